This is an optimization exercise on Yosys and OpenROAD, whose aim is small area, a short achievable clock period and few clock cycles, not a production implementation. Where RTL was checked, it was by simulation tests only, not by an equivalence proof against the original. Runs are listed by start time; runs that overlapped did not see each other's results, and the first one shown may already differ from the original design. Some runs may be left out. An edit can pass the tests and still lose a function that they never use. Only the layout flow was run in runs 1, 2, 5 to 7 and 10; the RTL was not checked for function there. Power figures rest on the tool's default switching activity, not on a simulated workload.

===== flow/design.v =====
module fzac_coder (
    input  wire        clk,
    input  wire        rst,
    input  wire        cmd_valid,
    output wire        cmd_ready,
    input  wire [7:0]  cmd_op,
    input  wire [31:0] cmd_a0,
    input  wire [31:0] cmd_a1,
    input  wire [31:0] cmd_a2,
    output reg         rsp_valid,
    output reg  [2:0]  rsp_err,
    output reg  [31:0] rsp_res,
    output wire        out_valid,
    input  wire        out_ready,
    output wire [7:0]  out_data,
    input  wire        in_valid,
    output wire        in_ready,
    input  wire [7:0]  in_data,
    input  wire        in_end
);
    localparam [7:0] OP_NOP          = 8'h00;
    localparam [7:0] OP_SOFT_RESET   = 8'h01;
    localparam [7:0] OP_ENC_START    = 8'h10;
    localparam [7:0] OP_ENC_INTERVAL = 8'h11;
    localparam [7:0] OP_ENC_CLOSE    = 8'h12;
    localparam [7:0] OP_DEC_START    = 8'h20;
    localparam [7:0] OP_DEC_COUNT    = 8'h21;
    localparam [7:0] OP_DEC_REMOVE   = 8'h22;
    localparam [2:0] E_OK       = 3'd0;
    localparam [2:0] E_ILLEGAL  = 3'd1;
    localparam [2:0] E_PROTOCOL = 3'd2;
    localparam [2:0] E_INTERVAL = 3'd3;
    localparam [2:0] E_DESYNC   = 3'd4;
    localparam [26:0] TOP_VALUE     = 27'h7FFFFFF;
    localparam [26:0] FIRST_QUARTER = 27'h2000000;
    localparam [26:0] HALF          = 27'h4000000;
    localparam [26:0] THIRD_QUARTER = 27'h6000000;
    localparam [31:0] MAX_TOTAL     = 32'h02000000;
    localparam [1:0] M_IDLE = 2'd0;
    localparam [1:0] M_ENC  = 2'd1;
    localparam [1:0] M_DEC  = 2'd2;
    localparam [4:0] S_IDLE   = 5'd0;
    localparam [4:0] S_DECODE = 5'd1;
    localparam [4:0] S_MULH   = 5'd2;
    localparam [4:0] S_DIVH   = 5'd3;
    localparam [4:0] S_MULL   = 5'd4;
    localparam [4:0] S_DIVL   = 5'd5;
    localparam [4:0] S_ERENORM = 5'd6;
    localparam [4:0] S_FOLLOW = 5'd7;
    localparam [4:0] S_DRENORM = 5'd8;
    localparam [4:0] S_PRIME  = 5'd9;
    localparam [4:0] S_CLOSE  = 5'd10;
    localparam [4:0] S_PAD    = 5'd11;
    localparam [4:0] S_DRAIN  = 5'd12;
    localparam [4:0] S_MULC   = 5'd13;
    localparam [4:0] S_DIVC   = 5'd14;
    localparam [4:0] S_RESP   = 5'd15;
    reg [4:0]  state;
    reg [1:0]  mode;
    reg        closed;
    reg        eos;
    reg [7:0]  op;
    reg [31:0] a0, a1, a2;
    reg [26:0] low, high, value;
    reg [15:0] btf;
    reg        fbit;         
    reg [6:0]  oacc;
    reg [2:0]  ocnt;
    reg [7:0]  obuf;
    reg        obuf_v;
    reg [7:0]  ibyte;
    reg [3:0]  icnt;
    reg [4:0]  vbits;
    reg [4:0]  pcnt;         
    reg [27:0] div_rem;
    reg [27:0] div_n;        
    reg [27:0] div_d;
    reg [4:0]  div_cnt;
    reg [27:0] qh;
    reg [2:0]  err;
    reg [31:0] res;
    assign cmd_ready = (state == S_IDLE);
    assign out_valid = obuf_v;
    assign out_data  = obuf;
    wire l_ok = ($signed(a0) >= 0) && ($signed(a0) < $signed(a1)) &&
                ($signed(a1) <= $signed(a2)) && ($signed(a2) <= $signed(MAX_TOTAL));
    wire t_ok = ($signed(a2) >= 1) && ($signed(a2) <= $signed(MAX_TOTAL));
    wire [27:0] range = {1'b0, high} - {1'b0, low} + 28'd1;
    reg  [27:0] mul_a;
    reg  [25:0] mul_b;
    always @(*) begin
        case (state)
            S_MULH:  begin mul_a = range; mul_b = a1[25:0]; end
            S_MULL:  begin mul_a = range; mul_b = a0[25:0]; end
            default: begin mul_a = {1'b0, value} - {1'b0, low} + 28'd1; mul_b = a2[25:0]; end
        endcase
    end
    wire [53:0] prod   = mul_a * mul_b;
    wire [53:0] prod_c = prod - 54'd1;
    wire [53:0] dividend = (state == S_MULC) ? prod_c : prod;
    wire [28:0] div_sh  = {div_rem, div_n[27]};
    wire        div_ge  = (div_sh >= {1'b0, div_d});
    wire [28:0] div_sub = div_sh - {1'b0, div_d};   
    wire [27:0] div_rem_nx = div_ge ? div_sub[27:0] : div_sh[27:0];
    wire [27:0] div_n_nx   = {div_n[26:0], div_ge};
    wire [27:0] newlow_w  = {1'b0, low} + div_n_nx;
    wire [27:0] newhigh_w = {1'b0, low} + qh - 28'd1;
    wire e1 = (high < HALF);
    wire e2 = (low >= HALF);
    wire e3 = (low >= FIRST_QUARTER) && (high < THIRD_QUARTER);
    wire put_full = (ocnt == 3'd7);
    wire can_put  = !put_full || !obuf_v || out_ready;
    wire bit_need_byte = (icnt == 4'd0);
    wire bit_virtual   = bit_need_byte && !in_valid && in_end;
    wire bit_real      = !bit_need_byte;
    wire bit_val       = ibyte[icnt[2:0] - 3'd1];
    wire read_state    = (state == S_PRIME && pcnt != 5'd0) ||
                         (state == S_DRENORM && (e1 || e2 || e3));
    assign in_ready    = read_state && bit_need_byte;
    task put_bit(input b);
        begin
            if (put_full) begin
                obuf   <= {oacc, b};
                obuf_v <= 1'b1;
                ocnt   <= 3'd0;
                oacc   <= 7'd0;
            end else begin
                oacc <= {oacc[5:0], b};
                ocnt <= ocnt + 3'd1;
            end
        end
    endtask
    always @(posedge clk) begin
        rsp_valid <= 1'b0;
        if (obuf_v && out_ready)
            obuf_v <= 1'b0;
        if (rst) begin
            state   <= S_IDLE;
            mode    <= M_IDLE;
            closed  <= 1'b0;
            eos     <= 1'b0;
            low     <= 27'd0;
            high    <= TOP_VALUE;
            value   <= 27'd0;
            btf     <= 16'd0;
            fbit    <= 1'b0;
            oacc    <= 7'd0;
            ocnt    <= 3'd0;
            obuf    <= 8'd0;
            obuf_v  <= 1'b0;
            ibyte   <= 8'd0;
            icnt    <= 4'd0;
            vbits   <= 5'd27;
            pcnt    <= 5'd0;
            rsp_err <= 3'd0;
            rsp_res <= 32'd0;
            err     <= 3'd0;
            res     <= 32'd0;
            op      <= 8'd0;
            a0      <= 32'd0;
            a1      <= 32'd0;
            a2      <= 32'd0;
            div_rem <= 28'd0;
            div_n   <= 28'd0;
            div_d   <= 28'd0;
            div_cnt <= 5'd0;
            qh      <= 28'd0;
        end else begin
            case (state)
                S_IDLE: begin
                    if (cmd_valid) begin
                        op    <= cmd_op;
                        a0    <= cmd_a0;
                        a1    <= cmd_a1;
                        a2    <= cmd_a2;
                        err   <= E_OK;
                        res   <= 32'd0;
                        state <= S_DECODE;
                    end
                end
                S_DECODE: begin
                    case (op)
                        OP_NOP: state <= S_RESP;
                        OP_SOFT_RESET: state <= S_DRAIN;
                        OP_ENC_START: begin
                            if (mode != M_IDLE) begin
                                err <= E_PROTOCOL;
                            end else begin
                                mode   <= M_ENC;
                                closed <= 1'b0;
                                low    <= 27'd0;
                                high   <= TOP_VALUE;
                                btf    <= 16'd0;
                                oacc   <= 7'd0;
                                ocnt   <= 3'd0;
                            end
                            state <= S_RESP;
                        end
                        OP_DEC_START: begin
                            if (mode != M_IDLE) begin
                                err   <= E_PROTOCOL;
                                state <= S_RESP;
                            end else begin
                                mode  <= M_DEC;
                                low   <= 27'd0;
                                high  <= TOP_VALUE;
                                value <= 27'd0;
                                vbits <= 5'd27;
                                eos   <= 1'b0;
                                icnt  <= 4'd0;
                                pcnt  <= 5'd27;
                                state <= S_PRIME;
                            end
                        end
                        OP_ENC_INTERVAL: begin
                            if (mode != M_ENC || closed) begin
                                err <= E_PROTOCOL; state <= S_RESP;
                            end else if (!l_ok) begin
                                err <= E_INTERVAL; state <= S_RESP;
                            end else begin
                                state <= S_MULH;
                            end
                        end
                        OP_ENC_CLOSE: begin
                            if (mode != M_ENC || closed) begin
                                err <= E_PROTOCOL; state <= S_RESP;
                            end else begin
                                btf   <= btf + 16'd1;
                                state <= S_CLOSE;
                            end
                        end
                        OP_DEC_COUNT: begin
                            if (mode != M_DEC || eos) begin
                                err <= E_PROTOCOL; state <= S_RESP;
                            end else if (!t_ok) begin
                                err <= E_INTERVAL; state <= S_RESP;
                            end else begin
                                state <= S_MULC;
                            end
                        end
                        OP_DEC_REMOVE: begin
                            if (mode != M_DEC || eos) begin
                                err <= E_PROTOCOL; state <= S_RESP;
                            end else if (!l_ok) begin
                                err <= E_INTERVAL; state <= S_RESP;
                            end else begin
                                state <= S_MULH;
                            end
                        end
                        default: begin
                            err   <= E_ILLEGAL;
                            state <= S_RESP;
                        end
                    endcase
                end
                S_MULH: begin
                    div_rem <= {2'b00, dividend[53:28]};
                    div_n   <= dividend[27:0];
                    div_d   <= {2'b00, a2[25:0]};
                    div_cnt <= 5'd27;
                    state   <= S_DIVH;
                end
                S_DIVH: begin
                    div_rem <= div_rem_nx;
                    div_n   <= div_n_nx;
                    div_cnt <= div_cnt - 5'd1;
                    if (div_cnt == 5'd0) begin
                        qh    <= div_n_nx;
                        state <= S_MULL;
                    end
                end
                S_MULL: begin
                    div_rem <= {2'b00, dividend[53:28]};
                    div_n   <= dividend[27:0];
                    div_d   <= {2'b00, a2[25:0]};
                    div_cnt <= 5'd27;
                    state   <= S_DIVL;
                end
                S_DIVL: begin
                    div_rem <= div_rem_nx;
                    div_n   <= div_n_nx;
                    div_cnt <= div_cnt - 5'd1;
                    if (div_cnt == 5'd0) begin
                        if (op == OP_DEC_REMOVE) begin
                            if ({1'b0, value} < newlow_w || {1'b0, value} > newhigh_w) begin
                                err   <= E_DESYNC;
                                state <= S_RESP;
                            end else begin
                                low   <= newlow_w[26:0];
                                high  <= newhigh_w[26:0];
                                state <= S_DRENORM;
                            end
                        end else begin
                            low   <= newlow_w[26:0];
                            high  <= newhigh_w[26:0];
                            state <= S_ERENORM;
                        end
                    end
                end
                S_ERENORM: begin
                    if (e1 || e2) begin
                        if (can_put) begin
                            put_bit(e2);
                            fbit <= !e2;
                            low  <= {low[25:0], 1'b0};
                            high <= {high[25:0], 1'b1};
                            if (btf != 16'd0)
                                state <= S_FOLLOW;
                        end
                    end else if (e3) begin
                        btf  <= btf + 16'd1;
                        low  <= {low[25:0] - FIRST_QUARTER[25:0], 1'b0};
                        high <= {high[25:0] - FIRST_QUARTER[25:0], 1'b1};
                    end else begin
                        state <= S_RESP;
                    end
                end
                S_FOLLOW: begin
                    if (btf == 16'd0) begin
                        state <= (op == OP_ENC_CLOSE) ? S_PAD : S_ERENORM;
                    end else if (can_put) begin
                        put_bit(fbit);
                        btf <= btf - 16'd1;
                        if (btf == 16'd1)
                            state <= (op == OP_ENC_CLOSE) ? S_PAD : S_ERENORM;
                    end
                end
                S_CLOSE: begin
                    if (can_put) begin
                        put_bit(!(low < FIRST_QUARTER));
                        fbit  <= (low < FIRST_QUARTER);
                        state <= S_FOLLOW;
                    end
                end
                S_PAD: begin
                    if (ocnt == 3'd0) begin
                        state <= S_DRAIN;
                    end else if (!obuf_v || out_ready) begin
                        obuf   <= {oacc, 1'b0} << (3'd7 - ocnt);
                        obuf_v <= 1'b1;
                        oacc   <= 7'd0;
                        ocnt   <= 3'd0;
                        state  <= S_DRAIN;
                    end
                end
                S_DRAIN: begin
                    if (!obuf_v || out_ready) begin
                        if (op == OP_SOFT_RESET) begin
                            mode   <= M_IDLE;
                            closed <= 1'b0;
                            eos    <= 1'b0;
                            low    <= 27'd0;
                            high   <= TOP_VALUE;
                            value  <= 27'd0;
                            btf    <= 16'd0;
                            oacc   <= 7'd0;
                            ocnt   <= 3'd0;
                            icnt   <= 4'd0;
                            vbits  <= 5'd27;
                        end else begin
                            closed <= 1'b1;
                        end
                        state <= S_RESP;
                    end
                end
                S_PRIME: begin
                    if (pcnt == 5'd0) begin
                        state <= S_RESP;
                    end else if (bit_real) begin
                        value <= {value[25:0], bit_val};
                        icnt  <= icnt - 4'd1;
                        pcnt  <= pcnt - 5'd1;
                    end else if (in_valid) begin
                        ibyte <= in_data;
                        icnt  <= 4'd8;
                    end else if (in_end) begin
                        value <= {value[25:0], 1'b0};
                        pcnt  <= pcnt - 5'd1;
                        if (vbits != 5'd0) begin
                            vbits <= vbits - 5'd1;
                            if (vbits == 5'd1) eos <= 1'b1;
                        end
                    end
                end
                S_DRENORM: begin
                    if (!e1 && !e2 && !e3) begin
                        state <= S_RESP;
                    end else if (bit_real || bit_virtual) begin
                        if (e1) begin
                            low   <= {low[25:0], 1'b0};
                            high  <= {high[25:0], 1'b1};
                            value <= {value[25:0], bit_real ? bit_val : 1'b0};
                        end else if (e2) begin
                            low   <= {low[25:0], 1'b0};
                            high  <= {high[25:0], 1'b1};
                            value <= {value[25:0], bit_real ? bit_val : 1'b0};
                        end else begin
                            low   <= {low[25:0] - FIRST_QUARTER[25:0], 1'b0};
                            high  <= {high[25:0] - FIRST_QUARTER[25:0], 1'b1};
                            value <= {value[25:0] - FIRST_QUARTER[25:0], bit_real ? bit_val : 1'b0};
                        end
                        if (bit_real) begin
                            icnt <= icnt - 4'd1;
                        end else if (vbits != 5'd0) begin
                            vbits <= vbits - 5'd1;
                            if (vbits == 5'd1) eos <= 1'b1;
                        end
                    end else if (in_valid) begin
                        ibyte <= in_data;
                        icnt  <= 4'd8;
                    end
                end
                S_MULC: begin
                    div_rem <= {2'b00, dividend[53:28]};
                    div_n   <= dividend[27:0];
                    div_d   <= range;
                    div_cnt <= 5'd27;
                    state   <= S_DIVC;
                end
                S_DIVC: begin
                    div_rem <= div_rem_nx;
                    div_n   <= div_n_nx;
                    div_cnt <= div_cnt - 5'd1;
                    if (div_cnt == 5'd0) begin
                        res   <= {4'd0, div_n_nx};
                        state <= S_RESP;
                    end
                end
                S_RESP: begin
                    rsp_valid <= 1'b1;
                    rsp_err   <= err;
                    rsp_res   <= (err == E_OK) ? res : 32'd0;
                    state     <= S_IDLE;
                end
                default: state <= S_IDLE;
            endcase
        end
    end
endmodule

===== flow/run.sh =====
#!/bin/bash
# synth_recipe.tcl (not shown) runs the flow's synth.tcl, then flattens the netlist and writes it again
# the make line also repeats each setting of config.mk as NAME=value (left out here)
make -C /OpenROAD-flow-scripts/flow DESIGN_CONFIG=/design/flow/config.mk WORK_HOME=/design/flow/orfs CLKGATE_MAP_FILE= SYNTH_SCRIPT=/design/flow/synth_recipe.tcl finish

===== flow/config.mk =====
export PLATFORM = sky130hd
export DESIGN_NAME = fzac_coder
export DESIGN_NICKNAME = fzac_coder
export VERILOG_FILES = /design/flow/design.v
export SDC_FILE = /design/flow/constraint.sdc
export NUM_CORES = 4
export LEC_CHECK = 0
export CAP_MARGIN = 20
export CORE_MARGIN = 2
export CORE_UTILIZATION = 40
export SLEW_MARGIN = 20

===== flow/constraint.sdc =====
create_clock -name core_clock -period 13.0 [get_ports {clk}]
set_input_delay 2.6000 -clock core_clock [delete_from_list [all_inputs] [get_ports {clk}]]
set_output_delay 2.6000 -clock core_clock [all_outputs]
set_load 0.01 [all_outputs]

==> impl_metrics.prom, run 1 <==
# TYPE chip_impl_metric gauge
chip_impl_info{name="run_status",value="complete, no violations"} 1
chip_impl_metric{name="count_of_flip_flops_with_a_built_in_enable_after_synthesis",unit=""} 0
chip_impl_metric{name="first_iter_violations",unit=""} 4192
chip_impl_metric{name="critical_path_required",unit="ns"} 13.53
chip_impl_info{name="synth_comb_area_leader",value="adder cells"} 1
chip_impl_info{name="final_cell_mix",value="inv_1 (961), nand2_1 (881), nor2_1 (836), fa_1 (627), ha_1 (542)"} 1
chip_impl_metric{name="globalplace.congestion",unit=""} 0.964
chip_impl_metric{name="yosys.area_share.adder",unit=""} 0.354
chip_impl_metric{name="finish.instance_area",unit="um^2"} 60100
chip_impl_metric{name="final.period_utilization",unit=""} 0.942
chip_impl_metric{name="std_cell_rows",unit=""} 135
chip_impl_metric{name="vias_per_cell",unit=""} 5.68
chip_impl_metric{name="synthesis.instances",unit=""} 6908
chip_impl_metric{name="min_delay_path_depth",unit=""} 2
chip_impl_metric{name="fillerInstances",unit=""} 13600
chip_impl_metric{name="hpwl_reported_at_the_end_of_detailed_placement",unit="um"} 160000
chip_impl_info{name="critical-path-top-cell-by-count",value="fa_1"} 1
chip_impl_metric{name="timing_hold_violations_final",unit=""} 0
chip_impl_metric{name="yosysTopAreaCellShare",unit=""} 0.230
chip_impl_metric{name="yosys-mux-area-fraction",unit=""} 0.0153
chip_impl_metric{name="maxSlewHeadroom",unit=""} 0.231
chip_impl_info{name="clk_root_buffer_cell",value="clkbuf_16"} 1
chip_impl_metric{name="fin_worst_skew",unit="ns"} 0.0324
chip_impl_info{name="worstHoldPathType",value="reg2reg"} 1
chip_impl_metric{name="io_buffer_count",unit=""} 160
chip_impl_info{name="worstSetupPathType",value="reg2reg"} 1
chip_impl_metric{name="drt_first_pass_iters",unit=""} 6
chip_impl_metric{name="setup_viol",unit=""} 0
chip_impl_metric{name="cts_setup_buffers",unit=""} 0
chip_impl_metric{name="synthXorXnorAreaFrac",unit=""} 0.0341
chip_impl_metric{name="area.sequential",unit="um^2"} 8630
chip_impl_metric{name="timing.final.crit_period",unit="ns"} 12.24
chip_impl_info{name="worstSetupStartpointType",value="register"} 1
chip_impl_metric{name="syn_to_final_growth",unit="%"} 10.0
chip_impl_metric{name="timing.reg2reg.worst_path_depth",unit=""} 39
chip_impl_metric{name="worst_path_largest_cell_delay",unit="ns"} 0.68
chip_impl_info{name="synth_largest_area_cell",value="fa_1"} 1
chip_impl_metric{name="finalMaxSlewViolations",unit=""} 0
chip_impl_metric{name="vias",unit=""} 49600
chip_impl_metric{name="cts_buffers",unit=""} 52
chip_impl_metric{name="post_synth_num_cell_types",unit=""} 97
chip_impl_metric{name="pre_cts_ws",unit="ns"} 0.747
chip_impl_metric{name="synth-seq-cells",unit=""} 431
chip_impl_metric{name="seq_area_frac_synth",unit=""} 0.158
chip_impl_metric{name="io-pin-count",unit=""} 165
chip_impl_info{name="cp_slowest_cell",value="a2111oi_0"} 1
chip_impl_metric{name="max-cap-violations",unit=""} 0
chip_impl_info{name="most_frequent_standard_cell_in_the_layout_excluding_fill_and_tap_cells",value="inv_1"} 1
chip_impl_metric{name="tightest_slew",unit="ns"} 1.15
chip_impl_metric{name="grt_start_max_net_pins",unit=""} 108
chip_impl_metric{name="setup_total_negative_slack",unit="ns"} 0
chip_impl_metric{name="basic_gate_share_of_the_synthesized_area_counting_and_or_nand_and_nor_cells",unit=""} 0.186
chip_impl_metric{name="die_area",unit="um^2"} 140000
chip_impl_metric{name="timing.fmax",unit="GHz"} 0.0817
chip_impl_metric{name="number_of_buffers_on_the_longest_clock_path",unit=""} 3
chip_impl_metric{name="core_region_area",unit="um^2"} 135000
chip_impl_metric{name="critical_path_arrival",unit="ns"} 12.78
chip_impl_metric{name="placed_cell_area",unit="um^2"} 58300
chip_impl_metric{name="antenna_found_initial",unit=""} 16
chip_impl_metric{name="synth_warnings",unit=""} 1
chip_impl_metric{name="cts-htree-levels",unit=""} 2
chip_impl_metric{name="drive_above_1_share",unit=""} 0.0466
chip_impl_metric{name="holdWs",unit="ns"} 0.453
chip_impl_metric{name="multiInputGateArea",unit="um^2"} 41300
chip_impl_metric{name="post-route-drc-count",unit=""} 0
chip_impl_info{name="biggest_area_contributors_in_the_synthesized_netlist",value="fa_1 (23%), dfxtp_1 (16%), ha_1 (12%)"} 1
chip_impl_metric{name="clk_pin_slew",unit="ns"} 0.06
chip_impl_info{name="endpoint_kind",value="register"} 1
chip_impl_metric{name="timing.final.ws_setup",unit="ns"} 0.756
chip_impl_metric{name="crit_path_max_fanout",unit=""} 12
chip_impl_metric{name="grt_pass1_vias",unit=""} 49400
chip_impl_metric{name="avgRoutedWirePerCell",unit="um"} 22.9
chip_impl_metric{name="syn_area_per_cell",unit="um^2"} 7.91
chip_impl_metric{name="routed_wirelength",unit="um"} 200000
chip_impl_metric{name="cts.sink_count",unit=""} 431
chip_impl_metric{name="fp.dieH",unit="um"} 374
chip_impl_metric{name="grt_pass1_wl",unit="um"} 305000
chip_impl_metric{name="insertion_delay",unit="ns"} 0.68
chip_impl_metric{name="postSynth.asyncResetShare",unit=""} 0
chip_impl_info{name="rsz0062_at_grt",value="no"} 1
chip_impl_metric{name="mappedNetlistArea",unit="um^2"} 54700
chip_impl_metric{name="finish.net_count",unit=""} 8192
chip_impl_metric{name="grt_util_all_layers",unit=""} 0.284
chip_impl_metric{name="antenna_violating_nets_post_route",unit=""} 0
chip_impl_metric{name="gr-total-overflow",unit=""} 0
chip_impl_metric{name="post_synthesis_compound_gate_area_fraction",unit=""} 0.163
chip_impl_metric{name="die_width",unit="um"} 374
chip_impl_info{name="ys.flop_type",value="dfxtp_1"} 1
chip_impl_metric{name="start_util",unit=""} 0.404
chip_impl_info{name="tritoncts",value="built"} 1
==> path summary, 6_finish.rpt <==
path                            start                        to  slack, ns
setup / recovery  low[0]$_SDFFE_PP0P_  div_rem[22]$_SDFFE_PP0P_       0.76
hold / removal    qh[14]$_SDFFE_PP0P_       qh[14]$_SDFFE_PP0P_       0.45
setup reg to reg  low[0]$_SDFFE_PP0P_  div_rem[22]$_SDFFE_PP0P_       0.76
hold reg to reg   qh[14]$_SDFFE_PP0P_       qh[14]$_SDFFE_PP0P_       0.45
==> per-stage QoR <==
stage,instances,util
floorplan,6911,-
global placement,8632,0.430
detailed placement,8632,0.430
CTS,8730,0.444
global route,8734,0.444
finish,8734,0.444
==> layer usage <==
layer  routed length, um  GRT usage
met2               92800      0.470
met4               10200      0.129
met1               82400      0.367
met3               14200     0.0412
met5                  54          0
==> cell usage after synthesis, drive strengths merged (70+ instances only) <==
library cell,instances
inv,961
nand2,887
nor2,840
fa,627
ha,542
a21oi,496
dfxtp,431
clkbuf,322
o21ai,172
a21o,145
xnor2,134
a211oi,126
nand3,117
a22oi,112
nor3,98
xor2,79
nand2b,70
==> registers in the layout, indices dropped and copies added, names as in the netlist, 27 cells and up <==
register	count
div_d	28
high	27
a2	32
res	28
a1	32
value	27
low	27
div_n	28
div_rem	28
a0	32
rsp_res	28
qh	28
==> critical path: cells and delay by family, from the launching register on <==
family                     cells  cell delay, ns
AOI/OAI and AO/OA             13            2.82
xor gates and xnor gates       3            0.63
adders and majority gates     11            4.95
buffers and inverters          4            0.29
DFF                            1            0.40
muxes                          1            0.54
and+or+nand+nor                7            2.48
==> what timing repair did <==
action / in CTS / in global routing
endpoints found under the setup margin: 0 / 5
resized for setup: 0 / 2
hold buffers: 0 / 0
==> area by class of cell <==
type                    count  share of cell area
repair buffers            283              0.0423
well taps                1781              0.0370
diodes                      4            0.000166
multi-input cells        5176               0.686
clock inverters            30             0.00691
inverters                 961              0.0600
flip-flops and latches    431               0.143
clock buffers              68              0.0240
==> kinds of logic (layout without fill, tap and decap cells) <==
| group | after synthesis | count (layout) |
|---|---|---|
| and+or+nand+nor | 2328 | 2328 |
| AOI/OAI and AO/OA | 1384 | 1384 |
| buffers and inverters | 1304 | 1342 |
| adders and majority gates | 1169 | 1169 |
| DFF | 431 | 431 |
| xor gates and xnor gates | 213 | 213 |
| muxes | 78 | 78 |
| other | 1 | 8 |
Power of run 1 is left out: the tool's default activity adds up to more than one toggle a clock period on the data nets, which glitch-free logic cannot reach.
==> run 2, diff against run 1 <==
==> flow/design.v (replaced) <==
module fzac_coder (
    input  wire        clk,
    input  wire        rst,
    input  wire        cmd_valid,
    output wire        cmd_ready,
    input  wire [7:0]  cmd_op,
    input  wire [31:0] cmd_a0,
    input  wire [31:0] cmd_a1,
    input  wire [31:0] cmd_a2,
    output reg         rsp_valid,
    output reg  [2:0]  rsp_err,
    output reg  [31:0] rsp_res,
    output wire        out_valid,
    input  wire        out_ready,
    output wire [7:0]  out_data,
    input  wire        in_valid,
    output wire        in_ready,
    input  wire [7:0]  in_data,
    input  wire        in_end
);
    localparam [7:0] OP_NOP          = 8'h00;
    localparam [7:0] OP_SOFT_RESET   = 8'h01;
    localparam [7:0] OP_ENC_START    = 8'h10;
    localparam [7:0] OP_ENC_INTERVAL = 8'h11;
    localparam [7:0] OP_ENC_CLOSE    = 8'h12;
    localparam [7:0] OP_DEC_START    = 8'h20;
    localparam [7:0] OP_DEC_COUNT    = 8'h21;
    localparam [7:0] OP_DEC_REMOVE   = 8'h22;
    localparam [2:0] E_OK       = 3'd0;
    localparam [2:0] E_ILLEGAL  = 3'd1;
    localparam [2:0] E_PROTOCOL = 3'd2;
    localparam [2:0] E_INTERVAL = 3'd3;
    localparam [2:0] E_DESYNC   = 3'd4;
    localparam [26:0] TOP_VALUE     = 27'h7FFFFFF;
    localparam [1:0] M_IDLE = 2'd0;
    localparam [1:0] M_ENC  = 2'd1;
    localparam [1:0] M_DEC  = 2'd2;
    localparam [3:0] S_IDLE    = 4'd0;
    localparam [3:0] S_ITER    = 4'd1;
    localparam [3:0] S_FIN     = 4'd2;
    localparam [3:0] S_FIN2    = 4'd3;
    localparam [3:0] S_ERENORM = 4'd4;
    localparam [3:0] S_FOLLOW  = 4'd5;
    localparam [3:0] S_DRENORM = 4'd6;
    localparam [3:0] S_PRIME   = 4'd7;
    localparam [3:0] S_CLOSE   = 4'd8;
    localparam [3:0] S_PAD     = 4'd9;
    localparam [3:0] S_CDRAIN  = 4'd10;
    localparam [3:0] S_SDRAIN  = 4'd11;
    localparam [1:0] C_EINT = 2'd0;
    localparam [1:0] C_DCNT = 2'd1;
    localparam [1:0] C_DREM = 2'd2;
    reg [3:0]  state;
    reg [1:0]  mode;
    reg        closed;
    reg        eos;
    reg        closing;
    reg [1:0]  cop;
    reg        pend;
    reg        cmd_ready_r;
    reg [7:0]  op_r;
    reg [25:0] a0r;           
    reg [27:0] a1r;           
    reg [27:0] a2r;           
    reg        f0, f1, f2;    
    reg [26:0] low, high, value;
    reg [15:0] btf;
    reg        fbit;
    reg [6:0]  oacc;
    reg [2:0]  ocnt;
    reg [7:0]  obuf;
    reg        obuf_v;
    reg [7:0]  ib;
    reg [3:0]  icnt;
    reg [7:0]  nb;
    reg        nbv;
    reg        in_ready_r;
    reg        in_end_r;
    reg [4:0]  vbits;
    reg [4:0]  pcnt;
    reg [27:0] qh, qph;       
    reg [26:0] ql, qpl;       
    reg [26:0] acch;
    reg [24:0] accl;
    reg [4:0]  cnt;
    assign cmd_ready = cmd_ready_r;
    assign out_valid = obuf_v;
    assign out_data  = obuf;
    assign in_ready  = in_ready_r;
    wire l_ok = !f0 && !f1 && !f2 && (a0r < a1r[25:0]) && (a1r[25:0] <= a2r[25:0]) &&
                (a2r[25:0] <= 26'h2000000);
    wire t_ok = !f2 && (a2r[25:0] != 26'd0) && (a2r[25:0] <= 26'h2000000);
    wire [27:0] range = {1'b0, high} - {1'b0, low} + 28'd1;
    wire [27:0] vcnt  = {1'b0, value} - {1'b0, low} + 28'd1;
    wire [27:0] t0  = {2'b00, a2r[25:0]};
    wire        z16 = (t0[27:12] == 16'd0);
    wire [27:0] t1  = z16 ? {t0[11:0], 16'd0} : t0;
    wire        z8  = (t1[27:20] == 8'd0);
    wire [27:0] t2  = z8 ? {t1[19:0], 8'd0} : t1;
    wire        z4  = (t2[27:24] == 4'd0);
    wire [27:0] t3  = z4 ? {t2[23:0], 4'd0} : t2;
    wire        z2  = (t3[27:26] == 2'd0);
    wire [27:0] t4  = z2 ? {t3[25:0], 2'd0} : t3;
    wire        z1  = !t4[27];
    wire [27:0] tn  = z1 ? {t4[26:0], 1'b0} : t4;
    wire [4:0]  tsteps = 5'd28 - {z16, z8, z4, z2, z1};
    wire        rz2 = (range[27:26] == 2'd0);
    wire        rz1 = !range[27] && range[26];
    wire [27:0] rn  = rz2 ? {range[25:0], 2'd0} : rz1 ? {range[26:0], 1'b0} : range;
    wire [4:0]  rsteps = rz2 ? 5'd26 : rz1 ? 5'd27 : 5'd28;
    wire        mbit = qh[27];
    wire [28:0] sh   = {1'b0, acch, 1'b0} + (mbit ? {1'b0, a1r} : 29'd0);
    wire [29:0] xh1  = {1'b0, sh} - {2'b00, a2r};
    wire [29:0] xh2  = {1'b0, sh} - {1'b0, a2r, 1'b0};
    wire        dh2  = !xh2[29];
    wire        dh1  = !xh1[29];
    wire [26:0] acch_nx = dh2 ? xh2[26:0] : dh1 ? xh1[26:0] : sh[26:0];
    wire [27:0] qh_nx   = {dh2 ? qph[26:0] : qh[26:0], dh1 && !dh2};
    wire [27:0] qph_nx  = {(dh1 || dh2) ? qph[26:0] : qh[26:0], !(dh1 && !dh2)};
    wire [26:0] sl   = {1'b0, accl, 1'b0} + (mbit ? {2'b00, a0r[24:0]} : 27'd0);
    wire [27:0] xl1  = {1'b0, sl} - {2'b00, a2r[25:0]};
    wire [27:0] xl2  = {1'b0, sl} - {1'b0, a2r[25:0], 1'b0};
    wire        dl2  = !xl2[27];
    wire        dl1  = !xl1[27];
    wire [24:0] accl_nx = dl2 ? xl2[24:0] : dl1 ? xl1[24:0] : sl[24:0];
    wire [26:0] ql_nx   = {dl2 ? qpl[25:0] : ql[25:0], dl1 && !dl2};
    wire [26:0] qpl_nx  = {(dl1 || dl2) ? qpl[25:0] : ql[25:0], !(dl1 && !dl2)};
    wire [26:0] nl_w = low + ql;
    wire [27:0] nh_full = {1'b0, low} + qh - 28'd1;
    wire [26:0] nh_w = nh_full[26:0];
    wire e1 = !high[26];
    wire e2 = low[26];
    wire e3 = (low[26:25] == 2'b01) && (high[26:25] == 2'b10);
    wire eany = e1 || e2 || e3;
    wire put_full = (ocnt == 3'd7);
    wire can_put  = !put_full || !obuf_v;
    wire ib_have  = (icnt != 4'd0);
    wire bit_ok   = ib_have || nbv || in_end_r;
    wire bit_val  = ib_have ? ib[7] : (nbv ? nb[7] : 1'b0);
    wire bit_virt = !ib_have && !nbv;
    wire idle_like = (state == S_IDLE) || (state == S_ERENORM && !eany);
    wire [1:0] lo_nx = (e1 || e2) ? low[25:24]  : {1'b0, low[24]};
    wire [1:0] hi_nx = (e1 || e2) ? high[25:24] : {1'b1, high[24]};
    wire eany_nx = !hi_nx[1] || lo_nx[1] || (lo_nx == 2'b01 && hi_nx == 2'b10);
    wire eany_fin = !qh[26] || ql[26] || (ql[26:25] == 2'b01 && qh[26:25] == 2'b10);
    wire do_dec = idle_like && pend;
    task put_bit(input b);
        begin
            if (put_full) begin
                obuf   <= {oacc, b};
                obuf_v <= 1'b1;
                ocnt   <= 3'd0;
                oacc   <= 7'd0;
            end else begin
                oacc <= {oacc[5:0], b};
                ocnt <= ocnt + 3'd1;
            end
        end
    endtask
    task take_bit;
        begin
            if (ib_have) begin
                ib   <= {ib[6:0], 1'b0};
                icnt <= icnt - 4'd1;
            end else if (nbv) begin
                ib   <= {nb[6:0], 1'b0};
                icnt <= 4'd7;
                nbv  <= 1'b0;
            end else if (vbits != 5'd0) begin
                vbits <= vbits - 5'd1;
                if (vbits == 5'd1) eos <= 1'b1;
            end
        end
    endtask
    task respond(input [2:0] e);
        begin
            rsp_valid <= 1'b1;
            rsp_err   <= e;
            rsp_res   <= 32'd0;
        end
    endtask
    task release_cmd;
        begin
            pend        <= 1'b0;
            cmd_ready_r <= 1'b1;
        end
    endtask
    always @(posedge clk) begin
        if (rst) begin
            op_r <= 8'd0;
            a0r  <= 26'd0;
            f0   <= 1'b0;
            f1   <= 1'b0;
            f2   <= 1'b0;
            in_end_r <= 1'b0;
        end else begin
            in_end_r <= in_end;
            if (cmd_ready_r) begin
                op_r <= cmd_op;
                a0r  <= cmd_a0[25:0];
                f0   <= |cmd_a0[31:26];
                f1   <= |cmd_a1[31:26];
                f2   <= |cmd_a2[31:26];
            end
        end
    end
    always @(posedge clk) begin
        rsp_valid <= 1'b0;
        if (obuf_v && out_ready)
            obuf_v <= 1'b0;
        if (in_valid && in_ready_r) begin
            nb  <= in_data;
            nbv <= 1'b1;
            in_ready_r <= 1'b0;
        end
        if (rst) begin
            state   <= S_IDLE;
            mode    <= M_IDLE;
            closed  <= 1'b0;
            eos     <= 1'b0;
            closing <= 1'b0;
            cop     <= C_EINT;
            pend    <= 1'b0;
            cmd_ready_r <= 1'b1;
            a1r     <= 28'd0;
            a2r     <= 28'd0;
            low     <= 27'd0;
            high    <= TOP_VALUE;
            value   <= 27'd0;
            btf     <= 16'd0;
            fbit    <= 1'b0;
            oacc    <= 7'd0;
            ocnt    <= 3'd0;
            obuf    <= 8'd0;
            obuf_v  <= 1'b0;
            ib      <= 8'd0;
            icnt    <= 4'd0;
            nb      <= 8'd0;
            nbv     <= 1'b0;
            in_ready_r <= 1'b1;
            vbits   <= 5'd27;
            pcnt    <= 5'd0;
            rsp_err <= 3'd0;
            rsp_res <= 32'd0;
            qh      <= 28'd0;
            qph     <= 28'd0;
            ql      <= 27'd0;
            qpl     <= 27'd0;
            acch    <= 27'd0;
            accl    <= 25'd0;
            cnt     <= 5'd0;
        end else begin
            if (cmd_ready_r) begin
                a1r <= {2'b00, cmd_a1[25:0]};
                a2r <= {2'b00, cmd_a2[25:0]};
                if (cmd_valid) begin
                    pend        <= 1'b1;
                    cmd_ready_r <= 1'b0;
                end
            end
            if (do_dec) begin
                state <= S_IDLE;
                case (op_r)
                    OP_NOP: begin
                        respond(E_OK);
                        release_cmd;
                    end
                    OP_SOFT_RESET: begin
                        release_cmd;
                        state <= S_SDRAIN;
                    end
                    OP_ENC_START: begin
                        release_cmd;
                        if (mode != M_IDLE) begin
                            respond(E_PROTOCOL);
                        end else begin
                            respond(E_OK);
                            mode   <= M_ENC;
                            closed <= 1'b0;
                            low    <= 27'd0;
                            high   <= TOP_VALUE;
                            btf    <= 16'd0;
                            oacc   <= 7'd0;
                            ocnt   <= 3'd0;
                        end
                    end
                    OP_DEC_START: begin
                        release_cmd;
                        if (mode != M_IDLE) begin
                            respond(E_PROTOCOL);
                        end else begin
                            mode  <= M_DEC;
                            low   <= 27'd0;
                            high  <= TOP_VALUE;
                            value <= 27'd0;
                            vbits <= 5'd27;
                            eos   <= 1'b0;
                            icnt  <= 4'd0;
                            nbv   <= 1'b0;
                            in_ready_r <= 1'b1;
                            pcnt  <= 5'd27;
                            state <= S_PRIME;
                        end
                    end
                    OP_ENC_INTERVAL: begin
                        if (mode != M_ENC || closed) begin
                            respond(E_PROTOCOL); release_cmd;
                        end else if (!l_ok) begin
                            respond(E_INTERVAL); release_cmd;
                        end else begin
                            respond(E_OK);
                            cop   <= C_EINT;
                            qh    <= rn;
                            qph   <= rn;
                            ql    <= 27'd0;
                            qpl   <= 27'd0;
                            acch  <= 27'd0;
                            accl  <= 25'd0;
                            cnt   <= rsteps;
                            state <= S_ITER;
                        end
                    end
                    OP_ENC_CLOSE: begin
                        release_cmd;
                        if (mode != M_ENC || closed) begin
                            respond(E_PROTOCOL);
                        end else begin
                            btf     <= btf + 16'd1;
                            closing <= 1'b1;
                            state   <= S_CLOSE;
                        end
                    end
                    OP_DEC_COUNT: begin
                        if (mode != M_DEC || eos) begin
                            respond(E_PROTOCOL); release_cmd;
                        end else if (!t_ok) begin
                            respond(E_INTERVAL); release_cmd;
                        end else begin
                            cop   <= C_DCNT;
                            a1r   <= vcnt;
                            a2r   <= range;
                            qh    <= tn;
                            qph   <= tn;
                            ql    <= 27'd0;
                            qpl   <= 27'd0;
                            acch  <= 27'd0;
                            accl  <= 25'd0;
                            cnt   <= tsteps;
                            state <= S_ITER;
                        end
                    end
                    OP_DEC_REMOVE: begin
                        if (mode != M_DEC || eos) begin
                            respond(E_PROTOCOL); release_cmd;
                        end else if (!l_ok) begin
                            respond(E_INTERVAL); release_cmd;
                        end else begin
                            cop   <= C_DREM;
                            qh    <= rn;
                            qph   <= rn;
                            ql    <= 27'd0;
                            qpl   <= 27'd0;
                            acch  <= 27'd0;
                            accl  <= 25'd0;
                            cnt   <= rsteps;
                            state <= S_ITER;
                        end
                    end
                    default: begin
                        respond(E_ILLEGAL);
                        release_cmd;
                    end
                endcase
            end else begin
                case (state)
                    S_IDLE: ;
                    S_ITER: begin
                        acch <= acch_nx;
                        qh   <= qh_nx;
                        qph  <= qph_nx;
                        accl <= accl_nx;
                        ql   <= ql_nx;
                        qpl  <= qpl_nx;
                        cnt  <= cnt - 5'd1;
                        if (cnt == 5'd1)
                            state <= S_FIN;
                    end
                    S_FIN: begin
                        release_cmd;
                        case (cop)
                            C_EINT: begin
                                low   <= nl_w;
                                high  <= nh_w;
                                state <= S_ERENORM;
                            end
                            C_DCNT: begin
                                rsp_valid <= 1'b1;
                                rsp_err   <= E_OK;
                                rsp_res   <= {4'd0, qh - {27'd0, (acch == 27'd0)}};
                                state     <= S_IDLE;
                            end
                            default: begin
                                ql    <= nl_w;
                                qh    <= {1'b0, nh_w};
                                state <= S_FIN2;
                            end
                        endcase
                    end
                    S_FIN2: begin
                        if (value < ql || value > qh[26:0]) begin
                            respond(E_DESYNC);
                            state <= S_IDLE;
                        end else begin
                            low   <= ql;
                            high  <= qh[26:0];
                            if (eany_fin) begin
                                state <= S_DRENORM;
                            end else begin
                                respond(E_OK);
                                state <= S_IDLE;
                            end
                        end
                    end
                    S_ERENORM: begin
                        if (e1 || e2) begin
                            if (can_put) begin
                                put_bit(e2);
                                fbit <= !e2;
                                low  <= {low[25:0], 1'b0};
                                high <= {high[25:0], 1'b1};
                                if (btf != 16'd0)
                                    state <= S_FOLLOW;
                            end
                        end else if (e3) begin
                            btf  <= btf + 16'd1;
                            low  <= {1'b0, low[24:0], 1'b0};
                            high <= {1'b1, high[24:0], 1'b1};
                        end else begin
                            state <= S_IDLE;
                        end
                    end
                    S_FOLLOW: begin
                        if (btf == 16'd0) begin
                            state <= closing ? S_PAD : S_ERENORM;
                        end else if (can_put) begin
                            put_bit(fbit);
                            btf <= btf - 16'd1;
                            if (btf == 16'd1)
                                state <= closing ? S_PAD : S_ERENORM;
                        end
                    end
                    S_CLOSE: begin
                        if (can_put) begin
                            put_bit(low[26] | low[25]);
                            fbit  <= !(low[26] | low[25]);
                            state <= S_FOLLOW;
                        end
                    end
                    S_PAD: begin
                        if (ocnt == 3'd0) begin
                            state <= S_CDRAIN;
                        end else if (!obuf_v) begin
                            obuf   <= {oacc, 1'b0} << (3'd7 - ocnt);
                            obuf_v <= 1'b1;
                            oacc   <= 7'd0;
                            ocnt   <= 3'd0;
                            state  <= S_CDRAIN;
                        end
                    end
                    S_CDRAIN: begin
                        if (!obuf_v) begin
                            closed  <= 1'b1;
                            closing <= 1'b0;
                            respond(E_OK);
                            state   <= S_IDLE;
                        end
                    end
                    S_SDRAIN: begin
                        if (!obuf_v) begin
                            mode    <= M_IDLE;
                            closed  <= 1'b0;
                            closing <= 1'b0;
                            eos     <= 1'b0;
                            low     <= 27'd0;
                            high    <= TOP_VALUE;
                            value   <= 27'd0;
                            btf     <= 16'd0;
                            oacc    <= 7'd0;
                            ocnt    <= 3'd0;
                            icnt    <= 4'd0;
                            nbv     <= 1'b0;
                            in_ready_r <= 1'b1;
                            vbits   <= 5'd27;
                            respond(E_OK);
                            state   <= S_IDLE;
                        end
                    end
                    S_PRIME: begin
                        if (bit_ok) begin
                            value <= {value[25:0], bit_val};
                            pcnt  <= pcnt - 5'd1;
                            if (pcnt == 5'd1) begin
                                respond(E_OK);
                                state <= S_IDLE;
                            end
                            take_bit;
                            if (!ib_have && nbv) in_ready_r <= 1'b1;
                        end
                    end
                    S_DRENORM: begin
                        if (bit_ok) begin
                            if (!eany_nx) begin
                                respond(E_OK);
                                state <= S_IDLE;
                            end
                            if (e1 || e2) begin
                                low   <= {low[25:0], 1'b0};
                                high  <= {high[25:0], 1'b1};
                                value <= {value[25:0], bit_val};
                            end else begin
                                low   <= {1'b0, low[24:0], 1'b0};
                                high  <= {1'b1, high[24:0], 1'b1};
                                value <= {value[26], value[24:0], bit_val};
                            end
                            take_bit;
                            if (!ib_have && nbv) in_ready_r <= 1'b1;
                        end
                    end
                    default: state <= S_IDLE;
                endcase
            end
        end
    end
endmodule
==> run 2 against run 1 <==
  * Still clean on timing, DRC and antenna
  * Clock-buffer cell count grew 9
  * Synthesized cell count shrank 24%
  * Setup slack gained 5.1 ns
  * Worst hold slack lost 0.0068 ns
==> impl_metrics.prom, run 2 <==
# TYPE chip_impl_metric gauge
chip_impl_info{name="worstHoldPathType",value="reg2reg"} 1
chip_impl_info{name="tritoncts",value="built"} 1
chip_impl_metric{name="drive_above_1_share",unit=""} 0.0498
chip_impl_metric{name="syn_to_final_growth",unit="%"} 11.7
chip_impl_info{name="most_frequent_standard_cell_in_the_layout_excluding_fill_and_tap_cells",value="a21oi_1"} 1
chip_impl_metric{name="timing_hold_violations_final",unit=""} 0
chip_impl_metric{name="grt_util_all_layers",unit=""} 0.289
chip_impl_metric{name="core_region_area",unit="um^2"} 99900
chip_impl_metric{name="finish.net_count",unit=""} 5828
chip_impl_metric{name="syn_area_per_cell",unit="um^2"} 7.68
chip_impl_metric{name="maxSlewHeadroom",unit=""} 0.217
chip_impl_metric{name="count_of_flip_flops_with_a_built_in_enable_after_synthesis",unit=""} 0
chip_impl_metric{name="clk_pin_slew",unit="ns"} 0.06
chip_impl_metric{name="seq_area_frac_synth",unit=""} 0.225
chip_impl_metric{name="synthesis.instances",unit=""} 5243
chip_impl_metric{name="post_synthesis_compound_gate_area_fraction",unit=""} 0.279
chip_impl_metric{name="cts-htree-levels",unit=""} 2
chip_impl_metric{name="cts_buffers",unit=""} 57
chip_impl_metric{name="cts_setup_buffers",unit=""} 0
chip_impl_metric{name="io_buffer_count",unit=""} 160
chip_impl_metric{name="grt_pass1_wl",unit="um"} 232000
chip_impl_metric{name="fp.dieH",unit="um"} 321
chip_impl_metric{name="cts.hold.buffers_added",unit=""} 0
chip_impl_metric{name="io-pin-count",unit=""} 165
chip_impl_metric{name="final.period_utilization",unit=""} 0.546
chip_impl_metric{name="post-route-drc-count",unit=""} 0
chip_impl_info{name="ys.flop_type",value="dfxtp_1"} 1
chip_impl_info{name="synth_largest_area_cell",value="dfxtp_1"} 1
chip_impl_metric{name="avgRoutedWirePerCell",unit="um"} 23.5
chip_impl_metric{name="fillerInstances",unit=""} 10000
chip_impl_metric{name="critical_path_arrival",unit="ns"} 7.61
chip_impl_metric{name="cts.sink_count",unit=""} 452
chip_impl_metric{name="routed_wirelength",unit="um"} 154000
chip_impl_info{name="synth_comb_area_leader",value="compound AO/OA/AOI/OAI gates"} 1
chip_impl_metric{name="synthXorXnorAreaFrac",unit=""} 0.0540
chip_impl_metric{name="timing.fmax",unit="GHz"} 0.141
chip_impl_metric{name="mappedNetlistArea",unit="um^2"} 40200
chip_impl_metric{name="setup_viol",unit=""} 0
chip_impl_metric{name="vias",unit=""} 40700
chip_impl_info{name="final_cell_mix",value="a21oi_1 (487), nand2_1 (470), ha_1 (463), dfxtp_1 (451), nor2_1 (449)"} 1
chip_impl_metric{name="synth_warnings",unit=""} 1
chip_impl_metric{name="setup_total_negative_slack",unit="ns"} 0
chip_impl_metric{name="globalplace.congestion",unit=""} 0.971
chip_impl_metric{name="timing.final.crit_period",unit="ns"} 7.10
chip_impl_info{name="synth_most_common_cell",value="a21oi_1"} 1
chip_impl_metric{name="vias_per_cell",unit=""} 6.18
chip_impl_metric{name="finalMaxSlewViolations",unit=""} 0
chip_impl_metric{name="postSynth.asyncResetShare",unit=""} 0
chip_impl_metric{name="yosys-mux-area-fraction",unit=""} 0.0565
chip_impl_info{name="worstSetupStartpointType",value="register"} 1
chip_impl_metric{name="die_width",unit="um"} 321
chip_impl_info{name="worstSetupPathType",value="reg2reg"} 1
chip_impl_metric{name="max-cap-violations",unit=""} 0
chip_impl_metric{name="synth-seq-cells",unit=""} 452
chip_impl_metric{name="basic_gate_share_of_the_synthesized_area_counting_and_or_nand_and_nor_cells",unit=""} 0.184
chip_impl_metric{name="std_cell_rows",unit=""} 116
chip_impl_metric{name="number_of_buffers_on_the_longest_clock_path",unit=""} 3
chip_impl_metric{name="critical_path_required",unit="ns"} 13.51
chip_impl_info{name="rsz0062_at_grt",value="no"} 1
chip_impl_metric{name="drt_first_pass_iters",unit=""} 9
chip_impl_metric{name="antenna_violating_nets_post_route",unit=""} 0
chip_impl_metric{name="yosysTopAreaCellShare",unit=""} 0.225
chip_impl_metric{name="hpwl_reported_at_the_end_of_detailed_placement",unit="um"} 114000
chip_impl_metric{name="insertion_delay",unit="ns"} 0.68
chip_impl_metric{name="gr-total-overflow",unit=""} 0
chip_impl_metric{name="yosys.area_share.adder",unit=""} 0.149
chip_impl_metric{name="area.sequential",unit="um^2"} 9050
chip_impl_info{name="run_status",value="complete, no violations"} 1
chip_impl_metric{name="die_area",unit="um^2"} 103000
chip_impl_info{name="endpoint_kind",value="register"} 1
chip_impl_metric{name="fin_worst_skew",unit="ns"} 0.0388
chip_impl_info{name="clk_root_buffer_cell",value="clkbuf_16"} 1
chip_impl_metric{name="crit_path_max_fanout",unit=""} 69
chip_impl_metric{name="post_synth_num_cell_types",unit=""} 91
chip_impl_metric{name="grt_pass1_vias",unit=""} 37300
chip_impl_metric{name="first_iter_violations",unit=""} 3985
chip_impl_metric{name="start_util",unit=""} 0.403
chip_impl_metric{name="cts.repair.resized",unit=""} 0
chip_impl_metric{name="multiInputGateArea",unit="um^2"} 29200
chip_impl_info{name="synth_commonest_cells",value="a21oi_1 (490), nand2_1 (472), ha_1 (463), nor2_1 (453), dfxtp_1 (452)"} 1
chip_impl_metric{name="grt_start_max_net_pins",unit=""} 89
chip_impl_info{name="biggest_area_contributors_in_the_synthesized_netlist",value="dfxtp_1 (22%), ha_1 (14%), a21oi_1 (6.1%)"} 1
chip_impl_metric{name="tightest_slew",unit="ns"} 1.16
chip_impl_metric{name="antenna_found_initial",unit=""} 1
[run 2: changes by cell type in the layout (fill, tap and decap cells not counted), sizes merged, moves of 52 or more]
cell	delta
a22oi	-67
fa	-617
nand2	-415
a221oi	+52
nor2	-387
inv	-686
ha	-79
buf	-66
mux2i	+129
o21ai	+152
[run 2: final timing paths]
check	from	endpoint	slack, ns	depth (start not counted)
max	qh[27]$_SDFFE_PP0P_	qh[0]$_SDFFE_PP0P_	5.90	24
min	rsp_res[26]$_SDFFE_PP0P_	rsp_res[26]$_SDFFE_PP0P_	0.45	2
max reg2reg	qh[27]$_SDFFE_PP0P_	qh[0]$_SDFFE_PP0P_	5.90	24
min reg2reg	rsp_res[26]$_SDFFE_PP0P_	rsp_res[26]$_SDFFE_PP0P_	0.45	2
[run 2: metal layers]
layer,global-route usage,wire length (um),up-vias
met1,0.383,66400,19300
met4,0.137,7980,2
met3,0.0443,11900,327
li1,-,-,19300
met5,0,11,-
met2,0.458,68100,1697
[run 2: logic make-up (layout without fill, tap and decap cells)]
group / Yosys count / count (layout)
AOI/OAI and AO/OA: 1703 / 1703
xor gates and xnor gates: 248 / 248
adders and majority gates: 473 / 473
buffers and inverters: 564 / 602
DFF: 452 / 452
muxes: 223 / 223
other: 1 / 5
and+or+nand+nor: 1579 / 1579
[run 2: worst max-delay path, stage by stage (launching register included)]
cell and delay, ns:
dfxtp_1 0.49, buf_4 0.34, and2_1 0.18, ha_1 0.21, fa_1 0.42, a21o_1 0.18, a21oi_1 0.22, nor2b_1 0.10
a41o_1 0.28, o221ai_1 0.41, o22ai_1 0.20, o21a_1 0.20, nor2_1 0.13, xnor2_1 0.16, ha_1 0.38, and4_1 0.31
nand2_1 0.08, a211oi_1 0.38, o2111ai_1 0.22, a21oi_1 0.37, o32a_2 0.24, buf_4 0.63, nor2_1 0.21, a2111oi_0 0.47
a211oi_1 0.09
[run 2: final cells by class]
cell class | instances | share of cell area
Timing Repair Buffer | 217 | 0.0455
Clock inverter | 29 | 0.00654
Tap cell | 1298 | 0.0361
Sequential cell | 452 | 0.201
Clock buffer | 77 | 0.0367
Multi-Input combinational cell | 4230 | 0.650
Antenna cell | 1 | 0.0000557
Inverter | 279 | 0.0233
[run 2: per-stage QoR]
step           area (um^2)  hold slack [ns]  cells  setup WS, ns  utilization
2_1_floorplan        40300            0.425   5246          7.01            -
3_3_place_gp         43000            0.439   6475          6.16        0.430
3_5_place_dp         43000            0.442   6475          6.00        0.430
4_1_cts              44900            0.450   6581          5.98        0.450
5_1_grt              45000            0.465   6582          5.50        0.450
6_report             45000            0.447   6583          5.90        0.450
Power of run 2 is not shown: the default activity estimate is doubtful for this run.
==> run 3, diff against run 2 <==
--- a/flow/design.v
+++ b/flow/design.v
@@ -111,5 +111,13 @@
     wire        mbit = qh[27];
-    wire [28:0] sh   = {1'b0, acch, 1'b0} + (mbit ? {1'b0, a1r} : 29'd0);
-    wire [29:0] xh1  = {1'b0, sh} - {2'b00, a2r};
-    wire [29:0] xh2  = {1'b0, sh} - {1'b0, a2r, 1'b0};
+    wire [29:0] ah  = {2'b00, acch, 1'b0};
+    wire [29:0] bh  = mbit ? {2'b00, a1r} : 30'd0;
+    wire [29:0] nd1 = ~{2'b00, a2r};
+    wire [29:0] nd2 = ~{1'b0, a2r, 1'b0};
+    wire [29:0] sh  = ah + bh;
+    wire [29:0] uh1 = ah ^ bh ^ nd1;
+    wire [29:0] vh1 = (ah & bh) | (ah & nd1) | (bh & nd1);
+    wire [29:0] uh2 = ah ^ bh ^ nd2;
+    wire [29:0] vh2 = (ah & bh) | (ah & nd2) | (bh & nd2);
+    wire [29:0] xh1 = uh1 + {vh1[28:0], 1'b1};
+    wire [29:0] xh2 = uh2 + {vh2[28:0], 1'b1};
     wire        dh2  = !xh2[29];
@@ -119,5 +127,13 @@
     wire [27:0] qph_nx  = {(dh1 || dh2) ? qph[26:0] : qh[26:0], !(dh1 && !dh2)};
-    wire [26:0] sl   = {1'b0, accl, 1'b0} + (mbit ? {2'b00, a0r[24:0]} : 27'd0);
-    wire [27:0] xl1  = {1'b0, sl} - {2'b00, a2r[25:0]};
-    wire [27:0] xl2  = {1'b0, sl} - {1'b0, a2r[25:0], 1'b0};
+    wire [27:0] al  = {2'b00, accl, 1'b0};
+    wire [27:0] bl  = mbit ? {3'b000, a0r[24:0]} : 28'd0;
+    wire [27:0] ne1 = ~{2'b00, a2r[25:0]};
+    wire [27:0] ne2 = ~{1'b0, a2r[25:0], 1'b0};
+    wire [27:0] sl  = al + bl;
+    wire [27:0] ul1 = al ^ bl ^ ne1;
+    wire [27:0] vl1 = (al & bl) | (al & ne1) | (bl & ne1);
+    wire [27:0] ul2 = al ^ bl ^ ne2;
+    wire [27:0] vl2 = (al & bl) | (al & ne2) | (bl & ne2);
+    wire [27:0] xl1 = ul1 + {vl1[26:0], 1'b1};
+    wire [27:0] xl2 = ul2 + {vl2[26:0], 1'b1};
     wire        dl2  = !xl2[27];
==> run 3 against run 2 <==
  * Final cell count up 8.5%
  * Setup slack better by 0.98 ns
  * Sequential cell count unchanged
  * Utilization about the same
  * Non-clock buffer count up 26
  * Clock skew up 0.0059 ns
  * Die area up 8.6%
  * Critical endpoint is now qh[9]$_SDFFE_PP0P_
  * Wire length up 13%
==> impl_metrics.prom, run 3 <==
# TYPE chip_impl_metric gauge
chip_impl_metric{name="antenna_violating_nets_post_route",unit=""} 0
chip_impl_metric{name="cts_buffers",unit=""} 59
chip_impl_metric{name="area.sequential",unit="um^2"} 9050
chip_impl_metric{name="post_synth_num_cell_types",unit=""} 96
chip_impl_metric{name="grt_pass1_wl",unit="um"} 263000
chip_impl_metric{name="globalRouteMet2Util",unit=""} 0.475
chip_impl_info{name="synth_most_common_cell",value="a21oi_1"} 1
chip_impl_metric{name="p_leak",unit="nW"} 21.5
chip_impl_metric{name="multiInputGateArea",unit="um^2"} 31900
chip_impl_metric{name="io_buffer_count",unit=""} 160
chip_impl_metric{name="vias_per_cell",unit=""} 6.12
chip_impl_metric{name="gr-total-overflow",unit=""} 0
chip_impl_info{name="final_cell_mix",value="a21oi_1 (481), inv_1 (478), nand2_1 (474), ha_1 (466)"} 1
chip_impl_metric{name="synth-seq-cells",unit=""} 452
chip_impl_metric{name="postSynth.asyncResetShare",unit=""} 0
chip_impl_metric{name="totalPowerFinal",unit="mW"} 10.5
chip_impl_info{name="worstSetupStartpointType",value="register"} 1
chip_impl_metric{name="syn_area_per_cell",unit="um^2"} 7.74
chip_impl_info{name="ys.flop_type",value="dfxtp_1"} 1
chip_impl_metric{name="setup_total_negative_slack",unit="ns"} 0
chip_impl_metric{name="finalMaxSlewViolations",unit=""} 0
chip_impl_info{name="run_status",value="complete, no violations"} 1
chip_impl_metric{name="place_inst",unit=""} 7030
chip_impl_metric{name="finish.net_count",unit=""} 6372
chip_impl_metric{name="die_area",unit="um^2"} 112000
chip_impl_metric{name="finish.cell_count_without_fillers",unit=""} 7140
chip_impl_metric{name="insertion_delay",unit="ns"} 0.72
chip_impl_info{name="biggest_area_contributors_in_the_synthesized_netlist",value="dfxtp_1 (21%), ha_1 (13%), a21oi_1 (5.5%)"} 1
chip_impl_metric{name="synthesis.instances",unit=""} 5654
chip_impl_metric{name="fp.dieH",unit="um"} 335
chip_impl_info{name="most_frequent_standard_cell_in_the_layout_excluding_fill_and_tap_cells",value="a21oi_1"} 1
chip_impl_metric{name="clk_pin_slew",unit="ns"} 0.06
chip_impl_info{name="busiest_layer",value="met2"} 1
chip_impl_metric{name="drt_first_pass_iters",unit=""} 6
chip_impl_metric{name="mappedNetlistArea",unit="um^2"} 43800
chip_impl_metric{name="synth_warnings",unit=""} 1
chip_impl_metric{name="seq_area_frac_synth",unit=""} 0.207
chip_impl_metric{name="timing_hold_violations_final",unit=""} 0
chip_impl_metric{name="cts_setup_buffers",unit=""} 0
chip_impl_metric{name="std_cell_rows",unit=""} 121
chip_impl_info{name="endpoint_kind",value="register"} 1
chip_impl_info{name="synth_largest_area_cell",value="dfxtp_1"} 1
chip_impl_metric{name="setup_viol",unit=""} 0
chip_impl_metric{name="vias",unit=""} 43700
chip_impl_metric{name="max-cap-violations",unit=""} 0
chip_impl_metric{name="tightest_slew",unit="ns"} 1.13
chip_impl_metric{name="fin_worst_skew",unit="ns"} 0.0448
chip_impl_metric{name="critical_path_arrival",unit="ns"} 6.67
chip_impl_metric{name="count_of_flip_flops_with_a_built_in_enable_after_synthesis",unit=""} 0
chip_impl_metric{name="fillerInstances",unit=""} 10900
chip_impl_info{name="tritoncts",value="built"} 1
chip_impl_metric{name="vdd_ir_drop_max",unit="uV"} 231
chip_impl_metric{name="routed_wirelength",unit="um"} 175000
chip_impl_metric{name="grt_pass1_vias",unit=""} 41500
chip_impl_metric{name="first_iter_violations",unit=""} 4743
chip_impl_info{name="worstSetupPathType",value="reg2reg"} 1
chip_impl_metric{name="timing.fmax",unit="GHz"} 0.163
chip_impl_metric{name="post-route-drc-count",unit=""} 0
chip_impl_metric{name="power.density",unit="nW/um^2"} 215
chip_impl_info{name="rsz0062_at_grt",value="no"} 1
chip_impl_metric{name="crit_path_max_fanout",unit=""} 19
chip_impl_metric{name="met3_usage",unit=""} 0.0539
chip_impl_metric{name="worst-r2r-setup-slack",unit="ns"} 6.88
chip_impl_metric{name="io-pin-count",unit=""} 165
chip_impl_metric{name="globalplace.congestion",unit=""} 1.01
chip_impl_metric{name="cts.repair.resized",unit=""} 0
chip_impl_metric{name="cts.hold.buffers_added",unit=""} 0
chip_impl_metric{name="cts-htree-levels",unit=""} 2
chip_impl_metric{name="met1_track_utilization_from_global_routing",unit=""} 0.395
chip_impl_info{name="synth_commonest_cells",value="a21oi_1 (482), inv_1 (478), nand2_1 (475), ha_1 (466), nor2_1 (456)"} 1
chip_impl_metric{name="critical_path_required",unit="ns"} 13.55
chip_impl_metric{name="cts.sink_count",unit=""} 452
chip_impl_metric{name="number_of_buffers_on_the_longest_clock_path",unit=""} 3
chip_impl_metric{name="timing.final.crit_period",unit="ns"} 6.12
chip_impl_metric{name="final.period_utilization",unit=""} 0.471
chip_impl_metric{name="drive_above_1_share",unit=""} 0.0583
chip_impl_info{name="worstHoldPathType",value="reg2reg"} 1
chip_impl_metric{name="avgRoutedWirePerCell",unit="um"} 24.5
chip_impl_metric{name="die_width",unit="um"} 335
chip_impl_metric{name="start_util",unit=""} 0.403
chip_impl_metric{name="grt_start_max_net_pins",unit=""} 149
chip_impl_metric{name="core_region_area",unit="um^2"} 109000
chip_impl_metric{name="hpwl_reported_at_the_end_of_detailed_placement",unit="um"} 133000
chip_impl_metric{name="syn_to_final_growth",unit="%"} 11.8
chip_impl_info{name="clk_root_buffer_cell",value="clkbuf_16"} 1
chip_impl_metric{name="grt_util_all_layers",unit=""} 0.305
chip_impl_metric{name="maxSlewHeadroom",unit=""} 0.242
chip_impl_metric{name="antenna_found_initial",unit=""} 6
chip_impl_metric{name="yosysTopAreaCellShare",unit=""} 0.207
## run 3: cell count changes after synthesis, moves of 30 or more
cell / change
a22oi_1: +38
and2_1: -33
fa_1: +101
inv_1: +202
mux2_2: +30
mux2i_1: -33
nand3_1: +31
## run 3: per-stage QoR
stage / hold slack (ns) / instance area (um^2) / utilization / setup WS, ns
3_3_place_gp: 0.442 / 46800 / 0.431 / 7.15
6_report: 0.453 / 48900 / 0.450 / 6.88
4_1_cts: 0.458 / 48900 / 0.450 / 7.01
3_5_place_dp: 0.449 / 46800 / 0.431 / 6.95
2_1_floorplan: 0.430 / 43800 / - / 8.19
5_1_grt: 0.481 / 48900 / 0.450 / 6.51
## run 3: power by group
part	leakage, nW	switching (mW)	total (mW)	internal [mW]
Combinational	16.8	4.56	6.92	2.36
Clock	1.03	0.747	1.82	1.08
Sequential	3.68	0.253	1.80	1.54
Total	21.5	5.56	10.5	4.98
## run 3: worst max-delay path, cell delays in order (launching register included)
cell,delay (ns)
dfxtp_1,0.40
inv_1,0.15
ha_1,0.24
ha_1,0.23
fa_1,0.48
a211oi_1,0.34
o21ai_1,0.12
a221o_1,0.32
o31a_1,0.31
a221oi_2,0.50
o21ai_1,0.23
a41oi_1,0.84
nand2_1,0.76
or3_1,0.56
a31oi_1,0.34
o21ai_0,0.12
## run 3: layer usage
layer | vias to the layer above | part of all wire | wire length [um]
met4 | 8 | 0.066 | 11500
met3 | 509 | 0.079 | 13800
met5 | - | 0.00030 | 52
met2 | 1906 | 0.44 | 76400
li1 | 20500 | - | -
met1 | 20800 | 0.42 | 73200
## run 3: area by class of cell
type                       instances  area share
clock inverter                    26     0.00819
inverter                         484      0.0371
sequential                       452       0.185
tap                             1414      0.0362
antenna                            1   0.0000512
timing repair buffer             243      0.0458
clock buffer                      83      0.0349
multi-input combinational       4437       0.653
## run 3: worst paths after layout
path	from	end	depth (start not counted)
setup / recovery	low[0]$_SDFFE_PP0P_	qh[9]$_SDFFE_PP0P_	15
hold / removal	obuf[5]$_SDFFE_PP0P_	obuf[5]$_SDFFE_PP0P_	2
setup reg to reg	low[0]$_SDFFE_PP0P_	qh[9]$_SDFFE_PP0P_	15
hold reg to reg	obuf[5]$_SDFFE_PP0P_	obuf[5]$_SDFFE_PP0P_	2
## run 3: cells by family after synthesis
logic type,share of synthesized area
buf+inv,0.0671
mux,0.0527
flops,0.207
fa+ha+maj,0.184
compound gates,0.265
other cells,0.0000857
xor+xnor,0.0500
simple gates,0.174
Testbench counts for the RTL of run 3, summed over its fixed seeds: cycles 365,057.
==> run 4, diff against run 3 <==
==> flow/flow/run.sh (new file) <==
#!/bin/bash
# The standard layout, with ORFS timing repair aimed below the clock
# constraint (the SDC keeps the design's period) so the achieved period drops.
set -uo pipefail
MARGIN=8.5
bash standard.sh SETUP_SLACK_MARGIN=$MARGIN TNS_END_PERCENT=100 finish > make_finish.log 2>&1
==> flow/standard.sh (new file) <==
#!/bin/bash
# synth_recipe.tcl (not shown) runs the flow's synth.tcl, then flattens the netlist and writes it again
# the make line also repeats each setting of config.mk as NAME=value (left out here)
make -C /OpenROAD-flow-scripts/flow DESIGN_CONFIG=/design/flow/config.mk WORK_HOME=/design/flow/orfs CLKGATE_MAP_FILE= SYNTH_SCRIPT=/design/flow/synth_recipe.tcl "${@:-finish}"
removed: flow/run.sh
==> run 4 against run 3 <==
  * Still clean
  * Sequential cell count unchanged
  * Area after synthesis is the same
  * Final cell count grew 1.4%
  * Combinational power is 14% higher
  * Non-clock buffer count rose by 113
  * Worst hold slack worse by 0.00097 ns
  * Clock skew up 0.013 ns
  * Critical path type unchanged
==> impl_metrics.prom, run 4 <==
# TYPE chip_impl_metric gauge
chip_impl_metric{name="synthesis.instances",unit=""} 5654
chip_impl_metric{name="io-pin-count",unit=""} 165
chip_impl_info{name="synth_commonest_cells",value="a21oi_1 (482), inv_1 (478), nand2_1 (475), ha_1 (466), nor2_1 (456)"} 1
chip_impl_metric{name="finalCoreUtilization",unit=""} 0.469
chip_impl_info{name="ys.flop_type",value="dfxtp_1"} 1
chip_impl_metric{name="std_cell_rows",unit=""} 121
chip_impl_metric{name="insertion_delay",unit="ns"} 0.70
chip_impl_info{name="worstSetupPathType",value="reg2reg"} 1
chip_impl_metric{name="crit_path_max_fanout",unit=""} 25
chip_impl_metric{name="basic_gate_share_of_the_synthesized_area_counting_and_or_nand_and_nor_cells",unit=""} 0.174
chip_impl_info{name="tritoncts",value="built"} 1
chip_impl_metric{name="mappedNetlistArea",unit="um^2"} 43800
chip_impl_metric{name="placed_cell_area",unit="um^2"} 46700
chip_impl_info{name="synth_most_common_cell",value="a21oi_1"} 1
chip_impl_metric{name="yosys.area_share.adder",unit=""} 0.184
chip_impl_info{name="final_cell_mix",value="a21oi_1 (470), nand2_1 (462), inv_1 (460), ha_1 (448), nor2_1 (444)"} 1
chip_impl_metric{name="grt_util_all_layers",unit=""} 0.310
chip_impl_metric{name="finish.instance_area",unit="um^2"} 51000
chip_impl_info{name="clk_root_buffer_cell",value="clkbuf_16"} 1
chip_impl_metric{name="syn_area_per_cell",unit="um^2"} 7.74
chip_impl_info{name="synth_largest_area_cell",value="dfxtp_1"} 1
chip_impl_metric{name="synthXorXnorAreaFrac",unit=""} 0.0500
chip_impl_metric{name="vias_per_cell",unit=""} 6.20
chip_impl_metric{name="globalplace.congestion",unit=""} 0.999
chip_impl_metric{name="drt_first_pass_iters",unit=""} 9
chip_impl_metric{name="cts-htree-levels",unit=""} 2
chip_impl_info{name="rsz0062_at_grt",value="yes"} 1
chip_impl_metric{name="holdWs",unit="ns"} 0.452
chip_impl_metric{name="finalMaxSlewViolations",unit=""} 0
chip_impl_metric{name="timing_hold_violations_final",unit=""} 0
chip_impl_metric{name="hpwl_reported_at_the_end_of_detailed_placement",unit="um"} 131000
chip_impl_metric{name="timing.fmax",unit="GHz"} 0.221
chip_impl_metric{name="postSynth.asyncResetShare",unit=""} 0
chip_impl_metric{name="vdd_ir_drop_max",unit="uV"} 233
chip_impl_metric{name="die_area",unit="um^2"} 112000
chip_impl_metric{name="drive_above_1_share",unit=""} 0.105
chip_impl_metric{name="critical_path_required",unit="ns"} 13.53
chip_impl_metric{name="synth-seq-cells",unit=""} 452
chip_impl_info{name="worstSetupStartpointType",value="register"} 1
chip_impl_metric{name="final.period_utilization",unit=""} 0.348
chip_impl_metric{name="routed_wirelength",unit="um"} 182000
chip_impl_info{name="cpLargestDelayFamily",value="compound AO/OA/AOI/OAI gates"} 1
chip_impl_metric{name="antenna_found_initial",unit=""} 4
chip_impl_info{name="most_frequent_standard_cell_in_the_layout_excluding_fill_and_tap_cells",value="a21oi_1"} 1
chip_impl_metric{name="gr-total-overflow",unit=""} 0
chip_impl_metric{name="number_of_buffers_on_the_longest_clock_path",unit=""} 3
chip_impl_metric{name="tightest_slew",unit="ns"} 1.29
chip_impl_metric{name="post-route-drc-count",unit=""} 0
chip_impl_metric{name="setup_total_negative_slack",unit="ns"} 0
chip_impl_metric{name="timing.final.crit_period",unit="ns"} 4.52
chip_impl_metric{name="grt_pass1_vias",unit=""} 42000
chip_impl_info{name="crit_chain",value="buf_12 > buf_12 > buf_16 > and2_2 > fa_2 > ha_4 > a21o_1 > a211o_1 > a21o_1 > o21ai_2 > a211oi_4 > a41o_2 > a31oi_4 > buf_12 > nor2b_4 > buf_4 > buf_12 > mux2_2 > a22oi_1 > o21ai_0"} 1
chip_impl_info{name="endpoint_kind",value="register"} 1
chip_impl_metric{name="post_synth_num_cell_types",unit=""} 96
chip_impl_metric{name="fp.dieH",unit="um"} 335
chip_impl_metric{name="critical_path_arrival",unit="ns"} 5.05
chip_impl_metric{name="core_region_area",unit="um^2"} 109000
chip_impl_metric{name="grt_start_max_net_pins",unit=""} 133
chip_impl_metric{name="first_iter_violations",unit=""} 4512
chip_impl_metric{name="cts_buffers",unit=""} 57
chip_impl_info{name="synth_comb_area_leader",value="compound AO/OA/AOI/OAI gates"} 1
chip_impl_metric{name="vias",unit=""} 44900
chip_impl_metric{name="antenna_violating_nets_post_route",unit=""} 0
chip_impl_metric{name="fin_worst_skew",unit="ns"} 0.0582
chip_impl_info{name="biggest_area_contributors_in_the_synthesized_netlist",value="dfxtp_1 (21%), ha_1 (13%), a21oi_1 (5.5%)"} 1
chip_impl_metric{name="maxSlewHeadroom",unit=""} 0.131
chip_impl_metric{name="io_buffer_count",unit=""} 160
chip_impl_metric{name="die_width",unit="um"} 335
chip_impl_metric{name="clk_pin_slew",unit="ns"} 0.07
chip_impl_metric{name="avgRoutedWirePerCell",unit="um"} 25.1
chip_impl_metric{name="power.density",unit="nW/um^2"} 222
chip_impl_info{name="worstHoldPathType",value="reg2reg"} 1
chip_impl_metric{name="yosys-mux-area-fraction",unit=""} 0.0527
chip_impl_metric{name="count_of_flip_flops_with_a_built_in_enable_after_synthesis",unit=""} 0
chip_impl_info{name="run_status",value="complete, no violations"} 1
chip_impl_metric{name="syn_to_final_growth",unit="%"} 16.5
chip_impl_metric{name="worst_path_largest_cell_delay",unit="ns"} 0.37
chip_impl_metric{name="yosysTopAreaCellShare",unit=""} 0.207
chip_impl_metric{name="finish.net_count",unit=""} 6484
chip_impl_metric{name="p_leak",unit="nW"} 22.3
chip_impl_metric{name="cts.hold.buffers_added",unit=""} 0
chip_impl_metric{name="max-cap-violations",unit=""} 0
chip_impl_metric{name="synth_warnings",unit=""} 1
chip_impl_metric{name="setup_viol",unit=""} 0
chip_impl_info{name="cp_slowest_cell",value="dfxtp_4"} 1
chip_impl_metric{name="grt_pass1_wl",unit="um"} 266000
chip_impl_metric{name="start_util",unit=""} 0.403
chip_impl_metric{name="totalPowerFinal",unit="mW"} 11.3
chip_impl_metric{name="post_synthesis_compound_gate_area_fraction",unit=""} 0.265
chip_impl_metric{name="seq_area_frac_synth",unit=""} 0.207
chip_impl_info{name="critical-path-top-cell-by-count",value="buf_12"} 1
chip_impl_metric{name="critical_path.n_buffers_inverters",unit=""} 6
chip_impl_metric{name="cts.sink_count",unit=""} 452
-- run 4: kinds of logic (layout without fill, tap and decap cells) --
kind of cell               Yosys count  in the layout
and+or+nand+nor                   1625           1626
DFF                                452            452
xor gates and xnor gates           250            250
buffers and inverters              768            936
adders and majority gates          577            577
AOI/OAI and AO/OA                 1760           1760
other                                1              6
muxes                              221            221
-- run 4: final cells by class --
cell class | instances | area, um^2
diodes | 2 | 5.00
clock buffers | 76 | 1570
clock inverters | 20 | 205
fillers | 10700 | 57700
inverters | 484 | 1890
multi-input cells | 4438 | 32900
flip-flops and latches | 452 | 9120
well taps | 1414 | 1770
repair buffers | 356 | 3580
-- run 4: final timing paths --
path / start / slack [ns] / to / depth (start not counted)
min reg2reg: obuf[0]$_SDFFE_PP0P_ / 0.45 / obuf[0]$_SDFFE_PP0P_ / 2
max reg2reg: qh[27]$_SDFFE_PP0P_ / 8.48 / qph[10]$_SDFFE_PP0P_ / 20
max: qh[27]$_SDFFE_PP0P_ / 8.48 / qph[10]$_SDFFE_PP0P_ / 20
min: obuf[0]$_SDFFE_PP0P_ / 0.45 / obuf[0]$_SDFFE_PP0P_ / 2
-- run 4: what timing repair did --
action / in CTS / in global routing
gates resized for setup: 143 / 140
endpoints found under the setup margin: 214 / 154
pin swaps: 15 / 38
gates cloned: 13 / 2
setup buffers: 51 / 59
-- run 4: metal layers --
| layer | track usage | vias up | share of wire |
|---|---|---|---|
| met1 | 0.402 | 21500 | 0.41 |
| li1 | - | 20800 | - |
| met2 | 0.475 | 2177 | 0.43 |
| met3 | 0.0628 | 499 | 0.091 |
| met5 | 0 | - | 0.00053 |
| met4 | 0.186 | 8 | 0.066 |
-- run 4: worst reg2reg max path, stage by stage, from the launching register on --
cell      delay (ns)
dfxtp_4         0.37
buf_12          0.14
buf_12          0.12
buf_16          0.17
and2_2          0.24
fa_2            0.37
ha_4            0.28
a21o_1          0.18
a211o_1         0.32
a21o_1          0.19
o21ai_2         0.11
a211oi_4        0.08
a41o_2          0.33
a31oi_4         0.23
buf_12          0.14
nor2b_4         0.19
buf_4           0.16
buf_12          0.14
mux2_2          0.34
a22oi_1         0.17
o21ai_0         0.13
-- run 4: stage by stage --
step / cells / setup slack [ns]
after detailed placement: 7019 / 6.80
after floorplan: 5657 / 8.50
after global placement: 7019 / 6.90
after global routing: 7240 / 8.42
final: 7242 / 8.48
after CTS: 7179 / 8.31
-- run 4: power by group --
part | switching [mW] | internal [mW]
sequential | 0.258 | 1.55
clock | 0.708 | 0.881
combinational | 4.89 | 3.01
total | 5.86 | 5.44
==> run 5, diff against run 4 <==
--- a/flow/design.v
+++ b/flow/design.v
@@ -49,2 +49,3 @@
     localparam [3:0] S_SDRAIN  = 4'd11;
+    localparam [3:0] S_FINA    = 4'd12;
     localparam [1:0] C_EINT = 2'd0;
@@ -61,3 +62,3 @@
     reg [7:0]  op_r;
-    reg [25:0] a0r;           
+    reg [27:0] a0r;           
     reg [27:0] a1r;           
@@ -80,6 +81,6 @@
     reg [4:0]  pcnt;
-    reg [27:0] qh, qph;       
-    reg [26:0] ql, qpl;       
-    reg [26:0] acch;
-    reg [24:0] accl;
+    reg [27:0] qh, qmh, qph;  
+    reg [27:0] ql, qml, qpl;  
+    reg [29:0] wsh, wch;      
+    reg [29:0] wsl, wcl;      
     reg [4:0]  cnt;
@@ -89,3 +90,3 @@
     assign in_ready  = in_ready_r;
-    wire l_ok = !f0 && !f1 && !f2 && (a0r < a1r[25:0]) && (a1r[25:0] <= a2r[25:0]) &&
+    wire l_ok = !f0 && !f1 && !f2 && (a0r[25:0] < a1r[25:0]) && (a1r[25:0] <= a2r[25:0]) &&
                 (a2r[25:0] <= 26'h2000000);
@@ -106,2 +107,16 @@
     wire [4:0]  tsteps = 5'd28 - {z16, z8, z4, z2, z1};
+    function [27:0] tshift(input [27:0] x);
+        reg [27:0] y;
+        begin
+            y = x;
+            if (z16) y = {y[11:0], 16'd0};
+            if (z8)  y = {y[19:0], 8'd0};
+            if (z4)  y = {y[23:0], 4'd0};
+            if (z2)  y = {y[25:0], 2'd0};
+            if (z1)  y = {y[26:0], 1'b0};
+            tshift = y;
+        end
+    endfunction
+    wire [27:0] hn = tshift({2'b00, a1r[25:0]});
+    wire [27:0] ln = tshift({3'b000, a0r[24:0]});
     wire        rz2 = (range[27:26] == 2'd0);
@@ -110,38 +125,64 @@
     wire [4:0]  rsteps = rz2 ? 5'd26 : rz1 ? 5'd27 : 5'd28;
+    wire [27:0] vn  = rz2 ? {vcnt[25:0], 2'd0} : rz1 ? {vcnt[26:0], 1'b0} : vcnt;
     wire        mbit = qh[27];
-    wire [29:0] ah  = {2'b00, acch, 1'b0};
-    wire [29:0] bh  = mbit ? {2'b00, a1r} : 30'd0;
-    wire [29:0] nd1 = ~{2'b00, a2r};
-    wire [29:0] nd2 = ~{1'b0, a2r, 1'b0};
-    wire [29:0] sh  = ah + bh;
-    wire [29:0] uh1 = ah ^ bh ^ nd1;
-    wire [29:0] vh1 = (ah & bh) | (ah & nd1) | (bh & nd1);
-    wire [29:0] uh2 = ah ^ bh ^ nd2;
-    wire [29:0] vh2 = (ah & bh) | (ah & nd2) | (bh & nd2);
-    wire [29:0] xh1 = uh1 + {vh1[28:0], 1'b1};
-    wire [29:0] xh2 = uh2 + {vh2[28:0], 1'b1};
-    wire        dh2  = !xh2[29];
-    wire        dh1  = !xh1[29];
-    wire [26:0] acch_nx = dh2 ? xh2[26:0] : dh1 ? xh1[26:0] : sh[26:0];
-    wire [27:0] qh_nx   = {dh2 ? qph[26:0] : qh[26:0], dh1 && !dh2};
-    wire [27:0] qph_nx  = {(dh1 || dh2) ? qph[26:0] : qh[26:0], !(dh1 && !dh2)};
-    wire [27:0] al  = {2'b00, accl, 1'b0};
-    wire [27:0] bl  = mbit ? {3'b000, a0r[24:0]} : 28'd0;
-    wire [27:0] ne1 = ~{2'b00, a2r[25:0]};
-    wire [27:0] ne2 = ~{1'b0, a2r[25:0], 1'b0};
-    wire [27:0] sl  = al + bl;
-    wire [27:0] ul1 = al ^ bl ^ ne1;
-    wire [27:0] vl1 = (al & bl) | (al & ne1) | (bl & ne1);
-    wire [27:0] ul2 = al ^ bl ^ ne2;
-    wire [27:0] vl2 = (al & bl) | (al & ne2) | (bl & ne2);
-    wire [27:0] xl1 = ul1 + {vl1[26:0], 1'b1};
-    wire [27:0] xl2 = ul2 + {vl2[26:0], 1'b1};
-    wire        dl2  = !xl2[27];
-    wire        dl1  = !xl1[27];
-    wire [24:0] accl_nx = dl2 ? xl2[24:0] : dl1 ? xl1[24:0] : sl[24:0];
-    wire [26:0] ql_nx   = {dl2 ? qpl[25:0] : ql[25:0], dl1 && !dl2};
-    wire [26:0] qpl_nx  = {(dl1 || dl2) ? qpl[25:0] : ql[25:0], !(dl1 && !dl2)};
-    wire [26:0] nl_w = low + ql;
-    wire [27:0] nh_full = {1'b0, low} + qh - 28'd1;
-    wire [26:0] nh_w = nh_full[26:0];
+    wire [30:0] dv1  = {3'b000, a2r};
+    wire [30:0] dv2  = {2'b00, a2r, 1'b0};
+    function [3:0] pick(input [5:0] est, input dhi);
+        begin
+            if (!est[5] && (est[4] || est[3] || (!dhi && est[2] && est[1])))
+                pick = 4'b1000;                        
+            else if (!est[5])
+                pick = 4'b0100;                        
+            else if (est[4] && est[3] && est[2])
+                pick = 4'b0010;                        
+            else
+                pick = 4'b0001;                        
+        end
+    endfunction
+    wire [30:0] yah = {wsh, 1'b0};
+    wire [30:0] ybh = {wch, 1'b0};
+    wire [30:0] ych = mbit ? {3'b000, a1r} : 31'd0;
+    wire [30:0] s1h = yah ^ ybh ^ ych;
+    wire [30:0] c1h = {((yah & ybh) | (yah & ych) | (ybh & ych)), 1'b0};
+    wire [5:0]  esth = s1h[30:25] + c1h[30:25];
+    wire [3:0]  qdh = pick(esth, a2r[26]);
+    wire [30:0] vh  = qdh[3] ? ~dv2 : qdh[2] ? ~dv1 : qdh[1] ? 31'd0 : dv1;
+    wire [30:0] s2h = s1h ^ c1h ^ vh;
+    wire [30:0] c2h = {((s1h & c1h) | (s1h & vh) | (c1h & vh)), (qdh[3] | qdh[2])};
+    wire [27:0] qh_nx  = qdh[0] ? {qmh[26:0], 1'b1} : qdh[1] ? {qh[26:0], 1'b0} :
+                         qdh[2] ? {qh[26:0], 1'b1}  : {qph[26:0], 1'b0};
+    wire [27:0] qmh_nx = qdh[0] ? {qmh[26:0], 1'b0} : qdh[1] ? {qmh[26:0], 1'b1} :
+                         qdh[2] ? {qh[26:0], 1'b0}  : {qh[26:0], 1'b1};
+    wire [27:0] qph_nx = qdh[0] ? {qh[26:0], 1'b0}  : qdh[1] ? {qh[26:0], 1'b1} :
+                         qdh[2] ? {qph[26:0], 1'b0} : {qph[26:0], 1'b1};
+    wire [30:0] yal = {wsl, 1'b0};
+    wire [30:0] ybl = {wcl, 1'b0};
+    wire [30:0] ycl = mbit ? {3'b000, a0r} : 31'd0;
+    wire [30:0] s1l = yal ^ ybl ^ ycl;
+    wire [30:0] c1l = {((yal & ybl) | (yal & ycl) | (ybl & ycl)), 1'b0};
+    wire [5:0]  estl = s1l[30:25] + c1l[30:25];
+    wire [3:0]  qdl = pick(estl, a2r[26]);
+    wire [30:0] vl  = qdl[3] ? ~dv2 : qdl[2] ? ~dv1 : qdl[1] ? 31'd0 : dv1;
+    wire [30:0] s2l = s1l ^ c1l ^ vl;
+    wire [30:0] c2l = {((s1l & c1l) | (s1l & vl) | (c1l & vl)), (qdl[3] | qdl[2])};
+    wire [27:0] ql_nx  = qdl[0] ? {qml[26:0], 1'b1} : qdl[1] ? {ql[26:0], 1'b0} :
+                         qdl[2] ? {ql[26:0], 1'b1}  : {qpl[26:0], 1'b0};
+    wire [27:0] qml_nx = qdl[0] ? {qml[26:0], 1'b0} : qdl[1] ? {qml[26:0], 1'b1} :
+                         qdl[2] ? {ql[26:0], 1'b0}  : {ql[26:0], 1'b1};
+    wire [27:0] qpl_nx = qdl[0] ? {ql[26:0], 1'b0}  : qdl[1] ? {ql[26:0], 1'b1} :
+                         qdl[2] ? {qpl[26:0], 1'b0} : {qpl[26:0], 1'b1};
+    wire [29:0] wh_sum = wsh + wch;
+    wire [29:0] wl_sum = wsl + wcl;
+    wire        negh = wh_sum[29];
+    wire        negl = wl_sum[29];
+    wire        zh0 = ((wsh ^ wch) == {(wsh[28:0] | wch[28:0]), 1'b0});
+    wire [29:0] zp  = wsh ^ wch ^ {2'b00, a2r};
+    wire [29:0] zg  = {((wsh[28:0] & wch[28:0]) | (wsh[28:0] & {1'b0, a2r}) |
+                        (wch[28:0] & {1'b0, a2r})), 1'b0};
+    wire        zh1 = ((zp ^ zg) == {(zp[28:0] | zg[28:0]), 1'b0});
+    wire [27:0] qmh_m1 = qmh - 28'd1;
+    wire [27:0] cnt_res = negh ? (zh1 ? qmh_m1 : qmh) : (zh0 ? qmh : qh);
+    wire [26:0] low_m1 = low - 27'd1;
+    wire [26:0] nl_w = low + ql[26:0];
+    wire [26:0] nh_w = low_m1 + qh[26:0];
     wire e1 = !high[26];
@@ -206,3 +247,2 @@
             op_r <= 8'd0;
-            a0r  <= 26'd0;
             f0   <= 1'b0;
@@ -215,3 +255,2 @@
                 op_r <= cmd_op;
-                a0r  <= cmd_a0[25:0];
                 f0   <= |cmd_a0[31:26];
@@ -240,2 +279,3 @@
             cmd_ready_r <= 1'b1;
+            a0r     <= 28'd0;
             a1r     <= 28'd0;
@@ -261,7 +301,11 @@
             qh      <= 28'd0;
+            qmh     <= 28'd0;
             qph     <= 28'd0;
-            ql      <= 27'd0;
-            qpl     <= 27'd0;
-            acch    <= 27'd0;
-            accl    <= 25'd0;
+            ql      <= 28'd0;
+            qml     <= 28'd0;
+            qpl     <= 28'd0;
+            wsh     <= 30'd0;
+            wch     <= 30'd0;
+            wsl     <= 30'd0;
+            wcl     <= 30'd0;
             cnt     <= 5'd0;
@@ -269,2 +313,3 @@
             if (cmd_ready_r) begin
+                a0r <= {2'b00, cmd_a0[25:0]};
                 a1r <= {2'b00, cmd_a1[25:0]};
@@ -328,8 +373,15 @@
                             cop   <= C_EINT;
+                            a0r   <= ln;
+                            a1r   <= hn;
+                            a2r   <= tn;
                             qh    <= rn;
+                            qmh   <= rn;
                             qph   <= rn;
-                            ql    <= 27'd0;
-                            qpl   <= 27'd0;
-                            acch  <= 27'd0;
-                            accl  <= 25'd0;
+                            ql    <= 28'd0;
+                            qml   <= 28'd0;
+                            qpl   <= 28'd0;
+                            wsh   <= 30'd0;
+                            wch   <= 30'd0;
+                            wsl   <= 30'd0;
+                            wcl   <= 30'd0;
                             cnt   <= rsteps;
@@ -355,10 +407,9 @@
                             cop   <= C_DCNT;
-                            a1r   <= vcnt;
-                            a2r   <= range;
+                            a1r   <= vn;
+                            a2r   <= rn;
                             qh    <= tn;
+                            qmh   <= tn;
                             qph   <= tn;
-                            ql    <= 27'd0;
-                            qpl   <= 27'd0;
-                            acch  <= 27'd0;
-                            accl  <= 25'd0;
+                            wsh   <= 30'd0;
+                            wch   <= 30'd0;
                             cnt   <= tsteps;
@@ -374,8 +425,15 @@
                             cop   <= C_DREM;
+                            a0r   <= ln;
+                            a1r   <= hn;
+                            a2r   <= tn;
                             qh    <= rn;
+                            qmh   <= rn;
                             qph   <= rn;
-                            ql    <= 27'd0;
-                            qpl   <= 27'd0;
-                            acch  <= 27'd0;
-                            accl  <= 25'd0;
+                            ql    <= 28'd0;
+                            qml   <= 28'd0;
+                            qpl   <= 28'd0;
+                            wsh   <= 30'd0;
+                            wch   <= 30'd0;
+                            wsl   <= 30'd0;
+                            wcl   <= 30'd0;
                             cnt   <= rsteps;
@@ -393,7 +451,11 @@
                     S_ITER: begin
-                        acch <= acch_nx;
+                        wsh  <= s2h[29:0];
+                        wch  <= c2h[29:0];
                         qh   <= qh_nx;
+                        qmh  <= qmh_nx;
                         qph  <= qph_nx;
-                        accl <= accl_nx;
+                        wsl  <= s2l[29:0];
+                        wcl  <= c2l[29:0];
                         ql   <= ql_nx;
+                        qml  <= qml_nx;
                         qpl  <= qpl_nx;
@@ -405,23 +467,26 @@
                         release_cmd;
-                        case (cop)
-                            C_EINT: begin
-                                low   <= nl_w;
-                                high  <= nh_w;
-                                state <= S_ERENORM;
-                            end
-                            C_DCNT: begin
-                                rsp_valid <= 1'b1;
-                                rsp_err   <= E_OK;
-                                rsp_res   <= {4'd0, qh - {27'd0, (acch == 27'd0)}};
-                                state     <= S_IDLE;
-                            end
-                            default: begin
-                                ql    <= nl_w;
-                                qh    <= {1'b0, nh_w};
-                                state <= S_FIN2;
-                            end
-                        endcase
+                        qh <= negh ? qmh : qh;
+                        ql <= negl ? qml : ql;
+                        if (cop == C_DCNT) begin
+                            rsp_valid <= 1'b1;
+                            rsp_err   <= E_OK;
+                            rsp_res   <= {4'd0, cnt_res};
+                            state     <= S_IDLE;
+                        end else begin
+                            state     <= S_FINA;
+                        end
+                    end
+                    S_FINA: begin
+                        if (cop == C_EINT) begin
+                            low   <= nl_w;
+                            high  <= nh_w;
+                            state <= S_ERENORM;
+                        end else begin
+                            ql    <= {1'b0, nl_w};
+                            qh    <= {1'b0, nh_w};
+                            state <= S_FIN2;
+                        end
                     end
                     S_FIN2: begin
-                        if (value < ql || value > qh[26:0]) begin
+                        if (value < ql[26:0] || value > qh[26:0]) begin
                             respond(E_DESYNC);
@@ -429,3 +494,3 @@
                         end else begin
-                            low   <= ql;
+                            low   <= ql[26:0];
                             high  <= qh[26:0];
--- a/flow/flow/run.sh
+++ b/flow/flow/run.sh
@@ -4,3 +4,3 @@
 set -uo pipefail
-MARGIN=8.5
+MARGIN=9
 bash standard.sh SETUP_SLACK_MARGIN=$MARGIN TNS_END_PERCENT=100 finish > make_finish.log 2>&1
==> run 5 against run 4 <==
  * Die area increased by 17%
  * Non-clock buffer count increased by 244
  * Critical path depth decreased by 15
  * Worst hold slack improved by 0.0065 ns
  * First-iteration DRC count increased by 74%
==> impl_metrics.prom, run 5 <==
# TYPE chip_impl_metric gauge
chip_impl_info{name="run_status",value="complete, no violations"} 1
chip_impl_metric{name="first_iter_violations",unit=""} 7865
chip_impl_metric{name="finalMaxSlewViolations",unit=""} 0
chip_impl_metric{name="tightest_slew",unit="ns"} 1.24
chip_impl_info{name="biggest_area_contributors_in_the_synthesized_netlist",value="dfxtp_1 (22%), ha_1 (11%), a21oi_1 (5.9%)"} 1
chip_impl_metric{name="max-cap-violations",unit=""} 0
chip_impl_info{name="tritoncts",value="built"} 1
chip_impl_metric{name="die_area",unit="um^2"} 131000
chip_impl_info{name="endpoint_kind",value="register"} 1
chip_impl_metric{name="fin_worst_skew",unit="ns"} 0.0586
chip_impl_info{name="top_signal_layer_used",value="met5"} 1
chip_impl_info{name="final_cell_mix",value="nor2_1 (658), nand2_1 (568), a21oi_1 (531), dfxtp_1 (503), inv_1 (436)"} 1
chip_impl_metric{name="number_of_buffers_on_the_longest_clock_path",unit=""} 3
chip_impl_metric{name="globalplace.congestion",unit=""} 1.07
chip_impl_metric{name="drive_above_1_share",unit=""} 0.193
chip_impl_info{name="synth_largest_area_cell",value="dfxtp_1"} 1
chip_impl_metric{name="synthesis.instances",unit=""} 6753
chip_impl_metric{name="timing_hold_violations_final",unit=""} 0
chip_impl_info{name="worstSetupStartpointType",value="primary input"} 1
chip_impl_metric{name="fp.dieH",unit="um"} 362
chip_impl_metric{name="drt_first_pass_iters",unit=""} 9
chip_impl_info{name="cp_slowest_cell",value="mux2i_1"} 1
chip_impl_metric{name="cts_buffers",unit=""} 77
chip_impl_info{name="ys.flop_type",value="dfxtp_1"} 1
chip_impl_metric{name="count_of_flip_flops_with_a_built_in_enable_after_synthesis",unit=""} 0
chip_impl_metric{name="maxSlewHeadroom",unit=""} 0.152
chip_impl_metric{name="grt_start_max_net_pins",unit=""} 98
chip_impl_metric{name="antenna_violating_nets_post_route",unit=""} 0
chip_impl_metric{name="crit_path_max_fanout",unit=""} 2
chip_impl_metric{name="setup_viol",unit=""} 0
chip_impl_metric{name="cts-htree-levels",unit=""} 3
chip_impl_metric{name="syn_to_final_growth",unit="%"} 26.8
chip_impl_info{name="cp-endpoint",value="a2r[12]$_SDFF_PP0_"} 1
chip_impl_metric{name="post-route-drc-count",unit=""} 0
chip_impl_info{name="timing.critical_path.from",value="cmd_a2[12]"} 1
chip_impl_metric{name="cts.sink_count",unit=""} 575
chip_impl_info{name="clk_root_buffer_cell",value="clkbuf_16"} 1
chip_impl_metric{name="timing.fmax",unit="GHz"} 0.226
chip_impl_metric{name="grt_pass1_vias",unit=""} 52800
chip_impl_metric{name="seq_area_frac_synth",unit=""} 0.224
chip_impl_metric{name="vias_per_cell",unit=""} 6.61
chip_impl_metric{name="avgRoutedWirePerCell",unit="um"} 29.4
chip_impl_info{name="synth_most_common_cell",value="nor2_1"} 1
chip_impl_metric{name="core_region_area",unit="um^2"} 128000
chip_impl_metric{name="die_width",unit="um"} 362
chip_impl_metric{name="dr_wl_met2",unit="um"} 108000
chip_impl_metric{name="std_cell_rows",unit=""} 131
chip_impl_metric{name="io-pin-count",unit=""} 165
chip_impl_metric{name="vias",unit=""} 57400
chip_impl_metric{name="antenna_found_initial",unit=""} 9
chip_impl_info{name="crit_chain",value="clkdlybuf4s50_1 > mux2i_1 > a21oi_1 > a211oi_1 > a21oi_1"} 1
chip_impl_metric{name="synth-seq-cells",unit=""} 575
chip_impl_metric{name="start_util",unit=""} 0.403
chip_impl_metric{name="post_synth_num_cell_types",unit=""} 106
chip_impl_metric{name="yosysTopAreaCellShare",unit=""} 0.224
chip_impl_info{name="worstHoldPathType",value="reg2reg"} 1
chip_impl_metric{name="finish.net_count",unit=""} 7643
chip_impl_metric{name="worst_path_largest_cell_delay",unit="ns"} 0.96
chip_impl_metric{name="final.period_utilization",unit=""} 0.340
chip_impl_metric{name="cts.hold.buffers_added",unit=""} 0
chip_impl_info{name="rsz0062_at_grt",value="yes"} 1
chip_impl_metric{name="mappedNetlistArea",unit="um^2"} 51400
chip_impl_info{name="worstSetupPathType",value="in2reg"} 1
chip_impl_info{name="reg2reg_to",value="qh[24]$_SDFFE_PP0P_"} 1
chip_impl_metric{name="synth_warnings",unit=""} 1
chip_impl_info{name="most_frequent_standard_cell_in_the_layout_excluding_fill_and_tap_cells",value="nor2_1"} 1
chip_impl_metric{name="placed_cell_area",unit="um^2"} 54300
chip_impl_metric{name="setup_total_negative_slack",unit="ns"} 0
chip_impl_metric{name="route.met3.wl",unit="um"} 29800
chip_impl_metric{name="postSynth.asyncResetShare",unit=""} 0
chip_impl_info{name="timing.rr.start",value="qh[27]$_SDFFE_PP0P_"} 1
chip_impl_metric{name="hpwl_reported_at_the_end_of_detailed_placement",unit="um"} 166000
chip_impl_metric{name="timing.reg2reg.worst_path_depth",unit=""} 23
chip_impl_metric{name="critical_path_required",unit="ns"} 13.58
chip_impl_metric{name="worst-r2r-setup-slack",unit="ns"} 8.72
chip_impl_metric{name="grt_pass1_wl",unit="um"} 354000
chip_impl_metric{name="gr-total-overflow",unit=""} 0
chip_impl_metric{name="finish.instance_area",unit="um^2"} 65200
chip_impl_metric{name="finalCoreUtilization",unit=""} 0.511
chip_impl_metric{name="io_buffer_count",unit=""} 160
chip_impl_metric{name="grt_util_all_layers",unit=""} 0.357
chip_impl_metric{name="critical_path_arrival",unit="ns"} 5.01
chip_impl_metric{name="holdWs",unit="ns"} 0.459
chip_impl_metric{name="syn_area_per_cell",unit="um^2"} 7.61
chip_impl_metric{name="clk_pin_slew",unit="ns"} 0.06
chip_impl_info{name="critical-path-top-cell-by-count",value="a21oi_1"} 1
chip_impl_metric{name="routed_wirelength",unit="um"} 255000
chip_impl_metric{name="timing.final.crit_period",unit="ns"} 4.43
chip_impl_metric{name="insertion_delay",unit="ns"} 0.74
chip_impl_metric{name="wl_met1",unit="um"} 94300
chip_impl_info{name="synth_commonest_cells",value="nor2_1 (714), nand2_1 (613), a21oi_1 (606), dfxtp_1 (575), inv_1 (486)"} 1
run 5: changes by cell type after synthesis, moves of 39 or more:
cell,change
nor2_1,+258
clkbuf_1,+147
nand2_1,+138
a31oi_1,+129
a21oi_1,+124
dfxtp_1,+123
a21o_1,-67
o211ai_1,+50
buf_2,+40
a22oi_1,+39
xnor2_1,-39
run 5: worst max-delay path: cells and delay by family:
family	cells	cell delay, ns
buffers and inverters	1	0.42
AO/OA/AOI/OAI	3	1.01
multiplexers	1	0.96
run 5: layer usage:
metal,track usage,vias up
met3,0.0982,1097
met1,0.437,27600
met4,0.238,6
li1,-,24900
met2,0.547,3706
met5,0,-
run 5: layout make-up:
cell class              count  area, um^2
diodes                      2        5.00
clock buffers             109        2270
clock inverters            34         392
fillers                 12100       62400
inverters                 487        1890
multi-input cells        5208       39700
flip-flops and latches    575       11700
well taps                1662        2080
repair buffers            600        7130
run 5: cell families (layout without fill, tap and decap cells):
group	count (synthesis)	after routing	synth area share
AO/OA/AOI/OAI	2158	2158	0.282
AND/OR/NAND/NOR	2055	2066	0.182
buffers and inverters	985	1230	0.0749
adder cells (fa/ha/maj)	576	576	0.161
flip-flops	575	575	0.224
multiplexers	220	220	0.0452
XOR/XNOR	183	184	0.0312
other	1	6	0.0000730
run 5: worst min path at each step:
| stage | from | end | slack (ns) | depth (start not counted) |
|---|---|---|---|---|
| 5_1_grt | btf[15]$_SDFFE_PP0P_ | btf[15]$_SDFFE_PP0P_ | 0.48 | 1 |
| 3_5_place_dp | ib[1]$_SDFFE_PP0P_ | ib[1]$_SDFFE_PP0P_ | 0.45 | 2 |
| 2_1_floorplan | fbit$_SDFFE_PP0P_ | fbit$_SDFFE_PP0P_ | 0.43 | 2 |
| 3_3_place_gp | fbit$_SDFFE_PP0P_ | fbit$_SDFFE_PP0P_ | 0.45 | 2 |
| 4_1_cts | fbit$_SDFFE_PP0P_ | fbit$_SDFFE_PP0P_ | 0.46 | 2 |
| 6_report | rsp_err[1]$_SDFFE_PP0P_ | rsp_err[1]$_SDFFE_PP0P_ | 0.46 | 2 |
run 5: what timing repair did:
item,4_1_cts,5_1_grt
cloned,43,27
gates resized for setup,606,567
setup buffers,116,134
setup endpoints to repair,515,386
pin swaps,157,342
run 5: metrics by stage:
stage	setup WS, ns	std cells
6_report	8.57	8677
5_1_grt	8.64	8676
4_1_cts	8.83	8513
3_5_place_dp	6.86	8211
3_3_place_gp	6.84	8211
2_1_floorplan	9.00	6756
Power of run 5 is not shown: the default activity estimate is doubtful for this run.
==> run 6, diff against run 5 <==
--- a/flow/design.v
+++ b/flow/design.v
@@ -49,3 +49,2 @@
     localparam [3:0] S_SDRAIN  = 4'd11;
-    localparam [3:0] S_FINA    = 4'd12;
     localparam [1:0] C_EINT = 2'd0;
@@ -62,3 +61,3 @@
     reg [7:0]  op_r;
-    reg [27:0] a0r;           
+    reg [25:0] a0r;           
     reg [27:0] a1r;           
@@ -81,6 +80,6 @@
     reg [4:0]  pcnt;
-    reg [27:0] qh, qmh, qph;  
-    reg [27:0] ql, qml, qpl;  
-    reg [29:0] wsh, wch;      
-    reg [29:0] wsl, wcl;      
+    reg [27:0] qh, qph;       
+    reg [26:0] ql, qpl;       
+    reg [26:0] acch;
+    reg [24:0] accl;
     reg [4:0]  cnt;
@@ -90,3 +89,3 @@
     assign in_ready  = in_ready_r;
-    wire l_ok = !f0 && !f1 && !f2 && (a0r[25:0] < a1r[25:0]) && (a1r[25:0] <= a2r[25:0]) &&
+    wire l_ok = !f0 && !f1 && !f2 && (a0r < a1r[25:0]) && (a1r[25:0] <= a2r[25:0]) &&
                 (a2r[25:0] <= 26'h2000000);
@@ -107,16 +106,2 @@
     wire [4:0]  tsteps = 5'd28 - {z16, z8, z4, z2, z1};
-    function [27:0] tshift(input [27:0] x);
-        reg [27:0] y;
-        begin
-            y = x;
-            if (z16) y = {y[11:0], 16'd0};
-            if (z8)  y = {y[19:0], 8'd0};
-            if (z4)  y = {y[23:0], 4'd0};
-            if (z2)  y = {y[25:0], 2'd0};
-            if (z1)  y = {y[26:0], 1'b0};
-            tshift = y;
-        end
-    endfunction
-    wire [27:0] hn = tshift({2'b00, a1r[25:0]});
-    wire [27:0] ln = tshift({3'b000, a0r[24:0]});
     wire        rz2 = (range[27:26] == 2'd0);
@@ -125,64 +110,38 @@
     wire [4:0]  rsteps = rz2 ? 5'd26 : rz1 ? 5'd27 : 5'd28;
-    wire [27:0] vn  = rz2 ? {vcnt[25:0], 2'd0} : rz1 ? {vcnt[26:0], 1'b0} : vcnt;
     wire        mbit = qh[27];
-    wire [30:0] dv1  = {3'b000, a2r};
-    wire [30:0] dv2  = {2'b00, a2r, 1'b0};
-    function [3:0] pick(input [5:0] est, input dhi);
-        begin
-            if (!est[5] && (est[4] || est[3] || (!dhi && est[2] && est[1])))
-                pick = 4'b1000;                        
-            else if (!est[5])
-                pick = 4'b0100;                        
-            else if (est[4] && est[3] && est[2])
-                pick = 4'b0010;                        
-            else
-                pick = 4'b0001;                        
-        end
-    endfunction
-    wire [30:0] yah = {wsh, 1'b0};
-    wire [30:0] ybh = {wch, 1'b0};
-    wire [30:0] ych = mbit ? {3'b000, a1r} : 31'd0;
-    wire [30:0] s1h = yah ^ ybh ^ ych;
-    wire [30:0] c1h = {((yah & ybh) | (yah & ych) | (ybh & ych)), 1'b0};
-    wire [5:0]  esth = s1h[30:25] + c1h[30:25];
-    wire [3:0]  qdh = pick(esth, a2r[26]);
-    wire [30:0] vh  = qdh[3] ? ~dv2 : qdh[2] ? ~dv1 : qdh[1] ? 31'd0 : dv1;
-    wire [30:0] s2h = s1h ^ c1h ^ vh;
-    wire [30:0] c2h = {((s1h & c1h) | (s1h & vh) | (c1h & vh)), (qdh[3] | qdh[2])};
-    wire [27:0] qh_nx  = qdh[0] ? {qmh[26:0], 1'b1} : qdh[1] ? {qh[26:0], 1'b0} :
-                         qdh[2] ? {qh[26:0], 1'b1}  : {qph[26:0], 1'b0};
-    wire [27:0] qmh_nx = qdh[0] ? {qmh[26:0], 1'b0} : qdh[1] ? {qmh[26:0], 1'b1} :
-                         qdh[2] ? {qh[26:0], 1'b0}  : {qh[26:0], 1'b1};
-    wire [27:0] qph_nx = qdh[0] ? {qh[26:0], 1'b0}  : qdh[1] ? {qh[26:0], 1'b1} :
-                         qdh[2] ? {qph[26:0], 1'b0} : {qph[26:0], 1'b1};
-    wire [30:0] yal = {wsl, 1'b0};
-    wire [30:0] ybl = {wcl, 1'b0};
-    wire [30:0] ycl = mbit ? {3'b000, a0r} : 31'd0;
-    wire [30:0] s1l = yal ^ ybl ^ ycl;
-    wire [30:0] c1l = {((yal & ybl) | (yal & ycl) | (ybl & ycl)), 1'b0};
-    wire [5:0]  estl = s1l[30:25] + c1l[30:25];
-    wire [3:0]  qdl = pick(estl, a2r[26]);
-    wire [30:0] vl  = qdl[3] ? ~dv2 : qdl[2] ? ~dv1 : qdl[1] ? 31'd0 : dv1;
-    wire [30:0] s2l = s1l ^ c1l ^ vl;
-    wire [30:0] c2l = {((s1l & c1l) | (s1l & vl) | (c1l & vl)), (qdl[3] | qdl[2])};
-    wire [27:0] ql_nx  = qdl[0] ? {qml[26:0], 1'b1} : qdl[1] ? {ql[26:0], 1'b0} :
-                         qdl[2] ? {ql[26:0], 1'b1}  : {qpl[26:0], 1'b0};
-    wire [27:0] qml_nx = qdl[0] ? {qml[26:0], 1'b0} : qdl[1] ? {qml[26:0], 1'b1} :
-                         qdl[2] ? {ql[26:0], 1'b0}  : {ql[26:0], 1'b1};
-    wire [27:0] qpl_nx = qdl[0] ? {ql[26:0], 1'b0}  : qdl[1] ? {ql[26:0], 1'b1} :
-                         qdl[2] ? {qpl[26:0], 1'b0} : {qpl[26:0], 1'b1};
-    wire [29:0] wh_sum = wsh + wch;
-    wire [29:0] wl_sum = wsl + wcl;
-    wire        negh = wh_sum[29];
-    wire        negl = wl_sum[29];
-    wire        zh0 = ((wsh ^ wch) == {(wsh[28:0] | wch[28:0]), 1'b0});
-    wire [29:0] zp  = wsh ^ wch ^ {2'b00, a2r};
-    wire [29:0] zg  = {((wsh[28:0] & wch[28:0]) | (wsh[28:0] & {1'b0, a2r}) |
-                        (wch[28:0] & {1'b0, a2r})), 1'b0};
-    wire        zh1 = ((zp ^ zg) == {(zp[28:0] | zg[28:0]), 1'b0});
-    wire [27:0] qmh_m1 = qmh - 28'd1;
-    wire [27:0] cnt_res = negh ? (zh1 ? qmh_m1 : qmh) : (zh0 ? qmh : qh);
-    wire [26:0] low_m1 = low - 27'd1;
-    wire [26:0] nl_w = low + ql[26:0];
-    wire [26:0] nh_w = low_m1 + qh[26:0];
+    wire [29:0] ah  = {2'b00, acch, 1'b0};
+    wire [29:0] bh  = mbit ? {2'b00, a1r} : 30'd0;
+    wire [29:0] nd1 = ~{2'b00, a2r};
+    wire [29:0] nd2 = ~{1'b0, a2r, 1'b0};
+    wire [29:0] sh  = ah + bh;
+    wire [29:0] uh1 = ah ^ bh ^ nd1;
+    wire [29:0] vh1 = (ah & bh) | (ah & nd1) | (bh & nd1);
+    wire [29:0] uh2 = ah ^ bh ^ nd2;
+    wire [29:0] vh2 = (ah & bh) | (ah & nd2) | (bh & nd2);
+    wire [29:0] xh1 = uh1 + {vh1[28:0], 1'b1};
+    wire [29:0] xh2 = uh2 + {vh2[28:0], 1'b1};
+    wire        dh2  = !xh2[29];
+    wire        dh1  = !xh1[29];
+    wire [26:0] acch_nx = dh2 ? xh2[26:0] : dh1 ? xh1[26:0] : sh[26:0];
+    wire [27:0] qh_nx   = {dh2 ? qph[26:0] : qh[26:0], dh1 && !dh2};
+    wire [27:0] qph_nx  = {(dh1 || dh2) ? qph[26:0] : qh[26:0], !(dh1 && !dh2)};
+    wire [27:0] al  = {2'b00, accl, 1'b0};
+    wire [27:0] bl  = mbit ? {3'b000, a0r[24:0]} : 28'd0;
+    wire [27:0] ne1 = ~{2'b00, a2r[25:0]};
+    wire [27:0] ne2 = ~{1'b0, a2r[25:0], 1'b0};
+    wire [27:0] sl  = al + bl;
+    wire [27:0] ul1 = al ^ bl ^ ne1;
+    wire [27:0] vl1 = (al & bl) | (al & ne1) | (bl & ne1);
+    wire [27:0] ul2 = al ^ bl ^ ne2;
+    wire [27:0] vl2 = (al & bl) | (al & ne2) | (bl & ne2);
+    wire [27:0] xl1 = ul1 + {vl1[26:0], 1'b1};
+    wire [27:0] xl2 = ul2 + {vl2[26:0], 1'b1};
+    wire        dl2  = !xl2[27];
+    wire        dl1  = !xl1[27];
+    wire [24:0] accl_nx = dl2 ? xl2[24:0] : dl1 ? xl1[24:0] : sl[24:0];
+    wire [26:0] ql_nx   = {dl2 ? qpl[25:0] : ql[25:0], dl1 && !dl2};
+    wire [26:0] qpl_nx  = {(dl1 || dl2) ? qpl[25:0] : ql[25:0], !(dl1 && !dl2)};
+    wire [26:0] nl_w = low + ql;
+    wire [27:0] nh_full = {1'b0, low} + qh - 28'd1;
+    wire [26:0] nh_w = nh_full[26:0];
     wire e1 = !high[26];
@@ -247,2 +206,3 @@
             op_r <= 8'd0;
+            a0r  <= 26'd0;
             f0   <= 1'b0;
@@ -255,2 +215,3 @@
                 op_r <= cmd_op;
+                a0r  <= cmd_a0[25:0];
                 f0   <= |cmd_a0[31:26];
@@ -279,3 +240,2 @@
             cmd_ready_r <= 1'b1;
-            a0r     <= 28'd0;
             a1r     <= 28'd0;
@@ -301,11 +261,7 @@
             qh      <= 28'd0;
-            qmh     <= 28'd0;
             qph     <= 28'd0;
-            ql      <= 28'd0;
-            qml     <= 28'd0;
-            qpl     <= 28'd0;
-            wsh     <= 30'd0;
-            wch     <= 30'd0;
-            wsl     <= 30'd0;
-            wcl     <= 30'd0;
+            ql      <= 27'd0;
+            qpl     <= 27'd0;
+            acch    <= 27'd0;
+            accl    <= 25'd0;
             cnt     <= 5'd0;
@@ -313,3 +269,2 @@
             if (cmd_ready_r) begin
-                a0r <= {2'b00, cmd_a0[25:0]};
                 a1r <= {2'b00, cmd_a1[25:0]};
@@ -359,4 +314,6 @@
                             icnt  <= 4'd0;
-                            nbv   <= 1'b0;
-                            in_ready_r <= 1'b1;
+                            if (!(in_valid && in_ready_r)) begin
+                                nbv        <= 1'b0;
+                                in_ready_r <= 1'b1;
+                            end
                             pcnt  <= 5'd27;
@@ -373,15 +330,8 @@
                             cop   <= C_EINT;
-                            a0r   <= ln;
-                            a1r   <= hn;
-                            a2r   <= tn;
                             qh    <= rn;
-                            qmh   <= rn;
                             qph   <= rn;
-                            ql    <= 28'd0;
-                            qml   <= 28'd0;
-                            qpl   <= 28'd0;
-                            wsh   <= 30'd0;
-                            wch   <= 30'd0;
-                            wsl   <= 30'd0;
-                            wcl   <= 30'd0;
+                            ql    <= 27'd0;
+                            qpl   <= 27'd0;
+                            acch  <= 27'd0;
+                            accl  <= 25'd0;
                             cnt   <= rsteps;
@@ -407,9 +357,10 @@
                             cop   <= C_DCNT;
-                            a1r   <= vn;
-                            a2r   <= rn;
+                            a1r   <= vcnt;
+                            a2r   <= range;
                             qh    <= tn;
-                            qmh   <= tn;
                             qph   <= tn;
-                            wsh   <= 30'd0;
-                            wch   <= 30'd0;
+                            ql    <= 27'd0;
+                            qpl   <= 27'd0;
+                            acch  <= 27'd0;
+                            accl  <= 25'd0;
                             cnt   <= tsteps;
@@ -425,15 +376,8 @@
                             cop   <= C_DREM;
-                            a0r   <= ln;
-                            a1r   <= hn;
-                            a2r   <= tn;
                             qh    <= rn;
-                            qmh   <= rn;
                             qph   <= rn;
-                            ql    <= 28'd0;
-                            qml   <= 28'd0;
-                            qpl   <= 28'd0;
-                            wsh   <= 30'd0;
-                            wch   <= 30'd0;
-                            wsl   <= 30'd0;
-                            wcl   <= 30'd0;
+                            ql    <= 27'd0;
+                            qpl   <= 27'd0;
+                            acch  <= 27'd0;
+                            accl  <= 25'd0;
                             cnt   <= rsteps;
@@ -451,11 +395,7 @@
                     S_ITER: begin
-                        wsh  <= s2h[29:0];
-                        wch  <= c2h[29:0];
+                        acch <= acch_nx;
                         qh   <= qh_nx;
-                        qmh  <= qmh_nx;
                         qph  <= qph_nx;
-                        wsl  <= s2l[29:0];
-                        wcl  <= c2l[29:0];
+                        accl <= accl_nx;
                         ql   <= ql_nx;
-                        qml  <= qml_nx;
                         qpl  <= qpl_nx;
@@ -467,26 +407,23 @@
                         release_cmd;
-                        qh <= negh ? qmh : qh;
-                        ql <= negl ? qml : ql;
-                        if (cop == C_DCNT) begin
-                            rsp_valid <= 1'b1;
-                            rsp_err   <= E_OK;
-                            rsp_res   <= {4'd0, cnt_res};
-                            state     <= S_IDLE;
-                        end else begin
-                            state     <= S_FINA;
-                        end
-                    end
-                    S_FINA: begin
-                        if (cop == C_EINT) begin
-                            low   <= nl_w;
-                            high  <= nh_w;
-                            state <= S_ERENORM;
-                        end else begin
-                            ql    <= {1'b0, nl_w};
-                            qh    <= {1'b0, nh_w};
-                            state <= S_FIN2;
-                        end
+                        case (cop)
+                            C_EINT: begin
+                                low   <= nl_w;
+                                high  <= nh_w;
+                                state <= S_ERENORM;
+                            end
+                            C_DCNT: begin
+                                rsp_valid <= 1'b1;
+                                rsp_err   <= E_OK;
+                                rsp_res   <= {4'd0, qh - {27'd0, (acch == 27'd0)}};
+                                state     <= S_IDLE;
+                            end
+                            default: begin
+                                ql    <= nl_w;
+                                qh    <= {1'b0, nh_w};
+                                state <= S_FIN2;
+                            end
+                        endcase
                     end
                     S_FIN2: begin
-                        if (value < ql[26:0] || value > qh[26:0]) begin
+                        if (value < ql || value > qh[26:0]) begin
                             respond(E_DESYNC);
@@ -494,3 +431,3 @@
                         end else begin
-                            low   <= ql[26:0];
+                            low   <= ql;
                             high  <= qh[26:0];
--- a/flow/flow/run.sh
+++ b/flow/flow/run.sh
@@ -4,3 +4,3 @@
 set -uo pipefail
-MARGIN=9
+MARGIN=8.5
 bash standard.sh SETUP_SLACK_MARGIN=$MARGIN TNS_END_PERCENT=100 finish > make_finish.log 2>&1
--- a/flow/config.mk
+++ b/flow/config.mk
@@ -7,2 +7,3 @@
 export LEC_CHECK = 0
+export ABC_AREA = 1
 export CAP_MARGIN = 20
==> run 6 against run 5 <==
  * Synthesized cell count shrank 1.7%
  * Clock-buffer cell count shrank 35
  * Via count shrank 18%
  * Utilization shrank 5.5 points
  * First-iteration DRC count shrank 41%
  * Critical path type unchanged
  * Setup slack gained 0.029 ns
  * Area after synthesis shrank 14%
  * Still clean on timing, DRC and antenna
==> impl_metrics.prom, run 6 <==
# TYPE chip_impl_metric gauge
chip_impl_metric{name="antenna_violating_nets_post_route",unit=""} 0
chip_impl_metric{name="synth_warnings",unit=""} 1
chip_impl_info{name="timing.rr.start",value="qh[27]$_SDFFE_PP0P_"} 1
chip_impl_info{name="reg2reg_to",value="acch[14]$_SDFFE_PP0P_"} 1
chip_impl_metric{name="max-cap-violations",unit=""} 0
chip_impl_info{name="clk_root_buffer_cell",value="clkbuf_16"} 1
chip_impl_metric{name="count_of_flip_flops_with_a_built_in_enable_after_synthesis",unit=""} 0
chip_impl_metric{name="first_iter_violations",unit=""} 4650
chip_impl_metric{name="finish.net_count",unit=""} 7405
chip_impl_metric{name="hpwl_reported_at_the_end_of_detailed_placement",unit="um"} 136000
chip_impl_metric{name="cts.sink_count",unit=""} 452
chip_impl_metric{name="seq_area_frac_synth",unit=""} 0.206
chip_impl_info{name="hold-path-endpoint",value="ib[1]$_SDFFE_PP0P_"} 1
chip_impl_info{name="synth_commonest_cells",value="nand2_1 (1300), inv_1 (868), a21oi_1 (814), nor2_1 (546), o21ai_0 (495)"} 1
chip_impl_metric{name="critical_path_arrival",unit="ns"} 5.00
chip_impl_metric{name="route.met3.wl",unit="um"} 15500
chip_impl_info{name="top_signal_layer_used",value="met5"} 1
chip_impl_metric{name="setup_viol",unit=""} 0
chip_impl_metric{name="start_util",unit=""} 0.404
chip_impl_metric{name="synthesis.instances",unit=""} 6636
chip_impl_metric{name="cts_buffers",unit=""} 58
chip_impl_metric{name="globalplace.congestion",unit=""} 0.991
chip_impl_info{name="run_status",value="complete, no violations"} 1
chip_impl_info{name="hold_path_startpoint",value="nb[0]$_SDFFE_PP0P_"} 1
chip_impl_info{name="synth_most_common_cell",value="nand2_1"} 1
chip_impl_metric{name="wl_met1",unit="um"} 76600
chip_impl_metric{name="syn_to_final_growth",unit="%"} 12.9
chip_impl_metric{name="syn_area_per_cell",unit="um^2"} 6.63
chip_impl_info{name="tritoncts",value="built"} 1
chip_impl_metric{name="gr-total-overflow",unit=""} 0
chip_impl_metric{name="maxSlewHeadroom",unit=""} 0.340
chip_impl_metric{name="grt_util_all_layers",unit=""} 0.309
chip_impl_info{name="worstSetupStartpointType",value="primary input"} 1
chip_impl_metric{name="grt_pass1_vias",unit=""} 43900
chip_impl_metric{name="drive_above_1_share",unit=""} 0.0586
chip_impl_metric{name="clk_pin_slew",unit="ns"} 0.06
chip_impl_info{name="synth_largest_area_cell",value="dfxtp_1"} 1
chip_impl_metric{name="cts.hold.buffers_added",unit=""} 0
chip_impl_info{name="worstHoldPathType",value="reg2reg"} 1
chip_impl_metric{name="io-pin-count",unit=""} 165
chip_impl_metric{name="min_delay_path_depth",unit=""} 2
chip_impl_metric{name="post-route-drc-count",unit=""} 0
chip_impl_metric{name="worst-r2r-setup-slack",unit="ns"} 8.63
chip_impl_info{name="ys.flop_type",value="dfxtp_1"} 1
chip_impl_metric{name="grt_start_max_net_pins",unit=""} 110
chip_impl_metric{name="finalMaxSlewViolations",unit=""} 0
chip_impl_metric{name="timing.fmax",unit="GHz"} 0.227
chip_impl_info{name="biggest_area_contributors_in_the_synthesized_netlist",value="dfxtp_1 (21%), ha_1 (13%), nand2_1 (11%)"} 1
chip_impl_metric{name="die_width",unit="um"} 336
chip_impl_metric{name="dr_wl_met2",unit="um"} 78100
chip_impl_info{name="endpoint_kind",value="register"} 1
chip_impl_metric{name="tightest_slew",unit="ns"} 0.983
chip_impl_metric{name="insertion_delay",unit="ns"} 0.70
chip_impl_info{name="most_frequent_standard_cell_in_the_layout_excluding_fill_and_tap_cells",value="nand2_1"} 1
chip_impl_metric{name="timing.final.crit_period",unit="ns"} 4.40
chip_impl_metric{name="fillerInstances",unit=""} 11300
chip_impl_metric{name="antenna_found_initial",unit=""} 5
chip_impl_info{name="worstSetupPathType",value="in2reg"} 1
chip_impl_metric{name="crit_path_max_fanout",unit=""} 80
chip_impl_metric{name="setup_total_negative_slack",unit="ns"} 0
chip_impl_metric{name="yosysTopAreaCellShare",unit=""} 0.206
chip_impl_metric{name="timing.reg2reg.worst_path_depth",unit=""} 19
chip_impl_metric{name="final.period_utilization",unit=""} 0.338
chip_impl_metric{name="core_region_area",unit="um^2"} 109000
chip_impl_metric{name="synth-seq-cells",unit=""} 452
chip_impl_metric{name="cts-htree-levels",unit=""} 2
chip_impl_metric{name="number_of_buffers_on_the_longest_clock_path",unit=""} 3
chip_impl_metric{name="drt_first_pass_iters",unit=""} 9
chip_impl_metric{name="avgRoutedWirePerCell",unit="um"} 22.1
chip_impl_metric{name="routed_wirelength",unit="um"} 181000
chip_impl_metric{name="post_synth_num_cell_types",unit=""} 69
chip_impl_metric{name="vias",unit=""} 46900
chip_impl_metric{name="fp.dieH",unit="um"} 336
chip_impl_metric{name="grt_pass1_wl",unit="um"} 269000
chip_impl_metric{name="die_area",unit="um^2"} 113000
chip_impl_metric{name="io_buffer_count",unit=""} 160
chip_impl_info{name="final_cell_mix",value="nand2_1 (1292), inv_1 (855), a21oi_1 (811), nor2_1 (535), o21ai_0 (490)"} 1
chip_impl_metric{name="std_cell_rows",unit=""} 121
chip_impl_info{name="rsz0062_at_grt",value="no"} 1
chip_impl_metric{name="mappedNetlistArea",unit="um^2"} 44000
chip_impl_metric{name="critical_path_required",unit="ns"} 13.60
chip_impl_metric{name="postSynth.asyncResetShare",unit=""} 0
chip_impl_metric{name="vias_per_cell",unit=""} 5.74
chip_impl_metric{name="timing_hold_violations_final",unit=""} 0
chip_impl_metric{name="fin_worst_skew",unit="ns"} 0.0373
run 6: changes by cell type in the layout (fill, tap and decap cells not counted), sizes merged, moves of 86 or more:
cell	previous run	this run
dfxtp	575	452
o21ai	347	528
a31oi	183	50
mux2i	188	0
inv	479	879
nand2	619	1315
nor2	717	561
a21oi	608	817
a22oi	122	5
nand3	183	302
buf	408	103
xor2	57	143
run 6: how the worst max path moves through the flow:
stage                               startpoint                  endpoint  depth (start not counted)
final                                      rst        a1r[14]$_SDFF_PP0_                          6
after global routing        a2r[21]$_SDFF_PP0_      acch[0]$_SDFFE_PP0P_                         19
after CTS                 acch[0]$_SDFFE_PP0P_  rsp_res[27]$_SDFFE_PP0P_                         16
after detailed placement   qh[27]$_SDFFE_PP0P_     accl[14]$_SDFFE_PP0P_                         18
after global placement     qh[27]$_SDFFE_PP0P_     accl[12]$_SDFFE_PP0P_                         18
after floorplan            qh[27]$_SDFFE_PP0P_     acch[13]$_SDFFE_PP0P_                         23
run 6: area by class of cell:
| class | count | area (um^2) | share of cell area |
|---|---|---|---|
| inverters | 898 | 3460 | 0.0696 |
| repair inverters | 5 | 37.5 | 0.000756 |
| flip-flops and latches | 452 | 9060 | 0.182 |
| multi-input cells | 5031 | 30800 | 0.621 |
| clock inverters | 30 | 374 | 0.00753 |
| well taps | 1414 | 1770 | 0.0356 |
| repair buffers | 264 | 2510 | 0.0506 |
| diodes | 1 | 2.50 | 0.0000504 |
| clock buffers | 74 | 1630 | 0.0329 |
run 6: kinds of logic after synthesis:
kind of cell | count (synthesis) | synth area share
buffers and inverters | 1160 | 0.102
AO/OA/AOI/OAI | 1770 | 0.230
other | 1 | 0.0000852
XOR/XNOR | 229 | 0.0458
flip-flops | 452 | 0.206
AND/OR/NAND/NOR | 2447 | 0.234
adder cells (fa/ha/maj) | 577 | 0.183
run 6: through the flow:
| step | utilization | cell area [um^2] | hold WS (ns) | instances | worst slack, ns |
|---|---|---|---|---|---|
| after floorplan | - | 44000 | 0.425 | 6639 | 9.24 |
| after global placement | 0.429 | 46800 | 0.438 | 8011 | 6.74 |
| after detailed placement | 0.429 | 46800 | 0.452 | 8011 | 6.60 |
| after CTS | 0.451 | 49200 | 0.461 | 8130 | 8.48 |
| after global routing | 0.456 | 49700 | 0.480 | 8168 | 8.48 |
| final | 0.456 | 49700 | 0.456 | 8169 | 8.60 |
run 6: per-layer routing:
layer,vias up,track usage
met5,-,0
met4,7,0.163
li1,22500,-
met1,21900,0.408
met3,408,0.0476
met2,2098,0.486
run 6: what timing repair did:
action / 4_1_cts / 5_1_grt
cloned: 5 / 6
pin swaps: 5 / 13
setup buffers: 10 / 32
endpoints found under the setup margin: 268 / 199
resized for setup: 64 / 49
run 6: critical path, cell delays in order:
cell,delay (ns)
buf_8,0.25
inv_4,0.33
buf_6,0.50
buf_6,0.49
o21ai_0,0.47
a21oi_1,0.22
Power of run 6 is not shown: default switching activity piles up to over one toggle a cycle in this logic, so the estimate is an artifact.
==> run 7, diff against run 6 <==
--- a/flow/flow/run.sh
+++ b/flow/flow/run.sh
@@ -4,3 +4,3 @@
 set -uo pipefail
-MARGIN=8.5
+MARGIN=9.0
 bash standard.sh SETUP_SLACK_MARGIN=$MARGIN TNS_END_PERCENT=100 finish > make_finish.log 2>&1
--- a/flow/config.mk
+++ b/flow/config.mk
@@ -7,3 +7,2 @@
 export LEC_CHECK = 0
-export ABC_AREA = 1
 export CAP_MARGIN = 20
==> run 7 against run 6 <==
  * Die area shrank 2.0%
  * Clock skew shrank 0.017 ns
  * Via count shrank 0.79%
  * Global-route usage grew 1.5 points
  * Synthesized cell count shrank 15%
  * Still clean
  * Non-clock buffer count grew 247
==> impl_metrics.prom, run 7 <==
# TYPE chip_impl_metric gauge
chip_impl_info{name="run_status",value="complete, no violations"} 1
chip_impl_metric{name="fillerInstances",unit=""} 10000
chip_impl_metric{name="pre_cts_ws",unit="ns"} 6.94
chip_impl_metric{name="die_width",unit="um"} 332
chip_impl_metric{name="final.period_utilization",unit=""} 0.335
chip_impl_metric{name="gr-total-overflow",unit=""} 0
chip_impl_metric{name="vias",unit=""} 46500
chip_impl_info{name="biggest_area_contributors_in_the_synthesized_netlist",value="dfxtp_1 (21%), ha_1 (14%), a21oi_1 (6.3%)"} 1
chip_impl_info{name="worstHoldPathType",value="reg2reg"} 1
chip_impl_metric{name="worst_path_largest_cell_delay",unit="ns"} 0.56
chip_impl_metric{name="core_region_area",unit="um^2"} 107000
chip_impl_metric{name="timing.reg2reg.worst_path_depth",unit=""} 14
chip_impl_info{name="hold-path-endpoint",value="rsp_res[21]$_SDFFE_PP0P_"} 1
chip_impl_metric{name="io_buffer_count",unit=""} 160
chip_impl_metric{name="timing.final.crit_period",unit="ns"} 4.35
chip_impl_info{name="ys.flop_type",value="dfxtp_1"} 1
chip_impl_metric{name="mappedNetlistArea",unit="um^2"} 43100
chip_impl_metric{name="timing.final.ws_setup",unit="ns"} 8.65
chip_impl_metric{name="grt_pass1_wl",unit="um"} 275000
chip_impl_metric{name="cts_buffers",unit=""} 58
chip_impl_metric{name="finish.net_count",unit=""} 6651
chip_impl_info{name="worstSetupStartpointType",value="register"} 1
chip_impl_metric{name="multiInputGateArea",unit="um^2"} 34900
chip_impl_metric{name="finalMaxSlewViolations",unit=""} 0
chip_impl_metric{name="die_area",unit="um^2"} 110000
chip_impl_info{name="busiest_layer",value="met2"} 1
chip_impl_metric{name="hpwl_reported_at_the_end_of_detailed_placement",unit="um"} 128000
chip_impl_metric{name="tightest_slew",unit="ns"} 1.07
chip_impl_metric{name="setup_total_negative_slack",unit="ns"} 0
chip_impl_metric{name="fp.dieH",unit="um"} 332
chip_impl_metric{name="globalRouteMet2Util",unit=""} 0.505
chip_impl_metric{name="post-route-drc-count",unit=""} 0
chip_impl_metric{name="area.sequential",unit="um^2"} 9130
chip_impl_metric{name="count_of_flip_flops_with_a_built_in_enable_after_synthesis",unit=""} 0
chip_impl_metric{name="cts.sink_count",unit=""} 452
chip_impl_metric{name="antenna_violating_nets_post_route",unit=""} 0
chip_impl_metric{name="std_cell_rows",unit=""} 120
chip_impl_metric{name="critical_path_required",unit="ns"} 13.58
chip_impl_info{name="cp_slowest_cell",value="dfxtp_1"} 1
chip_impl_metric{name="first_iter_violations",unit=""} 5448
chip_impl_info{name="timing.rr.start",value="a1r[5]$_SDFF_PP0_"} 1
chip_impl_metric{name="grt_pass1_vias",unit=""} 43300
chip_impl_metric{name="synthesis.instances",unit=""} 5657
chip_impl_metric{name="fin_worst_skew",unit="ns"} 0.0200
chip_impl_metric{name="grt_util_all_layers",unit=""} 0.324
chip_impl_metric{name="routed_wirelength",unit="um"} 189000
chip_impl_metric{name="seq_area_frac_synth",unit=""} 0.210
chip_impl_metric{name="setup_viol",unit=""} 0
chip_impl_info{name="synth_most_common_cell",value="a21oi_1"} 1
chip_impl_metric{name="syn_to_final_growth",unit="%"} 29.4
chip_impl_info{name="crit_chain",value="nand2_2 > fa_1 > inv_1 > ha_1 > a211oi_4 > o21ai_2 > o41a_1 > a221o_1 > a221o_1 > a2111oi_4 > nor3_4 > a2111oi_2 > a2bb2oi_1 > a31oi_1"} 1
chip_impl_metric{name="postSynth.asyncResetShare",unit=""} 0
chip_impl_metric{name="critical_path_arrival",unit="ns"} 4.94
chip_impl_metric{name="cts-htree-levels",unit=""} 2
chip_impl_metric{name="vias_per_cell",unit=""} 6.28
chip_impl_info{name="critical-path-top-cell-by-count",value="a221o_1"} 1
chip_impl_metric{name="syn_area_per_cell",unit="um^2"} 7.62
chip_impl_info{name="hold_path_startpoint",value="rsp_res[21]$_SDFFE_PP0P_"} 1
chip_impl_metric{name="antenna_found_initial",unit=""} 2
chip_impl_metric{name="max-cap-violations",unit=""} 0
chip_impl_metric{name="io-pin-count",unit=""} 165
chip_impl_metric{name="avgRoutedWirePerCell",unit="um"} 25.6
chip_impl_metric{name="grt_start_max_net_pins",unit=""} 92
chip_impl_metric{name="synth_warnings",unit=""} 1
chip_impl_metric{name="clk_pin_slew",unit="ns"} 0.06
chip_impl_metric{name="timing.fmax",unit="GHz"} 0.230
chip_impl_info{name="worstSetupPathType",value="reg2reg"} 1
chip_impl_info{name="endpoint_kind",value="register"} 1
chip_impl_info{name="clk_root_buffer_cell",value="clkbuf_16"} 1
chip_impl_metric{name="insertion_delay",unit="ns"} 0.70
chip_impl_metric{name="met1_track_utilization_from_global_routing",unit=""} 0.414
chip_impl_metric{name="worst-r2r-setup-slack",unit="ns"} 8.65
chip_impl_metric{name="globalplace.congestion",unit=""} 1.01
chip_impl_info{name="rsz0062_at_grt",value="yes"} 1
chip_impl_metric{name="yosysTopAreaCellShare",unit=""} 0.210
chip_impl_info{name="final_cell_mix",value="nand2_1 (471), a21oi_1 (453), nor2_1 (446), inv_1 (438), dfxtp_1 (414)"} 1
chip_impl_metric{name="maxSlewHeadroom",unit=""} 0.284
chip_impl_metric{name="drt_first_pass_iters",unit=""} 8
chip_impl_metric{name="number_of_buffers_on_the_longest_clock_path",unit=""} 3
chip_impl_info{name="reg2reg_to",value="acch[26]$_SDFFE_PP0P_"} 1
chip_impl_metric{name="start_util",unit=""} 0.403
chip_impl_info{name="synth_commonest_cells",value="a21oi_1 (546), nand2_1 (538), nor2_1 (512), inv_1 (474), ha_1 (466)"} 1
chip_impl_metric{name="synth-seq-cells",unit=""} 452
chip_impl_info{name="synth_largest_area_cell",value="dfxtp_1"} 1
chip_impl_metric{name="met3_usage",unit=""} 0.0637
chip_impl_metric{name="post_synth_num_cell_types",unit=""} 98
chip_impl_metric{name="crit_path_max_fanout",unit=""} 4
chip_impl_metric{name="cts.hold.buffers_added",unit=""} 0
chip_impl_metric{name="drive_above_1_share",unit=""} 0.188
chip_impl_metric{name="min_delay_path_depth",unit=""} 1
chip_impl_info{name="most_frequent_standard_cell_in_the_layout_excluding_fill_and_tap_cells",value="nand2_1"} 1
chip_impl_info{name="tritoncts",value="built"} 1
chip_impl_metric{name="timing_hold_violations_final",unit=""} 0
## run 7: cell types whose count changed after synthesis, moves of 59 or more
cell / delta
a211oi_1: +59
a21o_1: +113
a21oi_1: -268
clkbuf_1: +67
inv_1: -394
mux2i_1: +168
nand2_1: -762
nand3_1: -172
o21ai_0: -100
xnor2_1: +77
## run 7: worst max-delay path by stage
stage,start,cells after the start,to
finish,a1r[5]$_SDFF_PP0_,14,acch[26]$_SDFFE_PP0P_
global route,a1r[5]$_SDFF_PP0_,15,acch[26]$_SDFFE_PP0P_
CTS,qh[27]$_SDFFE_PP0P_,17,ql[22]$_SDFFE_PP0P_
detailed placement,qh[27]$_SDFFE_PP0P_,18,qph[25]$_SDFFE_PP0P_
global placement,qh[27]$_SDFFE_PP0P_,18,qph[25]$_SDFFE_PP0P_
floorplan,qh[27]$_SDFFE_PP0P_,16,acch[26]$_SDFFE_PP0P_
## run 7: worst max-delay path, delay by kind of cell, from the launching register on
| kind | cells | cell delay (ns) |
|---|---|---|
| AO/OA/AOI/OAI | 9 | 2.64 |
| adder cells (fa/ha/maj) | 2 | 0.72 |
| flip-flops | 1 | 0.56 |
| AND/OR/NAND/NOR | 2 | 0.26 |
| buffers and inverters | 1 | 0.04 |
## run 7: metal layers
metal  vias to the layer above  routed length (um)
met3                       703               19100
li1                      21000                   -
met1                     22200               74700
met2                      2612               82000
met5                         -                  16
met4                         2               13700
## run 7: through the flow
stage | instance area (um^2) | std cells | util | hold WS [ns]
floorplan | 43200 | 5660 | - | 0.425
global placement | 46100 | 7009 | 0.432 | 0.437
detailed placement | 46100 | 7009 | 0.432 | 0.443
CTS | 53300 | 7321 | 0.499 | 0.454
global route | 55800 | 7406 | 0.522 | 0.475
finish | 55800 | 7407 | 0.522 | 0.451
## run 7: area by class of cell
cell class                 count  share of cell area
tap                         1403              0.0315
sequential                   452               0.164
antenna                        1           0.0000449
clock inverter                26             0.00794
timing repair buffer         511               0.108
inverter                     476              0.0334
multi-input combinational   4457               0.626
clock buffer                  81              0.0299
## run 7: cells by family (layout without fill, tap and decap cells)
logic type,count (synthesis),after routing,synth area share
AO/OA/AOI/OAI,1801,1805,0.269
AND/OR/NAND/NOR,1619,1627,0.169
buffers and inverters,763,1094,0.0677
adder cells (fa/ha/maj),578,578,0.187
flip-flops,452,452,0.210
XOR/XNOR,255,255,0.0518
multiplexers,188,188,0.0446
other,1,5,0.0000870
## run 7: what timing repair did
action	CTS	global route
gates resized for setup	691	426
cloned	44	13
setup buffers	161	72
pin swaps	176	190
setup endpoints to repair	406	252
Power of run 7 is not shown: the default activity estimate is doubtful for this run.
==> run 8, diff against run 7 <==
--- a/flow/design.v
+++ b/flow/design.v
@@ -41,3 +41,2 @@
     localparam [3:0] S_FIN2    = 4'd3;
-    localparam [3:0] S_ERENORM = 4'd4;
     localparam [3:0] S_FOLLOW  = 4'd5;
@@ -49,2 +48,3 @@
     localparam [3:0] S_SDRAIN  = 4'd11;
+    localparam [3:0] S_RWAIT   = 4'd12;
     localparam [1:0] C_EINT = 2'd0;
@@ -57,2 +57,4 @@
     reg        closing;
+    reg        ren;           
+    reg        rfol;          
     reg [1:0]  cop;
@@ -94,3 +96,3 @@
     wire [27:0] vcnt  = {1'b0, value} - {1'b0, low} + 28'd1;
-    wire [27:0] t0  = {2'b00, a2r[25:0]};
+    wire [27:0] t0  = (op_r == OP_DEC_COUNT) ? {2'b00, a2r[25:0]} : range;
     wire        z16 = (t0[27:12] == 16'd0);
@@ -106,6 +108,2 @@
     wire [4:0]  tsteps = 5'd28 - {z16, z8, z4, z2, z1};
-    wire        rz2 = (range[27:26] == 2'd0);
-    wire        rz1 = !range[27] && range[26];
-    wire [27:0] rn  = rz2 ? {range[25:0], 2'd0} : rz1 ? {range[26:0], 1'b0} : range;
-    wire [4:0]  rsteps = rz2 ? 5'd26 : rz1 ? 5'd27 : 5'd28;
     wire        mbit = qh[27];
@@ -155,4 +153,6 @@
     wire bit_val  = ib_have ? ib[7] : (nbv ? nb[7] : 1'b0);
-    wire bit_virt = !ib_have && !nbv;
-    wire idle_like = (state == S_IDLE) || (state == S_ERENORM && !eany);
+    wire ren_go    = ren && !(state == S_IDLE && pend && op_r == OP_ENC_INTERVAL);
+    wire ren_shift = ren_go && !rfol && (((e1 || e2) && can_put) || (!e1 && !e2 && e3));
+    wire idle_like = (state == S_IDLE) &&
+                     !(ren && (op_r == OP_ENC_CLOSE || op_r == OP_SOFT_RESET));
     wire [1:0] lo_nx = (e1 || e2) ? low[25:24]  : {1'b0, low[24]};
@@ -237,2 +237,4 @@
             closing <= 1'b0;
+            ren     <= 1'b0;
+            rfol    <= 1'b0;
             cop     <= C_EINT;
@@ -276,2 +278,27 @@
             end
+            if (ren_go) begin
+                if (rfol) begin
+                    if (can_put) begin
+                        put_bit(fbit);
+                        btf <= btf - 16'd1;
+                        if (btf == 16'd1)
+                            rfol <= 1'b0;
+                    end
+                end else if (e1 || e2) begin
+                    if (can_put) begin
+                        put_bit(e2);
+                        fbit <= !e2;
+                        low  <= {low[25:0], 1'b0};
+                        high <= {high[25:0], 1'b1};
+                        if (btf != 16'd0)
+                            rfol <= 1'b1;
+                    end
+                end else if (e3) begin
+                    btf  <= btf + 16'd1;
+                    low  <= {1'b0, low[24:0], 1'b0};
+                    high <= {1'b1, high[24:0], 1'b1};
+                end else begin
+                    ren <= 1'b0;
+                end
+            end
             if (do_dec) begin
@@ -330,4 +357,4 @@
                             cop   <= C_EINT;
-                            qh    <= rn;
-                            qph   <= rn;
+                            qh    <= tn;
+                            qph   <= tn;
                             ql    <= 27'd0;
@@ -336,3 +363,3 @@
                             accl  <= 25'd0;
-                            cnt   <= rsteps;
+                            cnt   <= tsteps;
                             state <= S_ITER;
@@ -376,4 +403,4 @@
                             cop   <= C_DREM;
-                            qh    <= rn;
-                            qph   <= rn;
+                            qh    <= tn;
+                            qph   <= tn;
                             ql    <= 27'd0;
@@ -382,3 +409,3 @@
                             accl  <= 25'd0;
-                            cnt   <= rsteps;
+                            cnt   <= tsteps;
                             state <= S_ITER;
@@ -401,8 +428,24 @@
                         qpl  <= qpl_nx;
-                        cnt  <= cnt - 5'd1;
-                        if (cnt == 5'd1)
-                            state <= S_FIN;
+                        cnt  <= cnt - {4'd0, !ren_shift};
+                        if (cnt == 5'd1 && !ren_shift) begin
+                            if (ren) begin
+                                state <= S_RWAIT;
+                            end else begin
+                                release_cmd;
+                                state <= S_FIN;
+                            end
+                        end
+                    end
+                    S_RWAIT: begin
+                        cnt <= cnt + {4'd0, ren_shift};
+                        if (!ren) begin
+                            if (cnt == 5'd0) begin
+                                release_cmd;
+                                state <= S_FIN;
+                            end else begin
+                                state <= S_ITER;
+                            end
+                        end
                     end
                     S_FIN: begin
-                        release_cmd;
                         case (cop)
@@ -411,3 +454,4 @@
                                 high  <= nh_w;
-                                state <= S_ERENORM;
+                                ren   <= 1'b1;
+                                state <= S_IDLE;
                             end
@@ -441,23 +485,5 @@
                     end
-                    S_ERENORM: begin
-                        if (e1 || e2) begin
-                            if (can_put) begin
-                                put_bit(e2);
-                                fbit <= !e2;
-                                low  <= {low[25:0], 1'b0};
-                                high <= {high[25:0], 1'b1};
-                                if (btf != 16'd0)
-                                    state <= S_FOLLOW;
-                            end
-                        end else if (e3) begin
-                            btf  <= btf + 16'd1;
-                            low  <= {1'b0, low[24:0], 1'b0};
-                            high <= {1'b1, high[24:0], 1'b1};
-                        end else begin
-                            state <= S_IDLE;
-                        end
-                    end
                     S_FOLLOW: begin
                         if (btf == 16'd0) begin
-                            state <= closing ? S_PAD : S_ERENORM;
+                            state <= S_PAD;
                         end else if (can_put) begin
@@ -466,3 +492,3 @@
                             if (btf == 16'd1)
-                                state <= closing ? S_PAD : S_ERENORM;
+                                state <= S_PAD;
                         end
--- a/flow/flow/run.sh
+++ b/flow/flow/run.sh
@@ -4,3 +4,3 @@
 set -uo pipefail
-MARGIN=9.0
+MARGIN=8.5
 bash standard.sh SETUP_SLACK_MARGIN=$MARGIN TNS_END_PERCENT=100 finish > make_finish.log 2>&1
--- a/flow/config.mk
+++ b/flow/config.mk
@@ -7,2 +7,3 @@
 export LEC_CHECK = 0
+export ABC_AREA = 1
 export CAP_MARGIN = 20
==> run 8 against run 7 <==
  * Non-clock buffer count fell by 122
  * Clock skew rose by 0.012 ns
  * Global-route usage rose by 1.1 points
  * Die area rose by 6.9%
  * Fmax fell by 8.0%
  * Clock-buffer cell count fell by 3
  * Wire length rose by 8.4%
  * Still clean on timing, DRC and antenna
  * First-iteration DRC count fell by 10%
  * Critical endpoint is now qh[11]$_SDFFE_PP0P_
  * Utilization fell by 3.6 points
  * Setup slack got worse by 0.38 ns
  * Register-to-register slack got worse by 0.38 ns
==> impl_metrics.prom, run 8 <==
# TYPE chip_impl_metric gauge
chip_impl_metric{name="globalRouteMet2Util",unit=""} 0.539
chip_impl_info{name="run_status",value="complete, no violations"} 1
chip_impl_metric{name="vias",unit=""} 51400
chip_impl_metric{name="area.sequential",unit="um^2"} 9170
chip_impl_metric{name="maxSlewHeadroom",unit=""} 0.240
chip_impl_metric{name="clk_pin_slew",unit="ns"} 0.06
chip_impl_metric{name="cts-htree-levels",unit=""} 2
chip_impl_metric{name="grt_util_all_layers",unit=""} 0.335
chip_impl_info{name="cp_slowest_cell",value="dfxtp_2"} 1
chip_impl_metric{name="setup_total_negative_slack",unit="ns"} 0
chip_impl_metric{name="post_synth_num_cell_types",unit=""} 73
chip_impl_metric{name="timing_hold_violations_final",unit=""} 0
chip_impl_info{name="synth_commonest_cells",value="nand2_1 (1602), inv_1 (1038), a21oi_1 (806), o21ai_0 (652), nor2_1 (482)"} 1
chip_impl_metric{name="io-pin-count",unit=""} 165
chip_impl_metric{name="worst_path_largest_cell_delay",unit="ns"} 0.36
chip_impl_metric{name="grt_pass1_wl",unit="um"} 301000
chip_impl_metric{name="die_width",unit="um"} 343
chip_impl_metric{name="routed_wirelength",unit="um"} 205000
chip_impl_metric{name="synthesis.instances",unit=""} 7159
chip_impl_metric{name="fp.dieH",unit="um"} 343
chip_impl_metric{name="placed_cell_area",unit="um^2"} 49000
chip_impl_metric{name="synth_warnings",unit=""} 1
chip_impl_info{name="reg2reg_to",value="qh[11]$_SDFFE_PP0P_"} 1
chip_impl_metric{name="mappedNetlistArea",unit="um^2"} 46100
chip_impl_metric{name="met1_track_utilization_from_global_routing",unit=""} 0.416
chip_impl_info{name="worstSetupPathType",value="reg2reg"} 1
chip_impl_metric{name="final.period_utilization",unit=""} 0.364
chip_impl_info{name="final_cell_mix",value="nand2_1 (1438), inv_1 (998), a21oi_1 (741), o21ai_0 (616), nor2_1 (442)"} 1
chip_impl_info{name="most_frequent_standard_cell_in_the_layout_excluding_fill_and_tap_cells",value="nand2_1"} 1
chip_impl_info{name="rsz0062_at_grt",value="yes"} 1
chip_impl_info{name="busiest_layer",value="met2"} 1
chip_impl_metric{name="critical_path_required",unit="ns"} 13.62
chip_impl_info{name="synth_largest_area_cell",value="dfxtp_1"} 1
chip_impl_metric{name="hpwl_reported_at_the_end_of_detailed_placement",unit="um"} 148000
chip_impl_metric{name="setup_viol",unit=""} 0
chip_impl_metric{name="critical_path_arrival",unit="ns"} 5.35
chip_impl_metric{name="io_buffer_count",unit=""} 160
chip_impl_metric{name="finalCoreUtilization",unit=""} 0.486
chip_impl_metric{name="antenna_found_initial",unit=""} 5
chip_impl_info{name="tritoncts",value="built"} 1
chip_impl_metric{name="grt_start_max_net_pins",unit=""} 73
chip_impl_info{name="cp-endpoint",value="qh[11]$_SDFFE_PP0P_"} 1
chip_impl_metric{name="met3_usage",unit=""} 0.0479
chip_impl_metric{name="insertion_delay",unit="ns"} 0.70
chip_impl_metric{name="count_of_flip_flops_with_a_built_in_enable_after_synthesis",unit=""} 0
chip_impl_metric{name="avgRoutedWirePerCell",unit="um"} 23.1
chip_impl_metric{name="syn_to_final_growth",unit="%"} 20.6
chip_impl_metric{name="postSynth.asyncResetShare",unit=""} 0
chip_impl_metric{name="std_cell_rows",unit=""} 124
chip_impl_metric{name="max-cap-violations",unit=""} 0
chip_impl_metric{name="start_util",unit=""} 0.403
chip_impl_metric{name="timing.reg2reg.worst_path_depth",unit=""} 35
chip_impl_info{name="clk_root_buffer_cell",value="clkbuf_16"} 1
chip_impl_info{name="synth_most_common_cell",value="nand2_1"} 1
chip_impl_metric{name="multiInputGateArea",unit="um^2"} 34400
chip_impl_metric{name="grt_pass1_vias",unit=""} 47900
chip_impl_metric{name="syn_area_per_cell",unit="um^2"} 6.44
chip_impl_metric{name="seq_area_frac_synth",unit=""} 0.197
chip_impl_metric{name="number_of_buffers_on_the_longest_clock_path",unit=""} 3
chip_impl_metric{name="vias_per_cell",unit=""} 5.76
chip_impl_metric{name="yosysTopAreaCellShare",unit=""} 0.197
chip_impl_metric{name="worst-r2r-setup-slack",unit="ns"} 8.27
chip_impl_info{name="critical-path-top-cell-by-count",value="nor2_4"} 1
chip_impl_metric{name="fillerInstances",unit=""} 11600
chip_impl_metric{name="post-route-drc-count",unit=""} 0
chip_impl_metric{name="finish.instance_area",unit="um^2"} 55600
chip_impl_metric{name="cts_buffers",unit=""} 59
chip_impl_info{name="worstSetupStartpointType",value="register"} 1
chip_impl_metric{name="antenna_violating_nets_post_route",unit=""} 0
chip_impl_info{name="ys.flop_type",value="dfxtp_1"} 1
chip_impl_metric{name="drt_first_pass_iters",unit=""} 6
chip_impl_metric{name="globalplace.congestion",unit=""} 0.992
chip_impl_metric{name="finish.net_count",unit=""} 8046
chip_impl_metric{name="first_iter_violations",unit=""} 4887
chip_impl_metric{name="synth-seq-cells",unit=""} 453
chip_impl_metric{name="cts.sink_count",unit=""} 453
chip_impl_metric{name="finalMaxSlewViolations",unit=""} 0
chip_impl_metric{name="die_area",unit="um^2"} 118000
chip_impl_info{name="timing.rr.start",value="low[16]$_SDFF_PP0_"} 1
chip_impl_metric{name="fin_worst_skew",unit="ns"} 0.0316
chip_impl_metric{name="tightest_slew",unit="ns"} 1.13
chip_impl_metric{name="timing.fmax",unit="GHz"} 0.211
chip_impl_metric{name="crit_path_max_fanout",unit=""} 7
chip_impl_metric{name="timing.final.crit_period",unit="ns"} 4.73
chip_impl_metric{name="core_region_area",unit="um^2"} 114000
chip_impl_info{name="biggest_area_contributors_in_the_synthesized_netlist",value="dfxtp_1 (20%), nand2_1 (13%), ha_1 (13%)"} 1
chip_impl_info{name="endpoint_kind",value="register"} 1
chip_impl_metric{name="drive_above_1_share",unit=""} 0.129
chip_impl_metric{name="gr-total-overflow",unit=""} 0
chip_impl_info{name="worstHoldPathType",value="reg2reg"} 1
chip_impl_info{name="timing.critical_path.from",value="low[16]$_SDFF_PP0_"} 1
run 8: cell count changes in the layout (fill, tap and decap cells not counted), sizes merged, moves of 81 or more:
cell / delta
xnor2: -92
mux2i: -169
a21o: -125
nand2: +1080
a21oi: +263
a211oi: -81
buf: -105
nand3: +137
inv: +593
o21ai: +243
run 8: logic make-up after synthesis:
group	Yosys count	share of synthesized area
simple gates	2570	0.229
compound gates	1957	0.242
buf+inv	1376	0.114
fa+ha+maj	580	0.176
flops	453	0.197
xor+xnor	222	0.0422
other cells	1	0.0000814
run 8: layer usage:
metal	part of all wire	wire, um
met4	0.079	16200
met2	0.44	91400
met5	0.00013	26
met3	0.076	15700
met1	0.40	82100
run 8: how the worst min path moves through the flow:
| stage | start | to | slack [ns] | depth (start not counted) |
|---|---|---|---|---|
| after floorplan | qpl[25]$_SDFFE_PP0P_ | qpl[25]$_SDFFE_PP0P_ | 0.44 | 2 |
| final | ib[1]$_SDFFE_PP0P_ | ib[1]$_SDFFE_PP0P_ | 0.46 | 2 |
| after global placement | qpl[25]$_SDFFE_PP0P_ | qpl[25]$_SDFFE_PP0P_ | 0.45 | 2 |
| after global routing | rsp_res[14]$_SDFFE_PP0P_ | rsp_res[14]$_SDFFE_PP0P_ | 0.49 | 2 |
| after CTS | qpl[25]$_SDFFE_PP0P_ | qpl[25]$_SDFFE_PP0P_ | 0.46 | 2 |
| after detailed placement | rsp_res[16]$_SDFFE_PP0P_ | rsp_res[16]$_SDFFE_PP0P_ | 0.46 | 2 |
run 8: per-stage QoR:
step	hold WS [ns]	instances	setup WS (ns)
2_1_floorplan	0.438	7162	8.61
3_3_place_gp	0.451	8612	6.47
3_5_place_dp	0.456	8612	6.48
4_1_cts	0.464	8850	8.33
5_1_grt	0.491	8908	8.07
6_report	0.463	8911	8.27
run 8: worst max-delay path, delay by kind of cell, from the launching register on:
family	cells	cell delay (ns)
and+or+nand+nor	24	2.61
buffers and inverters	7	0.74
adders and majority gates	2	0.65
DFF	1	0.36
AOI/OAI and AO/OA	2	0.28
run 8: final cells by class:
cell class              count  share of cell area
multi-input cells        5351               0.618
flip-flops and latches    453               0.165
inverters                1089              0.0769
repair buffers            389              0.0684
well taps                1512              0.0340
clock buffers              78              0.0302
clock inverters            31             0.00628
repair inverters            5            0.000766
diodes                      3            0.000135
run 8: repair_timing:
action                                 4_1_cts  5_1_grt
cloned                                      20        8
endpoints found under the hold margin        0        0
setup buffers                              109       50
gates resized for setup                    338      386
hold buffers                                 0        0
pin swaps                                   71      126
setup endpoints to repair                  316      245
Testbench counts for the RTL of run 8, summed over its fixed seeds: cycles 341,846.
Power of run 8 is not shown: default switching activity piles up to over one toggle a cycle in this logic, so the estimate is an artifact.
==> run 9, diff against run 8 <==
--- a/flow/config.mk
+++ b/flow/config.mk
@@ -10,3 +10,3 @@
 export CORE_MARGIN = 2
-export CORE_UTILIZATION = 40
+export CORE_UTILIZATION = 55
 export SLEW_MARGIN = 20
==> run 9 against run 8 <==
  * Largest cell class unchanged
  * Highest routed layer unchanged
  * Utilization is 17 points higher
  * Register-to-register slack better by 0.04 ns
  * Fmax is 0.85% higher
  * Still clean
  * Final cell count is 4.9% lower
  * Critical path depth stayed put
  * Critical path type unchanged
==> impl_metrics.prom, run 9 <==
# TYPE chip_impl_metric gauge
chip_impl_info{name="synth_comb_area_leader",value="compound AO/OA/AOI/OAI gates"} 1
chip_impl_metric{name="critical_path_arrival",unit="ns"} 5.27
chip_impl_metric{name="clk_pin_slew",unit="ns"} 0.07
chip_impl_metric{name="start_util",unit=""} 0.553
chip_impl_metric{name="syn_to_final_growth",unit="%"} 18.5
chip_impl_metric{name="vias",unit=""} 52400
chip_impl_metric{name="final.period_utilization",unit=""} 0.361
chip_impl_metric{name="gr-total-overflow",unit=""} 0
chip_impl_info{name="endpoint_kind",value="register"} 1
chip_impl_metric{name="synth_warnings",unit=""} 1
chip_impl_metric{name="critical_path_required",unit="ns"} 13.58
chip_impl_metric{name="number_of_buffers_on_the_longest_clock_path",unit=""} 3
chip_impl_info{name="worstHoldPathType",value="reg2reg"} 1
chip_impl_metric{name="synthXorXnorAreaFrac",unit=""} 0.0422
chip_impl_metric{name="grt_util_all_layers",unit=""} 0.437
chip_impl_metric{name="yosys-mux-area-fraction",unit=""} 0
chip_impl_metric{name="cts.hold.buffers_added",unit=""} 0
chip_impl_metric{name="timing_hold_violations_final",unit=""} 0
chip_impl_metric{name="hpwl_reported_at_the_end_of_detailed_placement",unit="um"} 139000
chip_impl_metric{name="synthesis.instances",unit=""} 7159
chip_impl_info{name="synth_largest_area_cell",value="dfxtp_1"} 1
chip_impl_metric{name="timing.final.crit_period",unit="ns"} 4.69
chip_impl_metric{name="grt_start_max_net_pins",unit=""} 86
chip_impl_info{name="run_status",value="complete, no violations"} 1
chip_impl_metric{name="antenna_violating_nets_post_route",unit=""} 0
chip_impl_info{name="ys.flop_type",value="dfxtp_1"} 1
chip_impl_metric{name="setup_total_negative_slack",unit="ns"} 0
chip_impl_metric{name="yosysTopAreaCellShare",unit=""} 0.197
chip_impl_info{name="cp_slowest_cell",value="dfxtp_4"} 1
chip_impl_info{name="biggest_area_contributors_in_the_synthesized_netlist",value="dfxtp_1 (20%), nand2_1 (13%), ha_1 (13%)"} 1
chip_impl_info{name="rsz0062_at_grt",value="yes"} 1
chip_impl_metric{name="grt_pass1_wl",unit="um"} 289000
chip_impl_info{name="clk_root_buffer_cell",value="clkbuf_16"} 1
chip_impl_info{name="cpLargestDelayFamily",value="simple AND/OR/NAND/NOR gates"} 1
chip_impl_metric{name="io_buffer_count",unit=""} 160
chip_impl_metric{name="critical_path.n_buffers_inverters",unit=""} 5
chip_impl_metric{name="post-route-drc-count",unit=""} 0
chip_impl_metric{name="max-cap-violations",unit=""} 0
chip_impl_info{name="tritoncts",value="built"} 1
chip_impl_metric{name="drt_first_pass_iters",unit=""} 7
chip_impl_metric{name="finish.net_count",unit=""} 8044
chip_impl_metric{name="die_width",unit="um"} 293
chip_impl_info{name="final_cell_mix",value="nand2_1 (1459), inv_1 (999), a21oi_1 (767), o21ai_0 (619), nor2_1 (438)"} 1
chip_impl_metric{name="syn_area_per_cell",unit="um^2"} 6.44
chip_impl_info{name="worstSetupPathType",value="reg2reg"} 1
chip_impl_metric{name="globalplace.congestion",unit=""} 1.03
chip_impl_metric{name="mappedNetlistArea",unit="um^2"} 46100
chip_impl_metric{name="cts.sink_count",unit=""} 453
chip_impl_metric{name="routed_wirelength",unit="um"} 198000
chip_impl_metric{name="worst_path_largest_cell_delay",unit="ns"} 0.38
chip_impl_metric{name="finalMaxSlewViolations",unit=""} 0
chip_impl_metric{name="seq_area_frac_synth",unit=""} 0.197
chip_impl_metric{name="cts_buffers",unit=""} 57
chip_impl_metric{name="avgRoutedWirePerCell",unit="um"} 23.3
chip_impl_metric{name="crit_path_max_fanout",unit=""} 6
chip_impl_metric{name="std_cell_rows",unit=""} 106
chip_impl_metric{name="basic_gate_share_of_the_synthesized_area_counting_and_or_nand_and_nor_cells",unit=""} 0.229
chip_impl_metric{name="maxSlewHeadroom",unit=""} 0.189
chip_impl_metric{name="post_synthesis_compound_gate_area_fraction",unit=""} 0.242
chip_impl_metric{name="tightest_slew",unit="ns"} 1.20
chip_impl_metric{name="first_iter_violations",unit=""} 5371
chip_impl_metric{name="postSynth.asyncResetShare",unit=""} 0
chip_impl_metric{name="core_region_area",unit="um^2"} 83300
chip_impl_metric{name="finalCoreUtilization",unit=""} 0.655
chip_impl_metric{name="timing.fmax",unit="GHz"} 0.213
chip_impl_metric{name="setup_viol",unit=""} 0
chip_impl_metric{name="post_synth_num_cell_types",unit=""} 73
chip_impl_metric{name="die_area",unit="um^2"} 86100
chip_impl_info{name="synth_most_common_cell",value="nand2_1"} 1
chip_impl_metric{name="io-pin-count",unit=""} 165
chip_impl_info{name="worstSetupStartpointType",value="register"} 1
chip_impl_metric{name="insertion_delay",unit="ns"} 0.68
chip_impl_metric{name="vias_per_cell",unit=""} 6.19
chip_impl_info{name="hold_path_startpoint",value="rsp_res[1]$_SDFFE_PP0P_"} 1
chip_impl_info{name="timing.critical_path.from",value="low[21]$_SDFF_PP0_"} 1
chip_impl_metric{name="synth-seq-cells",unit=""} 453
chip_impl_metric{name="cts-htree-levels",unit=""} 2
chip_impl_info{name="synth_commonest_cells",value="nand2_1 (1602), inv_1 (1038), a21oi_1 (806), o21ai_0 (652), nor2_1 (482)"} 1
chip_impl_metric{name="yosys.area_share.adder",unit=""} 0.176
chip_impl_metric{name="fp.dieH",unit="um"} 293
chip_impl_metric{name="fin_worst_skew",unit="ns"} 0.0365
chip_impl_metric{name="drive_above_1_share",unit=""} 0.120
chip_impl_metric{name="count_of_flip_flops_with_a_built_in_enable_after_synthesis",unit=""} 0
chip_impl_info{name="timing.rr.start",value="low[21]$_SDFF_PP0_"} 1
chip_impl_metric{name="grt_pass1_vias",unit=""} 48200
chip_impl_info{name="most_frequent_standard_cell_in_the_layout_excluding_fill_and_tap_cells",value="nand2_1"} 1
chip_impl_metric{name="antenna_found_initial",unit=""} 6
==> run 9: cell counts after synthesis <==
No cell type changed its count.
==> run 9: repair_timing <==
action / in CTS / in global routing
setup endpoints to repair: 267 / 300
cloned: 23 / 8
resized for setup: 283 / 376
setup buffers: 79 / 84
pin swaps: 43 / 85
==> run 9: cell type report <==
class,instances,area (um^2)
sequential,453,9170
multi-input combinational,5351,34000
fill,7697,28700
clock inverter,21,226
timing repair buffer,388,3820
antenna,2,5.00
timing repair inverter,6,53.8
clock buffer,81,1660
inverter,1089,4260
tap,1080,1350
==> run 9: stage by stage <==
stage / hold WS, ns / instances / setup WS (ns) / instance area (um^2)
finish: 0.468 / 8471 / 8.31 / 54600
global route: 0.474 / 8469 / 8.11 / 54600
CTS: 0.466 / 8377 / 8.49 / 52500
detailed placement: 0.457 / 8173 / 6.81 / 48400
global placement: 0.454 / 8173 / 6.93 / 48400
floorplan: 0.438 / 7162 / 8.61 / 46100
==> run 9: metal layers <==
| metal | share of wire | track usage | vias to the layer above |
|---|---|---|---|
| li1 | - | - | 24300 |
| met1 | 0.37 | 0.528 | 24200 |
| met2 | 0.43 | 0.680 | 3046 |
| met3 | 0.11 | 0.0919 | 888 |
| met4 | 0.093 | 0.336 | 4 |
| met5 | 0.00013 | 0 | - |
==> run 9: path summary, 6_finish.rpt <==
| path | to | cells past startpoint | slack (ns) |
|---|---|---|---|
| max | qh[0]$_SDFFE_PP0P_ | 35 | 8.31 |
| max reg2reg | qh[0]$_SDFFE_PP0P_ | 35 | 8.31 |
| min reg2reg | rsp_res[1]$_SDFFE_PP0P_ | 2 | 0.47 |
| min | rsp_res[1]$_SDFFE_PP0P_ | 2 | 0.47 |
==> run 9: logic make-up (layout without fill, tap and decap cells) <==
logic type                 Yosys count  after routing
AOI/OAI and AO/OA                 1957           1959
xor gates and xnor gates           222            222
adders and majority gates          580            580
buffers and inverters             1376           1585
DFF                                453            453
other                                1              6
and+or+nand+nor                   2570           2586
==> run 9: worst register-to-register path, delay by kind of cell (launching register included) <==
kind                     cells  cell delay (ns)
AO/OA/AOI/OAI                1             0.07
adder cells (fa/ha/maj)      2             0.65
buffers and inverters        5             0.72
AND/OR/NAND/NOR             27             2.77
flip-flops                   1             0.38
Power of run 9 is left out for the same reason.
==> run 10, diff against run 9 <==
--- a/flow/design.v
+++ b/flow/design.v
@@ -56,3 +56,2 @@
     reg        eos;
-    reg        closing;
     reg        ren;           
@@ -67,3 +66,3 @@
     reg        f0, f1, f2;    
-    reg [26:0] low, high, value;
+    reg [26:0] lowm, high, value;
     reg [15:0] btf;
@@ -94,4 +93,11 @@
     wire t_ok = !f2 && (a2r[25:0] != 26'd0) && (a2r[25:0] <= 26'h2000000);
-    wire [27:0] range = {1'b0, high} - {1'b0, low} + 28'd1;
-    wire [27:0] vcnt  = {1'b0, value} - {1'b0, low} + 28'd1;
+    wire        low0  = &lowm;                        
+    wire        ph_dec  = (state == S_IDLE);
+    wire        ph_fin2 = (state == S_FIN2);
+    wire [27:0] add_y   = ph_fin2 ? {1'b1, ~value} : ph_dec ? ~{low0, lowm} : {low0, lowm};
+    wire        add_c   = ph_dec || ph_fin2;
+    wire [27:0] add1    = {1'b0, ph_dec ? high  : qh[26:0]} + add_y + {27'd0, add_c};
+    wire [27:0] add2    = {1'b0, ph_dec ? value : ql[26:0]} + add_y + {27'd0, add_c};
+    wire [27:0] range   = add1;
+    wire [27:0] vcnt    = add2;
     wire [27:0] t0  = (op_r == OP_DEC_COUNT) ? {2'b00, a2r[25:0]} : range;
@@ -141,8 +147,14 @@
     wire [26:0] qpl_nx  = {(dl1 || dl2) ? qpl[25:0] : ql[25:0], !(dl1 && !dl2)};
-    wire [26:0] nl_w = low + ql;
-    wire [27:0] nh_full = {1'b0, low} + qh - 28'd1;
-    wire [26:0] nh_w = nh_full[26:0];
+    wire [26:0] nl_w = add2[26:0];
+    wire [26:0] nh_w = add1[26:0];
+    function [1:0] lge(input [26:0] lm);
+        begin
+            lge[1] = (lm[26] | (&lm[25:0])) & !(&lm);
+            lge[0] = (lm[26] | lm[25] | (&lm[24:0])) & !(&lm);
+        end
+    endfunction
+    wire [1:0] lo_ge = lge(lowm);
     wire e1 = !high[26];
-    wire e2 = low[26];
-    wire e3 = (low[26:25] == 2'b01) && (high[26:25] == 2'b10);
+    wire e2 = lo_ge[1];
+    wire e3 = lo_ge[0] && !lo_ge[1] && (high[26:25] == 2'b10);
     wire eany = e1 || e2 || e3;
@@ -157,6 +169,9 @@
                      !(ren && (op_r == OP_ENC_CLOSE || op_r == OP_SOFT_RESET));
-    wire [1:0] lo_nx = (e1 || e2) ? low[25:24]  : {1'b0, low[24]};
-    wire [1:0] hi_nx = (e1 || e2) ? high[25:24] : {1'b1, high[24]};
-    wire eany_nx = !hi_nx[1] || lo_nx[1] || (lo_nx == 2'b01 && hi_nx == 2'b10);
-    wire eany_fin = !qh[26] || ql[26] || (ql[26:25] == 2'b01 && qh[26:25] == 2'b10);
+    wire [26:0] lowm_sh = {lowm[25:0], 1'b1};                  
+    wire [26:0] lowm_e3 = {~lowm[25], lowm[24:0], 1'b1};       
+    wire [1:0]  lo_nx = lge((e1 || e2) ? lowm_sh : lowm_e3);
+    wire [1:0]  hi_nx = (e1 || e2) ? high[25:24] : {1'b1, high[24]};
+    wire eany_nx = !hi_nx[1] || lo_nx[1] || (lo_nx[0] && hi_nx == 2'b10);
+    wire [1:0]  lo_fin = lge(ql[26:0]);
+    wire eany_fin = !qh[26] || lo_fin[1] || (lo_fin[0] && qh[26:25] == 2'b10);
     wire do_dec = idle_like && pend;
@@ -236,3 +251,2 @@
             eos     <= 1'b0;
-            closing <= 1'b0;
             ren     <= 1'b0;
@@ -244,3 +258,3 @@
             a2r     <= 28'd0;
-            low     <= 27'd0;
+            lowm    <= 27'h7FFFFFF;
             high    <= TOP_VALUE;
@@ -290,3 +304,3 @@
                         fbit <= !e2;
-                        low  <= {low[25:0], 1'b0};
+                        lowm <= lowm_sh;
                         high <= {high[25:0], 1'b1};
@@ -297,3 +311,3 @@
                     btf  <= btf + 16'd1;
-                    low  <= {1'b0, low[24:0], 1'b0};
+                    lowm <= lowm_e3;
                     high <= {1'b1, high[24:0], 1'b1};
@@ -322,3 +336,3 @@
                             closed <= 1'b0;
-                            low    <= 27'd0;
+                            lowm   <= 27'h7FFFFFF;
                             high   <= TOP_VALUE;
@@ -335,3 +349,3 @@
                             mode  <= M_DEC;
-                            low   <= 27'd0;
+                            lowm  <= 27'h7FFFFFF;
                             high  <= TOP_VALUE;
@@ -373,3 +387,2 @@
                             btf     <= btf + 16'd1;
-                            closing <= 1'b1;
                             state   <= S_CLOSE;
@@ -452,3 +465,3 @@
                             C_EINT: begin
-                                low   <= nl_w;
+                                lowm  <= nl_w;
                                 high  <= nh_w;
@@ -460,3 +473,3 @@
                                 rsp_err   <= E_OK;
-                                rsp_res   <= {4'd0, qh - {27'd0, (acch == 27'd0)}};
+                                rsp_res   <= {7'd0, qh[24:0] - {24'd0, (acch == 27'd0)}};
                                 state     <= S_IDLE;
@@ -471,3 +484,3 @@
                     S_FIN2: begin
-                        if (value < ql || value > qh[26:0]) begin
+                        if ((!add2[27] && !(&ql[26:0])) || add1[27]) begin
                             respond(E_DESYNC);
@@ -475,3 +488,3 @@
                         end else begin
-                            low   <= ql;
+                            lowm  <= ql[26:0];
                             high  <= qh[26:0];
@@ -497,4 +510,4 @@
                         if (can_put) begin
-                            put_bit(low[26] | low[25]);
-                            fbit  <= !(low[26] | low[25]);
+                            put_bit(lo_ge[0]);
+                            fbit  <= !lo_ge[0];
                             state <= S_FOLLOW;
@@ -516,3 +529,2 @@
                             closed  <= 1'b1;
-                            closing <= 1'b0;
                             respond(E_OK);
@@ -525,5 +537,4 @@
                             closed  <= 1'b0;
-                            closing <= 1'b0;
                             eos     <= 1'b0;
-                            low     <= 27'd0;
+                            lowm    <= 27'h7FFFFFF;
                             high    <= TOP_VALUE;
@@ -560,3 +571,3 @@
                             if (e1 || e2) begin
-                                low   <= {low[25:0], 1'b0};
+                                lowm  <= lowm_sh;
                                 high  <= {high[25:0], 1'b1};
@@ -564,3 +575,3 @@
                             end else begin
-                                low   <= {1'b0, low[24:0], 1'b0};
+                                lowm  <= lowm_e3;
                                 high  <= {1'b1, high[24:0], 1'b1};
--- a/flow/config.mk
+++ b/flow/config.mk
@@ -10,3 +10,3 @@
 export CORE_MARGIN = 2
-export CORE_UTILIZATION = 55
+export CORE_UTILIZATION = 40
 export SLEW_MARGIN = 20
==> run 10 against run 9 <==
  * Clock skew increased by 0.0024 ns
  * Sequential share of layout area fell by 1.2 points
  * Wire length rose by 8.8%
  * Register-to-register slack got worse by 0.82 ns
  * Via count rose by 0.47%
  * Fmax shrank 15%
  * Non-clock buffer count up 270
  * Final cell count grew 3.9%
  * Worst hold slack lost 0.0064 ns
  * Final area grew 6.5%
  * Critical endpoint is now cnt[1]$_SDFFE_PP0P_
  * Largest cell class unchanged
==> impl_metrics.prom, run 10 <==
# TYPE chip_impl_metric gauge
chip_impl_metric{name="worst_path_largest_cell_delay",unit="ns"} 0.51
chip_impl_info{name="timing.rr.start",value="state[3]$_SDFFE_PP0P_"} 1
chip_impl_metric{name="routed_wirelength",unit="um"} 215000
chip_impl_metric{name="drive_above_1_share",unit=""} 0.199
chip_impl_info{name="clk_root_buffer_cell",value="clkbuf_16"} 1
chip_impl_metric{name="die_area",unit="um^2"} 112000
chip_impl_metric{name="yosysTopAreaCellShare",unit=""} 0.206
chip_impl_metric{name="post_synth_num_cell_types",unit=""} 67
chip_impl_metric{name="maxSlewHeadroom",unit=""} 0.220
chip_impl_metric{name="worst-r2r-setup-slack",unit="ns"} 7.49
chip_impl_info{name="most_frequent_standard_cell_in_the_layout_excluding_fill_and_tap_cells",value="nand2_1"} 1
chip_impl_metric{name="clk_pin_slew",unit="ns"} 0.07
chip_impl_metric{name="grt_pass1_vias",unit=""} 48800
chip_impl_metric{name="fin_worst_skew",unit="ns"} 0.0389
chip_impl_metric{name="cts-htree-levels",unit=""} 2
chip_impl_metric{name="place_inst",unit=""} 8246
chip_impl_metric{name="cts_buffers",unit=""} 58
chip_impl_metric{name="critical_path_required",unit="ns"} 13.63
chip_impl_metric{name="final.period_utilization",unit=""} 0.424
chip_impl_metric{name="fp.dieH",unit="um"} 335
chip_impl_info{name="hold-path-endpoint",value="rsp_res[15]$_SDFFE_PP0P_"} 1
chip_impl_info{name="synth_commonest_cells",value="nand2_1 (1406), inv_1 (1070), a21oi_1 (790), o21ai_0 (687), nor2_1 (477)"} 1
chip_impl_metric{name="antenna_violating_nets_post_route",unit=""} 0
chip_impl_info{name="final_cell_mix",value="nand2_1 (1186), inv_1 (1032), a21oi_1 (661), o21ai_0 (514), nor2_1 (428)"} 1
chip_impl_metric{name="gr-total-overflow",unit=""} 0
chip_impl_metric{name="first_iter_violations",unit=""} 6178
chip_impl_metric{name="max-cap-violations",unit=""} 0
chip_impl_metric{name="setup_total_negative_slack",unit="ns"} 0
chip_impl_metric{name="grt_pass1_wl",unit="um"} 309000
chip_impl_info{name="endpoint_kind",value="register"} 1
chip_impl_metric{name="io-pin-count",unit=""} 165
chip_impl_metric{name="start_util",unit=""} 0.402
chip_impl_metric{name="finalMaxSlewViolations",unit=""} 0
chip_impl_info{name="synth_most_common_cell",value="nand2_1"} 1
chip_impl_metric{name="avgRoutedWirePerCell",unit="um"} 24.4
chip_impl_info{name="worstHoldPathType",value="reg2reg"} 1
chip_impl_metric{name="hpwl_reported_at_the_end_of_detailed_placement",unit="um"} 143000
chip_impl_metric{name="timing.reg2reg.worst_path_depth",unit=""} 32
chip_impl_info{name="synth_largest_area_cell",value="dfxtp_1"} 1
chip_impl_metric{name="number_of_buffers_on_the_longest_clock_path",unit=""} 3
chip_impl_info{name="reg2reg_to",value="cnt[1]$_SDFFE_PP0P_"} 1
chip_impl_metric{name="min_delay_path_depth",unit=""} 2
chip_impl_metric{name="finish.net_count",unit=""} 7849
chip_impl_metric{name="count_of_flip_flops_with_a_built_in_enable_after_synthesis",unit=""} 0
chip_impl_info{name="cp_slowest_cell",value="a31oi_1"} 1
chip_impl_metric{name="timing.final.crit_period",unit="ns"} 5.51
chip_impl_metric{name="std_cell_rows",unit=""} 121
chip_impl_metric{name="finalCoreUtilization",unit=""} 0.535
chip_impl_metric{name="synthesis.instances",unit=""} 6921
chip_impl_metric{name="postSynth.asyncResetShare",unit=""} 0
chip_impl_metric{name="tightest_slew",unit="ns"} 1.17
chip_impl_metric{name="post-route-drc-count",unit=""} 0
chip_impl_metric{name="io_buffer_count",unit=""} 157
chip_impl_metric{name="grt_util_all_layers",unit=""} 0.363
chip_impl_metric{name="grt_start_max_net_pins",unit=""} 136
chip_impl_metric{name="synth_warnings",unit=""} 1
chip_impl_metric{name="timing_hold_violations_final",unit=""} 0
chip_impl_metric{name="core_region_area",unit="um^2"} 109000
chip_impl_info{name="run_status",value="complete, no violations"} 1
chip_impl_metric{name="antenna_found_initial",unit=""} 3
chip_impl_metric{name="drt_first_pass_iters",unit=""} 7
chip_impl_metric{name="mappedNetlistArea",unit="um^2"} 43700
chip_impl_metric{name="seq_area_frac_synth",unit=""} 0.206
chip_impl_info{name="rsz0062_at_grt",value="yes"} 1
chip_impl_metric{name="syn_area_per_cell",unit="um^2"} 6.32
chip_impl_metric{name="die_width",unit="um"} 335
chip_impl_metric{name="synth-seq-cells",unit=""} 450
chip_impl_metric{name="crit_path_max_fanout",unit=""} 8
chip_impl_info{name="layout_top_registers",value="a1r x28, a2r x28, qh x28"} 1
chip_impl_info{name="timing.critical_path.from",value="state[3]$_SDFFE_PP0P_"} 1
chip_impl_metric{name="syn_to_final_growth",unit="%"} 33.0
chip_impl_info{name="hold_path_startpoint",value="rsp_res[15]$_SDFFE_PP0P_"} 1
chip_impl_info{name="worstSetupPathType",value="reg2reg"} 1
chip_impl_metric{name="vias_per_cell",unit=""} 5.98
chip_impl_metric{name="insertion_delay",unit="ns"} 0.71
chip_impl_metric{name="globalplace.congestion",unit=""} 0.997
chip_impl_info{name="critical-path-top-cell-by-count",value="nor2_4"} 1
chip_impl_metric{name="setup_viol",unit=""} 0
chip_impl_metric{name="cts.sink_count",unit=""} 450
chip_impl_metric{name="timing.fmax",unit="GHz"} 0.181
chip_impl_metric{name="critical_path_arrival",unit="ns"} 6.14
chip_impl_metric{name="cts.hold.buffers_added",unit=""} 0
chip_impl_metric{name="holdWs",unit="ns"} 0.462
chip_impl_info{name="ys.flop_type",value="dfxtp_1"} 1
chip_impl_metric{name="vias",unit=""} 52700
chip_impl_metric{name="finish.cell_count_without_fillers",unit=""} 8804
chip_impl_info{name="biggest_area_contributors_in_the_synthesized_netlist",value="dfxtp_1 (21%), nand2_1 (12%), inv_1 (9.2%)"} 1
chip_impl_info{name="worstSetupStartpointType",value="register"} 1
chip_impl_info{name="tritoncts",value="built"} 1
==> run 10: cell count changes after synthesis, moves of 28 or more <==
cell and change:
nand2_1 -196, ha_1 -188, o22ai_1 +48, a22oi_1 +47, o211ai_1 +45, o21ai_0 +35, clkbuf_1 +34, inv_1 +32
nand4_1 +28
==> run 10: worst max-delay path, delay by kind of cell (launching register included) <==
family,cells,cell delay [ns]
fa+ha+maj,1,0.40
flops,1,0.36
compound gates,8,1.83
buf+inv,4,0.54
simple gates,19,2.28
==> run 10: routing by layer <==
layer | vias up | GRT usage | part of all wire
li1 | 24000 | - | -
met1 | 24700 | 0.460 | 0.38
met2 | 3121 | 0.562 | 0.43
met3 | 824 | 0.0745 | 0.11
met4 | 2 | 0.231 | 0.079
met5 | - | 0 | 0.000060
==> run 10: per-stage QoR <==
stage | worst slack (ns) | area (um^2)
2_1_floorplan | 8.22 | 43900
3_5_place_dp | 4.91 | 46500
3_3_place_gp | 4.92 | 46500
4_1_cts | 7.74 | 55200
6_report | 7.49 | 58100
5_1_grt | 7.30 | 58100
==> run 10: cell type report <==
cell class	count	area, um^2
Antenna cell	1	2.50
Clock buffer	76	1690
Clock inverter	34	503
Fill cell	10500	50600
Inverter	1099	4250
Multi-Input combinational cell	5067	33600
Sequential cell	450	9060
Tap cell	1414	1770
Timing Repair Buffer	658	7190
Timing Repair inverter	5	42.5
==> run 10: cells by family (layout without fill, tap and decap cells) <==
kind of cell / count (synthesis) / count (layout) / synth area share
AND/OR/NAND/NOR: 2387 / 2406 / 0.228
AO/OA/AOI/OAI: 2064 / 2065 / 0.269
buffers and inverters: 1430 / 1872 / 0.125
flip-flops: 450 / 450 / 0.206
adder cells (fa/ha/maj): 392 / 392 / 0.131
XOR/XNOR: 197 / 197 / 0.0395
other: 1 / 8 / 0.0000858
==> run 10: worst max path at each step <==
stage                                    to  cells after the start
finish                  cnt[1]$_SDFFE_PP0P_                     32
global route             qh[9]$_SDFFE_PP0P_                     37
global placement    rsp_res[0]$_SDFFE_PP0P_                     44
CTS                    qph[25]$_SDFFE_PP0P_                     43
floorplan              qph[21]$_SDFFE_PP0P_                     39
detailed placement  rsp_res[1]$_SDFFE_PP0P_                     44
==> run 10: timing repair <==
| action | CTS | global route |
|---|---|---|
| setup buffers | 290 | 91 |
| pin swaps | 228 | 266 |
| endpoints found under the setup margin | 335 | 325 |
| resized for setup | 806 | 535 |
| gates cloned | 56 | 10 |
Power of run 10 is left out for the same reason.
==> run 11, diff against run 10 <==
==> flow/design.v (replaced) <==
module fzac_coder (
    input  wire        clk,
    input  wire        rst,
    input  wire        cmd_valid,
    output wire        cmd_ready,
    input  wire [7:0]  cmd_op,
    input  wire [31:0] cmd_a0,
    input  wire [31:0] cmd_a1,
    input  wire [31:0] cmd_a2,
    output reg         rsp_valid,
    output reg  [2:0]  rsp_err,
    output reg  [31:0] rsp_res,
    output wire        out_valid,
    input  wire        out_ready,
    output wire [7:0]  out_data,
    input  wire        in_valid,
    output wire        in_ready,
    input  wire [7:0]  in_data,
    input  wire        in_end
);
    localparam [7:0] OP_NOP          = 8'h00;
    localparam [7:0] OP_SOFT_RESET   = 8'h01;
    localparam [7:0] OP_ENC_START    = 8'h10;
    localparam [7:0] OP_ENC_INTERVAL = 8'h11;
    localparam [7:0] OP_ENC_CLOSE    = 8'h12;
    localparam [7:0] OP_DEC_START    = 8'h20;
    localparam [7:0] OP_DEC_COUNT    = 8'h21;
    localparam [7:0] OP_DEC_REMOVE   = 8'h22;
    localparam [2:0] E_OK       = 3'd0;
    localparam [2:0] E_ILLEGAL  = 3'd1;
    localparam [2:0] E_PROTOCOL = 3'd2;
    localparam [2:0] E_INTERVAL = 3'd3;
    localparam [2:0] E_DESYNC   = 3'd4;
    localparam [26:0] TOP_VALUE     = 27'h7FFFFFF;
    localparam [1:0] M_IDLE = 2'd0;
    localparam [1:0] M_ENC  = 2'd1;
    localparam [1:0] M_DEC  = 2'd2;
    localparam [3:0] S_IDLE    = 4'd0;
    localparam [3:0] S_ITER    = 4'd1;
    localparam [3:0] S_FIN     = 4'd2;
    localparam [3:0] S_FIN2    = 4'd3;
    localparam [3:0] S_ERENORM = 4'd4;
    localparam [3:0] S_FOLLOW  = 4'd5;
    localparam [3:0] S_DRENORM = 4'd6;
    localparam [3:0] S_PRIME   = 4'd7;
    localparam [3:0] S_CLOSE   = 4'd8;
    localparam [3:0] S_PAD     = 4'd9;
    localparam [3:0] S_CDRAIN  = 4'd10;
    localparam [3:0] S_SDRAIN  = 4'd11;
    localparam [1:0] C_EINT = 2'd0;
    localparam [1:0] C_DCNT = 2'd1;
    localparam [1:0] C_DREM = 2'd2;
    reg [3:0]  state;
    reg [1:0]  mode;
    reg        closed;
    reg        eos;
    reg        closing;
    reg [1:0]  cop;
    reg        pend;
    reg        cmd_ready_r;
    reg [7:0]  op_r;
    reg [25:0] a0r;           
    reg [27:0] a1r;           
    reg [27:0] a2r;           
    reg        f0, f1, f2;    
    reg [26:0] low, high, value;
    reg [15:0] btf;
    reg        fbit;
    reg [6:0]  oacc;
    reg [2:0]  ocnt;
    reg [7:0]  obuf;
    reg        obuf_v;
    reg [7:0]  ib;
    reg [3:0]  icnt;
    reg [7:0]  nb;
    reg        nbv;
    reg        in_ready_r;
    reg        in_end_r;
    reg [4:0]  vbits;
    reg [4:0]  pcnt;
    reg [27:0] qh, qph;       
    reg [26:0] ql, qpl;       
    reg [26:0] acch;
    reg [24:0] accl;
    reg [4:0]  cnt;
    assign cmd_ready = cmd_ready_r;
    assign out_valid = obuf_v;
    assign out_data  = obuf;
    assign in_ready  = in_ready_r;
    wire l_ok = !f0 && !f1 && !f2 && (a0r < a1r[25:0]) && (a1r[25:0] <= a2r[25:0]) &&
                (a2r[25:0] <= 26'h2000000);
    wire t_ok = !f2 && (a2r[25:0] != 26'd0) && (a2r[25:0] <= 26'h2000000);
    wire [27:0] range = {1'b0, high} - {1'b0, low} + 28'd1;
    wire [27:0] vcnt  = {1'b0, value} - {1'b0, low} + 28'd1;
    wire [27:0] t0  = {2'b00, a2r[25:0]};
    wire        z16 = (t0[27:12] == 16'd0);
    wire [27:0] t1  = z16 ? {t0[11:0], 16'd0} : t0;
    wire        z8  = (t1[27:20] == 8'd0);
    wire [27:0] t2  = z8 ? {t1[19:0], 8'd0} : t1;
    wire        z4  = (t2[27:24] == 4'd0);
    wire [27:0] t3  = z4 ? {t2[23:0], 4'd0} : t2;
    wire        z2  = (t3[27:26] == 2'd0);
    wire [27:0] t4  = z2 ? {t3[25:0], 2'd0} : t3;
    wire        z1  = !t4[27];
    wire [27:0] tn  = z1 ? {t4[26:0], 1'b0} : t4;
    wire [4:0]  tsteps = 5'd28 - {z16, z8, z4, z2, z1};
    wire        rz2 = (range[27:26] == 2'd0);
    wire        rz1 = !range[27] && range[26];
    wire [27:0] rn  = rz2 ? {range[25:0], 2'd0} : rz1 ? {range[26:0], 1'b0} : range;
    wire [4:0]  rsteps = rz2 ? 5'd26 : rz1 ? 5'd27 : 5'd28;
    wire        mbit = qh[27];
    wire [29:0] ah  = {2'b00, acch, 1'b0};
    wire [29:0] bh  = mbit ? {2'b00, a1r} : 30'd0;
    wire [29:0] nd1 = ~{2'b00, a2r};
    wire [29:0] nd2 = ~{1'b0, a2r, 1'b0};
    wire [29:0] sh  = ah + bh;
    wire [29:0] uh1 = ah ^ bh ^ nd1;
    wire [29:0] vh1 = (ah & bh) | (ah & nd1) | (bh & nd1);
    wire [29:0] uh2 = ah ^ bh ^ nd2;
    wire [29:0] vh2 = (ah & bh) | (ah & nd2) | (bh & nd2);
    wire [29:0] xh1 = uh1 + {vh1[28:0], 1'b1};
    wire [29:0] xh2 = uh2 + {vh2[28:0], 1'b1};
    wire        dh2  = !xh2[29];
    wire        dh1  = !xh1[29];
    wire [26:0] acch_nx = dh2 ? xh2[26:0] : dh1 ? xh1[26:0] : sh[26:0];
    wire [27:0] qh_nx   = {dh2 ? qph[26:0] : qh[26:0], dh1 && !dh2};
    wire [27:0] qph_nx  = {(dh1 || dh2) ? qph[26:0] : qh[26:0], !(dh1 && !dh2)};
    wire [27:0] al  = {2'b00, accl, 1'b0};
    wire [27:0] bl  = mbit ? {3'b000, a0r[24:0]} : 28'd0;
    wire [27:0] ne1 = ~{2'b00, a2r[25:0]};
    wire [27:0] ne2 = ~{1'b0, a2r[25:0], 1'b0};
    wire [27:0] sl  = al + bl;
    wire [27:0] ul1 = al ^ bl ^ ne1;
    wire [27:0] vl1 = (al & bl) | (al & ne1) | (bl & ne1);
    wire [27:0] ul2 = al ^ bl ^ ne2;
    wire [27:0] vl2 = (al & bl) | (al & ne2) | (bl & ne2);
    wire [27:0] xl1 = ul1 + {vl1[26:0], 1'b1};
    wire [27:0] xl2 = ul2 + {vl2[26:0], 1'b1};
    wire        dl2  = !xl2[27];
    wire        dl1  = !xl1[27];
    wire [24:0] accl_nx = dl2 ? xl2[24:0] : dl1 ? xl1[24:0] : sl[24:0];
    wire [26:0] ql_nx   = {dl2 ? qpl[25:0] : ql[25:0], dl1 && !dl2};
    wire [26:0] qpl_nx  = {(dl1 || dl2) ? qpl[25:0] : ql[25:0], !(dl1 && !dl2)};
    wire [26:0] nl_w = low + ql;
    wire [27:0] nh_full = {1'b0, low} + qh - 28'd1;
    wire [26:0] nh_w = nh_full[26:0];
    wire e1 = !high[26];
    wire e2 = low[26];
    wire e3 = (low[26:25] == 2'b01) && (high[26:25] == 2'b10);
    wire eany = e1 || e2 || e3;
    wire put_full = (ocnt == 3'd7);
    wire can_put  = !put_full || !obuf_v;
    wire ib_have  = (icnt != 4'd0);
    wire bit_ok   = ib_have || nbv || in_end_r;
    wire bit_val  = ib_have ? ib[7] : (nbv ? nb[7] : 1'b0);
    wire idle_like = (state == S_IDLE) || (state == S_ERENORM && !eany);
    wire [1:0] lo_nx = (e1 || e2) ? low[25:24]  : {1'b0, low[24]};
    wire [1:0] hi_nx = (e1 || e2) ? high[25:24] : {1'b1, high[24]};
    wire eany_nx = !hi_nx[1] || lo_nx[1] || (lo_nx == 2'b01 && hi_nx == 2'b10);
    wire eany_fin = !qh[26] || ql[26] || (ql[26:25] == 2'b01 && qh[26:25] == 2'b10);
    wire do_dec = idle_like && pend;
    task put_bit(input b);
        begin
            if (put_full) begin
                obuf   <= {oacc, b};
                obuf_v <= 1'b1;
                ocnt   <= 3'd0;
                oacc   <= 7'd0;
            end else begin
                oacc <= {oacc[5:0], b};
                ocnt <= ocnt + 3'd1;
            end
        end
    endtask
    task take_bit;
        begin
            if (ib_have) begin
                ib   <= {ib[6:0], 1'b0};
                icnt <= icnt - 4'd1;
            end else if (nbv) begin
                ib   <= {nb[6:0], 1'b0};
                icnt <= 4'd7;
                nbv  <= 1'b0;
            end else if (vbits != 5'd0) begin
                vbits <= vbits - 5'd1;
                if (vbits == 5'd1) eos <= 1'b1;
            end
        end
    endtask
    task respond(input [2:0] e);
        begin
            rsp_valid <= 1'b1;
            rsp_err   <= e;
            rsp_res   <= 32'd0;
        end
    endtask
    task release_cmd;
        begin
            pend        <= 1'b0;
            cmd_ready_r <= 1'b1;
        end
    endtask
    always @(posedge clk) begin
        in_end_r <= in_end && !rst;
        if (cmd_ready_r) begin
            op_r <= cmd_op;
            a0r  <= cmd_a0[25:0];
            f0   <= |cmd_a0[31:26];
            f1   <= |cmd_a1[31:26];
            f2   <= |cmd_a2[31:26];
        end
    end
    always @(posedge clk) begin
        rsp_valid <= 1'b0;
        if (obuf_v && out_ready)
            obuf_v <= 1'b0;
        if (in_valid && in_ready_r) begin
            nb  <= in_data;
            nbv <= 1'b1;
            in_ready_r <= 1'b0;
        end
        if (cmd_ready_r) begin
            a1r <= {2'b00, cmd_a1[25:0]};
            a2r <= {2'b00, cmd_a2[25:0]};
            if (cmd_valid) begin
                pend        <= 1'b1;
                cmd_ready_r <= 1'b0;
            end
        end
        if (do_dec) begin
            state <= S_IDLE;
            case (op_r)
                OP_NOP: begin
                    respond(E_OK);
                    release_cmd;
                end
                OP_SOFT_RESET: begin
                    release_cmd;
                    state <= S_SDRAIN;
                end
                OP_ENC_START: begin
                    release_cmd;
                    if (mode != M_IDLE) begin
                        respond(E_PROTOCOL);
                    end else begin
                        respond(E_OK);
                        mode   <= M_ENC;
                        closed <= 1'b0;
                        low    <= 27'd0;
                        high   <= TOP_VALUE;
                        btf    <= 16'd0;
                        oacc   <= 7'd0;
                        ocnt   <= 3'd0;
                    end
                end
                OP_DEC_START: begin
                    release_cmd;
                    if (mode != M_IDLE) begin
                        respond(E_PROTOCOL);
                    end else begin
                        mode  <= M_DEC;
                        low   <= 27'd0;
                        high  <= TOP_VALUE;
                        value <= 27'd0;
                        vbits <= 5'd27;
                        eos   <= 1'b0;
                        icnt  <= 4'd0;
                        if (!(in_valid && in_ready_r)) begin
                            nbv        <= 1'b0;
                            in_ready_r <= 1'b1;
                        end
                        pcnt  <= 5'd27;
                        state <= S_PRIME;
                    end
                end
                OP_ENC_INTERVAL: begin
                    if (mode != M_ENC || closed) begin
                        respond(E_PROTOCOL); release_cmd;
                    end else if (!l_ok) begin
                        respond(E_INTERVAL); release_cmd;
                    end else begin
                        respond(E_OK);
                        cop   <= C_EINT;
                        qh    <= rn;
                        qph   <= rn;
                        ql    <= 27'd0;
                        qpl   <= 27'd0;
                        acch  <= 27'd0;
                        accl  <= 25'd0;
                        cnt   <= rsteps;
                        state <= S_ITER;
                    end
                end
                OP_ENC_CLOSE: begin
                    release_cmd;
                    if (mode != M_ENC || closed) begin
                        respond(E_PROTOCOL);
                    end else begin
                        btf     <= btf + 16'd1;
                        closing <= 1'b1;
                        state   <= S_CLOSE;
                    end
                end
                OP_DEC_COUNT: begin
                    if (mode != M_DEC || eos) begin
                        respond(E_PROTOCOL); release_cmd;
                    end else if (!t_ok) begin
                        respond(E_INTERVAL); release_cmd;
                    end else begin
                        cop   <= C_DCNT;
                        a1r   <= vcnt;
                        a2r   <= range;
                        qh    <= tn;
                        qph   <= tn;
                        ql    <= 27'd0;
                        qpl   <= 27'd0;
                        acch  <= 27'd0;
                        accl  <= 25'd0;
                        cnt   <= tsteps;
                        state <= S_ITER;
                    end
                end
                OP_DEC_REMOVE: begin
                    if (mode != M_DEC || eos) begin
                        respond(E_PROTOCOL); release_cmd;
                    end else if (!l_ok) begin
                        respond(E_INTERVAL); release_cmd;
                    end else begin
                        cop   <= C_DREM;
                        qh    <= rn;
                        qph   <= rn;
                        ql    <= 27'd0;
                        qpl   <= 27'd0;
                        acch  <= 27'd0;
                        accl  <= 25'd0;
                        cnt   <= rsteps;
                        state <= S_ITER;
                    end
                end
                default: begin
                    respond(E_ILLEGAL);
                    release_cmd;
                end
            endcase
        end else begin
            case (state)
                S_IDLE: ;
                S_ITER: begin
                    acch <= acch_nx;
                    qh   <= qh_nx;
                    qph  <= qph_nx;
                    accl <= accl_nx;
                    ql   <= ql_nx;
                    qpl  <= qpl_nx;
                    cnt  <= cnt - 5'd1;
                    if (cnt == 5'd1)
                        state <= S_FIN;
                end
                S_FIN: begin
                    release_cmd;
                    case (cop)
                        C_EINT: begin
                            low   <= nl_w;
                            high  <= nh_w;
                            state <= S_ERENORM;
                        end
                        C_DCNT: begin
                            rsp_valid <= 1'b1;
                            rsp_err   <= E_OK;
                            rsp_res   <= {7'd0, qh[24:0] - {24'd0, (acch == 27'd0)}};
                            state     <= S_IDLE;
                        end
                        default: begin
                            ql    <= nl_w;
                            qh    <= {1'b0, nh_w};
                            state <= S_FIN2;
                        end
                    endcase
                end
                S_FIN2: begin
                    if (value < ql || value > qh[26:0]) begin
                        respond(E_DESYNC);
                        state <= S_IDLE;
                    end else begin
                        low   <= ql;
                        high  <= qh[26:0];
                        if (eany_fin) begin
                            state <= S_DRENORM;
                        end else begin
                            respond(E_OK);
                            state <= S_IDLE;
                        end
                    end
                end
                S_ERENORM: begin
                    if (e1 || e2) begin
                        if (can_put) begin
                            put_bit(e2);
                            fbit <= !e2;
                            low  <= {low[25:0], 1'b0};
                            high <= {high[25:0], 1'b1};
                            if (btf != 16'd0)
                                state <= S_FOLLOW;
                        end
                    end else if (e3) begin
                        btf  <= btf + 16'd1;
                        low  <= {1'b0, low[24:0], 1'b0};
                        high <= {1'b1, high[24:0], 1'b1};
                    end else begin
                        state <= S_IDLE;
                    end
                end
                S_FOLLOW: begin
                    if (btf == 16'd0) begin
                        state <= closing ? S_PAD : S_ERENORM;
                    end else if (can_put) begin
                        put_bit(fbit);
                        btf <= btf - 16'd1;
                        if (btf == 16'd1)
                            state <= closing ? S_PAD : S_ERENORM;
                    end
                end
                S_CLOSE: begin
                    if (can_put) begin
                        put_bit(low[26] | low[25]);
                        fbit  <= !(low[26] | low[25]);
                        state <= S_FOLLOW;
                    end
                end
                S_PAD: begin
                    if (ocnt == 3'd0) begin
                        state <= S_CDRAIN;
                    end else if (!obuf_v) begin
                        obuf   <= {oacc, 1'b0} << (3'd7 - ocnt);
                        obuf_v <= 1'b1;
                        oacc   <= 7'd0;
                        ocnt   <= 3'd0;
                        state  <= S_CDRAIN;
                    end
                end
                S_CDRAIN: begin
                    if (!obuf_v) begin
                        closed  <= 1'b1;
                        closing <= 1'b0;
                        respond(E_OK);
                        state   <= S_IDLE;
                    end
                end
                S_SDRAIN: begin
                    if (!obuf_v) begin
                        mode    <= M_IDLE;
                        closed  <= 1'b0;
                        closing <= 1'b0;
                        eos     <= 1'b0;
                        low     <= 27'd0;
                        high    <= TOP_VALUE;
                        value   <= 27'd0;
                        btf     <= 16'd0;
                        oacc    <= 7'd0;
                        ocnt    <= 3'd0;
                        icnt    <= 4'd0;
                        nbv     <= 1'b0;
                        in_ready_r <= 1'b1;
                        vbits   <= 5'd27;
                        respond(E_OK);
                        state   <= S_IDLE;
                    end
                end
                S_PRIME: begin
                    if (bit_ok) begin
                        value <= {value[25:0], bit_val};
                        pcnt  <= pcnt - 5'd1;
                        if (pcnt == 5'd1) begin
                            respond(E_OK);
                            state <= S_IDLE;
                        end
                        take_bit;
                        if (!ib_have && nbv) in_ready_r <= 1'b1;
                    end
                end
                S_DRENORM: begin
                    if (bit_ok) begin
                        if (!eany_nx) begin
                            respond(E_OK);
                            state <= S_IDLE;
                        end
                        if (e1 || e2) begin
                            low   <= {low[25:0], 1'b0};
                            high  <= {high[25:0], 1'b1};
                            value <= {value[25:0], bit_val};
                        end else begin
                            low   <= {1'b0, low[24:0], 1'b0};
                            high  <= {1'b1, high[24:0], 1'b1};
                            value <= {value[26], value[24:0], bit_val};
                        end
                        take_bit;
                        if (!ib_have && nbv) in_ready_r <= 1'b1;
                    end
                end
                default: state <= S_IDLE;
            endcase
        end
        if (rst) begin
            state   <= S_IDLE;
            mode    <= M_IDLE;
            closed  <= 1'b0;
            eos     <= 1'b0;
            closing <= 1'b0;
            pend    <= 1'b0;
            cmd_ready_r <= 1'b1;
            low     <= 27'd0;
            high    <= TOP_VALUE;
            value   <= 27'd0;
            btf     <= 16'd0;
            ocnt    <= 3'd0;
            obuf_v  <= 1'b0;
            icnt    <= 4'd0;
            nbv     <= 1'b0;
            in_ready_r <= 1'b1;
            vbits   <= 5'd27;
            rsp_valid <= 1'b0;
        end
    end
endmodule
==> run 11 against run 10 <==
  * Wire length shrank 17%
  * First-iteration DRC count fell by 20%
  * Via count shrank 17%
  * Critical path depth fell by 18
  * Worst hold slack improved by 0.017 ns
  * Non-clock buffer count down 427
  * Synthesized cell count fell by 13%
  * Clock skew is 0.026 ns higher
  * Critical path type unchanged
  * Final area shrank 15%
  * Sequential share of layout area is 8.1 points higher
  * Die area is 0.60% lower
  * Global-route usage fell by 6.1 points
==> impl_metrics.prom, run 11 <==
# TYPE chip_impl_metric gauge
chip_impl_metric{name="max-cap-violations",unit=""} 0
chip_impl_info{name="synth_most_common_cell",value="nand2_1"} 1
chip_impl_metric{name="clk_pin_slew",unit="ns"} 0.06
chip_impl_metric{name="cts-htree-levels",unit=""} 2
chip_impl_metric{name="place_inst",unit=""} 7410
chip_impl_metric{name="critical_path_required",unit="ns"} 13.59
chip_impl_metric{name="io_buffer_count",unit=""} 157
chip_impl_metric{name="synth-seq-cells",unit=""} 449
chip_impl_metric{name="start_util",unit=""} 0.405
chip_impl_metric{name="drive_above_1_share",unit=""} 0.0531
chip_impl_metric{name="syn_area_per_cell",unit="um^2"} 7.25
chip_impl_metric{name="grt_util_all_layers",unit=""} 0.303
chip_impl_info{name="worstSetupPathType",value="reg2reg"} 1
chip_impl_metric{name="holdWs",unit="ns"} 0.479
chip_impl_metric{name="gr-total-overflow",unit=""} 0
chip_impl_metric{name="timing.fmax",unit="GHz"} 0.228
chip_impl_metric{name="yosysTopAreaCellShare",unit=""} 0.185
chip_impl_metric{name="maxSlewHeadroom",unit=""} 0.189
chip_impl_metric{name="timing_hold_violations_final",unit=""} 0
chip_impl_metric{name="core_region_area",unit="um^2"} 107000
chip_impl_metric{name="routed_wirelength",unit="um"} 178000
chip_impl_info{name="timing.rr.start",value="a2r[7]$_DFF_P_"} 1
chip_impl_metric{name="critical_path_arrival",unit="ns"} 4.97
chip_impl_metric{name="globalplace.congestion",unit=""} 0.993
chip_impl_metric{name="vias_per_cell",unit=""} 5.76
chip_impl_info{name="ys.flop_type",value="edfxtp_1"} 1
chip_impl_metric{name="post-route-drc-count",unit=""} 0
chip_impl_metric{name="io-pin-count",unit=""} 165
chip_impl_metric{name="cts_buffers",unit=""} 59
chip_impl_info{name="biggest_area_contributors_in_the_synthesized_netlist",value="edfxtp_1 (19%), ha_1 (13%), nand2_1 (11%)"} 1
chip_impl_metric{name="drt_first_pass_iters",unit=""} 6
chip_impl_info{name="clk_root_buffer_cell",value="clkbuf_16"} 1
chip_impl_metric{name="placed_cell_area",unit="um^2"} 46300
chip_impl_metric{name="avgRoutedWirePerCell",unit="um"} 23.5
chip_impl_info{name="layout_top_registers",value="a1r x28, a2r x28, qh x28"} 1
chip_impl_metric{name="finish.instance_area",unit="um^2"} 49400
chip_impl_info{name="worstHoldPathType",value="reg2reg"} 1
chip_impl_metric{name="grt_pass1_vias",unit=""} 40300
chip_impl_metric{name="fillerInstances",unit=""} 10900
chip_impl_metric{name="finish.net_count",unit=""} 6805
chip_impl_metric{name="cts.hold.buffers_added",unit=""} 0
chip_impl_metric{name="synthesis.instances",unit=""} 5996
chip_impl_metric{name="count_of_flip_flops_with_a_built_in_enable_after_synthesis",unit=""} 268
chip_impl_metric{name="timing.final.crit_period",unit="ns"} 4.39
chip_impl_info{name="final_cell_mix",value="nand2_1 (1302), inv_1 (819), a21oi_1 (530), o21ai_0 (473), ha_1 (459)"} 1
chip_impl_metric{name="hpwl_reported_at_the_end_of_detailed_placement",unit="um"} 133000
chip_impl_info{name="tritoncts",value="built"} 1
chip_impl_metric{name="die_width",unit="um"} 334
chip_impl_info{name="endpoint_kind",value="register"} 1
chip_impl_metric{name="tightest_slew",unit="ns"} 1.20
chip_impl_info{name="cp-endpoint",value="a1r[26]$_DFF_P_"} 1
chip_impl_metric{name="fp.dieH",unit="um"} 334
chip_impl_metric{name="antenna_found_initial",unit=""} 1
chip_impl_info{name="rsz0062_at_grt",value="yes"} 1
chip_impl_metric{name="finalMaxSlewViolations",unit=""} 0
chip_impl_metric{name="setup_total_negative_slack",unit="ns"} 0
chip_impl_metric{name="seq_area_frac_synth",unit=""} 0.269
chip_impl_metric{name="std_cell_rows",unit=""} 120
chip_impl_metric{name="first_iter_violations",unit=""} 4912
chip_impl_metric{name="number_of_buffers_on_the_longest_clock_path",unit=""} 3
chip_impl_metric{name="finish.cell_count_without_fillers",unit=""} 7565
chip_impl_metric{name="timing.reg2reg.worst_path_depth",unit=""} 14
chip_impl_metric{name="crit_path_max_fanout",unit=""} 15
chip_impl_metric{name="worst-r2r-setup-slack",unit="ns"} 8.61
chip_impl_info{name="worstSetupStartpointType",value="register"} 1
chip_impl_metric{name="die_area",unit="um^2"} 111000
chip_impl_info{name="run_status",value="complete, no violations"} 1
chip_impl_info{name="synth_commonest_cells",value="nand2_1 (1316), inv_1 (835), a21oi_1 (532), o21ai_0 (480), ha_1 (466)"} 1
chip_impl_metric{name="synth_warnings",unit=""} 1
chip_impl_metric{name="fin_worst_skew",unit="ns"} 0.0650
chip_impl_metric{name="setup_viol",unit=""} 0
chip_impl_metric{name="mappedNetlistArea",unit="um^2"} 43400
chip_impl_metric{name="vias",unit=""} 43600
chip_impl_metric{name="insertion_delay",unit="ns"} 0.71
chip_impl_metric{name="grt_pass1_wl",unit="um"} 257000
chip_impl_metric{name="postSynth.asyncResetShare",unit=""} 0
chip_impl_info{name="timing.critical_path.from",value="a2r[7]$_DFF_P_"} 1
chip_impl_info{name="most_frequent_standard_cell_in_the_layout_excluding_fill_and_tap_cells",value="nand2_1"} 1
chip_impl_metric{name="grt_start_max_net_pins",unit=""} 74
chip_impl_info{name="reg2reg_to",value="a1r[26]$_DFF_P_"} 1
chip_impl_metric{name="antenna_violating_nets_post_route",unit=""} 0
chip_impl_metric{name="final.period_utilization",unit=""} 0.337
chip_impl_metric{name="post_synth_num_cell_types",unit=""} 68
chip_impl_info{name="synth_largest_area_cell",value="edfxtp_1"} 1
chip_impl_metric{name="cts.sink_count",unit=""} 449
chip_impl_metric{name="syn_to_final_growth",unit="%"} 13.6
-- run 11: area by class of cell --
class,instances,area [um^2],share of cell area
antenna,1,2.50,0.0000507
inverter,852,3290,0.0666
clock buffer,79,1730,0.0350
timing repair inverter,5,47.5,0.000963
sequential,449,11700,0.237
clock inverter,33,328,0.00664
timing repair buffer,231,2510,0.0508
tap,1403,1760,0.0356
multi-input combinational,4512,28000,0.568
-- run 11: worst min-delay path by stage --
stage / slack, ns / endpoint / cells after the start / start
global placement: 0.46 / high[1]$_SDFFE_PP1P_ / 2 / high[1]$_SDFFE_PP1P_
finish: 0.48 / a1r[26]$_DFF_P_ / 2 / a1r[26]$_DFF_P_
global route: 0.51 / closed$_SDFFE_PP0P_ / 2 / closed$_SDFFE_PP0P_
floorplan: 0.44 / eos$_SDFFE_PP0P_ / 2 / eos$_SDFFE_PP0P_
detailed placement: 0.47 / a1r[26]$_DFF_P_ / 2 / a1r[26]$_DFF_P_
CTS: 0.48 / a1r[26]$_DFF_P_ / 2 / a1r[26]$_DFF_P_
-- run 11: metrics by stage --
step,utilization,worst slack (ns)
finish,0.460,8.61
detailed placement,0.431,6.67
global placement,0.431,6.78
global route,0.460,8.47
floorplan,-,8.89
CTS,0.453,8.50
-- run 11: kinds of logic (layout without fill, tap and decap cells) --
kind of cell,after synthesis,after routing,share of synthesized area
DFF,449,449,0.269
and+or+nand+nor,2264,2265,0.218
xor gates and xnor gates,225,225,0.0454
other,1,8,0.0000863
adders and majority gates,577,577,0.185
AOI/OAI and AO/OA,1434,1434,0.189
buffers and inverters,1042,1200,0.0934
muxes,4,4,0.000922
-- run 11: critical path, stage by stage (launching register included) --
cell and delay (ns):
dfxtp_1 0.71, inv_1 0.33, nand4_1 0.18, nor3_1 0.06
nand3_1 0.10, nor2_1 0.13, nor2_1 0.36, nand2_1 0.15
nor2_1 0.11, inv_1 0.11, nor2_1 0.61, inv_1 0.61
a21oi_1 0.25, o21ai_0 0.38, nand2_1 0.15
-- run 11: metal layers --
layer	part of all wire	wire length, um	global-route usage
met5	0.000062	11	0
met2	0.43	75600	0.464
met3	0.089	15800	0.0458
met4	0.049	8680	0.130
met1	0.44	77600	0.422
-- run 11: timing repair --
action                                  4_1_cts  5_1_grt
pin swaps                                     0       11
cloned                                        4       15
resized for setup                            51       74
endpoints found under the setup margin      400      317
setup buffers                                 3       20
endpoints found under the hold margin         0        0
Testbench counts for the RTL of run 11, summed over its fixed seeds: cycles 365,057.
Power of run 11 is left out for the same reason.
==> run 12, diff against run 11 <==
==> flow/flow/run.sh (replaced) <==
#!/bin/bash
# The standard layout, with two changes to how it is made (the SDC keeps
# the design's period and I/O constraints):
#  - ORFS timing repair aims below the clock constraint, so the achieved
#    period drops;
#  - ports are buffered with a plain buffer instead of the default delay cell.
set -uo pipefail
bash standard.sh SETUP_SLACK_MARGIN=8.5 TNS_END_PERCENT=100 \
    "BUFFER_PORTS_ARGS=-buffer_cell sky130_fd_sc_hd__buf_2" finish > make_finish.log 2>&1
==> run 12 against run 11 <==
  * Critical path type unchanged
  * Area after synthesis did not move
  * Clock-buffer cell count rose by 2
  * Clock skew fell by 0.017 ns
  * Via count fell by 0.34%
  * Non-clock buffer count rose by 4
  * Register-to-register slack barely moved
==> impl_metrics.prom, run 12 <==
# TYPE chip_impl_metric gauge
chip_impl_info{name="critical-path-top-cell-by-count",value="nand2_1"} 1
chip_impl_metric{name="max-cap-violations",unit=""} 0
chip_impl_info{name="endpoint_kind",value="register"} 1
chip_impl_metric{name="vias_per_cell",unit=""} 5.74
chip_impl_metric{name="timing_hold_violations_final",unit=""} 0
chip_impl_info{name="ys.flop_type",value="edfxtp_1"} 1
chip_impl_metric{name="worst-r2r-setup-slack",unit="ns"} 8.61
chip_impl_metric{name="io-pin-count",unit=""} 165
chip_impl_info{name="timing.rr.start",value="low[10]$_SDFFE_PP0P_"} 1
chip_impl_info{name="busiest_layer",value="met2"} 1
chip_impl_metric{name="first_iter_violations",unit=""} 5278
chip_impl_metric{name="avgRoutedWirePerCell",unit="um"} 23.4
chip_impl_metric{name="finish.net_count",unit=""} 6807
chip_impl_metric{name="critical_path.n_buffers_inverters",unit=""} 2
chip_impl_metric{name="synth_warnings",unit=""} 1
chip_impl_metric{name="drt_first_pass_iters",unit=""} 8
chip_impl_info{name="synth_commonest_cells",value="nand2_1 (1316), inv_1 (835), a21oi_1 (532), o21ai_0 (480), ha_1 (466)"} 1
chip_impl_metric{name="fillerInstances",unit=""} 10900
chip_impl_metric{name="maxSlewHeadroom",unit=""} 0.118
chip_impl_metric{name="post_synth_num_cell_types",unit=""} 68
chip_impl_info{name="worstHoldPathType",value="reg2reg"} 1
chip_impl_metric{name="synth-seq-cells",unit=""} 449
chip_impl_metric{name="vias",unit=""} 43400
chip_impl_info{name="timing.critical_path.from",value="low[10]$_SDFFE_PP0P_"} 1
chip_impl_info{name="most_frequent_standard_cell_in_the_layout_excluding_fill_and_tap_cells",value="nand2_1"} 1
chip_impl_metric{name="syn_to_final_growth",unit="%"} 11.4
chip_impl_metric{name="place_inst",unit=""} 7417
chip_impl_metric{name="met3_usage",unit=""} 0.0583
chip_impl_metric{name="mappedNetlistArea",unit="um^2"} 43400
chip_impl_info{name="synth_largest_area_cell",value="edfxtp_1"} 1
chip_impl_metric{name="setup_total_negative_slack",unit="ns"} 0
chip_impl_metric{name="timing.reg2reg.worst_path_depth",unit=""} 18
chip_impl_metric{name="die_width",unit="um"} 334
chip_impl_metric{name="finish.cell_count_without_fillers",unit=""} 7566
chip_impl_metric{name="routed_wirelength",unit="um"} 177000
chip_impl_metric{name="post-route-drc-count",unit=""} 0
chip_impl_metric{name="setup_viol",unit=""} 0
chip_impl_metric{name="drive_above_1_share",unit=""} 0.0769
chip_impl_metric{name="grt_start_max_net_pins",unit=""} 78
chip_impl_info{name="run_status",value="complete, no violations"} 1
chip_impl_info{name="biggest_area_contributors_in_the_synthesized_netlist",value="edfxtp_1 (19%), ha_1 (13%), nand2_1 (11%)"} 1
chip_impl_metric{name="fin_worst_skew",unit="ns"} 0.0483
chip_impl_metric{name="tightest_slew",unit="ns"} 1.31
chip_impl_metric{name="postSynth.asyncResetShare",unit=""} 0
chip_impl_metric{name="holdWs",unit="ns"} 0.481
chip_impl_metric{name="fp.dieH",unit="um"} 334
chip_impl_metric{name="timing.final.crit_period",unit="ns"} 4.39
chip_impl_info{name="rsz0062_at_grt",value="no"} 1
chip_impl_metric{name="grt_pass1_wl",unit="um"} 259000
chip_impl_metric{name="finalMaxSlewViolations",unit=""} 0
chip_impl_info{name="crit_chain",value="inv_1 > ha_1 > ha_1 > nand2_1 > nor2_1 > nand4_1 > o211ai_1 > nand4_1 > nand2_1 > nand2_1 > nand2_2 > nand2_2 > clkinvlp_4 > nand2_1 > nand3_1 > nand3_1 > nand2_1 > nand2_1"} 1
chip_impl_metric{name="final.period_utilization",unit=""} 0.338
chip_impl_metric{name="timing.fmax",unit="GHz"} 0.228
chip_impl_metric{name="antenna_violating_nets_post_route",unit=""} 0
chip_impl_metric{name="cts.sink_count",unit=""} 449
chip_impl_metric{name="critical_path_required",unit="ns"} 13.45
chip_impl_metric{name="worst_path_largest_cell_delay",unit="ns"} 0.40
chip_impl_metric{name="pre_cts_ws",unit="ns"} 7.32
chip_impl_info{name="clk_root_buffer_cell",value="clkbuf_16"} 1
chip_impl_metric{name="clk_pin_slew",unit="ns"} 0.06
chip_impl_info{name="cp_slowest_cell",value="o211ai_1"} 1
chip_impl_metric{name="antenna_found_initial",unit=""} 13
chip_impl_metric{name="cts_buffers",unit=""} 58
chip_impl_info{name="worstSetupPathType",value="reg2reg"} 1
chip_impl_metric{name="number_of_buffers_on_the_longest_clock_path",unit=""} 3
chip_impl_metric{name="die_area",unit="um^2"} 111000
chip_impl_metric{name="core_region_area",unit="um^2"} 107000
chip_impl_metric{name="grt_util_all_layers",unit=""} 0.307
chip_impl_metric{name="gr-total-overflow",unit=""} 0
chip_impl_metric{name="cp_num_cells",unit=""} 18
chip_impl_metric{name="critical_path_arrival",unit="ns"} 4.84
chip_impl_info{name="final_cell_mix",value="nand2_1 (1306), inv_1 (822), a21oi_1 (529), o21ai_0 (473), ha_1 (460)"} 1
chip_impl_info{name="reg2reg_to",value="qh[22]$_DFFE_PP_"} 1
chip_impl_metric{name="synthesis.instances",unit=""} 5996
chip_impl_metric{name="insertion_delay",unit="ns"} 0.71
chip_impl_metric{name="io_buffer_count",unit=""} 157
chip_impl_metric{name="syn_area_per_cell",unit="um^2"} 7.25
chip_impl_metric{name="globalplace.congestion",unit=""} 1.00
chip_impl_metric{name="cts-htree-levels",unit=""} 2
chip_impl_metric{name="timing.final.ws_setup",unit="ns"} 8.61
chip_impl_metric{name="seq_area_frac_synth",unit=""} 0.269
chip_impl_metric{name="hpwl_reported_at_the_end_of_detailed_placement",unit="um"} 133000
chip_impl_info{name="cpLargestDelayFamily",value="simple AND/OR/NAND/NOR gates"} 1
chip_impl_metric{name="globalRouteMet2Util",unit=""} 0.469
chip_impl_info{name="tritoncts",value="built"} 1
chip_impl_metric{name="yosysTopAreaCellShare",unit=""} 0.185
chip_impl_metric{name="crit_path_max_fanout",unit=""} 21
chip_impl_info{name="synth_most_common_cell",value="nand2_1"} 1
chip_impl_metric{name="grt_pass1_vias",unit=""} 40700
chip_impl_metric{name="std_cell_rows",unit=""} 120
chip_impl_metric{name="count_of_flip_flops_with_a_built_in_enable_after_synthesis",unit=""} 268
chip_impl_metric{name="start_util",unit=""} 0.405
chip_impl_metric{name="met1_track_utilization_from_global_routing",unit=""} 0.421
chip_impl_info{name="layout_top_registers",value="a1r x28, a2r x28, qh x28"} 1
chip_impl_info{name="worstSetupStartpointType",value="register"} 1
chip_impl_info{name="cp-endpoint",value="qh[22]$_DFFE_PP_"} 1
[run 12: cell families (layout without fill, tap and decap cells)]
kind of cell             count (synthesis)  count (layout)  synth area share
flip-flops                             449             449             0.269
XOR/XNOR                               225             225            0.0454
buffers and inverters                 1042            1200            0.0934
other                                    1               8         0.0000863
adder cells (fa/ha/maj)                577             577             0.185
multiplexers                             4               4          0.000922
AND/OR/NAND/NOR                       2264            2265             0.218
AO/OA/AOI/OAI                         1434            1435             0.189
[run 12: what timing repair did]
item	in CTS	in global routing
setup buffers	3	20
resized for setup	46	64
pin swaps	1	10
cloned	7	8
endpoints found under the hold margin	0	0
hold buffers	0	0
endpoints found under the setup margin	389	363
[run 12: worst min-delay path by stage]
stage | startpoint | to | slack [ns] | cells after the start
after floorplan | eos$_SDFFE_PP0P_ | eos$_SDFFE_PP0P_ | 0.44 | 2
after global placement | high[1]$_SDFFE_PP1P_ | high[1]$_SDFFE_PP1P_ | 0.46 | 2
after detailed placement | icnt[1]$_SDFFE_PP0P_ | icnt[1]$_SDFFE_PP0P_ | 0.47 | 2
after CTS | icnt[1]$_SDFFE_PP0P_ | icnt[1]$_SDFFE_PP0P_ | 0.48 | 2
after global routing | a1r[26]$_DFF_P_ | a1r[26]$_DFF_P_ | 0.50 | 2
final | icnt[1]$_SDFFE_PP0P_ | icnt[1]$_SDFFE_PP0P_ | 0.48 | 2
[run 12: worst min-delay path, stage by stage, from the launching register on]
cell and delay (ns):
dfxtp_1 0.32, nand2_1 0.06, a21oi_1 0.05
[run 12: layer usage]
| layer | routed length (um) | share of wire |
|---|---|---|
| met1 | 75600 | 0.43 |
| met2 | 74800 | 0.42 |
| met3 | 17800 | 0.10 |
| met4 | 8700 | 0.049 |
| met5 | 116 | 0.00066 |
[run 12: cell type report]
cell class / count / area (um^2) / share of cell area
timing repair inverter: 3 / 21.3 / 0.000439
timing repair buffer: 235 / 1710 / 0.0353
clock inverter: 29 / 264 / 0.00545
multi-input combinational: 4513 / 28000 / 0.579
inverter: 852 / 3250 / 0.0672
antenna: 1 / 2.50 / 0.0000517
sequential: 449 / 11700 / 0.241
tap: 1403 / 1760 / 0.0363
clock buffer: 81 / 1670 / 0.0345
[run 12: per-stage QoR]
stage,instance area [um^2],util
after floorplan,43500,-
after global placement,45600,0.424
after detailed placement,45600,0.424
after CTS,47900,0.446
after global routing,48400,0.451
final,48400,0.451
Power of run 12 is left out for the same reason.
==> run 13, diff against run 12 <==
--- a/flow/design.v
+++ b/flow/design.v
@@ -58,2 +58,3 @@
     reg [1:0]  cop;
+    reg        fchk;          
     reg        pend;
@@ -229,2 +230,18 @@
         end
+        fchk <= 1'b0;
+        if (state == S_IDLE && !pend) begin
+            cop  <= C_DREM;
+            qh   <= rn;
+            qph  <= rn;
+            ql   <= 27'd0;
+            qpl  <= 27'd0;
+            acch <= 27'd0;
+            accl <= 25'd0;
+            cnt  <= rsteps;
+            if (cmd_ready_r && cmd_valid && cmd_op == OP_DEC_REMOVE &&
+                mode == M_DEC && !eos) begin
+                fchk  <= 1'b1;
+                state <= S_ITER;
+            end
+        end
         if (do_dec) begin
@@ -355,4 +372,9 @@
                     cnt  <= cnt - 5'd1;
-                    if (cnt == 5'd1)
+                    if (fchk && !l_ok) begin
+                        respond(E_INTERVAL);
+                        release_cmd;
+                        state <= S_IDLE;
+                    end else if (cnt == 5'd1) begin
                         state <= S_FIN;
+                    end
                 end
@@ -509,2 +531,3 @@
             pend    <= 1'b0;
+            fchk    <= 1'b0;
             cmd_ready_r <= 1'b1;
==> run 13 against run 12 <==
  * Critical path type unchanged
  * Via count grew 17%
  * Worst hold slack lost 0.0042 ns
  * Sequential share of layout area shrank 4.7 points
  * Global-route usage grew 0.83 points
  * Still clean
  * Utilization shrank 0.55 points
  * Synthesized cell count grew 18%
  * Highest routed layer unchanged
  * Area after synthesis grew 7.8%
==> impl_metrics.prom, run 13 <==
# TYPE chip_impl_metric gauge
chip_impl_metric{name="cts.hold.buffers_added",unit=""} 0
chip_impl_info{name="rsz0062_at_grt",value="yes"} 1
chip_impl_info{name="run_status",value="complete, no violations"} 1
chip_impl_metric{name="power.density",unit="nW/um^2"} 200
chip_impl_metric{name="globalplace.congestion",unit=""} 0.999
chip_impl_metric{name="finish.instance_area",unit="um^2"} 51800
chip_impl_metric{name="avgRoutedWirePerCell",unit="um"} 22.7
chip_impl_info{name="worstHoldPathType",value="reg2reg"} 1
chip_impl_metric{name="setup_total_negative_slack",unit="ns"} 0
chip_impl_metric{name="crit_path_max_fanout",unit=""} 49
chip_impl_metric{name="hpwl_reported_at_the_end_of_detailed_placement",unit="um"} 149000
chip_impl_metric{name="clkPwrFrac",unit=""} 0.173
chip_impl_metric{name="grt_util_all_layers",unit=""} 0.315
chip_impl_metric{name="cts.sink_count",unit=""} 450
chip_impl_info{name="biggest_area_contributors_in_the_synthesized_netlist",value="dfxtp_1 (15%), nand2_1 (12%), ha_1 (12%)"} 1
chip_impl_metric{name="timing_hold_violations_final",unit=""} 0
chip_impl_metric{name="cts_buffers",unit=""} 59
chip_impl_metric{name="die_width",unit="um"} 346
chip_impl_metric{name="critical_path_arrival",unit="ns"} 4.95
chip_impl_metric{name="antenna_found_initial",unit=""} 3
chip_impl_metric{name="seq_area_frac_synth",unit=""} 0.214
chip_impl_metric{name="max-cap-violations",unit=""} 0
chip_impl_metric{name="internal_power",unit="mW"} 4.74
chip_impl_metric{name="timing.fmax",unit="GHz"} 0.228
chip_impl_metric{name="number_of_buffers_on_the_longest_clock_path",unit=""} 3
chip_impl_metric{name="setup_viol",unit=""} 0
chip_impl_metric{name="critical_path_required",unit="ns"} 13.57
chip_impl_metric{name="power.combinational.fraction",unit=""} 0.641
chip_impl_metric{name="final.period_utilization",unit=""} 0.337
chip_impl_metric{name="postSynth.asyncResetShare",unit=""} 0
chip_impl_metric{name="fp.dieH",unit="um"} 346
chip_impl_metric{name="yosysTopAreaCellShare",unit=""} 0.149
chip_impl_info{name="layout_top_registers",value="a1r x28, a2r x28, qh x28"} 1
chip_impl_info{name="worstSetupPathType",value="reg2reg"} 1
chip_impl_metric{name="io-pin-count",unit=""} 165
chip_impl_metric{name="switching_power",unit="mW"} 5.60
chip_impl_metric{name="timing.final.ws_setup",unit="ns"} 8.61
chip_impl_metric{name="grt_pass1_vias",unit=""} 47100
chip_impl_metric{name="drive_above_1_share",unit=""} 0.0762
chip_impl_metric{name="p_leak",unit="nW"} 24.7
chip_impl_metric{name="finish.cell_count_without_fillers",unit=""} 8690
chip_impl_info{name="clk_root_buffer_cell",value="clkbuf_16"} 1
chip_impl_metric{name="timing.final.crit_period",unit="ns"} 4.39
chip_impl_metric{name="mappedNetlistArea",unit="um^2"} 46800
chip_impl_metric{name="gr-total-overflow",unit=""} 0
chip_impl_metric{name="vdd_ir_drop_max",unit="uV"} 158
chip_impl_metric{name="first_iter_violations",unit=""} 5704
chip_impl_metric{name="grt_start_max_net_pins",unit=""} 90
chip_impl_metric{name="std_cell_rows",unit=""} 125
chip_impl_metric{name="clk_pin_slew",unit="ns"} 0.06
chip_impl_info{name="worstSetupStartpointType",value="register"} 1
chip_impl_metric{name="power_frac_seq",unit=""} 0.186
chip_impl_metric{name="post-route-drc-count",unit=""} 0
chip_impl_metric{name="place_inst",unit=""} 8547
chip_impl_metric{name="placed_cell_area",unit="um^2"} 49000
chip_impl_info{name="synth_commonest_cells",value="nand2_1 (1550), inv_1 (955), a21oi_1 (612), nor2_1 (531), o21ai_0 (512)"} 1
chip_impl_metric{name="antenna_violating_nets_post_route",unit=""} 0
chip_impl_metric{name="synth-seq-cells",unit=""} 450
chip_impl_metric{name="post_synth_num_cell_types",unit=""} 66
chip_impl_metric{name="die_area",unit="um^2"} 120000
chip_impl_info{name="synth_most_common_cell",value="nand2_1"} 1
chip_impl_metric{name="vias_per_cell",unit=""} 5.85
chip_impl_metric{name="finalMaxSlewViolations",unit=""} 0
chip_impl_info{name="endpoint_kind",value="register"} 1
chip_impl_metric{name="tightest_slew",unit="ns"} 1.22
chip_impl_metric{name="start_util",unit=""} 0.403
chip_impl_metric{name="cts-htree-levels",unit=""} 2
chip_impl_metric{name="fin_worst_skew",unit="ns"} 0.0579
chip_impl_metric{name="synthesis.instances",unit=""} 7071
chip_impl_metric{name="finalCoreUtilization",unit=""} 0.445
chip_impl_metric{name="totalPowerFinal",unit="mW"} 10.3
chip_impl_metric{name="io_buffer_count",unit=""} 157
chip_impl_metric{name="drt_first_pass_iters",unit=""} 11
chip_impl_metric{name="syn_area_per_cell",unit="um^2"} 6.62
chip_impl_metric{name="insertion_delay",unit="ns"} 0.74
chip_impl_metric{name="maxSlewHeadroom",unit=""} 0.184
chip_impl_metric{name="power.switching_fraction",unit=""} 0.542
chip_impl_metric{name="finish.net_count",unit=""} 7806
chip_impl_metric{name="holdWs",unit="ns"} 0.477
chip_impl_info{name="synth_largest_area_cell",value="dfxtp_1"} 1
chip_impl_metric{name="syn_to_final_growth",unit="%"} 10.5
chip_impl_metric{name="routed_wirelength",unit="um"} 197000
chip_impl_info{name="tritoncts",value="built"} 1
chip_impl_metric{name="pre_cts_ws",unit="ns"} 7.17
chip_impl_info{name="most_frequent_standard_cell_in_the_layout_excluding_fill_and_tap_cells",value="nand2_1"} 1
chip_impl_info{name="ys.flop_type",value="dfxtp_1"} 1
chip_impl_metric{name="core_region_area",unit="um^2"} 116000
chip_impl_info{name="final_cell_mix",value="nand2_1 (1541), inv_1 (950), a21oi_1 (607), nor2_1 (515), o21ai_0 (510)"} 1
chip_impl_metric{name="vias",unit=""} 50800
chip_impl_metric{name="count_of_flip_flops_with_a_built_in_enable_after_synthesis",unit=""} 101
chip_impl_metric{name="grt_pass1_wl",unit="um"} 292000
chip_impl_metric{name="synth_warnings",unit=""} 1
## run 13: cell count changes after synthesis, sizes merged, moves of 45 or more
cell	change
a31oi	+63
xor2	-45
inv	+127
nor2	+103
nand4	+67
edfxtp	-167
nand2	+235
nand3	+149
clkbuf	+66
a21oi	+82
dfxtp	+168
## run 13: worst paths after layout
check | startpoint | endpoint | slack, ns | cells past startpoint
hold reg to reg | icnt[0]$_SDFFE_PP0P_ | icnt[0]$_SDFFE_PP0P_ | 0.48 | 2
setup reg to reg | a2r[24]$_DFF_P_ | acch[25]$_DFF_P_ | 8.61 | 17
hold / removal | icnt[0]$_SDFFE_PP0P_ | icnt[0]$_SDFFE_PP0P_ | 0.48 | 2
setup / recovery | a2r[24]$_DFF_P_ | acch[25]$_DFF_P_ | 8.61 | 17
## run 13: repair_timing
| action | in CTS | in global routing |
|---|---|---|
| setup endpoints to repair | 211 | 182 |
| resized for setup | 51 | 80 |
| pin swaps | 3 | 16 |
| endpoints found under the hold margin | 0 | 0 |
| gates cloned | 4 | 5 |
| setup buffers | 6 | 14 |
## run 13: area by class of cell
cell class                      instances  area, um^2
Timing Repair Buffer                  238        1580
Sequential cell                       450       10100
Antenna cell                            3        7.51
Timing Repair inverter                  3        20.0
Clock inverter                         32         420
Fill cell                           12300       64400
Inverter                              986        3760
Multi-Input combinational cell       5375       32300
Clock buffer                           79        1650
Tap cell                             1524        1910
## run 13: critical path, stage by stage, from the launching register on
cell	delay, ns
dfxtp_1	0.42
inv_2	0.30
nand3_1	0.21
nor3_1	0.23
nand4_1	0.23
nand2_1	0.17
nand2_1	0.06
a21oi_1	0.36
nand3_1	0.20
buf_4	0.25
nor2_2	0.09
buf_4	0.39
nor2_4	0.07
clkbuf_8	0.31
nor2_2	0.39
inv_1	0.32
o21ai_0	0.16
a21oi_1	0.05
## run 13: cell families after synthesis
group | after synthesis | share of synthesized area
and+or+nand+nor | 2881 | 0.261
xor gates and xnor gates | 174 | 0.0325
buffers and inverters | 1256 | 0.104
adders and majority gates | 575 | 0.171
AOI/OAI and AO/OA | 1734 | 0.217
other | 1 | 0.0000801
DFF | 450 | 0.214
## run 13: per-layer routing
metal / up-vias / track usage / part of all wire
met2: 2489 / 0.475 / 0.42
met4: 2 / 0.135 / 0.049
li1: 24100 / - / -
met1: 23800 / 0.433 / 0.43
met3: 429 / 0.0688 / 0.11
met5: - / 0 / 0.000066
## run 13: power groups by stage
stage	clock [mW]	sequential, mW	combinational (mW)
2_1_floorplan	0	1.80	4.46
3_3_place_gp	0	1.92	6.17
3_5_place_dp	0	1.93	6.21
4_1_cts	1.81	1.90	6.31
5_1_grt	1.86	1.94	7.28
6_report	1.79	1.93	6.62
Testbench counts for the RTL of run 13, summed over its fixed seeds: cycles 360,657.
==> run 14, diff against run 13 <==
--- a/flow/flow/run.sh
+++ b/flow/flow/run.sh
@@ -7,3 +7,3 @@
 set -uo pipefail
-bash standard.sh SETUP_SLACK_MARGIN=8.5 TNS_END_PERCENT=100 \
+bash standard.sh SETUP_SLACK_MARGIN=8.8 TNS_END_PERCENT=100 \
     "BUFFER_PORTS_ARGS=-buffer_cell sky130_fd_sc_hd__buf_2" finish > make_finish.log 2>&1
==> run 14 against run 13 <==
  * Wire length increased by 1.8%
  * Clock power about the same
  * Largest cell class unchanged
  * Worst hold slack barely moved
  * Synthesized cell count unchanged
  * Sequential share of layout area is 0.25 points lower
  * Sequential cell count unchanged
  * Critical path type unchanged
  * Critical endpoint is now cnt[0]$_DFF_P_
==> impl_metrics.prom, run 14 <==
# TYPE chip_impl_metric gauge
chip_impl_metric{name="cts-htree-levels",unit=""} 2
chip_impl_metric{name="mappedNetlistArea",unit="um^2"} 46800
chip_impl_metric{name="finish.net_count",unit=""} 7843
chip_impl_metric{name="clk_pin_slew",unit="ns"} 0.07
chip_impl_info{name="cp_slowest_cell",value="inv_2"} 1
chip_impl_metric{name="timing_hold_violations_final",unit=""} 0
chip_impl_metric{name="gr-total-overflow",unit=""} 0
chip_impl_metric{name="maxSlewHeadroom",unit=""} 0.212
chip_impl_metric{name="syn_to_final_growth",unit="%"} 12.1
chip_impl_info{name="tritoncts",value="built"} 1
chip_impl_metric{name="post-route-drc-count",unit=""} 0
chip_impl_metric{name="cts_buffers",unit=""} 59
chip_impl_metric{name="max-cap-violations",unit=""} 0
chip_impl_metric{name="drive_above_1_share",unit=""} 0.0882
chip_impl_info{name="synth_most_common_cell",value="nand2_1"} 1
chip_impl_info{name="worstSetupStartpointType",value="register"} 1
chip_impl_metric{name="grt_pass1_vias",unit=""} 47500
chip_impl_metric{name="core_region_area",unit="um^2"} 116000
chip_impl_metric{name="final.period_utilization",unit=""} 0.327
chip_impl_metric{name="synth-seq-cells",unit=""} 450
chip_impl_metric{name="insertion_delay",unit="ns"} 0.74
chip_impl_metric{name="antenna_violating_nets_post_route",unit=""} 0
chip_impl_metric{name="avgRoutedWirePerCell",unit="um"} 23.0
chip_impl_info{name="critical-path-top-cell-by-count",value="o21ai_0"} 1
chip_impl_metric{name="timing.fmax",unit="GHz"} 0.235
chip_impl_info{name="worstHoldPathType",value="reg2reg"} 1
chip_impl_metric{name="tightest_slew",unit="ns"} 1.18
chip_impl_metric{name="timing.reg2reg.worst_path_depth",unit=""} 15
chip_impl_metric{name="p_leak",unit="nW"} 25.1
chip_impl_metric{name="vias_per_cell",unit=""} 5.89
chip_impl_metric{name="power.density",unit="nW/um^2"} 204
chip_impl_metric{name="antenna_found_initial",unit=""} 2
chip_impl_metric{name="timing.final.crit_period",unit="ns"} 4.25
chip_impl_metric{name="fp.dieH",unit="um"} 346
chip_impl_metric{name="setup_total_negative_slack",unit="ns"} 0
chip_impl_metric{name="critical_path.n_buffers_inverters",unit=""} 4
chip_impl_metric{name="first_iter_violations",unit=""} 5566
chip_impl_info{name="final_cell_mix",value="nand2_1 (1531), inv_1 (942), a21oi_1 (600), nor2_1 (513), o21ai_0 (500)"} 1
chip_impl_info{name="biggest_area_contributors_in_the_synthesized_netlist",value="dfxtp_1 (15%), nand2_1 (12%), ha_1 (12%)"} 1
chip_impl_metric{name="post_synth_num_cell_types",unit=""} 66
chip_impl_metric{name="number_of_buffers_on_the_longest_clock_path",unit=""} 3
chip_impl_info{name="worstSetupPathType",value="reg2reg"} 1
chip_impl_metric{name="io_buffer_count",unit=""} 157
chip_impl_metric{name="min_delay_path_depth",unit=""} 2
chip_impl_metric{name="synthesis.instances",unit=""} 7071
chip_impl_info{name="run_status",value="complete, no violations"} 1
chip_impl_info{name="ys.flop_type",value="dfxtp_1"} 1
chip_impl_metric{name="seq_area_frac_synth",unit=""} 0.214
chip_impl_info{name="layout_top_registers",value="a1r x28, a2r x28, qh x28"} 1
chip_impl_info{name="clk_root_buffer_cell",value="clkbuf_16"} 1
chip_impl_metric{name="hpwl_reported_at_the_end_of_detailed_placement",unit="um"} 149000
chip_impl_metric{name="globalplace.congestion",unit=""} 0.999
chip_impl_metric{name="die_width",unit="um"} 346
chip_impl_metric{name="timing.final.ws_setup",unit="ns"} 8.75
chip_impl_metric{name="pre_cts_ws",unit="ns"} 7.17
chip_impl_metric{name="vias",unit=""} 51400
chip_impl_metric{name="grt_pass1_wl",unit="um"} 295000
chip_impl_metric{name="std_cell_rows",unit=""} 125
chip_impl_info{name="cpLargestDelayFamily",value="compound AO/OA/AOI/OAI gates"} 1
chip_impl_metric{name="yosysTopAreaCellShare",unit=""} 0.149
chip_impl_metric{name="critical_path_required",unit="ns"} 13.61
chip_impl_info{name="crit_chain",value="buf_4 > inv_1 > nand3_1 > nor3_1 > nand4_1 > nand2_1 > nand2_1 > a21oi_1 > nand3_1 > buf_4 > inv_2 > o21ai_0 > o22ai_1 > o21ai_0 > o21ai_0"} 1
chip_impl_info{name="synth_largest_area_cell",value="dfxtp_1"} 1
chip_impl_metric{name="cts.sink_count",unit=""} 450
chip_impl_info{name="synth_commonest_cells",value="nand2_1 (1550), inv_1 (955), a21oi_1 (612), nor2_1 (531), o21ai_0 (512)"} 1
chip_impl_info{name="endpoint_kind",value="register"} 1
chip_impl_metric{name="setup_viol",unit=""} 0
chip_impl_metric{name="drt_first_pass_iters",unit=""} 9
chip_impl_metric{name="fin_worst_skew",unit="ns"} 0.0496
chip_impl_info{name="rsz0062_at_grt",value="yes"} 1
chip_impl_metric{name="finalCoreUtilization",unit=""} 0.452
chip_impl_metric{name="postSynth.asyncResetShare",unit=""} 0
chip_impl_metric{name="crit_path_max_fanout",unit=""} 28
chip_impl_metric{name="count_of_flip_flops_with_a_built_in_enable_after_synthesis",unit=""} 101
chip_impl_metric{name="cp_num_cells",unit=""} 15
chip_impl_metric{name="vdd_ir_drop_max",unit="uV"} 159
chip_impl_metric{name="die_area",unit="um^2"} 120000
chip_impl_metric{name="worst_path_largest_cell_delay",unit="ns"} 0.61
chip_impl_metric{name="syn_area_per_cell",unit="um^2"} 6.62
chip_impl_metric{name="synth_warnings",unit=""} 1
chip_impl_metric{name="finalMaxSlewViolations",unit=""} 0
chip_impl_metric{name="start_util",unit=""} 0.403
chip_impl_metric{name="grt_start_max_net_pins",unit=""} 90
chip_impl_metric{name="grt_util_all_layers",unit=""} 0.320
chip_impl_metric{name="critical_path_arrival",unit="ns"} 4.86
chip_impl_metric{name="routed_wirelength",unit="um"} 201000
chip_impl_metric{name="io-pin-count",unit=""} 165
chip_impl_info{name="most_frequent_standard_cell_in_the_layout_excluding_fill_and_tap_cells",value="nand2_1"} 1
-- run 14: cell counts after synthesis --
Identical to the previous run, type by type.
-- run 14: through the flow --
step           cell area [um^2]  power [mW]  cells  hold WS, ns
3_3_place_gp              48900        8.10   8546        0.467
4_1_cts                   51700        10.2   8683        0.480
6_report                  52500        10.7   8727        0.477
3_5_place_dp              49000        8.14   8547        0.469
5_1_grt                   52500        11.4   8724        0.500
2_1_floorplan             46800        6.26   7077        0.442
-- run 14: final cells by class --
cell class | count | area (um^2)
clock inverter | 32 | 420
sequential | 450 | 10100
fill | 12200 | 63700
timing repair inverter | 3 | 21.3
multi-input combinational | 5377 | 32600
clock buffer | 79 | 1650
timing repair buffer | 273 | 2010
antenna | 3 | 7.51
inverter | 986 | 3790
tap | 1524 | 1910
-- run 14: path summary, 6_finish.rpt --
kind	start	end	slack (ns)
setup / recovery	a2r[10]$_DFF_P_	cnt[0]$_DFF_P_	8.75
hold / removal	icnt[0]$_SDFFE_PP0P_	icnt[0]$_SDFFE_PP0P_	0.48
setup reg to reg	a2r[10]$_DFF_P_	cnt[0]$_DFF_P_	8.75
hold reg to reg	icnt[0]$_SDFFE_PP0P_	icnt[0]$_SDFFE_PP0P_	0.48
-- run 14: tightest hold or removal path: cells and delay by family (launching register included) --
family          cells  cell delay (ns)
flops               1             0.32
simple gates        1             0.06
compound gates      1             0.05
-- run 14: cells by family (layout without fill, tap and decap cells) --
family / after synthesis / count (layout) / synth area share
buffers and inverters: 1256 / 1373 / 0.104
adders and majority gates: 575 / 575 / 0.171
other: 1 / 10 / 0.0000801
xor gates and xnor gates: 174 / 174 / 0.0325
and+or+nand+nor: 2881 / 2887 / 0.261
AOI/OAI and AO/OA: 1734 / 1734 / 0.217
DFF: 450 / 450 / 0.214
-- run 14: report_power, final --
group	switching, mW	internal, mW
registers	0.294	1.64
logic	4.72	2.25
clock network	0.770	1.02
total	5.78	4.91
-- run 14: what timing repair did --
action,in CTS,in global routing
pin swaps,14,21
gates resized for setup,107,109
hold endpoints to repair,0,0
setup endpoints to repair,246,205
gates cloned,10,7
hold buffers,0,0
setup buffers,15,34
-- run 14: metal layers --
metal	global-route usage	up-vias	wire length (um)
li1	-	24200	-
met1	0.435	24200	85600
met2	0.482	2576	83500
met3	0.0752	479	21600
met4	0.137	2	10200
met5	0	-	13
==> run 15, diff against run 14 <==
--- a/flow/design.v
+++ b/flow/design.v
@@ -40,3 +40,2 @@
     localparam [3:0] S_FIN     = 4'd2;
-    localparam [3:0] S_FIN2    = 4'd3;
     localparam [3:0] S_ERENORM = 4'd4;
@@ -160,3 +159,4 @@
     wire eany_nx = !hi_nx[1] || lo_nx[1] || (lo_nx == 2'b01 && hi_nx == 2'b10);
-    wire eany_fin = !qh[26] || ql[26] || (ql[26:25] == 2'b01 && qh[26:25] == 2'b10);
+    wire eany_fin = !nh_w[26] || nl_w[26] || (nl_w[26:25] == 2'b01 && nh_w[26:25] == 2'b10);
+    wire desync   = (vcnt <= {1'b0, ql}) || (vcnt > qh);
     wire do_dec = idle_like && pend;
@@ -395,5 +395,15 @@
                         default: begin
-                            ql    <= nl_w;
-                            qh    <= {1'b0, nh_w};
-                            state <= S_FIN2;
+                            if (desync) begin
+                                respond(E_DESYNC);
+                                state <= S_IDLE;
+                            end else begin
+                                low   <= nl_w;
+                                high  <= nh_w;
+                                if (eany_fin) begin
+                                    state <= S_DRENORM;
+                                end else begin
+                                    respond(E_OK);
+                                    state <= S_IDLE;
+                                end
+                            end
                         end
@@ -401,17 +411,2 @@
                 end
-                S_FIN2: begin
-                    if (value < ql || value > qh[26:0]) begin
-                        respond(E_DESYNC);
-                        state <= S_IDLE;
-                    end else begin
-                        low   <= ql;
-                        high  <= qh[26:0];
-                        if (eany_fin) begin
-                            state <= S_DRENORM;
-                        end else begin
-                            respond(E_OK);
-                            state <= S_IDLE;
-                        end
-                    end
-                end
                 S_ERENORM: begin
--- a/flow/flow/run.sh
+++ b/flow/flow/run.sh
@@ -7,3 +7,3 @@
 set -uo pipefail
-bash standard.sh SETUP_SLACK_MARGIN=8.8 TNS_END_PERCENT=100 \
+bash standard.sh SETUP_SLACK_MARGIN=8.5 TNS_END_PERCENT=100 \
     "BUFFER_PORTS_ARGS=-buffer_cell sky130_fd_sc_hd__buf_2" finish > make_finish.log 2>&1
==> run 15 against run 14 <==
  * Still clean
  * Clock power about the same
  * Sequential power about the same
  * First-iteration DRC count down 9.7%
  * Utilization up 0.67 points
  * Register-to-register slack worse by 0.70 ns
  * Worst hold slack worse by 0.022 ns
  * Setup slack worse by 0.70 ns
  * Final area down 0.55%
  * Die area down 2.3%
==> impl_metrics.prom, run 15 <==
# TYPE chip_impl_metric gauge
chip_impl_metric{name="crit_path_max_fanout",unit=""} 14
chip_impl_metric{name="power.density",unit="nW/um^2"} 221
chip_impl_info{name="ys.flop_type",value="dfxtp_1"} 1
chip_impl_metric{name="max-cap-violations",unit=""} 0
chip_impl_metric{name="syn_to_final_growth",unit="%"} 14.2
chip_impl_info{name="most_frequent_standard_cell_in_the_layout_excluding_fill_and_tap_cells",value="nand2_1"} 1
chip_impl_metric{name="finalMaxSlewViolations",unit=""} 0
chip_impl_metric{name="finish.net_count",unit=""} 7701
chip_impl_info{name="biggest_area_contributors_in_the_synthesized_netlist",value="dfxtp_1 (15%), nand2_1 (13%), ha_1 (13%)"} 1
chip_impl_metric{name="io_buffer_count",unit=""} 157
chip_impl_metric{name="gr-total-overflow",unit=""} 0
chip_impl_info{name="worstHoldPathType",value="reg2reg"} 1
chip_impl_metric{name="antenna_violating_nets_post_route",unit=""} 0
chip_impl_metric{name="synth_warnings",unit=""} 1
chip_impl_info{name="synth_most_common_cell",value="nand2_1"} 1
chip_impl_metric{name="multiInputGateArea",unit="um^2"} 31400
chip_impl_metric{name="tightest_slew",unit="ns"} 1.13
chip_impl_metric{name="setup_total_negative_slack",unit="ns"} 0
chip_impl_metric{name="timing_hold_violations_final",unit=""} 0
chip_impl_metric{name="yosys-mux-area-fraction",unit=""} 0.000875
chip_impl_metric{name="timing.final.ws_setup",unit="ns"} 8.05
chip_impl_metric{name="antenna_found_initial",unit=""} 4
chip_impl_info{name="clk_root_buffer_cell",value="clkbuf_16"} 1
chip_impl_metric{name="vdd_ir_drop_max",unit="uV"} 172
chip_impl_metric{name="area.sequential",unit="um^2"} 10100
chip_impl_metric{name="fillerInstances",unit=""} 11800
chip_impl_metric{name="basic_gate_share_of_the_synthesized_area_counting_and_or_nand_and_nor_cells",unit=""} 0.232
chip_impl_metric{name="synthesis.instances",unit=""} 6862
chip_impl_metric{name="die_area",unit="um^2"} 117000
chip_impl_metric{name="timing.fmax",unit="GHz"} 0.202
chip_impl_info{name="endpoint_kind",value="register"} 1
chip_impl_info{name="cp_slowest_cell",value="o32ai_2"} 1
chip_impl_metric{name="insertion_delay",unit="ns"} 0.73
chip_impl_metric{name="final.period_utilization",unit=""} 0.380
chip_impl_metric{name="clk_pin_slew",unit="ns"} 0.07
chip_impl_metric{name="count_of_flip_flops_with_a_built_in_enable_after_synthesis",unit=""} 101
chip_impl_metric{name="seq_area_frac_synth",unit=""} 0.219
chip_impl_metric{name="cts-htree-levels",unit=""} 2
chip_impl_metric{name="critical_path_required",unit="ns"} 13.49
chip_impl_info{name="final_cell_mix",value="nand2_1 (1529), inv_1 (1026), a21oi_1 (633), o21ai_0 (532), ha_1 (456)"} 1
chip_impl_info{name="rsz0062_at_grt",value="yes"} 1
chip_impl_metric{name="grt_pass1_vias",unit=""} 45300
chip_impl_metric{name="fin_worst_skew",unit="ns"} 0.0612
chip_impl_metric{name="avgRoutedWirePerCell",unit="um"} 22.6
chip_impl_info{name="layout_top_registers",value="a1r x28, a2r x28, qh x28"} 1
chip_impl_metric{name="core_region_area",unit="um^2"} 114000
chip_impl_metric{name="number_of_buffers_on_the_longest_clock_path",unit=""} 3
chip_impl_metric{name="maxSlewHeadroom",unit=""} 0.246
chip_impl_metric{name="timing.final.crit_period",unit="ns"} 4.95
chip_impl_metric{name="cts_buffers",unit=""} 58
chip_impl_metric{name="yosysTopAreaCellShare",unit=""} 0.153
chip_impl_metric{name="std_cell_rows",unit=""} 124
chip_impl_metric{name="drt_first_pass_iters",unit=""} 6
chip_impl_metric{name="drive_above_1_share",unit=""} 0.0991
chip_impl_metric{name="critical_path_arrival",unit="ns"} 5.44
chip_impl_metric{name="first_iter_violations",unit=""} 5024
chip_impl_metric{name="syn_area_per_cell",unit="um^2"} 6.67
chip_impl_metric{name="hpwl_reported_at_the_end_of_detailed_placement",unit="um"} 142000
chip_impl_info{name="synth_largest_area_cell",value="dfxtp_1"} 1
chip_impl_metric{name="post_synthesis_compound_gate_area_fraction",unit=""} 0.224
chip_impl_metric{name="postSynth.asyncResetShare",unit=""} 0
chip_impl_metric{name="p_leak",unit="nW"} 25.2
chip_impl_metric{name="post_synth_num_cell_types",unit=""} 66
chip_impl_metric{name="setup_viol",unit=""} 0
chip_impl_metric{name="yosys.area_share.adder",unit=""} 0.176
chip_impl_metric{name="grt_util_all_layers",unit=""} 0.315
chip_impl_metric{name="routed_wirelength",unit="um"} 194000
chip_impl_metric{name="io-pin-count",unit=""} 165
chip_impl_info{name="synth_commonest_cells",value="nand2_1 (1555), inv_1 (1046), a21oi_1 (661), o21ai_0 (549), ha_1 (466)"} 1
chip_impl_metric{name="post-route-drc-count",unit=""} 0
chip_impl_metric{name="grt_pass1_wl",unit="um"} 281000
chip_impl_metric{name="worst_path_largest_cell_delay",unit="ns"} 0.37
chip_impl_metric{name="vias",unit=""} 49100
chip_impl_info{name="run_status",value="complete, no violations"} 1
chip_impl_metric{name="cts.sink_count",unit=""} 450
chip_impl_metric{name="synth-seq-cells",unit=""} 450
chip_impl_metric{name="vias_per_cell",unit=""} 5.73
chip_impl_metric{name="globalplace.congestion",unit=""} 1.00
chip_impl_metric{name="pre_cts_ws",unit="ns"} 6.90
chip_impl_metric{name="mappedNetlistArea",unit="um^2"} 45700
chip_impl_metric{name="start_util",unit=""} 0.402
chip_impl_info{name="worstSetupStartpointType",value="register"} 1
chip_impl_info{name="worstSetupPathType",value="reg2reg"} 1
chip_impl_info{name="synth_comb_area_leader",value="simple AND/OR/NAND/NOR gates"} 1
chip_impl_info{name="tritoncts",value="built"} 1
chip_impl_metric{name="synthXorXnorAreaFrac",unit=""} 0.0362
chip_impl_metric{name="fp.dieH",unit="um"} 342
chip_impl_metric{name="cts.hold.buffers_added",unit=""} 0
chip_impl_info{name="critical-path-top-cell-by-count",value="inv_2"} 1
chip_impl_metric{name="die_width",unit="um"} 342
chip_impl_metric{name="grt_start_max_net_pins",unit=""} 110
==> run 15: where the power goes <==
part | internal, mW | switching, mW | total, mW
registers | 1.64 | 0.283 | 1.92
clock network | 1.03 | 0.771 | 1.80
logic | 2.74 | 5.11 | 7.85
total | 5.40 | 6.16 | 11.6
==> run 15: cell families (layout without fill, tap and decap cells) <==
kind of cell / count (synthesis) / count (layout)
buffers and inverters: 1321 / 1505
and+or+nand+nor: 2535 / 2539
xor gates and xnor gates: 189 / 189
AOI/OAI and AO/OA: 1785 / 1785
other: 1 / 9
muxes: 4 / 4
DFF: 450 / 450
adders and majority gates: 577 / 577
==> run 15: layout make-up <==
cell class,count,area share
multi-input cells,5101,0.602
flip-flops and latches,450,0.193
inverters,1064,0.0779
repair buffers,323,0.0494
well taps,1512,0.0362
clock buffers,72,0.0300
clock inverters,38,0.00985
repair inverters,8,0.00194
diodes,2,0.0000958
==> run 15: final timing paths <==
check | startpoint | endpoint | slack [ns] | cells after the start
max reg2reg | value[1]$_SDFFE_PP0P_ | rsp_res[10]$_SDFFCE_PP0P_ | 8.05 | 30
max | value[1]$_SDFFE_PP0P_ | rsp_res[10]$_SDFFCE_PP0P_ | 8.05 | 30
min | value[26]$_SDFFE_PP0P_ | value[26]$_SDFFE_PP0P_ | 0.46 | 2
min reg2reg | value[26]$_SDFFE_PP0P_ | value[26]$_SDFFE_PP0P_ | 0.46 | 2
==> run 15: worst max-delay path: cells and delay by family, from the launching register on <==
kind	cells	cell delay (ns)
xor gates and xnor gates	1	0.22
DFF	1	0.34
and+or+nand+nor	8	0.99
buffers and inverters	8	0.67
AOI/OAI and AO/OA	9	1.51
adders and majority gates	4	0.97
==> run 15: through the flow <==
| stage | instances | hold WS, ns | total power, mW | cell area, um^2 | utilization |
|---|---|---|---|---|---|
| floorplan | 6868 | 0.428 | 6.77 | 45800 | - |
| global placement | 8328 | 0.439 | 8.74 | 47800 | 0.420 |
| detailed placement | 8328 | 0.442 | 8.79 | 47800 | 0.420 |
| CTS | 8513 | 0.454 | 11.0 | 51200 | 0.450 |
| global route | 8568 | 0.483 | 12.4 | 52200 | 0.459 |
| finish | 8570 | 0.455 | 11.6 | 52200 | 0.459 |
==> run 15: routing by layer <==
layer / GRT usage / vias up / part of all wire
met5: 0 / - / 0.00012
met4: 0.170 / 4 / 0.063
met3: 0.0429 / 448 / 0.083
met1: 0.417 / 23000 / 0.42
li1: - / 23300 / -
met2: 0.497 / 2232 / 0.44
==> run 15: timing repair <==
action                                  in CTS  in global routing
endpoints found under the hold margin        0                  0
cloned                                      17                  9
endpoints found under the setup margin     225                269
pin swaps                                   28                 37
gates resized for setup                    137                124
setup buffers                               58                 46
Testbench counts for the RTL of run 15, summed over its fixed seeds: cycles 356,430.
==> run 16, diff against run 15 <==
--- a/flow/design.v
+++ b/flow/design.v
@@ -57,3 +57,2 @@
     reg [1:0]  cop;
-    reg        fchk;          
     reg        pend;
@@ -230,18 +229,2 @@
         end
-        fchk <= 1'b0;
-        if (state == S_IDLE && !pend) begin
-            cop  <= C_DREM;
-            qh   <= rn;
-            qph  <= rn;
-            ql   <= 27'd0;
-            qpl  <= 27'd0;
-            acch <= 27'd0;
-            accl <= 25'd0;
-            cnt  <= rsteps;
-            if (cmd_ready_r && cmd_valid && cmd_op == OP_DEC_REMOVE &&
-                mode == M_DEC && !eos) begin
-                fchk  <= 1'b1;
-                state <= S_ITER;
-            end
-        end
         if (do_dec) begin
@@ -372,9 +355,4 @@
                     cnt  <= cnt - 5'd1;
-                    if (fchk && !l_ok) begin
-                        respond(E_INTERVAL);
-                        release_cmd;
-                        state <= S_IDLE;
-                    end else if (cnt == 5'd1) begin
+                    if (cnt == 5'd1)
                         state <= S_FIN;
-                    end
                 end
@@ -526,3 +504,2 @@
             pend    <= 1'b0;
-            fchk    <= 1'b0;
             cmd_ready_r <= 1'b1;
==> run 16 against run 15 <==
  * Clock-buffer cell count is 2 higher
  * Setup slack better by 0.24 ns
  * First-iteration DRC count is 5.1% lower
  * Fmax is 5.1% higher
  * Largest cell class unchanged
==> impl_metrics.prom, run 16 <==
# TYPE chip_impl_metric gauge
chip_impl_metric{name="fin_worst_skew",unit="ns"} 0.0419
chip_impl_info{name="biggest_area_contributors_in_the_synthesized_netlist",value="edfxtp_1 (18%), ha_1 (13%), nand2_1 (11%)"} 1
chip_impl_metric{name="pre_cts_ws",unit="ns"} 6.75
chip_impl_metric{name="first_iter_violations",unit=""} 4770
chip_impl_info{name="layout_top_registers",value="a1r x28, a2r x28, qh x28"} 1
chip_impl_metric{name="antenna_found_initial",unit=""} 6
chip_impl_info{name="ys.flop_type",value="edfxtp_1"} 1
chip_impl_metric{name="antenna_violating_nets_post_route",unit=""} 0
chip_impl_metric{name="start_util",unit=""} 0.403
chip_impl_info{name="worstSetupPathType",value="reg2reg"} 1
chip_impl_info{name="tritoncts",value="built"} 1
chip_impl_info{name="most_frequent_standard_cell_in_the_layout_excluding_fill_and_tap_cells",value="nand2_1"} 1
chip_impl_metric{name="grt_start_max_net_pins",unit=""} 109
chip_impl_info{name="final_cell_mix",value="nand2_1 (1313), inv_1 (934), a21oi_1 (625), ha_1 (438), nor2_1 (437)"} 1
chip_impl_metric{name="finish.net_count",unit=""} 7032
chip_impl_info{name="run_status",value="complete, no violations"} 1
chip_impl_metric{name="diode_insertion_count_for_antenna_repair",unit=""} 0
chip_impl_metric{name="holdWs",unit="ns"} 0.475
chip_impl_metric{name="min_delay_path_depth",unit=""} 2
chip_impl_info{name="worstHoldPathType",value="reg2reg"} 1
chip_impl_metric{name="die_width",unit="um"} 335
chip_impl_metric{name="globalplace.congestion",unit=""} 0.967
chip_impl_metric{name="max-cap-violations",unit=""} 0
chip_impl_metric{name="io-pin-count",unit=""} 165
chip_impl_metric{name="fp.dieH",unit="um"} 335
chip_impl_metric{name="vias",unit=""} 43800
chip_impl_metric{name="post_synth_num_cell_types",unit=""} 64
chip_impl_metric{name="yosysTopAreaCellShare",unit=""} 0.184
chip_impl_metric{name="cp_num_cells",unit=""} 26
chip_impl_metric{name="setup_total_negative_slack",unit="ns"} 0
chip_impl_metric{name="insertion_delay",unit="ns"} 0.71
chip_impl_metric{name="cts_buffers",unit=""} 58
chip_impl_metric{name="maxSlewHeadroom",unit=""} 0.185
chip_impl_metric{name="hpwl_reported_at_the_end_of_detailed_placement",unit="um"} 134000
chip_impl_metric{name="syn_area_per_cell",unit="um^2"} 7.08
chip_impl_metric{name="core_region_area",unit="um^2"} 109000
chip_impl_metric{name="synth_warnings",unit=""} 1
chip_impl_metric{name="final.period_utilization",unit=""} 0.362
chip_impl_metric{name="timing.final.ws_setup",unit="ns"} 8.29
chip_impl_metric{name="synth-seq-cells",unit=""} 449
chip_impl_metric{name="clk_pin_slew",unit="ns"} 0.07
chip_impl_metric{name="syn_to_final_growth",unit="%"} 13.8
chip_impl_metric{name="fillerInstances",unit=""} 11300
chip_impl_info{name="synth_commonest_cells",value="nand2_1 (1339), inv_1 (961), a21oi_1 (643), ha_1 (467), nor2_1 (450)"} 1
chip_impl_metric{name="seq_area_frac_synth",unit=""} 0.267
chip_impl_metric{name="vias_per_cell",unit=""} 5.61
chip_impl_metric{name="grt_pass1_vias",unit=""} 41200
chip_impl_info{name="endpoint_kind",value="register"} 1
chip_impl_metric{name="routed_wirelength",unit="um"} 173000
chip_impl_metric{name="std_cell_rows",unit=""} 121
chip_impl_metric{name="critical_path.n_buffers_inverters",unit=""} 5
chip_impl_info{name="cpLargestDelayFamily",value="compound AO/OA/AOI/OAI gates"} 1
chip_impl_metric{name="tightest_slew",unit="ns"} 1.21
chip_impl_metric{name="post-route-drc-count",unit=""} 0
chip_impl_metric{name="avgRoutedWirePerCell",unit="um"} 22.2
chip_impl_metric{name="number_of_buffers_on_the_longest_clock_path",unit=""} 3
chip_impl_metric{name="setup_viol",unit=""} 0
chip_impl_metric{name="count_of_flip_flops_with_a_built_in_enable_after_synthesis",unit=""} 268
chip_impl_metric{name="cts.sink_count",unit=""} 449
chip_impl_metric{name="gr-total-overflow",unit=""} 0
chip_impl_metric{name="postSynth.asyncResetShare",unit=""} 0
chip_impl_metric{name="cts-htree-levels",unit=""} 2
chip_impl_metric{name="grt_pass1_wl",unit="um"} 256000
chip_impl_metric{name="timing.fmax",unit="GHz"} 0.212
chip_impl_metric{name="critical_path_arrival",unit="ns"} 5.24
chip_impl_metric{name="crit_path_max_fanout",unit=""} 7
chip_impl_metric{name="die_area",unit="um^2"} 112000
chip_impl_metric{name="mappedNetlistArea",unit="um^2"} 43800
chip_impl_metric{name="drive_above_1_share",unit=""} 0.100
chip_impl_metric{name="timing.reg2reg.worst_path_depth",unit=""} 26
chip_impl_info{name="cp_slowest_cell",value="dfxtp_1"} 1
chip_impl_info{name="synth_most_common_cell",value="nand2_1"} 1
chip_impl_metric{name="io_buffer_count",unit=""} 157
chip_impl_metric{name="critical_path_required",unit="ns"} 13.54
chip_impl_info{name="rsz0062_at_grt",value="yes"} 1
chip_impl_metric{name="finalMaxSlewViolations",unit=""} 0
chip_impl_info{name="clk_root_buffer_cell",value="clkbuf_16"} 1
chip_impl_metric{name="grt_util_all_layers",unit=""} 0.301
chip_impl_metric{name="synthesis.instances",unit=""} 6187
chip_impl_info{name="synth_largest_area_cell",value="edfxtp_1"} 1
chip_impl_metric{name="worst_path_largest_cell_delay",unit="ns"} 0.40
chip_impl_metric{name="timing_hold_violations_final",unit=""} 0
chip_impl_metric{name="drt_first_pass_iters",unit=""} 5
chip_impl_info{name="worstSetupStartpointType",value="register"} 1
chip_impl_metric{name="timing.final.crit_period",unit="ns"} 4.71
run 16: cells by family (layout without fill, tap and decap cells):
| logic type | count (synthesis) | after routing | synth area share |
|---|---|---|---|
| adder cells (fa/ha/maj) | 578 | 578 | 0.184 |
| multiplexers | 2 | 2 | 0.000457 |
| AND/OR/NAND/NOR | 2390 | 2393 | 0.228 |
| AO/OA/AOI/OAI | 1417 | 1417 | 0.181 |
| buffers and inverters | 1161 | 1351 | 0.101 |
| XOR/XNOR | 189 | 189 | 0.0378 |
| other | 1 | 7 | 0.0000856 |
| flip-flops | 449 | 449 | 0.267 |
run 16: area by class of cell:
type	count	area, um^2	share of cell area
clock buffers	74	1600	0.0321
clock inverters	36	354	0.00711
inverters	976	3730	0.0748
multi-input cells	4586	28700	0.576
flip-flops and latches	449	11700	0.235
well taps	1414	1770	0.0355
repair buffers	261	1890	0.0380
repair inverters	4	43.8	0.000879
run 16: path summary, 6_finish.rpt:
kind / from / to / slack [ns]
setup / recovery: value[0]$_SDFFE_PP0P_ / high[15]$_SDFFE_PP1P_ / 8.29
hold / removal: value[26]$_SDFFE_PP0P_ / value[26]$_SDFFE_PP0P_ / 0.47
hold reg to reg: value[26]$_SDFFE_PP0P_ / value[26]$_SDFFE_PP0P_ / 0.47
setup reg to reg: value[0]$_SDFFE_PP0P_ / high[15]$_SDFFE_PP1P_ / 8.29
run 16: stage by stage:
stage / cell area, um^2 / cells / util
6_report: 49800 / 7800 / 0.458
5_1_grt: 49800 / 7800 / 0.458
4_1_cts: 49100 / 7776 / 0.452
3_5_place_dp: 46000 / 7621 / 0.424
3_3_place_gp: 46000 / 7621 / 0.424
2_1_floorplan: 43900 / 6193 / -
run 16: what timing repair did:
| item | CTS | global route |
|---|---|---|
| hold buffers | 0 | 0 |
| setup endpoints to repair | 403 | 373 |
| resized for setup | 183 | 118 |
| pin swaps | 37 | 42 |
| endpoints found under the hold margin | 0 | 0 |
| cloned | 8 | 5 |
| setup buffers | 37 | 18 |
run 16: layer usage:
metal  up-vias  routed length [um]  track usage
li1      21000                   -            -
met1     20700               74800        0.412
met2      1776               74600        0.463
met3       340               15300       0.0538
met4         2                8850        0.133
met5         -                  18            0
run 16: tightest hold or removal path, delay by kind of cell, from the launching register on:
| family | cells | cell delay [ns] |
|---|---|---|
| DFF | 1 | 0.33 |
| buffers and inverters | 1 | 0.05 |
| AOI/OAI and AO/OA | 1 | 0.05 |
Testbench counts for the RTL of run 16, summed over its fixed seeds: cycles 360,830.
Power of run 16 is not shown: default switching activity piles up to over one toggle a cycle in this logic, so the estimate is an artifact.

-- afterwards: timing with drivers on the ports --
In the flow no input, the clock included, has a driving cell. The finished layouts below were timed again as built, in two steps. Step 1 assumes that a clkbuf_16 drives the clock port and a buf_2 every other input. Step 2 times the ports against the registers' clock, not the clock port: input delays grow and output delays shrink by t, the midpoint of the rising clock arrivals with the driver on. Slacks: ideal / step 1 / step 2; pairs: ideal / step 1.
run | t, ns | setup WS [ns] | latest minus earliest clock arrival (ns) | slew at the worst register clock pin (ns) | cell pins on the clock port's net
run 1 | 0.740 | 0.756 / 0.756 / 0.756 | 0.033 / 0.033 | 0.08 / 0.08 | 1
run 2 | 0.736 | 5.897 / 5.897 / 5.897 | 0.039 / 0.039 | 0.07 / 0.07 | 1
run 3 | 0.772 | 6.876 / 6.876 / 6.876 | 0.045 / 0.045 | 0.07 / 0.07 | 1
run 4 | 0.752 | 8.477 / 8.477 / 7.862 | 0.058 / 0.059 | 0.07 / 0.07 | 1
run 5 | 0.791 | 8.575 / 8.631 / 7.840 | 0.059 / 0.058 | 0.07 / 0.07 | 1
run 6 | 0.762 | 8.604 / 8.558 / 7.879 | 0.038 / 0.037 | 0.07 / 0.07 | 1
run 7 | 0.767 | 8.645 / 8.645 / 8.245 | 0.020 / 0.020 | 0.07 / 0.07 | 1
run 8 | 0.762 | 8.268 / 8.268 / 7.930 | 0.032 / 0.032 | 0.07 / 0.07 | 1
run 9 | 0.729 | 8.308 / 8.308 / 7.880 | 0.036 / 0.036 | 0.07 / 0.07 | 1
run 10 | 0.760 | 7.487 / 7.487 / 7.487 | 0.038 / 0.039 | 0.07 / 0.07 | 1
run 11 | 0.754 | 8.613 / 8.602 / 8.613 | 0.065 / 0.065 | 0.07 / 0.07 | 1
run 12 | 0.764 | 8.606 / 8.606 / 8.606 | 0.049 / 0.048 | 0.07 / 0.07 | 1
run 13 | 0.792 | 8.613 / 8.613 / 8.613 | 0.058 / 0.058 | 0.07 / 0.07 | 1
run 14 | 0.789 | 8.750 / 8.750 / 8.750 | 0.049 / 0.050 | 0.07 / 0.07 | 1
run 15 | 0.783 | 8.054 / 8.054 / 8.054 | 0.061 / 0.061 | 0.07 / 0.07 | 1
run 16 | 0.769 | 8.293 / 8.293 / 8.293 | 0.042 / 0.042 | 0.07 / 0.07 | 1
After both steps every run listed still meets setup and hold. The setup slack of run 5, which loses most, moves by +0.056 ns with the drivers and by -0.735 ns with both steps.
